What follows belongs to an exercise in optimizing a design on an open flow for small area; a production flow would make more cautious choices.
Where RTL was checked, it was by simulation tests only, not by an equivalence proof against the original.
Order is by start time. A run may have started before the one above it ended, and the first run may already hold edits.
The series may have gaps, and a smaller design here may also do less where the tests do not look.
Only the layout flow was run in runs 2, 3 and 8; the RTL was not checked for function there.

==> flow/design.v <==
module gfte (
    input  wire        clk,
    input  wire        rst,         
    input  wire        hsel,
    input  wire        hwrite,
    input  wire [17:0] haddr,
    input  wire [2:0]  hsize,       
    input  wire [31:0] hwdata,
    output reg  [31:0] hrdata,
    output reg         bus_err,
    output reg         tx_valid,
    output reg  [7:0]  tx_data,
    input  wire        tx_ready,
    input  wire        rx_valid,
    input  wire [7:0]  rx_data,
    input  wire        ch_closed,
    input  wire        ch_err,
    input  wire        tick,
    output reg         irq
);
    localparam [7:0] START0      = 8'h01;
    localparam       MAX_PAYLOAD = 8;
    localparam       HDR_LEN     = 4;                         
    localparam       CHK_W       = 1;
    localparam       MAX_FRAME   = HDR_LEN + MAX_PAYLOAD + CHK_W;
    localparam       CAP         = MAX_FRAME;                 
    localparam       WW          = (MAX_PAYLOAD + 3) / 4;     
    localparam       CW          = $clog2(CAP + 1);           
    localparam       IW          = $clog2(MAX_FRAME + 1);     
    localparam [31:0] CFG0_VAL = 32'h0001_0205;
    localparam [31:0] CFG1_VAL = MAX_PAYLOAD;
    localparam [1:0] PH_IDLE = 2'd0, PH_TX = 2'd1, PH_RX = 2'd2, PH_HOLD = 2'd3;
    localparam [2:0] OC_NONE = 3'd0, OC_SUCCESS = 3'd1, OC_NAK = 3'd2,
                     OC_INVALID = 3'd3, OC_TIMEOUT = 3'd4, OC_CHANNEL = 3'd5;
    localparam [3:0] RS_NONE = 4'd0, RS_CHECKSUM = 4'd1, RS_LENGTH = 4'd2,
                     RS_UNEXPECTED = 4'd3, RS_CLOSED = 4'd4, RS_IO_ERROR = 4'd5,
                     RS_DEADLINE = 4'd6;
    localparam [3:0] EC_NONE = 4'd0, EC_PAYLOAD_TOO_LARGE = 4'd1, EC_BAD_TIMEOUT = 4'd2,
                     EC_EXEC_WHILE_BUSY = 4'd3, EC_WRITE_WHILE_BUSY = 4'd4,
                     EC_RESERVED_OP = 4'd5;
    reg [1:0]    phase;
    reg          done, err;
    reg [3:0]    err_code;
    reg [2:0]    outcome;
    reg [3:0]    reason;
    reg [31:0]   req;           
    reg [15:0]   tx_len;
    reg [25:0]   policy;        
    reg [7:0]    rsp_addr, rsp_cmd_rx;
    reg [15:0]   rx_len;
    reg [7:0]    nak_code;
    reg          nak_valid;
    reg [8:0]    attempts;
    reg [15:0]   dl;
    reg [IW-1:0] txidx;
    reg [7:0]    rxbuf [0:CAP-1];
    reg [CW-1:0] rxcnt;
    reg          inv_seen;
    reg [3:0]    inv_rsn, fail_rsn;
    reg [7:0]    txp [0:MAX_PAYLOAD-1];
    reg [7:0]    rxp [0:MAX_PAYLOAD-1];
    wire [7:0]  req_addr    = req[7:0];
    wire [7:0]  req_cmd     = req[15:8];
    wire [7:0]  req_rsp_cmd = req[23:16];
    wire [7:0]  req_nak_cmd = req[31:24];
    wire [15:0] pol_timeout = policy[15:0];
    wire [7:0]  pol_max_ret = policy[23:16];
    wire        pol_rt_to   = policy[24];
    wire        pol_rt_ch   = policy[25];
    integer i, k;
    wire size_ok = (hsize == 3'd4) && (haddr[1:0] == 2'b00);
    wire is_csr  = (haddr[17:6] == 12'd0) && (haddr[5:2] <= 4'd10);
    wire is_txw  = (haddr[17:16] == 2'b01) && (haddr[15:2] < WW);
    wire is_rxw  = (haddr[17:16] == 2'b10) && (haddr[15:2] < WW);
    wire mapped  = size_ok && (is_csr || is_txw || is_rxw);
    wire [13:0] word = haddr[15:2];
    wire host_rd = hsel && !hwrite && !rst;
    wire host_wr = hsel &&  hwrite && !rst && mapped;
    reg [7:0] tx_chk;
    always @(*) begin
        tx_chk = req_addr ^ req_cmd ^ tx_len[7:0];
        for (i = 0; i < MAX_PAYLOAD; i = i + 1)
            if (i < tx_len)
                tx_chk = tx_chk ^ txp[i];
    end
    always @(*) begin
        tx_valid = !rst && (phase == PH_TX);
        tx_data  = 8'h00;
        if (tx_valid) begin
            if (txidx == 0)
                tx_data = START0;
            else if (txidx == 1)
                tx_data = req_addr;
            else if (txidx == 2)
                tx_data = req_cmd;
            else if (txidx == 3)
                tx_data = tx_len[7:0];
            else if (txidx < HDR_LEN + tx_len)
                tx_data = txp[txidx - HDR_LEN];
            else
                tx_data = tx_chk;
        end
        irq = !rst && (done || err);
    end
    always @(*) begin
        hrdata  = 32'd0;
        bus_err = hsel && !rst && !mapped;
        if (host_rd && mapped) begin
            if (is_csr) begin
                case (haddr[5:2])
                    4'd0:  hrdata = CFG0_VAL;
                    4'd1:  hrdata = CFG1_VAL;
                    4'd2:  hrdata = 32'd0;                     
                    4'd3:  hrdata = {12'd0, reason, 2'd0, phase, 1'b0, outcome,
                                     err_code, 1'b0, err, done, (phase != PH_IDLE)};
                    4'd4:  hrdata = req;
                    4'd5:  hrdata = {16'd0, tx_len};
                    4'd6:  hrdata = {6'd0, policy};
                    4'd7:  hrdata = {rx_len, rsp_cmd_rx, rsp_addr};
                    4'd8:  hrdata = {23'd0, nak_valid, nak_code};
                    4'd9:  hrdata = {23'd0, attempts};
                    4'd10: hrdata = {16'd0, dl};
                    default: hrdata = 32'd0;
                endcase
            end else begin
                for (k = 0; k < 4; k = k + 1)
                    if (word * 4 + k < MAX_PAYLOAD)
                        hrdata[8*k +: 8] = is_txw ? txp[word * 4 + k] : rxp[word * 4 + k];
            end
        end
    end
    reg [7:0]    bb    [0:CAP-1];     
    reg [CW-1:0] nb;                  
    reg [CAP:0]  adv1, unex, term, bad_len, bad_chk;
    reg [7:0]    flen  [0:CAP];       
    reg [7:0]    plen, pchk;
    reg [CAP:0]  reach, stop;
    reg          w_term, w_inv;
    reg [3:0]    w_inv_rsn;
    reg [CW-1:0] w_s;
    reg [7:0]    w_addr, w_cmd, w_len;
    reg [7:0]    w_pay [0:MAX_PAYLOAD-1];
    reg [7:0]    w_buf [0:CAP-1];
    reg [CW-1:0] w_cnt;
    function [7:0] bbyte(input integer idx);
        bbyte = (idx < CAP) ? bb[idx] : 8'h00;
    endfunction
    always @(*) begin
        for (i = 0; i < CAP; i = i + 1)
            bb[i] = (i == rxcnt) ? rx_data : rxbuf[i];
        nb = rxcnt + 1'b1;
        for (i = 0; i <= CAP; i = i + 1) begin
            plen = bbyte(i + 3);
            pchk = 8'h00;
            for (k = 1; k <= HDR_LEN + MAX_PAYLOAD; k = k + 1)
                pchk = pchk ^ (bbyte(i + k) & {8{k <= HDR_LEN + plen}});
            flen[i] = HDR_LEN + plen + CHK_W;
            adv1[i]    = 1'b0;
            unex[i]    = 1'b0;
            term[i]    = 1'b0;
            bad_len[i] = 1'b0;
            bad_chk[i] = 1'b0;
            if (i < nb) begin
                if (bbyte(i) != START0)
                    adv1[i] = 1'b1;
                else if (i + HDR_LEN <= nb) begin
                    if (plen > MAX_PAYLOAD) begin
                        adv1[i]    = 1'b1;
                        bad_len[i] = 1'b1;
                    end else if (i + flen[i] <= nb) begin
                        if (pchk != 8'h00) begin
                            adv1[i]    = 1'b1;
                            bad_chk[i] = 1'b1;
                        end else if (bbyte(i + 2) == req_nak_cmd || bbyte(i + 2) == req_rsp_cmd)
                            term[i] = 1'b1;
                        else
                            unex[i] = 1'b1;
                    end
                end
            end
        end
        reach[0] = 1'b1;
        for (i = 1; i <= CAP; i = i + 1) begin
            reach[i] = reach[i - 1] && adv1[i - 1];
            for (k = 0; k < i; k = k + 1)
                if (reach[k] && unex[k] && flen[k] == i - k)
                    reach[i] = 1'b1;
        end
        stop = reach & ~adv1 & ~unex;
        w_inv     = 1'b0;
        w_inv_rsn = RS_NONE;
        for (i = 0; i <= CAP; i = i + 1) begin
            if (reach[i] && bad_chk[i]) begin
                w_inv = 1'b1; w_inv_rsn = RS_CHECKSUM;
            end
            if (reach[i] && bad_len[i]) begin
                w_inv = 1'b1; w_inv_rsn = RS_LENGTH;
            end
            if (reach[i] && unex[i]) begin
                w_inv = 1'b1; w_inv_rsn = RS_UNEXPECTED;
            end
        end
        w_term = |(stop & term);
        w_s    = 0;
        w_addr = 8'h00; w_cmd = 8'h00; w_len = 8'h00;
        for (k = 0; k < MAX_PAYLOAD; k = k + 1)
            w_pay[k] = 8'h00;
        for (k = 0; k < CAP; k = k + 1)
            w_buf[k] = 8'h00;
        for (i = 0; i <= CAP; i = i + 1) begin
            if (stop[i]) begin
                w_s    = w_s | i;
                w_addr = w_addr | bbyte(i + 1);
                w_cmd  = w_cmd  | bbyte(i + 2);
                w_len  = w_len  | bbyte(i + 3);
                for (k = 0; k < MAX_PAYLOAD; k = k + 1)
                    w_pay[k] = w_pay[k] | bbyte(i + HDR_LEN + k);
                for (k = 0; k < CAP; k = k + 1)
                    w_buf[k] = w_buf[k] | bbyte(i + k);
            end
        end
        w_cnt = nb - w_s;
    end
    reg [1:0]    n_phase;
    reg          n_done, n_err;
    reg [3:0]    n_err_code;
    reg [2:0]    n_outcome;
    reg [3:0]    n_reason;
    reg [31:0]   n_req;
    reg [15:0]   n_tx_len;
    reg [25:0]   n_policy;
    reg [7:0]    n_rsp_addr, n_rsp_cmd_rx;
    reg [15:0]   n_rx_len;
    reg [7:0]    n_nak_code;
    reg          n_nak_valid;
    reg [8:0]    n_attempts;
    reg [15:0]   n_dl;
    reg [IW-1:0] n_txidx;
    reg [CW-1:0] n_rxcnt;
    reg          rxbuf_we;       
    reg          n_inv_seen;
    reg [3:0]    n_inv_rsn, n_fail_rsn;
    reg          rxp_we;         
    reg          txp_we;         
    reg [2:0]    fail_kind;
    reg [3:0]    fail_rsn_v;
    reg          busy;
    always @(*) begin
        n_phase      = phase;
        n_done       = done;
        n_err        = err;
        n_err_code   = err_code;
        n_outcome    = outcome;
        n_reason     = reason;
        n_req        = req;
        n_tx_len     = tx_len;
        n_policy     = policy;
        n_rsp_addr   = rsp_addr;
        n_rsp_cmd_rx = rsp_cmd_rx;
        n_rx_len     = rx_len;
        n_nak_code   = nak_code;
        n_nak_valid  = nak_valid;
        n_attempts   = attempts;
        n_dl         = dl;
        n_txidx      = txidx;
        n_rxcnt      = rxcnt;
        rxbuf_we     = 1'b0;
        n_inv_seen   = inv_seen;
        n_inv_rsn    = inv_rsn;
        n_fail_rsn   = fail_rsn;
        rxp_we       = 1'b0;
        txp_we       = 1'b0;
        fail_kind    = OC_NONE;
        fail_rsn_v   = RS_NONE;
        busy         = 1'b0;
        if (n_phase == PH_TX && tx_ready) begin
            n_txidx = txidx + 1'b1;
            if (n_txidx == HDR_LEN + tx_len + CHK_W)
                n_phase = PH_RX;
        end
        if (rx_valid && n_phase == PH_RX) begin
            if (w_term) begin
                n_rsp_addr   = w_addr;
                n_rsp_cmd_rx = w_cmd;
                n_rx_len     = {8'd0, w_len};
                rxp_we       = 1'b1;
                if (w_cmd == req_nak_cmd) begin
                    n_nak_valid = (w_len != 8'd0);
                    n_nak_code  = (w_len != 8'd0) ? w_pay[0] : 8'h00;
                    n_outcome   = OC_NAK;
                end else begin
                    n_outcome   = OC_SUCCESS;
                end
                n_phase    = PH_IDLE;
                n_done     = 1'b1;
                n_reason   = RS_NONE;
                n_rxcnt    = 0;
                n_txidx    = 0;
                n_dl       = 16'd0;
                n_inv_seen = 1'b0;
                n_inv_rsn  = RS_NONE;
                n_fail_rsn = RS_NONE;
            end else begin
                rxbuf_we = 1'b1;
                n_rxcnt  = w_cnt;
                if (w_inv) begin
                    n_inv_seen = 1'b1;
                    n_inv_rsn  = w_inv_rsn;
                end
            end
        end
        if ((n_phase == PH_TX || n_phase == PH_RX) && (ch_closed || ch_err)) begin
            n_phase    = PH_HOLD;
            n_fail_rsn = ch_closed ? RS_CLOSED : RS_IO_ERROR;
            n_rxcnt    = 0;
        end
        if (tick && n_phase != PH_IDLE) begin
            n_dl = n_dl - 1'b1;
            if (n_dl == 16'd0) begin
                case (n_phase)
                    PH_TX: begin
                        fail_kind = OC_TIMEOUT; fail_rsn_v = RS_DEADLINE;
                    end
                    PH_RX: begin
                        if (n_inv_seen) begin
                            fail_kind = OC_INVALID; fail_rsn_v = n_inv_rsn;
                        end else begin
                            fail_kind = OC_TIMEOUT; fail_rsn_v = RS_DEADLINE;
                        end
                    end
                    default: begin
                        fail_kind = OC_CHANNEL; fail_rsn_v = n_fail_rsn;
                    end
                endcase
                if (((fail_kind == OC_TIMEOUT && pol_rt_to) ||
                     (fail_kind != OC_TIMEOUT && pol_rt_ch)) &&
                    (n_attempts <= {1'b0, pol_max_ret})) begin
                    n_attempts = n_attempts + 1'b1;
                    n_phase    = PH_TX;
                    n_txidx    = 0;
                    n_dl       = pol_timeout;
                    n_rxcnt    = 0;
                    n_inv_seen = 1'b0;
                    n_inv_rsn  = RS_NONE;
                    n_fail_rsn = RS_NONE;
                end else begin
                    n_phase    = PH_IDLE;
                    n_done     = 1'b1;
                    n_outcome  = fail_kind;
                    n_reason   = fail_rsn_v;
                    n_rxcnt    = 0;
                    n_txidx    = 0;
                    n_dl       = 16'd0;
                    n_inv_seen = 1'b0;
                    n_inv_rsn  = RS_NONE;
                    n_fail_rsn = RS_NONE;
                end
            end
        end
        busy = (n_phase != PH_IDLE);
        if (host_wr) begin
            if (is_txw) begin
                if (busy) begin
                    n_err = 1'b1; n_err_code = EC_WRITE_WHILE_BUSY;
                end else begin
                    txp_we = 1'b1;
                end
            end else if (is_csr) begin
                case (haddr[5:2])
                    4'd2: begin    
                        case (hwdata[1:0])
                            2'd1: begin
                                if (busy) begin
                                    n_err = 1'b1; n_err_code = EC_EXEC_WHILE_BUSY;
                                end else if (n_tx_len > MAX_PAYLOAD) begin
                                    n_err = 1'b1; n_err_code = EC_PAYLOAD_TOO_LARGE;
                                end else if (n_policy[15:0] == 16'd0) begin
                                    n_err = 1'b1; n_err_code = EC_BAD_TIMEOUT;
                                end else begin
                                    n_done       = 1'b0;
                                    n_outcome    = OC_NONE;
                                    n_reason     = RS_NONE;
                                    n_rsp_addr   = 8'h00;
                                    n_rsp_cmd_rx = 8'h00;
                                    n_rx_len     = 16'd0;
                                    n_nak_code   = 8'h00;
                                    n_nak_valid  = 1'b0;
                                    n_attempts   = 9'd1;
                                    n_phase      = PH_TX;
                                    n_txidx      = 0;
                                    n_dl         = n_policy[15:0];
                                    n_rxcnt      = 0;
                                    n_inv_seen   = 1'b0;
                                    n_inv_rsn    = RS_NONE;
                                    n_fail_rsn   = RS_NONE;
                                end
                            end
                            2'd2: begin
                                n_done = 1'b0; n_err = 1'b0; n_err_code = EC_NONE;
                            end
                            2'd3: begin
                                n_err = 1'b1; n_err_code = EC_RESERVED_OP;
                            end
                            default: ;
                        endcase
                    end
                    4'd4: begin    
                        if (busy) begin
                            n_err = 1'b1; n_err_code = EC_WRITE_WHILE_BUSY;
                        end else
                            n_req = hwdata;
                    end
                    4'd5: begin    
                        if (busy) begin
                            n_err = 1'b1; n_err_code = EC_WRITE_WHILE_BUSY;
                        end else
                            n_tx_len = hwdata[15:0];
                    end
                    4'd6: begin    
                        if (busy) begin
                            n_err = 1'b1; n_err_code = EC_WRITE_WHILE_BUSY;
                        end else
                            n_policy = hwdata[25:0];
                    end
                    default: ;     
                endcase
            end
        end
    end
    always @(posedge clk) begin
        if (rst) begin
            phase      <= PH_IDLE;
            done       <= 1'b0;
            err        <= 1'b0;
            err_code   <= EC_NONE;
            outcome    <= OC_NONE;
            reason     <= RS_NONE;
            req        <= 32'd0;
            tx_len     <= 16'd0;
            policy     <= 26'h300_0000;
            rsp_addr   <= 8'h00;
            rsp_cmd_rx <= 8'h00;
            rx_len     <= 16'd0;
            nak_code   <= 8'h00;
            nak_valid  <= 1'b0;
            attempts   <= 9'd0;
            dl         <= 16'd0;
            txidx      <= 0;
            rxcnt      <= 0;
            inv_seen   <= 1'b0;
            inv_rsn    <= RS_NONE;
            fail_rsn   <= RS_NONE;
        end else begin
            phase      <= n_phase;
            done       <= n_done;
            err        <= n_err;
            err_code   <= n_err_code;
            outcome    <= n_outcome;
            reason     <= n_reason;
            req        <= n_req;
            tx_len     <= n_tx_len;
            policy     <= n_policy;
            rsp_addr   <= n_rsp_addr;
            rsp_cmd_rx <= n_rsp_cmd_rx;
            rx_len     <= n_rx_len;
            nak_code   <= n_nak_code;
            nak_valid  <= n_nak_valid;
            attempts   <= n_attempts;
            dl         <= n_dl;
            txidx      <= n_txidx;
            rxcnt      <= n_rxcnt;
            inv_seen   <= n_inv_seen;
            inv_rsn    <= n_inv_rsn;
            fail_rsn   <= n_fail_rsn;
        end
    end
    always @(posedge clk) begin
        if (!rst && rxbuf_we)
            for (i = 0; i < CAP; i = i + 1)
                rxbuf[i] <= w_buf[i];
    end
    always @(posedge clk) begin
        if (!rst && txp_we)
            for (k = 0; k < 4; k = k + 1)
                if (word * 4 + k < MAX_PAYLOAD)
                    txp[word * 4 + k] <= hwdata[8*k +: 8];
        if (!rst && rxp_we)
            for (k = 0; k < MAX_PAYLOAD; k = k + 1)
                if (k < w_len)
                    rxp[k] <= w_pay[k];
    end
endmodule
==> flow/run.sh <==
#!/bin/bash
# synth_recipe.tcl (not shown) runs the flow's synth.tcl, then flattens the netlist and writes it again
# the make line also repeats each setting of config.mk as NAME=value (left out here)
make -C /OpenROAD-flow-scripts/flow DESIGN_CONFIG=/design/flow/config.mk WORK_HOME=/design/flow/orfs CLKGATE_MAP_FILE= SYNTH_SCRIPT=/design/flow/synth_recipe.tcl finish
==> flow/config.mk <==
export PLATFORM = sky130hd
export DESIGN_NAME = gfte
export DESIGN_NICKNAME = gfte
export VERILOG_FILES = /design/flow/design.v
export SDC_FILE = /design/flow/constraint.sdc
export NUM_CORES = 8
export LEC_CHECK = 0
export CAP_MARGIN = 20
export CORE_MARGIN = 2
export CORE_UTILIZATION = 20
export PLACE_DENSITY = 0.4
export SLEW_MARGIN = 20
==> flow/constraint.sdc <==
create_clock -name core_clock -period 25.0 [get_ports {clk}]
set_input_delay 5.0000 -clock core_clock [delete_from_list [all_inputs] [get_ports {clk}]]
set_output_delay 5.0000 -clock core_clock [all_outputs]
set_load 0.01 [all_outputs]
==> impl_metrics.toml, run 1 <==
[sta]
period_needed_ns = 19.58
fin_tns_setup_ns = 0
worstMarginPinSlew_ns = 1.26
rsz0062_at_grt = "no"
fin_hold_ws_ns = 0.446
skew_ns = 0.0413
fin_crit_sh_pct = 78.3
hold_violations = 0
slew_headroom_pct = 15.4
max_freq_ghz = 0.0511
setup_viol = 0
slew_viol_final = 0

[placed_design]
port_buffers = 112
dp_hpwl_um = 245000
place_congestion = 1.04

[setup_path]
worstPathMaxFanout = 45
worstSetupEndpointType = "flop"
crit_arrival_ns = 19.88
cp_top_family = "compound AO/OA/AOI/OAI gates"
critPathSlowestCell = "nor3_2"
regToRegSetupSlack_ns = 7.99
path_class = "in -> reg"
rr_endpoint = "txp[4][4]"
rr_worst_depth = 39
r2r-start = "rxcnt[0]"
cp_data_required_time_ns = 25.30
worstSetupStartpointType = "input pin"
path_buf_inv = 5
cpPeakStageDelay_ns = 0.86

[cts]
htreeDepth = 2
cts_num_sinks = 404
cts_buffers = 51
cts_setup_buffers = 0
cts_tree = "built"
holdBufCountCts = 0
cts_resized = 0
clk_pin_slew_ns = 0.06
clk-insertion-delay-late_ns = 0.67
cts-root-buf = "clkbuf_16"
clock_path_buffers = 3

[synthesis]
synth_mux_area_share_pct = 9.20
synth_comb_area_leader = "compound AO/OA/AOI/OAI gates"
synth.area.top_cells = "edfxtp_1 (15%), xnor2_1 (11%), dfxtp_1 (7.4%), mux2i_1 (5.3%), ha_1 (4.9%)"
syn_area_per_cell_um2 = 8.08
post-synth-top-count-cell = "nor2_1"
synth-adder-area-share_pct = 4.93
synthArstFlopShare_pct = 0
synth_seq_cells = 404
syn_nets = 6051
synth_top_area_share_pct = 14.9
synth_compound_area_share_pct = 25.4
synth_top_flop_cell = "edfxtp_1"
yosys.area_share.simple_pct = 18.8
synthTopCellsByCount = "nor2_1 (565), xnor2_1 (564), nand2_1 (491), clkbuf_1 (364), a21oi_1 (354)"
synthCells = 5798
yosysTopAreaCell = "edfxtp_1"
ys_types = 111
synth-edff-count = 232
syn_area_um2 = 46800
synth_xor_xnor_area_share_pct = 14.3
yosysSeqAreaShare_pct = 22.2
ys_warn_count = 7

[route]
drt-vias-per-instance = 6.00
post-route-drc-count = 0
routed_wl_um = 340000
met3_length_um = 40300
highest_layer = "met5"
drt_iter0_drc = 8482
m1WireLength_um = 140000
ant_nets = 0
vias = 54000
wl_per_cell_um = 37.8
drtPass1Iterations = 14
route.met2.wl_um = 136000

[global_routing]
grt_first_pass_wirelength_um = 450000
antenna_found_initial = 41
grt_usage_pct = 27.4
first_global_vias = 48900
grt_max_degree = 67
grt_overflow = 0

[floorplanning]
dieArea_um2 = 238000
die_w_um = 488
die_h_um = 488
rows = 177
core_um2 = 233000
initial_core_util_pct = 20.1
io-pin-count = 113

[final_layout]
multi_input_area_um2 = 34600
fillers = 25500
register_area_um2 = 10400
drive_above_1_share_pct = 11.9
areaGrowthSynthToFinish_pct = 16.7
final_nets = 6049

[hold_path]
holdPathStages = 2
hp-class = "reg -> reg"
hold_path_startpoint = "inv_rsn[2]"
hold-path-endpoint = "inv_rsn[2]"

[flow_run]
cap_violations = 0

[status]
status = "complete, no violations"
==> registers in the layout (all words and copies together), names as in the netlist <==
name	count
rxcnt	4
rx_len	16
attempts	9
tx_len	16
txidx	4
nak_valid	1
policy	26
done	1
rsp_cmd_rx	8
reason	4
fail_rsn	4
outcome	3
inv_seen	1
req	32
nak_code	8
rsp_addr	8
txp	64
rxp	64
inv_rsn	4
rxbuf	104
dl	16
phase	2
err	1
err_code	4
==> cells by family after synthesis <==
kind of cell | after synthesis
AOI/OAI and AO/OA | 1691
xor gates and xnor gates | 698
adders and majority gates | 184
buffers and inverters | 614
DFF | 404
muxes | 361
and+or+nand+nor | 1846
==> worst register-to-register path: cells and delay by family (launching register included) <==
family / cells / cell delay [ns]
fa+ha+maj: 4 / 1.66
mux: 2 / 0.55
compound gates: 17 / 7.90
simple gates: 9 / 3.37
buf+inv: 5 / 1.81
flops: 1 / 0.86
xor+xnor: 2 / 0.51
==> layout make-up <==
class                   instances  share of cell area, %
multi-input cells            4780                   63.4
repair buffers                420                   6.20
diodes                         22                  0.101
well taps                    3132                   7.17
clock buffers                  71                   2.67
flip-flops and latches        404                   19.1
inverters                     139                  0.955
clock inverters                25                  0.449
==> metrics by stage <==
stage	instance area, µm²	std cells	utilization (%)	setup WS, ns
6_report	54600	8993	23.5	5.42
4_1_cts	54500	8969	23.4	5.95
3_3_place_gp	52800	8871	22.7	5.19
2_1_floorplan	46800	5798	-	7.96
5_1_grt	54600	8971	23.4	5.04
3_5_place_dp	52800	8873	22.7	5.25
==> layout by cell type (no fill, tap or decap), drive strengths merged, types with 45 or more instances in the layout <==
master           n
nand3          157
nor3           127
dfxtp          172
inv            127
a211oi          69
nand4           62
clkbuf          72
edfxtp         232
o221ai         127
nand2          491
mux4            49
a22oi           64
mux2i          252
a221oi         127
o21ai          322
nor2           568
nor4            85
a222oi          45
nor2b           51
xnor2          564
xor2            91
o22ai           95
buf            316
ha             182
clkdlybuf4s50  103
a21oi          354
mux2            60
and2            54
a31oi           66
nand2b          55
o211ai          47
==> worst max path at each step <==
stage,from,endpoint,cells after the start
final,rx_data[1],txp[4][4],36
after global routing,rx_data[1],txp[0][5],37
after CTS,rx_data[3],txp[0][6],37
after detailed placement,rx_data[3],txp[0][6],37
after global placement,rx_data[3],txp[0][1],37
after floorplan,rx_data[3],rxbuf[0][0],31
==> per-layer routing <==
layer	GRT usage, %	vias up
li1	-	21900
met1	36.1	26800
met2	39.0	4188
met3	8.65	1062
met4	15.5	20
met5	0.0204	-
Power of run 1 is not shown: the default activity estimate is doubtful for this run.
==> inputs of run 2 (changes only) <==
==> flow/design.v (replaced) <==
module gfte (
    input  wire        clk,
    input  wire        rst,         
    input  wire        hsel,
    input  wire        hwrite,
    input  wire [17:0] haddr,
    input  wire [2:0]  hsize,
    input  wire [31:0] hwdata,
    output reg  [31:0] hrdata,
    output reg         bus_err,
    output reg         tx_valid,
    output reg  [7:0]  tx_data,
    input  wire        tx_ready,
    input  wire        rx_valid,
    input  wire [7:0]  rx_data,
    input  wire        ch_closed,
    input  wire        ch_err,
    input  wire        tick,
    output reg         irq
);
    localparam [1:0] PH_IDLE = 2'd0, PH_TX = 2'd1, PH_RX = 2'd2, PH_HOLD = 2'd3;
    reg [1:0]   phase;
    reg         done, err;
    reg [2:0]   err_code;
    reg [2:0]   outcome;
    reg [2:0]   reason;
    reg [31:0]  req;
    reg [15:0]  tx_len;
    reg [25:0]  policy;
    reg [7:0]   rsp_addr, rsp_cmd;
    reg [3:0]   rx_len;
    reg         nak_valid;
    reg [8:0]   attempts;
    reg [15:0]  dl;
    reg [3:0]   ctr;            
    reg [7:0]   acc;            
    reg [1:0]   rs;             
    reg [63:0]  txp;
    reg [63:0]  rxp;
    reg [7:0]   R [1:11];       
    reg [11:2]  M;              
    reg [7:1]   G;              
    wire [7:0]  req_addr = req[7:0];
    wire [7:0]  req_cmd  = req[15:8];
    wire [7:0]  req_rsp  = req[23:16];
    wire [7:0]  req_nak  = req[31:24];
    integer i, j, k;
    wire size_ok = (hsize == 3'd4) && (haddr[1:0] == 2'b00);
    wire is_csr  = (haddr[17:6] == 12'd0) && (haddr[5:2] <= 4'd10);
    wire win_ok  = (haddr[15:3] == 13'd0);
    wire is_txw  = (haddr[17:16] == 2'b01) && win_ok;
    wire is_rxw  = (haddr[17:16] == 2'b10) && win_ok;
    wire mapped  = size_ok && (is_csr || is_txw || is_rxw);
    wire host_rd = hsel && !hwrite && !rst && mapped;
    wire host_wr = hsel &&  hwrite && !rst && mapped;
    wire busy0 = (phase != PH_IDLE);
    reg [7:0] tx_byte;
    always @(*) begin
        case (ctr)
            4'd0:  tx_byte = 8'h01;
            4'd1:  tx_byte = req_addr;
            4'd2:  tx_byte = req_cmd;
            4'd3:  tx_byte = {4'd0, tx_len[3:0]};
            4'd4:  tx_byte = txp[7:0];
            4'd5:  tx_byte = txp[15:8];
            4'd6:  tx_byte = txp[23:16];
            4'd7:  tx_byte = txp[31:24];
            4'd8:  tx_byte = txp[39:32];
            4'd9:  tx_byte = txp[47:40];
            4'd10: tx_byte = txp[55:48];
            4'd11: tx_byte = txp[63:56];
            default: tx_byte = 8'h00;
        endcase
        if (ctr == {1'b0, tx_len[3:0]} + 4'd4)
            tx_byte = acc;
    end
    always @(*) begin
        tx_valid = !rst && (phase == PH_TX);
        tx_data  = tx_valid ? tx_byte : 8'h00;
        irq      = !rst && (done || err);
    end
    always @(*) begin
        hrdata  = 32'd0;
        bus_err = hsel && !rst && !mapped;
        if (host_rd) begin
            if (is_csr) begin
                case (haddr[5:2])
                    4'd0:  hrdata = 32'h0001_0205;
                    4'd1:  hrdata = 32'h0000_0008;
                    4'd3:  hrdata = {13'd0, reason, 2'd0, phase, 1'b0, outcome,
                                     1'b0, err_code, 1'b0, err, done, busy0};
                    4'd4:  hrdata = req;
                    4'd5:  hrdata = {16'd0, tx_len};
                    4'd6:  hrdata = {6'd0, policy};
                    4'd7:  hrdata = {12'd0, rx_len, rsp_cmd, rsp_addr};
                    4'd8:  hrdata = {23'd0, nak_valid, nak_valid ? rxp[7:0] : 8'h00};
                    4'd9:  hrdata = {23'd0, attempts};
                    4'd10: hrdata = {16'd0, dl};
                    default: hrdata = 32'd0;
                endcase
            end else if (is_txw)
                hrdata = haddr[2] ? txp[63:32] : txp[31:0];
            else
                hrdata = haddr[2] ? rxp[63:32] : rxp[31:0];
        end
    end
    reg [7:0]  B [0:12];
    reg [7:0]  S [1:13];        
    reg [3:0]  cnt;
    reg [12:0] at;
    reg [12:0] s;
    reg [8:0]  Gp;
    reg [12:2] Mp;
    reg [12:0] adv1, unex, term, blen, bchk;
    reg [13:0] reach, stop;
    reg        w_term, w_inv;
    reg [1:0]  w_rsn;
    reg [3:0]  w_cnt;
    reg [7:0]  w_addr, w_cmd;
    reg [3:0]  w_len;
    reg [7:0]  w_pay [0:7];
    reg        mx;
    always @(*) begin
        cnt = (phase == PH_RX) ? ctr : 4'd0;
        B[0] = 8'h01;
        for (j = 1; j <= 11; j = j + 1)
            B[j] = R[j];
        B[12] = rx_data;
        mx = (rx_data == req_nak) || (rx_data == req_rsp);
        S[13] = 8'h00;
        for (j = 12; j >= 1; j = j - 1)
            S[j] = S[j + 1] ^ B[j];
        for (j = 2; j <= 11; j = j + 1)
            Mp[j] = M[j];
        Mp[12] = mx;
        for (j = 0; j <= 8; j = j + 1)
            Gp[j] = ((j >= 1 && j <= 7) ? G[j] : 1'b0) |
                    ((B[j + 3] == 8 - j) && (S[j + 1] == 8'h00));
        for (j = 0; j <= 12; j = j + 1) begin
            at[j] = (cnt == 12 - j);
            s[j]  = (j == 0) ? 1'b1 : (B[j] == 8'h01);
            adv1[j] = !s[j];
            blen[j] = 1'b0;
            bchk[j] = 1'b0;
            unex[j] = 1'b0;
            term[j] = 1'b0;
            if (j <= 9 && s[j]) begin
                if (B[j + 3] > 8) begin
                    adv1[j] = 1'b1;
                    blen[j] = 1'b1;
                end else if (j <= 8 && B[j + 3] <= 8 - j) begin
                    if (!Gp[j]) begin
                        adv1[j] = 1'b1;
                        bchk[j] = 1'b1;
                    end else if (Mp[j + 2])
                        term[j] = 1'b1;
                    else
                        unex[j] = 1'b1;
                end
            end
        end
        reach[0] = at[0];
        for (j = 1; j <= 13; j = j + 1) begin
            reach[j] = reach[j - 1] & adv1[j - 1];
            if (j <= 12)
                reach[j] = reach[j] | at[j];
            for (i = 0; i <= 8; i = i + 1)
                if (i + 5 <= j && j - i - 5 <= 8 - i)
                    if (reach[i] && unex[i] && B[i + 3][3:0] == j - i - 5)
                        reach[j] = 1'b1;
        end
        for (j = 0; j <= 12; j = j + 1)
            stop[j] = reach[j] & ~adv1[j] & ~unex[j];
        stop[13] = reach[13];
        w_inv = 1'b0;
        w_rsn = 2'd0;
        for (j = 0; j <= 12; j = j + 1) begin
            if (reach[j] && bchk[j]) begin w_inv = 1'b1; w_rsn = 2'd1; end
            if (reach[j] && blen[j]) begin w_inv = 1'b1; w_rsn = 2'd2; end
            if (reach[j] && unex[j]) begin w_inv = 1'b1; w_rsn = 2'd3; end
        end
        w_term = 1'b0;
        for (j = 0; j <= 8; j = j + 1)
            w_term = w_term | (stop[j] & term[j]);
        w_cnt = 4'd0;
        for (j = 0; j <= 13; j = j + 1)
            if (stop[j]) w_cnt = w_cnt | (13 - j);
        w_addr = 8'h00; w_cmd = 8'h00; w_len = 4'h0;
        for (k = 0; k < 8; k = k + 1) w_pay[k] = 8'h00;
        for (j = 0; j <= 8; j = j + 1) begin
            if (stop[j]) begin
                w_addr = w_addr | B[j + 1];
                w_cmd  = w_cmd  | B[j + 2];
                w_len  = w_len  | B[j + 3][3:0];
                for (k = 0; k < 8; k = k + 1)
                    if (j + 4 + k <= 11)
                        w_pay[k] = w_pay[k] | B[j + 4 + k];
            end
        end
    end
    reg [1:0]   n_phase;
    reg         n_done, n_err;
    reg [2:0]   n_err_code, n_outcome, n_reason;
    reg [31:0]  n_req;
    reg [15:0]  n_tx_len;
    reg [25:0]  n_policy;
    reg [7:0]   n_rsp_addr, n_rsp_cmd;
    reg [3:0]   n_rx_len;
    reg         n_nak_valid;
    reg [8:0]   n_attempts;
    reg [15:0]  n_dl;
    reg [3:0]   n_ctr;
    reg [7:0]   n_acc;
    reg [1:0]   n_rs;
    reg         rxp_we, txp_we;
    reg         start;
    reg [2:0]   fk, fr;
    reg         tx_last;
    always @(*) begin
        n_phase     = phase;
        n_done      = done;
        n_err       = err;
        n_err_code  = err_code;
        n_outcome   = outcome;
        n_reason    = reason;
        n_req       = req;
        n_tx_len    = tx_len;
        n_policy    = policy;
        n_rsp_addr  = rsp_addr;
        n_rsp_cmd   = rsp_cmd;
        n_rx_len    = rx_len;
        n_nak_valid = nak_valid;
        n_attempts  = attempts;
        n_dl        = dl;
        n_ctr       = ctr;
        n_acc       = acc;
        n_rs        = rs;
        rxp_we      = 1'b0;
        txp_we      = 1'b0;
        start       = 1'b0;
        fk          = 3'd0;
        fr          = 3'd0;
        tx_last     = (ctr == {1'b0, tx_len[3:0]} + 4'd4);
        if (phase == PH_TX && tx_ready) begin
            n_acc = (ctr == 4'd0) ? 8'h00 : (acc ^ tx_byte);
            n_ctr = ctr + 4'd1;
            if (tx_last) begin
                n_phase = PH_RX;
                n_ctr   = 4'd0;
            end
        end
        if (rx_valid && n_phase == PH_RX) begin
            if (w_term) begin
                n_rsp_addr = w_addr;
                n_rsp_cmd  = w_cmd;
                n_rx_len   = w_len;
                rxp_we     = 1'b1;
                if (w_cmd == req_nak) begin
                    n_nak_valid = (w_len != 4'd0);
                    n_outcome   = 3'd2;
                end else
                    n_outcome   = 3'd1;
                n_phase  = PH_IDLE;
                n_done   = 1'b1;
                n_reason = 3'd0;
                n_dl     = 16'd0;
            end else begin
                n_ctr = w_cnt;
                if (w_inv) n_rs = w_rsn;
            end
        end
        if ((n_phase == PH_TX || n_phase == PH_RX) && (ch_closed || ch_err)) begin
            n_phase = PH_HOLD;
            n_rs    = {1'b1, !ch_closed};
        end
        if (tick && n_phase != PH_IDLE) begin
            n_dl = dl - 16'd1;
            if (dl == 16'd1) begin
                case (n_phase)
                    PH_TX:   begin fk = 3'd4; fr = 3'd6; end
                    PH_RX:   if (n_rs != 2'd0) begin fk = 3'd3; fr = {1'b0, n_rs}; end
                             else begin fk = 3'd4; fr = 3'd6; end
                    default: begin fk = 3'd5; fr = {1'b1, 1'b0, n_rs[0]}; end
                endcase
                if (((fk == 3'd4) ? policy[24] : policy[25]) &&
                    (attempts <= {1'b0, policy[23:16]})) begin
                    n_attempts = attempts + 9'd1;
                    start      = 1'b1;
                end else begin
                    n_phase   = PH_IDLE;
                    n_done    = 1'b1;
                    n_outcome = fk;
                    n_reason  = fr;
                    n_dl      = 16'd0;
                end
            end
        end
        if (host_wr) begin
            if (is_txw) begin
                if (n_phase != PH_IDLE) begin
                    n_err = 1'b1; n_err_code = 3'd4;
                end else
                    txp_we = 1'b1;
            end else if (is_csr) begin
                case (haddr[5:2])
                    4'd2: begin
                        case (hwdata[1:0])
                            2'd1: begin
                                if (n_phase != PH_IDLE) begin
                                    n_err = 1'b1; n_err_code = 3'd3;
                                end else if (tx_len > 16'd8) begin
                                    n_err = 1'b1; n_err_code = 3'd1;
                                end else if (policy[15:0] == 16'd0) begin
                                    n_err = 1'b1; n_err_code = 3'd2;
                                end else begin
                                    n_done      = 1'b0;
                                    n_outcome   = 3'd0;
                                    n_reason    = 3'd0;
                                    n_rsp_addr  = 8'h00;
                                    n_rsp_cmd   = 8'h00;
                                    n_rx_len    = 4'd0;
                                    n_nak_valid = 1'b0;
                                    n_attempts  = 9'd1;
                                    start       = 1'b1;
                                end
                            end
                            2'd2: begin
                                n_done = 1'b0; n_err = 1'b0; n_err_code = 3'd0;
                            end
                            2'd3: begin
                                n_err = 1'b1; n_err_code = 3'd5;
                            end
                            default: ;
                        endcase
                    end
                    4'd4: if (n_phase != PH_IDLE) begin
                              n_err = 1'b1; n_err_code = 3'd4;
                          end else
                              n_req = hwdata;
                    4'd5: if (n_phase != PH_IDLE) begin
                              n_err = 1'b1; n_err_code = 3'd4;
                          end else
                              n_tx_len = hwdata[15:0];
                    4'd6: if (n_phase != PH_IDLE) begin
                              n_err = 1'b1; n_err_code = 3'd4;
                          end else
                              n_policy = hwdata[25:0];
                    default: ;
                endcase
            end
        end
        if (start) begin
            n_phase = PH_TX;
            n_ctr   = 4'd0;
            n_dl    = policy[15:0];
            n_rs    = 2'd0;
        end
    end
    always @(posedge clk) begin
        if (rst) begin
            phase     <= PH_IDLE;
            done      <= 1'b0;
            err       <= 1'b0;
            err_code  <= 3'd0;
            outcome   <= 3'd0;
            reason    <= 3'd0;
            req       <= 32'd0;
            tx_len    <= 16'd0;
            policy    <= 26'h300_0000;
            rsp_addr  <= 8'h00;
            rsp_cmd   <= 8'h00;
            rx_len    <= 4'd0;
            nak_valid <= 1'b0;
            attempts  <= 9'd0;
            dl        <= 16'd0;
        end else begin
            phase     <= n_phase;
            done      <= n_done;
            err       <= n_err;
            err_code  <= n_err_code;
            outcome   <= n_outcome;
            reason    <= n_reason;
            req       <= n_req;
            tx_len    <= n_tx_len;
            policy    <= n_policy;
            rsp_addr  <= n_rsp_addr;
            rsp_cmd   <= n_rsp_cmd;
            rx_len    <= n_rx_len;
            nak_valid <= n_nak_valid;
            attempts  <= n_attempts;
            dl        <= n_dl;
        end
    end
    always @(posedge clk) begin
        ctr <= n_ctr;
        acc <= n_acc;
        rs  <= n_rs;
    end
    always @(posedge clk) begin
        if (rx_valid) begin
            for (j = 1; j <= 10; j = j + 1)
                R[j] <= R[j + 1];
            R[11] <= rx_data;
            for (j = 2; j <= 11; j = j + 1)
                M[j] <= Mp[j + 1];
            for (j = 1; j <= 7; j = j + 1)
                G[j] <= Gp[j + 1];
        end
    end
    always @(posedge clk) begin
        if (!rst && txp_we) begin
            if (haddr[2]) txp[63:32] <= hwdata;
            else          txp[31:0]  <= hwdata;
        end
        if (!rst && rxp_we)
            for (k = 0; k < 8; k = k + 1)
                if (k < w_len)
                    rxp[8*k +: 8] <= w_pay[k];
    end
endmodule
--- a/flow/config.mk
+++ b/flow/config.mk
@@ -6,4 +6,5 @@
 export NUM_CORES = 8
 export LEC_CHECK = 0
+export ABC_AREA = 1
 export CAP_MARGIN = 20
 export CORE_MARGIN = 2
==> impl_metrics.toml, run 2 <==
[synthesis]
yosysTopAreaCell = "edfxtp_1"
syn_area_per_cell_um2 = 7.29
ys_types = 69
yosysSeqAreaShare_pct = 40.0
synth_seq_cells = 380
synth-edff-count = 241
ys_warn_count = 6
syn_nets = 3529
synthTopCellsByCount = "nand2_1 (744), inv_1 (467), nor2_1 (443), nand3_1 (261), edfxtp_1 (241)"
synth_top_area_share_pct = 28.9
synth.area.top_cells = "edfxtp_1 (29%), nand2_1 (11%), dfxtp_1 (11%), inv_1 (7.0%), nor2_1 (6.6%)"
post-synth-top-count-cell = "nand2_1"
syn_area_um2 = 25000
synthArstFlopShare_pct = 0
synthCells = 3436
synth_top_flop_cell = "edfxtp_1"

[floorplanning]
io-pin-count = 113
initial_core_util_pct = 20.2
dieArea_um2 = 128000
die_w_um = 358
rows = 129
core_um2 = 124000
die_h_um = 358

[sta]
fin_tns_setup_ns = 0
hold_violations = 0
setup_viol = 0
fin_crit_sh_pct = 57.3
worstMarginPinSlew_ns = 1.08
slew_headroom_pct = 27.3
period_needed_ns = 14.32
max_freq_ghz = 0.0698
slew_viol_final = 0
skew_ns = 0.0339
rsz0062_at_grt = "no"

[setup_path]
critPathSlowestCell = "nor3_1"
worstSetupStartpointType = "input pin"
crit_chain = "clkdlybuf4s50_1 -> or4_1 -> nor4_1 -> nand2_1 -> nor3_2 -> buf_4 -> clkinv_1 -> buf_4 -> nor2_1 -> nor2_1 -> nor3_1 -> a211oi_1 -> clkdlybuf4s50_1"
cp_data_required_time_ns = 20.00
worstSetupEndpointType = "primary output"
path_class = "in -> out"
crit_arrival_ns = 9.32
cpPeakStageDelay_ns = 0.66
worstPathMaxFanout = 79

[final_layout]
mostFrequentLayoutCells = "nand2_1 (744), inv_1 (466), nor2_1 (439), nand3_1 (258), edfxtp_1 (241)"
areaGrowthSynthToFinish_pct = 18.4
final_nets = 3599
final_common_cell = "nand2_1"
diodes = 0
fillers = 13800
drive_above_1_share_pct = 7.42
stdcell_count = 5182
largest_reg_flops = 88
top_register = "R"
stdcell_area_um2 = 29700
largestRegisters = "R x88, rxp x64, txp x64"

[global_routing]
grt_max_degree = 80
antenna_found_initial = 3
first_global_vias = 23800
top_usage_layer = "met2"
grt_first_pass_wirelength_um = 179000
use_met3_pct = 2.77
grt_usage_pct = 19.2
gr-usage-met1_pct = 26.7
grt_overflow = 0
use_met2_pct = 30.2

[placed_design]
port_buffers = 112
place_congestion = 0.947
dp.cells = 5091
dp_hpwl_um = 96400
placed_area_um2 = 28000

[cts]
cts_tree = "built"
holdBufCountCts = 0
cts_resized = 0
cts_buffers = 48
cts-root-buf = "clkbuf_16"
htreeDepth = 2
cts_num_sinks = 380
cts_setup_buffers = 0
clk-insertion-delay-late_ns = 0.65
clock_path_buffers = 3
clk_pin_slew_ns = 0.06

[route]
post-route-drc-count = 0
drtPass1Iterations = 9
drt-vias-per-instance = 4.96
wl_per_cell_um = 24.5
routed_wl_um = 127000
ant_nets = 0
vias = 25700
drt_iter0_drc = 2916

[hold_path]
hp-class = "reg -> reg"

[status]
status = "complete, no violations"

[flow_run]
cap_violations = 0
## run 2: cell types whose count changed after synthesis, sizes merged, moves of 77 or more
cell,before,now
o21ai,322,144
nor2,568,451
nand2,491,801
inv,128,493
a21oi,354,136
mux2i,252,0
clkbuf,364,92
xor2,91,14
xnor2,564,6
ha,182,23
a221oi,127,33
nand3,157,278
## run 2: path summary, 6_finish.rpt
kind	from	end	slack, ns	cells after the start
worst max-delay path	haddr[10]	hrdata[16]	10.68	13
worst min register to register	M[11]	M[10]	0.44	0
worst min-delay path	M[11]	M[10]	0.44	0
worst max register to register	R[10][4]	dl[1]	16.64	53
## run 2: cells by family after synthesis
logic type | after synthesis | share of synthesized area (%)
AND/OR/NAND/NOR | 1711 | 30.2
AO/OA/AOI/OAI | 657 | 17.8
buffers and inverters | 645 | 10.2
flip-flops | 380 | 40.0
adder cells (fa/ha/maj) | 23 | 1.15
XOR/XNOR | 20 | 0.699
## run 2: per-layer routing
metal	wire (µm)	share of wire, %
met4	5230	4.1
met3	8410	6.6
met2	56300	44
met1	57200	45
met5	37	0.029
## run 2: through the flow
step	utilization, %	hold slack [ns]	setup WS (ns)
floorplan	-	0.400	12.22
global placement	22.6	0.404	10.66
detailed placement	22.6	0.413	10.72
CTS	23.9	0.442	10.71
global route	23.9	0.450	10.36
finish	23.9	0.440	10.68
## run 2: area by class of cell
type                            instances  area, µm²  area share (%)
Tap cell                             1637       2050            6.91
Clock buffer                           68       1370            4.62
Multi-Input combinational cell       2411      12600            42.4
Sequential cell                       380      10000            33.8
Timing Repair Buffer                  163       1520            5.14
Clock inverter                         21        233           0.785
Inverter                              502       1890            6.36
## run 2: critical path: cells and delay by family
family                 cells  cell delay (ns)
buffers and inverters      5             2.07
and+or+nand+nor            7             2.09
AOI/OAI and AO/OA          1             0.11
Power of run 2 is not shown: the default activity estimate is doubtful for this run.
==> inputs of run 3 (changes only) <==
--- a/flow/config.mk
+++ b/flow/config.mk
@@ -9,5 +9,6 @@
 export CAP_MARGIN = 20
 export CORE_MARGIN = 2
-export CORE_UTILIZATION = 20
-export PLACE_DENSITY = 0.4
+export CORE_UTILIZATION = 50
+export CTS_BUF_LIST = sky130_fd_sc_hd__clkbuf_4
+export PLACE_DENSITY = 0.65
 export SLEW_MARGIN = 20
==> impl_metrics.toml, run 3 <==
[status]
status = "complete, no violations"

[synthesis]
post-synth-top-count-cell = "nand2_1"
syn_area_per_cell_um2 = 7.29
syn_nets = 3529
synth_top_flop_cell = "edfxtp_1"
synth_seq_cells = 380
synth-edff-count = 241
ys_types = 69
yosysTopAreaCell = "edfxtp_1"
synth_top_area_share_pct = 28.9
synthCells = 3436
syn_area_um2 = 25000
synthArstFlopShare_pct = 0
synth.area.top_cells = "edfxtp_1 (29%), nand2_1 (11%), dfxtp_1 (11%), inv_1 (7.0%), nor2_1 (6.6%)"
yosysSeqAreaShare_pct = 40.0
synthTopCellsByCount = "nand2_1 (744), inv_1 (467), nor2_1 (443), nand3_1 (261), edfxtp_1 (241)"
ys_warn_count = 6

[final_layout]
final_nets = 3648
largest_reg_flops = 88
top_register = "R"
areaGrowthSynthToFinish_pct = 12.3
mostFrequentLayoutCells = "nand2_1 (743), inv_1 (466), nor2_1 (438), nand3_1 (258), edfxtp_1 (241)"
largestRegisters = "R x88, rxp x64, txp x64"
drive_above_1_share_pct = 9.52
final_common_cell = "nand2_1"

[placed_design]
place_congestion = 1.06
port_buffers = 112
dp_hpwl_um = 83800

[floorplanning]
rows = 82
core_um2 = 49800
initial_core_util_pct = 50.3
io-pin-count = 113
dieArea_um2 = 51900
die_w_um = 228
die_h_um = 228

[cts]
htreeDepth = 3
clk_pin_slew_ns = 0.07
clock_path_buffers = 3
cts_num_sinks = 380
cts_buffers = 108
cts_tree = "built"
cts_setup_buffers = 0
cts-root-buf = "clkbuf_4"
clk-insertion-delay-late_ns = 0.91
cts_resized = 0
holdBufCountCts = 0

[sta]
fin_crit_sh_pct = 60.2
setup_viol = 0
fin_tns_setup_ns = 0
hold_violations = 0
slew_headroom_pct = 21.0
max_freq_ghz = 0.0664
slew_viol_final = 0
rsz0062_at_grt = "no"
period_needed_ns = 15.05
skew_ns = 0.0607
worstMarginPinSlew_ns = 1.18

[global_routing]
first_global_vias = 25300
grt_overflow = 0
grt_max_degree = 80
antenna_found_initial = 3
use_met3_pct = 8.24
grt_first_pass_wirelength_um = 164000
use_met2_pct = 65.1
top_usage_layer = "met2"
grt_usage_pct = 42.0
gr-usage-met1_pct = 52.3

[route]
wl_per_cell_um = 26.0
vias = 27000
drt-vias-per-instance = 6.26
ant_nets = 0
drt_iter0_drc = 3379
drtPass1Iterations = 8
post-route-drc-count = 0
routed_wl_um = 112000

[hold_path]
hp-class = "reg -> reg"
holdPathStages = 2

[setup_path]
worstSetupEndpointType = "primary output"
crit_arrival_ns = 10.05
worstPathMaxFanout = 79
path_class = "in -> out"
rr_worst_depth = 55
worstSetupStartpointType = "input pin"
regToRegSetupSlack_ns = 16.33
cp_data_required_time_ns = 20.00

[flow_run]
cap_violations = 0
run 3: changes by cell type in the layout (fill, tap and decap cells not counted), moves of 3 or more:
cell        before  now
clkinvlp_4       4    0
clkinv_1        10   40
diode_2          0    5
clkbuf_1        14    0
clkbuf_8         3    0
buf_4           50   41
nor2_2           5    9
clkbuf_4         0  155
a2111oi_2        3    0
nor2_4           7    4
clkbuf_16       51    0
run 3: through the flow:
| stage | util, % | instance area (µm²) | instances | hold WS, ns | worst slack [ns] |
|---|---|---|---|---|---|
| after floorplan | - | 25000 | 3436 | 0.400 | 12.22 |
| after global placement | 53.7 | 26700 | 4117 | 0.453 | 10.00 |
| after detailed placement | 53.7 | 26700 | 4117 | 0.458 | 9.81 |
| after CTS | 56.5 | 28100 | 4318 | 0.469 | 9.81 |
| after global routing | 56.5 | 28100 | 4321 | 0.485 | 9.74 |
| final | 56.5 | 28100 | 4323 | 0.474 | 9.95 |
run 3: layout make-up:
type                    count  area [µm²]
multi-input cells        2411       12600
clock buffers             155        1160
flip-flops and latches    380       10000
clock inverters            46         245
inverters                 502        1890
diodes                      5        12.5
fillers                  4810       21600
repair buffers            152        1410
well taps                 672         841
run 3: critical path, cell delays in order:
cell	delay, ns
clkdlybuf4s50_1	0.39
or4_1	0.51
nor4_1	0.44
nand2_1	0.17
nor3_2	0.15
buf_4	0.63
clkinv_1	0.40
buf_4	0.34
nand3_1	0.11
and2_1	0.14
and3_1	0.19
nand2_2	0.39
a311oi_1	0.46
clkdlybuf4s50_1	0.61
run 3: per-layer routing:
layer | vias up | part of all wire [%]
met5 | - | 0.014
met4 | 2 | 8.6
met3 | 442 | 10
met2 | 1919 | 44
met1 | 12500 | 37
li1 | 12200 | -
run 3: cells by family (layout without fill, tap and decap cells):
family          Yosys count  in the layout  synth area share [%]
buf+inv                 645            855                  10.2
flops                   380            380                  40.0
simple gates           1711           1711                  30.2
compound gates          657            657                  17.8
fa+ha+maj                23             23                  1.15
xor+xnor                 20             20                 0.699
other cells               0              5                     0
run 3: worst paths after layout:
path / startpoint / end
max: haddr[10] / hrdata[1]
min: err_code[1] / err_code[1]
max reg2reg: R[10][3] / dl[4]
min reg2reg: err_code[1] / err_code[1]
Power of run 3 is not shown: the default activity estimate is doubtful for this run.
==> inputs of run 4 (changes only) <==
--- a/flow/design.v
+++ b/flow/design.v
@@ -23,6 +23,5 @@
     reg         done, err;
     reg [2:0]   err_code;
-    reg [2:0]   outcome;
-    reg [2:0]   reason;
+    reg [3:0]   res;            
     reg [31:0]  req;
     reg [15:0]  tx_len;
@@ -30,9 +29,7 @@
     reg [7:0]   rsp_addr, rsp_cmd;
     reg [3:0]   rx_len;
-    reg         nak_valid;
     reg [8:0]   attempts;
     reg [15:0]  dl;
     reg [3:0]   ctr;            
-    reg [7:0]   acc;            
     reg [1:0]   rs;             
     reg [63:0]  txp;
@@ -45,4 +42,10 @@
     wire [7:0]  req_rsp  = req[23:16];
     wire [7:0]  req_nak  = req[31:24];
+    wire [2:0]  reason  = res[3] ? 3'd0 : res[2:0];
+    wire [2:0]  outcome = res[3]           ? {1'b0, res[0], ~res[0]} :
+                          (res[2:0] == 3'd0) ? 3'd0 :
+                          !res[2]          ? 3'd3 :
+                          res[1]           ? 3'd4 : 3'd5;
+    wire        nak_valid = res[3] && res[0] && (rx_len != 4'd0);
     integer i, j, k;
     wire size_ok = (hsize == 3'd4) && (haddr[1:0] == 2'b00);
@@ -55,5 +58,7 @@
     wire host_wr = hsel &&  hwrite && !rst && mapped;
     wire busy0 = (phase != PH_IDLE);
-    reg [7:0] tx_byte;
+    wire in_tx = (phase == PH_TX);
+    wire       tx_last = (ctr == {1'b0, tx_len[3:0]} + 4'd4);
+    reg [7:0]  tx_byte;
     always @(*) begin
         case (ctr)
@@ -72,9 +77,9 @@
             default: tx_byte = 8'h00;
         endcase
-        if (ctr == {1'b0, tx_len[3:0]} + 4'd4)
-            tx_byte = acc;
+        if (tx_last)
+            tx_byte = R[11];
     end
     always @(*) begin
-        tx_valid = !rst && (phase == PH_TX);
+        tx_valid = !rst && in_tx;
         tx_data  = tx_valid ? tx_byte : 8'h00;
         irq      = !rst && (done || err);
@@ -120,5 +125,4 @@
     reg [3:0]  w_len;
     reg [7:0]  w_pay [0:7];
-    reg        mx;
     always @(*) begin
         cnt = (phase == PH_RX) ? ctr : 4'd0;
@@ -127,5 +131,4 @@
             B[j] = R[j];
         B[12] = rx_data;
-        mx = (rx_data == req_nak) || (rx_data == req_rsp);
         S[13] = 8'h00;
         for (j = 12; j >= 1; j = j - 1)
@@ -133,5 +136,5 @@
         for (j = 2; j <= 11; j = j + 1)
             Mp[j] = M[j];
-        Mp[12] = mx;
+        Mp[12] = (rx_data == req_nak) || (rx_data == req_rsp);
         for (j = 0; j <= 8; j = j + 1)
             Gp[j] = ((j >= 1 && j <= 7) ? G[j] : 1'b0) |
@@ -139,5 +142,10 @@
         for (j = 0; j <= 12; j = j + 1) begin
             at[j] = (cnt == 12 - j);
-            s[j]  = (j == 0) ? 1'b1 : (B[j] == 8'h01);
+            if (j == 0)
+                s[j] = 1'b1;
+            else if (j == 12)
+                s[j] = (B[j] == 8'h01);
+            else
+                s[j] = at[j] || (B[j] == 8'h01);
             adv1[j] = !s[j];
             blen[j] = 1'b0;
@@ -149,12 +157,14 @@
                     adv1[j] = 1'b1;
                     blen[j] = 1'b1;
-                end else if (j <= 8 && B[j + 3] <= 8 - j) begin
-                    if (!Gp[j]) begin
-                        adv1[j] = 1'b1;
-                        bchk[j] = 1'b1;
-                    end else if (Mp[j + 2])
-                        term[j] = 1'b1;
-                    else
-                        unex[j] = 1'b1;
+                end else if (j <= 8) begin
+                    if (B[j + 3] <= 8 - j) begin
+                        if (!Gp[j]) begin
+                            adv1[j] = 1'b1;
+                            bchk[j] = 1'b1;
+                        end else if (Mp[j + 2])
+                            term[j] = 1'b1;
+                        else
+                            unex[j] = 1'b1;
+                    end
                 end
             end
@@ -201,5 +211,6 @@
     reg [1:0]   n_phase;
     reg         n_done, n_err;
-    reg [2:0]   n_err_code, n_outcome, n_reason;
+    reg [2:0]   n_err_code;
+    reg [3:0]   n_res;
     reg [31:0]  n_req;
     reg [15:0]  n_tx_len;
@@ -207,14 +218,11 @@
     reg [7:0]   n_rsp_addr, n_rsp_cmd;
     reg [3:0]   n_rx_len;
-    reg         n_nak_valid;
     reg [8:0]   n_attempts;
     reg [15:0]  n_dl;
     reg [3:0]   n_ctr;
-    reg [7:0]   n_acc;
     reg [1:0]   n_rs;
     reg         rxp_we, txp_we;
     reg         start;
-    reg [2:0]   fk, fr;
-    reg         tx_last;
+    reg [2:0]   fr;
     always @(*) begin
         n_phase     = phase;
@@ -222,6 +230,5 @@
         n_err       = err;
         n_err_code  = err_code;
-        n_outcome   = outcome;
-        n_reason    = reason;
+        n_res       = res;
         n_req       = req;
         n_tx_len    = tx_len;
@@ -230,18 +237,13 @@
         n_rsp_cmd   = rsp_cmd;
         n_rx_len    = rx_len;
-        n_nak_valid = nak_valid;
         n_attempts  = attempts;
         n_dl        = dl;
         n_ctr       = ctr;
-        n_acc       = acc;
         n_rs        = rs;
         rxp_we      = 1'b0;
         txp_we      = 1'b0;
         start       = 1'b0;
-        fk          = 3'd0;
         fr          = 3'd0;
-        tx_last     = (ctr == {1'b0, tx_len[3:0]} + 4'd4);
-        if (phase == PH_TX && tx_ready) begin
-            n_acc = (ctr == 4'd0) ? 8'h00 : (acc ^ tx_byte);
+        if (in_tx && tx_ready) begin
             n_ctr = ctr + 4'd1;
             if (tx_last) begin
@@ -256,13 +258,8 @@
                 n_rx_len   = w_len;
                 rxp_we     = 1'b1;
-                if (w_cmd == req_nak) begin
-                    n_nak_valid = (w_len != 4'd0);
-                    n_outcome   = 3'd2;
-                end else
-                    n_outcome   = 3'd1;
-                n_phase  = PH_IDLE;
-                n_done   = 1'b1;
-                n_reason = 3'd0;
-                n_dl     = 16'd0;
+                n_res      = {3'b100, (w_cmd == req_nak)};
+                n_phase    = PH_IDLE;
+                n_done     = 1'b1;
+                n_dl       = 16'd0;
             end else begin
                 n_ctr = w_cnt;
@@ -277,20 +274,19 @@
             n_dl = dl - 16'd1;
             if (dl == 16'd1) begin
-                case (n_phase)
-                    PH_TX:   begin fk = 3'd4; fr = 3'd6; end
-                    PH_RX:   if (n_rs != 2'd0) begin fk = 3'd3; fr = {1'b0, n_rs}; end
-                             else begin fk = 3'd4; fr = 3'd6; end
-                    default: begin fk = 3'd5; fr = {1'b1, 1'b0, n_rs[0]}; end
-                endcase
-                if (((fk == 3'd4) ? policy[24] : policy[25]) &&
+                if (n_phase == PH_HOLD)
+                    fr = {2'b10, n_rs[0]};
+                else if (n_phase == PH_RX && n_rs != 2'd0)
+                    fr = {1'b0, n_rs};
+                else
+                    fr = 3'd6;
+                if (((fr == 3'd6) ? policy[24] : policy[25]) &&
                     (attempts <= {1'b0, policy[23:16]})) begin
                     n_attempts = attempts + 9'd1;
                     start      = 1'b1;
                 end else begin
-                    n_phase   = PH_IDLE;
-                    n_done    = 1'b1;
-                    n_outcome = fk;
-                    n_reason  = fr;
-                    n_dl      = 16'd0;
+                    n_phase = PH_IDLE;
+                    n_done  = 1'b1;
+                    n_res   = {1'b0, fr};
+                    n_dl    = 16'd0;
                 end
             end
@@ -315,10 +311,8 @@
                                 end else begin
                                     n_done      = 1'b0;
-                                    n_outcome   = 3'd0;
-                                    n_reason    = 3'd0;
+                                    n_res       = 4'd0;
                                     n_rsp_addr  = 8'h00;
                                     n_rsp_cmd   = 8'h00;
                                     n_rx_len    = 4'd0;
-                                    n_nak_valid = 1'b0;
                                     n_attempts  = 9'd1;
                                     start       = 1'b1;
@@ -363,6 +357,5 @@
             err       <= 1'b0;
             err_code  <= 3'd0;
-            outcome   <= 3'd0;
-            reason    <= 3'd0;
+            res       <= 4'd0;
             req       <= 32'd0;
             tx_len    <= 16'd0;
@@ -371,5 +364,4 @@
             rsp_cmd   <= 8'h00;
             rx_len    <= 4'd0;
-            nak_valid <= 1'b0;
             attempts  <= 9'd0;
             dl        <= 16'd0;
@@ -379,6 +371,5 @@
             err       <= n_err;
             err_code  <= n_err_code;
-            outcome   <= n_outcome;
-            reason    <= n_reason;
+            res       <= n_res;
             req       <= n_req;
             tx_len    <= n_tx_len;
@@ -387,5 +378,4 @@
             rsp_cmd   <= n_rsp_cmd;
             rx_len    <= n_rx_len;
-            nak_valid <= n_nak_valid;
             attempts  <= n_attempts;
             dl        <= n_dl;
@@ -394,12 +384,11 @@
     always @(posedge clk) begin
         ctr <= n_ctr;
-        acc <= n_acc;
         rs  <= n_rs;
     end
     always @(posedge clk) begin
-        if (rx_valid) begin
+        if (in_tx ? tx_ready : rx_valid) begin
             for (j = 1; j <= 10; j = j + 1)
                 R[j] <= R[j + 1];
-            R[11] <= rx_data;
+            R[11] <= in_tx ? (((ctr[3:1] == 3'd0) ? 8'h00 : R[11]) ^ tx_byte) : rx_data;
             for (j = 2; j <= 11; j = j + 1)
                 M[j] <= Mp[j + 1];
==> flow/flow/run.sh (new file) <==
#!/bin/bash
# Layout flow: the standard flow (standard.sh) with three changes:
#  - synthesis maps with an area-oriented ABC script (flow/my_synth.tcl, flow/area.abc);
#  - the clock tree uses clkbuf_8 leaf clusters and no dummy loads;
#  - port buffers are buf_1 cells.
set -euo pipefail
W=$PWD
export GFTE_ABC_SCRIPT=$W/flow/area.abc
CTS="-sink_clustering_enable -repair_clock_nets -sink_clustering_size 16 -sink_clustering_max_diameter 60 -buf_list sky130_fd_sc_hd__clkbuf_8 -dont_use_dummy_load"
bash standard.sh SYNTH_SCRIPT=$W/flow/my_synth.tcl "CTS_ARGS=$CTS" "BUFFER_PORTS_ARGS=-buffer_cell sky130_fd_sc_hd__buf_1" finish > $W/flow_make.log 2>&1
==> flow/flow/area.abc (new file) <==
strash
&get -n
&deepsyn -T 60
&put
dch -f
amap
mfs3 -a
==> flow/flow/my_synth.tcl (new file) <==
proc synth {args} { yosys synth -nofsm -noshare {*}$args }
proc abc {args} {
  set i [lsearch -exact $args -script]
  if { $i >= 0 } {
    lset args [expr { $i + 1 }] $::env(GFTE_ABC_SCRIPT)
  }
  yosys abc {*}$args
}
source $::env(SCRIPTS_DIR)/synth.tcl
# left out here: clear keep_hierarchy, flatten, clean up, hide names made inside functions, write 1_2_yosys.v
==> flow/standard.sh (new file) <==
#!/bin/bash
# synth_recipe.tcl (not shown) runs the flow's synth.tcl, then flattens the netlist and writes it again
# the make line also repeats each setting of config.mk as NAME=value (left out here)
make -C /OpenROAD-flow-scripts/flow DESIGN_CONFIG=/design/flow/config.mk WORK_HOME=/design/flow/orfs CLKGATE_MAP_FILE= SYNTH_SCRIPT=/design/flow/synth_recipe.tcl "${@:-finish}"
--- a/flow/config.mk
+++ b/flow/config.mk
@@ -6,9 +6,7 @@
 export NUM_CORES = 8
 export LEC_CHECK = 0
-export ABC_AREA = 1
 export CAP_MARGIN = 20
 export CORE_MARGIN = 2
 export CORE_UTILIZATION = 50
-export CTS_BUF_LIST = sky130_fd_sc_hd__clkbuf_4
 export PLACE_DENSITY = 0.65
 export SLEW_MARGIN = 20
removed: flow/run.sh
==> impl_metrics.toml, run 4 <==
[status]
haltStage = "synthesis"
status = "aborted with a tool error"
error = "ERROR: ABC failed with status 6"

[synthesis]
ys_warn_count = 5
==> inputs of run 5 (changes only) <==
==> flow/run.sh (new file) <==
#!/bin/bash
# synth_recipe.tcl (not shown) runs the flow's synth.tcl, then flattens the netlist and writes it again
# the make line also repeats each setting of config.mk as NAME=value (left out here)
make -C /OpenROAD-flow-scripts/flow DESIGN_CONFIG=/design/flow/config.mk WORK_HOME=/design/flow/orfs CLKGATE_MAP_FILE= SYNTH_SCRIPT=/design/flow/synth_recipe.tcl finish
--- a/flow/config.mk
+++ b/flow/config.mk
@@ -6,7 +6,11 @@
 export NUM_CORES = 8
 export LEC_CHECK = 0
+export ABC_AREA = 1
 export CAP_MARGIN = 20
 export CORE_MARGIN = 2
-export CORE_UTILIZATION = 50
-export PLACE_DENSITY = 0.65
+export CORE_UTILIZATION = 40
+export CTS_BUF_LIST = sky130_fd_sc_hd__clkbuf_8
+export CTS_CLUSTER_DIAMETER = 60
+export CTS_CLUSTER_SIZE = 16
+export PLACE_DENSITY = 0.6
 export SLEW_MARGIN = 20
removed: flow/flow/run.sh
removed: flow/flow/area.abc
removed: flow/flow/my_synth.tcl
removed: flow/standard.sh
==> impl_metrics.toml, run 5 <==
[setup_path]
path_class = "in -> out"
cp_top_family = "buffers and inverters"
critPathSlowestCell = "buf_4"
path_buf_inv = 7
worstSetupStartpointType = "input pin"
rr_worst_depth = 50
crit_arrival_ns = 9.83
cpPeakStageDelay_ns = 0.64
r2r-start = "R[9][1]"
worstSetupEndpointType = "primary output"
worstPathMaxFanout = 90
crit_chain = "clkdlybuf4s50_1 -> nor2_1 -> inv_1 -> nor2_1 -> inv_1 -> a21oi_1 -> nand2_1 -> nor3_2 -> buf_4 -> clkinv_1 -> buf_4 -> nand3_1 -> and2_1 -> and3_1 -> nand2_1 -> a311oi_1 -> clkdlybuf4s50_1"
cp_data_required_time_ns = 20.00
rr_endpoint = "phase[1]"
regToRegSetupSlack_ns = 16.55

[cts]
cts_tree = "built"
cts_setup_buffers = 0
clk-insertion-delay-late_ns = 0.71
clock_path_buffers = 3
cts_buffers = 42
cts_resized = 0
holdBufCountCts = 0
cts_num_sinks = 369
clk_pin_slew_ns = 0.08
htreeDepth = 2
cts-root-buf = "clkbuf_8"

[synthesis]
yosysSeqAreaShare_pct = 40.3
synthTopCellsByCount = "nand2_1 (530), inv_1 (483), nor2_1 (298), a21oi_1 (256), nand3_1 (254)"
synthArstFlopShare_pct = 0
ys_types = 60
post-synth-top-count-cell = "nand2_1"
synth_seq_cells = 369
yosysTopAreaCell = "edfxtp_1"
ys_warn_count = 5
syn_nets = 3358
syn_area_um2 = 24100
synth_top_flop_cell = "edfxtp_1"
synth_top_area_share_pct = 29.0
syn_area_per_cell_um2 = 7.38
synthCells = 3267
synth.area.top_cells = "edfxtp_1 (29%), dfxtp_1 (11%), nand2_1 (8.2%), inv_1 (7.5%), a21oi_1 (5.3%)"
synth-edff-count = 233

[final_layout]
multi_input_area_um2 = 11900
fillers = 6163
drive_above_1_share_pct = 6.39
register_area_um2 = 9720
largest_reg_flops = 88
top_register = "R"
final_common_cell = "nand2_1"
areaGrowthSynthToFinish_pct = 11.3
final_nets = 3405
largestRegisters = "R x88, rxp x64, txp x64"
mostFrequentLayoutCells = "nand2_1 (529), inv_1 (490), nor2_1 (295), a21oi_1 (256), nand3_1 (254)"

[hold_path]
hold_path_startpoint = "M[11]"
holdPathStages = 0
hp-class = "reg -> reg"
hold-path-endpoint = "M[10]"

[sta]
worstMarginPinSlew_ns = 1.09
skew_ns = 0.0922
slew_viol_final = 0
rsz0062_at_grt = "no"
fin_crit_sh_pct = 59.3
setup_viol = 0
slew_headroom_pct = 27.0
hold_violations = 0
period_needed_ns = 14.83
fin_tns_setup_ns = 0
max_freq_ghz = 0.0674

[floorplanning]
die_h_um = 250
initial_core_util_pct = 40.2
die_w_um = 250
core_um2 = 60000
dieArea_um2 = 62300
rows = 90
io-pin-count = 113

[route]
drt_iter0_drc = 3886
ant_nets = 0
routed_wl_um = 106000
post-route-drc-count = 0
drt-vias-per-instance = 6.10
drtPass1Iterations = 8
vias = 25200
wl_per_cell_um = 25.7

[flow_run]
cap_violations = 0

[global_routing]
antenna_found_initial = 5
grt_max_degree = 91
grt_first_pass_wirelength_um = 156000
grt_usage_pct = 33.5
grt_overflow = 0
first_global_vias = 23100

[placed_design]
place_congestion = 1.04
port_buffers = 112
dp_hpwl_um = 80800

[status]
status = "complete, no violations"
==> run 5: cell families after synthesis <==
logic type | share of synthesized area, %
flip-flops | 40.3
AO/OA/AOI/OAI | 21.9
adder cells (fa/ha/maj) | 1.09
buffers and inverters | 10.7
AND/OR/NAND/NOR | 24.7
XOR/XNOR | 1.31
==> run 5: final cells by class <==
| class | count | share of cell area [%] |
|---|---|---|
| clock buffers | 43 | 2.20 |
| diodes | 2 | 0.0186 |
| flip-flops and latches | 369 | 36.2 |
| multi-input cells | 2237 | 44.2 |
| inverters | 516 | 7.22 |
| well taps | 782 | 3.64 |
| clock inverters | 35 | 1.36 |
| repair buffers | 148 | 5.16 |
==> run 5: routing by layer <==
layer	vias up	global-route usage [%]	part of all wire, %
li1	11500	-	-
met1	11800	45.4	41
met2	1645	50.1	42
met3	296	6.21	11
met4	4	19.1	6.7
met5	-	0	0.023
==> run 5: worst max-delay path by stage <==
stage | from | end | slack, ns | cells past startpoint
CTS | haddr[10] | hrdata[16] | 10.25 | 14
global route | haddr[10] | hrdata[1] | 9.72 | 14
global placement | haddr[10] | hrdata[9] | 10.36 | 14
finish | haddr[5] | hrdata[1] | 10.17 | 17
floorplan | rx_valid | G[1] | 11.90 | 2
detailed placement | haddr[10] | hrdata[16] | 10.26 | 14
==> run 5: through the flow <==
step	hold slack, ns	setup slack [ns]	instances	instance area, µm²	utilization, %
2_1_floorplan	0.400	11.90	3267	24100	-
3_3_place_gp	0.405	10.36	4052	25900	43.1
3_5_place_dp	0.420	10.26	4052	25900	43.1
4_1_cts	0.431	10.25	4130	26800	44.7
5_1_grt	0.460	9.72	4132	26900	44.7
6_report	0.428	10.17	4132	26900	44.7
==> run 5: worst register-to-register path: cells and delay by family (launching register included) <==
| family | cells | cell delay [ns] |
|---|---|---|
| and+or+nand+nor | 38 | 5.71 |
| adders and majority gates | 1 | 0.25 |
| buffers and inverters | 8 | 1.19 |
| AOI/OAI and AO/OA | 3 | 0.64 |
| DFF | 1 | 0.57 |
Power of run 5 is not shown: the default activity estimate is doubtful for this run.
==> inputs of run 6 (changes only) <==
==> flow/flow/run.sh (new file) <==
#!/bin/bash
# Layout flow: the standard flow (standard.sh) with three changes:
#  - synthesis maps with an area-oriented ABC script (flow/my_synth.tcl, flow/area.abc);
#  - the clock tree uses clkbuf_8 leaf clusters and no dummy loads;
#  - port buffers are buf_1 cells.
set -euo pipefail
W=$PWD
export GFTE_ABC_SCRIPT=$W/flow/area.abc
CTS="-sink_clustering_enable -repair_clock_nets -sink_clustering_size 16 -sink_clustering_max_diameter 60 -buf_list sky130_fd_sc_hd__clkbuf_8 -dont_use_dummy_load"
bash standard.sh SYNTH_SCRIPT=$W/flow/my_synth.tcl "CTS_ARGS=$CTS" "BUFFER_PORTS_ARGS=-buffer_cell sky130_fd_sc_hd__buf_1" finish > $W/flow_make.log 2>&1
==> flow/flow/area.abc (new file) <==
strash
&get -n
&deepsyn -T 60
&put
dch -f
amap
==> flow/flow/my_synth.tcl (new file) <==
proc synth {args} { yosys synth -nofsm -noshare {*}$args }
proc abc {args} {
  set i [lsearch -exact $args -script]
  if { $i >= 0 } {
    lset args [expr { $i + 1 }] $::env(GFTE_ABC_SCRIPT)
  }
  yosys abc {*}$args
}
source $::env(SCRIPTS_DIR)/synth.tcl
# left out here: clear keep_hierarchy, flatten, clean up, hide names made inside functions, write 1_2_yosys.v
==> flow/standard.sh (new file) <==
#!/bin/bash
# synth_recipe.tcl (not shown) runs the flow's synth.tcl, then flattens the netlist and writes it again
# the make line also repeats each setting of config.mk as NAME=value (left out here)
make -C /OpenROAD-flow-scripts/flow DESIGN_CONFIG=/design/flow/config.mk WORK_HOME=/design/flow/orfs CLKGATE_MAP_FILE= SYNTH_SCRIPT=/design/flow/synth_recipe.tcl "${@:-finish}"
==> flow/config.mk (replaced) <==
export PLATFORM = sky130hd
export DESIGN_NAME = gfte
export DESIGN_NICKNAME = gfte
export VERILOG_FILES = /design/flow/design.v
export SDC_FILE = /design/flow/constraint.sdc
export NUM_CORES = 8
export LEC_CHECK = 0
export CAP_MARGIN = 20
export CORE_MARGIN = 2
export CORE_UTILIZATION = 50
export PLACE_DENSITY = 0.65
export SLEW_MARGIN = 20
removed: flow/run.sh
==> impl_metrics.toml, run 6 <==
[final_layout]
areaGrowthSynthToFinish_pct = 9.79
mostFrequentLayoutCells = "clkinv_1 (365), nor2_1 (288), edfxtp_1 (233), o22ai_1 (214), o21ai_0 (179)"
final_nets = 2563
final_common_cell = "clkinv_1"
stdcell_area_um2 = 22200
largest_reg_flops = 88
fillers = 3693
largestRegisters = "R x88, rxp x64, txp x64"
drive_above_1_share_pct = 3.68
utilization_pct = 55.6
top_register = "R"

[synthesis]
synth-edff-count = 233
yosysTopAreaCell = "edfxtp_1"
synth_top_area_share_pct = 34.7
post-synth-top-count-cell = "clkinv_1"
synthArstFlopShare_pct = 0
synth.area.top_cells = "edfxtp_1 (35%), dfxtp_1 (13%), clkinv_1 (6.8%), o22ai_1 (6.6%), nor2_1 (5.4%)"
synth_top_flop_cell = "edfxtp_1"
synth_seq_cells = 369
syn_area_per_cell_um2 = 8.85
synthTopCellsByCount = "clkinv_1 (365), nor2_1 (290), edfxtp_1 (233), o22ai_1 (214), o21ai_0 (179)"
syn_area_um2 = 20200
syn_nets = 2370
ys_types = 55
synthCells = 2279
yosysSeqAreaShare_pct = 48.2
ys_warn_count = 5

[status]
status = "complete, no violations"

[setup_path]
cpPeakStageDelay_ns = 0.87
critPathSlowestCell = "nand2_2"
crit_arrival_ns = 19.99
regToRegSetupSlack_ns = 9.09
worstSetupStartpointType = "input pin"
cp_common_cell = "nor2_1"
rr_worst_depth = 51
r2r-start = "R[9][6]"
cp_data_required_time_ns = 25.51
worstSetupEndpointType = "flop"
path_class = "in -> reg"
crit_start = "rx_data[1]"
worstPathMaxFanout = 32

[placed_design]
placed_area_um2 = 21600
pre_cts_ws_ns = 5.16
place_congestion = 1.09
dp_hpwl_um = 74200
port_buffers = 112

[global_routing]
first_global_vias = 20400
grt_overflow = 0
grt_max_degree = 83
grt_first_pass_wirelength_um = 139000
antenna_found_initial = 1
grt_usage_pct = 46.3

[floorplanning]
die_w_um = 205
initial_core_util_pct = 50.7
rows = 73
io-pin-count = 113
die_h_um = 205
dieArea_um2 = 42000
core_um2 = 39800

[sta]
slew_viol_final = 0
period_needed_ns = 19.49
worstMarginPinSlew_ns = 1.16
hold_violations = 0
max_freq_ghz = 0.0513
setup_ws_ns = 5.51
fin_crit_sh_pct = 77.9
skew_ns = 0.132
rsz0062_at_grt = "no"
slew_headroom_pct = 21.0
setup_viol = 0
fin_tns_setup_ns = 0

[cts]
cts_setup_buffers = 0
holdBufCountCts = 0
cts_tree = "built"
cts_num_sinks = 369
cts_resized = 0
clock_path_buffers = 3
cts-root-buf = "clkbuf_8"
htreeDepth = 2
clk-insertion-delay-late_ns = 0.71
clk_pin_slew_ns = 0.11
cts_buffers = 35

[hold_path]
hold_path_startpoint = "M[11]"
hp-class = "reg -> reg"
holdPathStages = 0

[route]
routed_wl_um = 99100
drt_iter0_drc = 4337
drt-vias-per-instance = 7.37
drtPass1Iterations = 11
ant_nets = 0
post-route-drc-count = 0
wl_per_cell_um = 33.1
vias = 22100

[flow_run]
cap_violations = 0
[run 6: cell types whose count changed after synthesis, sizes merged, moves of 85 or more]
cell and change:
o22ai +85, nand3 -210, clkbuf -91, inv -506, clkinv +355, nand2 -438, a21oi -159
[run 6: path summary, 6_finish.rpt]
kind	to
hold / removal	M[10]
setup / recovery	req[31]
hold reg to reg	M[10]
setup reg to reg	req[31]
[run 6: metal layers]
layer | global-route usage (%) | up-vias | wire length, µm
met1 | 56.7 | 10200 | 34200
met5 | 0 | - | 0
met3 | 14.6 | 523 | 14400
met2 | 70.7 | 2083 | 42500
li1 | - | 9234 | -
met4 | 29.3 | 0 | 8070
[run 6: metrics by stage]
step,instances,hold slack [ns]
detailed placement,2959,0.421
finish,2997,0.385
global placement,2959,0.405
global route,2995,0.382
CTS,2994,0.381
floorplan,2279,0.400
[run 6: cells by family after synthesis]
group | synth area share, %
AO/OA/AOI/OAI | 28.0
AND/OR/NAND/NOR | 15.7
flip-flops | 48.2
buffers and inverters | 6.79
adder cells (fa/ha/maj) | 1.30
XOR/XNOR | 0.0868
[run 6: layout make-up]
cell class	count	area, µm²	area share, %
multi-input cells	1545	9150	41.3
diodes	2	5.00	0.0226
well taps	525	657	2.97
flip-flops and latches	369	9720	43.9
clock buffers	35	482	2.17
repair buffers	156	771	3.48
inverters	365	1370	6.19
[run 6: critical path, delay by kind of cell]
kind                   cells  cell delay [ns]
buffers and inverters      9             2.54
AND/OR/NAND/NOR           19             5.88
AO/OA/AOI/OAI             25             6.55
Power of run 6 is not shown: the default activity estimate is doubtful for this run.
==> inputs of run 7 (changes only) <==
--- a/flow/flow/run.sh
+++ b/flow/flow/run.sh
@@ -7,4 +7,4 @@
 W=$PWD
 export GFTE_ABC_SCRIPT=$W/flow/area.abc
-CTS="-sink_clustering_enable -repair_clock_nets -sink_clustering_size 16 -sink_clustering_max_diameter 60 -buf_list sky130_fd_sc_hd__clkbuf_8 -dont_use_dummy_load"
+CTS="-sink_clustering_enable -repair_clock_nets -sink_clustering_size 14 -sink_clustering_max_diameter 50 -buf_list sky130_fd_sc_hd__clkbuf_8 -dont_use_dummy_load"
 bash standard.sh SYNTH_SCRIPT=$W/flow/my_synth.tcl "CTS_ARGS=$CTS" "BUFFER_PORTS_ARGS=-buffer_cell sky130_fd_sc_hd__buf_1" finish > $W/flow_make.log 2>&1
==> impl_metrics.toml, run 7 <==
[cts]
holdBufCountCts = 0
cts_num_sinks = 369
clk-insertion-delay-late_ns = 0.67
cts-root-buf = "clkbuf_8"
clock_path_buffers = 3
clk_pin_slew_ns = 0.07
cts_setup_buffers = 0
htreeDepth = 2
cts_resized = 0
cts_buffers = 44
cts_tree = "built"

[flow_run]
cap_violations = 0

[status]
status = "complete, no violations"

[setup_path]
regToRegSetupSlack_ns = 9.72
path_class = "in -> reg"
crit_arrival_ns = 19.60
critPathSlowestCell = "nand2_2"
cpPeakStageDelay_ns = 0.89
worstSetupEndpointType = "flop"
cp_data_required_time_ns = 25.49
worstPathMaxFanout = 32
rr_endpoint = "req[7]"
worstSetupStartpointType = "input pin"
cp_common_cell = "a21oi_1"
rr_worst_depth = 54
r2r-start = "R[9][5]"

[final_layout]
top_register = "R"
largestRegisters = "R x88, rxp x64, txp x64"
utilization_pct = 55.5
drive_above_1_share_pct = 3.65
largest_reg_flops = 88
final_common_cell = "clkinv_1"
final_nets = 2502
fillers = 3713
mostFrequentLayoutCells = "clkinv_1 (362), nor2_1 (280), edfxtp_1 (233), o22ai_1 (202), o21ai_0 (155)"
areaGrowthSynthToFinish_pct = 9.95

[synthesis]
syn_area_per_cell_um2 = 9.00
post-synth-top-count-cell = "clkinv_1"
synthArstFlopShare_pct = 0
ys_warn_count = 5
synth_top_flop_cell = "edfxtp_1"
synth_top_area_share_pct = 35.0
synth-edff-count = 233
synthCells = 2220
syn_area_um2 = 20000
syn_nets = 2311
synth_seq_cells = 369
synthTopCellsByCount = "clkinv_1 (362), nor2_1 (284), edfxtp_1 (233), o22ai_1 (202), o21ai_0 (157)"
yosysTopAreaCell = "edfxtp_1"
yosysSeqAreaShare_pct = 48.7
synth.area.top_cells = "edfxtp_1 (35%), dfxtp_1 (14%), clkinv_1 (6.8%), o22ai_1 (6.3%), nor2_1 (5.3%)"
ys_types = 51

[global_routing]
antenna_found_initial = 2
grt_overflow = 0
grt_usage_pct = 44.3
first_global_vias = 19800
grt_max_degree = 77
grt_first_pass_wirelength_um = 134000

[floorplanning]
die_h_um = 204
rows = 73
dieArea_um2 = 41600
core_um2 = 39500
io-pin-count = 113
die_w_um = 204
initial_core_util_pct = 50.5

[sta]
worstMarginPinSlew_ns = 1.14
skew_ns = 0.0808
setup_ws_ns = 5.90
fin_crit_sh_pct = 76.4
rsz0062_at_grt = "no"
slew_viol_final = 0
fin_tns_setup_ns = 0
max_freq_ghz = 0.0523
hold_violations = 0
period_needed_ns = 19.10
setup_viol = 0
slew_headroom_pct = 23.7

[route]
drtPass1Iterations = 9
routed_wl_um = 93900
ant_nets = 0
wl_per_cell_um = 32.0
vias = 21400
drt-vias-per-instance = 7.30
post-route-drc-count = 0
drt_iter0_drc = 3713

[placed_design]
port_buffers = 112
pre_cts_ws_ns = 5.44
place_congestion = 1.03
dp_hpwl_um = 70400

[hold_path]
holdPathStages = 0
hp-class = "reg -> reg"
hold_path_startpoint = "M[11]"
hold-path-endpoint = "M[10]"
run 7: cell types whose count changed in the layout (fill, tap and decap cells not counted), moves of 10 or more:
cell       delta
o22ai_1      -12
or4_1        -11
buf_4        -10
a21oi_1      -15
o2111ai_1    +10
a222oi_1     -10
nand3_1      -19
nand2_1      +14
and3_1       -19
o221ai_1     +36
a2111oi_0    -17
a221oi_1     +19
o21ai_0      -24
run 7: worst max path at each step:
| stage | start | endpoint | slack, ns | cells after the start |
|---|---|---|---|---|
| 6_report | rx_data[5] | req[7] | 5.90 | 55 |
| 5_1_grt | rx_data[7] | req[27] | 4.70 | 58 |
| 4_1_cts | rx_data[5] | req[31] | 6.11 | 55 |
| 3_5_place_dp | rx_data[5] | req[30] | 5.44 | 55 |
| 3_3_place_gp | rx_data[5] | req[28] | 6.05 | 55 |
| 2_1_floorplan | rx_data[1] | rxp[32] | 8.55 | 33 |
run 7: cells by family (layout without fill, tap and decap cells):
kind of cell,after synthesis,in the layout,share of synthesized area [%]
xor gates and xnor gates,1,1,0.0439
and+or+nand+nor,638,638,14.2
AOI/OAI and AO/OA,829,829,29.0
other,0,1,0
DFF,369,369,48.7
adders and majority gates,21,21,1.32
buffers and inverters,362,551,6.80
run 7: cell type report:
type	instances	area (µm²)	area share, %
multi-input combinational	1489	8950	40.7
timing repair buffer	145	668	3.04
antenna	1	2.50	0.0114
clock buffer	44	606	2.76
sequential	369	9720	44.3
tap	525	657	2.99
inverter	362	1360	6.19
run 7: worst max-delay path, delay by kind of cell:
family          cells  cell delay [ns]
compound gates     27             7.62
fa+ha+maj           1             0.35
buf+inv             8             2.39
simple gates       19             4.21
run 7: metrics by stage:
| step | std cells | hold WS [ns] | instance area [µm²] |
|---|---|---|---|
| 6_report | 2935 | 0.424 | 22000 |
| 2_1_floorplan | 2220 | 0.400 | 20000 |
| 4_1_cts | 2934 | 0.425 | 21900 |
| 3_3_place_gp | 2890 | 0.416 | 21300 |
| 3_5_place_dp | 2890 | 0.414 | 21300 |
| 5_1_grt | 2934 | 0.449 | 22000 |
run 7: routing by layer:
layer / wire length, µm / global-route usage (%) / vias up
met3: 11200 / 8.90 / 451
met4: 8070 / 29.7 / 2
met1: 33600 / 55.5 / 9996
li1: - / - / 9057
met5: 13 / 0 / -
met2: 41200 / 69.5 / 1917
Power of run 7 is not shown: the default activity estimate is doubtful for this run.
==> inputs of run 8 (changes only) <==
--- a/flow/design.v
+++ b/flow/design.v
@@ -213,9 +213,4 @@
     reg [2:0]   n_err_code;
     reg [3:0]   n_res;
-    reg [31:0]  n_req;
-    reg [15:0]  n_tx_len;
-    reg [25:0]  n_policy;
-    reg [7:0]   n_rsp_addr, n_rsp_cmd;
-    reg [3:0]   n_rx_len;
     reg [8:0]   n_attempts;
     reg [15:0]  n_dl;
@@ -223,5 +218,5 @@
     reg [1:0]   n_rs;
     reg         rxp_we, txp_we;
-    reg         start;
+    reg         start, exec, req_we, tl_we, pol_we, term_we;
     reg [2:0]   fr;
     always @(*) begin
@@ -231,10 +226,4 @@
         n_err_code  = err_code;
         n_res       = res;
-        n_req       = req;
-        n_tx_len    = tx_len;
-        n_policy    = policy;
-        n_rsp_addr  = rsp_addr;
-        n_rsp_cmd   = rsp_cmd;
-        n_rx_len    = rx_len;
         n_attempts  = attempts;
         n_dl        = dl;
@@ -244,4 +233,9 @@
         txp_we      = 1'b0;
         start       = 1'b0;
+        exec        = 1'b0;
+        req_we      = 1'b0;
+        tl_we       = 1'b0;
+        pol_we      = 1'b0;
+        term_we     = 1'b0;
         fr          = 3'd0;
         if (in_tx && tx_ready) begin
@@ -254,7 +248,5 @@
         if (rx_valid && n_phase == PH_RX) begin
             if (w_term) begin
-                n_rsp_addr = w_addr;
-                n_rsp_cmd  = w_cmd;
-                n_rx_len   = w_len;
+                term_we    = 1'b1;
                 rxp_we     = 1'b1;
                 n_res      = {3'b100, (w_cmd == req_nak)};
@@ -312,7 +304,5 @@
                                     n_done      = 1'b0;
                                     n_res       = 4'd0;
-                                    n_rsp_addr  = 8'h00;
-                                    n_rsp_cmd   = 8'h00;
-                                    n_rx_len    = 4'd0;
+                                    exec        = 1'b1;
                                     n_attempts  = 9'd1;
                                     start       = 1'b1;
@@ -331,13 +321,13 @@
                               n_err = 1'b1; n_err_code = 3'd4;
                           end else
-                              n_req = hwdata;
+                              req_we = 1'b1;
                     4'd5: if (n_phase != PH_IDLE) begin
                               n_err = 1'b1; n_err_code = 3'd4;
                           end else
-                              n_tx_len = hwdata[15:0];
+                              tl_we = 1'b1;
                     4'd6: if (n_phase != PH_IDLE) begin
                               n_err = 1'b1; n_err_code = 3'd4;
                           end else
-                              n_policy = hwdata[25:0];
+                              pol_we = 1'b1;
                     default: ;
                 endcase
@@ -358,10 +348,4 @@
             err_code  <= 3'd0;
             res       <= 4'd0;
-            req       <= 32'd0;
-            tx_len    <= 16'd0;
-            policy    <= 26'h300_0000;
-            rsp_addr  <= 8'h00;
-            rsp_cmd   <= 8'h00;
-            rx_len    <= 4'd0;
             attempts  <= 9'd0;
             dl        <= 16'd0;
@@ -372,14 +356,21 @@
             err_code  <= n_err_code;
             res       <= n_res;
-            req       <= n_req;
-            tx_len    <= n_tx_len;
-            policy    <= n_policy;
-            rsp_addr  <= n_rsp_addr;
-            rsp_cmd   <= n_rsp_cmd;
-            rx_len    <= n_rx_len;
             attempts  <= n_attempts;
             dl        <= n_dl;
         end
     end
+    always @(posedge clk) begin
+        if (rst || req_we)
+            req <= rst ? 32'd0 : hwdata;
+        if (rst || tl_we)
+            tx_len <= rst ? 16'd0 : hwdata[15:0];
+        if (rst || pol_we)
+            policy <= rst ? 26'h300_0000 : hwdata[25:0];
+        if (rst || term_we || exec) begin
+            rsp_addr <= (rst || exec) ? 8'h00 : w_addr;
+            rsp_cmd  <= (rst || exec) ? 8'h00 : w_cmd;
+            rx_len   <= (rst || exec) ? 4'd0  : w_len;
+        end
+    end
     always @(posedge clk) begin
         ctr <= n_ctr;
--- a/flow/config.mk
+++ b/flow/config.mk
@@ -6,7 +6,7 @@
 export NUM_CORES = 8
 export LEC_CHECK = 0
-export CAP_MARGIN = 20
+export CAP_MARGIN = 5
 export CORE_MARGIN = 2
 export CORE_UTILIZATION = 50
 export PLACE_DENSITY = 0.65
-export SLEW_MARGIN = 20
+export SLEW_MARGIN = 5
==> impl_metrics.toml, run 8 <==
[sta]
rsz0062_at_grt = "no"
period_needed_ns = 18.92
worstMarginPinSlew_ns = 1.59
skew_ns = 0.0838
max_freq_ghz = 0.0529
slew_headroom_pct = -9.03
fin_tns_setup_ns = 0
slew_viol_final = 2
fin_crit_sh_pct = 75.7
hold_violations = 0
setup_viol = 0

[cts]
clock_path_buffers = 3
holdBufCountCts = 0
clk-insertion-delay-late_ns = 0.68
cts_buffers = 44
cts_tree = "built"
htreeDepth = 2
cts_num_sinks = 369
cts_setup_buffers = 0
clk_pin_slew_ns = 0.09
cts_resized = 0
cts-root-buf = "clkbuf_8"

[final_layout]
mostFrequentLayoutCells = "edfxtp_1 (327), clkinv_1 (260), nor2_1 (257), o21ai_0 (189), a21oi_1 (153)"
top_register = "R"
final_nets = 2357
largest_reg_flops = 88
diodes = 0
drive_above_1_share_pct = 3.80
largestRegisters = "R x88, rxp x64, txp x64"
fillers = 3649
final_common_cell = "edfxtp_1"
areaGrowthSynthToFinish_pct = 9.67

[hold_path]
holdPathStages = 0
hp-class = "reg -> reg"

[setup_path]
critPathSlowestCell = "nor2_1"
cpPeakStageDelay_ns = 1.08
path_class = "in -> reg"
worstSetupStartpointType = "input pin"
cp_data_required_time_ns = 25.53
worstSetupEndpointType = "flop"
worstPathMaxFanout = 29
rr_worst_depth = 63
cp_common_cell = "nor2_1"
crit_arrival_ns = 19.45

[synthesis]
synthArstFlopShare_pct = 0
synth_top_flop_cell = "edfxtp_1"
yosysSeqAreaShare_pct = 52.7
synth-edff-count = 327
ys_types = 54
post-synth-top-count-cell = "edfxtp_1"
synth_seq_cells = 369
synthCells = 2080
syn_nets = 2171
synth_top_area_share_pct = 48.5
synthTopCellsByCount = "edfxtp_1 (327), clkinv_1 (263), nor2_1 (259), o21ai_0 (195), a21oi_1 (154)"
syn_area_per_cell_um2 = 9.73
yosysTopAreaCell = "edfxtp_1"
synth.area.top_cells = "edfxtp_1 (49%), clkinv_1 (4.9%), o21ai_0 (4.8%), nor2_1 (4.8%), a222oi_1 (4.3%)"
syn_area_um2 = 20200
ys_warn_count = 5

[route]
drtPass1Iterations = 10
highest_layer = "met5"
ant_nets = 0
drt-vias-per-instance = 7.37
vias = 20600
post-route-drc-count = 0
wl_per_cell_um = 32.2
met3_length_um = 14600
routed_wl_um = 89700
drt_iter0_drc = 4366
route.met2.wl_um = 36600
m1WireLength_um = 34600

[status]
status = "failed layout checks"
failed_checks = "capacitance limit, slew limit"

[global_routing]
grt_overflow = 0
antenna_found_initial = 3
grt_first_pass_wirelength_um = 127000
grt_usage_pct = 42.1
first_global_vias = 18600
grt_max_degree = 68

[floorplanning]
dieArea_um2 = 42100
io-pin-count = 113
initial_core_util_pct = 50.8
die_h_um = 205
core_um2 = 39800
die_w_um = 205
rows = 73

[placed_design]
port_buffers = 112
place_congestion = 1.05
dp_hpwl_um = 67300

[flow_run]
cap_violations = 1
run 8: cell types whose count changed after synthesis, moves of 38 or more:
cell	before	now
o22ai_1	202	90
clkinv_1	362	263
dfxtp_1	136	42
edfxtp_1	233	327
a21oi_1	92	154
o21ai_0	157	195
run 8: final cells by class:
cell class	instances	area (µm²)	area share, %
well taps	525	657	2.96
inverters	263	987	4.45
multi-input cells	1448	8660	39.0
flip-flops and latches	369	10700	48.0
clock buffers	44	606	2.73
repair buffers	140	632	2.85
run 8: worst paths after layout:
path / start / endpoint / slack (ns)
worst max-delay path: rx_data[1] / dl[8] / 6.08
worst min-delay path: M[11] / M[10] / 0.43
worst max register to register: R[9][1] / dl[8] / 10.03
worst min register to register: M[11] / M[10] / 0.43
run 8: worst max-delay path: cells and delay by family:
family / cells / cell delay (ns)
and+or+nand+nor: 25 / 5.48
AOI/OAI and AO/OA: 27 / 5.82
buffers and inverters: 12 / 3.14
run 8: logic make-up (layout without fill, tap and decap cells):
family                   count (synthesis)  in the layout  synth area share (%)
AO/OA/AOI/OAI                          778            778                  26.2
adder cells (fa/ha/maj)                 21             21                  1.30
buffers and inverters                  263            447                  4.88
flip-flops                             369            369                  52.7
AND/OR/NAND/NOR                        649            649                  15.0
run 8: stage by stage:
stage / area, µm² / util [%] / instances / worst slack [ns] / hold slack [ns]
after floorplan: 20200 / - / 2080 / 9.38 / 0.400
after global placement: 21600 / 54.2 / 2745 / 6.62 / 0.416
after detailed placement: 21600 / 54.2 / 2745 / 6.06 / 0.408
after CTS: 22200 / 55.7 / 2789 / 6.63 / 0.430
after global routing: 22200 / 55.7 / 2789 / 4.75 / 0.436
final: 22200 / 55.7 / 2789 / 6.08 / 0.430
run 8: routing by layer:
layer	track usage, %	vias up
met5	0	-
met4	14.5	4
met3	15.4	280
met2	58.9	1865
met1	59.9	9857
li1	-	8548
Power of run 8 is not shown: the default activity estimate is doubtful for this run.
==> inputs of run 9 (changes only) <==
==> flow/design.v: back to that of run 4 <==
--- a/flow/flow/run.sh
+++ b/flow/flow/run.sh
@@ -7,4 +7,4 @@
 W=$PWD
 export GFTE_ABC_SCRIPT=$W/flow/area.abc
-CTS="-sink_clustering_enable -repair_clock_nets -sink_clustering_size 14 -sink_clustering_max_diameter 50 -buf_list sky130_fd_sc_hd__clkbuf_8 -dont_use_dummy_load"
+CTS="-sink_clustering_enable -repair_clock_nets -sink_clustering_size 28 -sink_clustering_max_diameter 80 -buf_list sky130_fd_sc_hd__clkbuf_16 -dont_use_dummy_load"
 bash standard.sh SYNTH_SCRIPT=$W/flow/my_synth.tcl "CTS_ARGS=$CTS" "BUFFER_PORTS_ARGS=-buffer_cell sky130_fd_sc_hd__buf_1" finish > $W/flow_make.log 2>&1
==> flow/flow/area.abc (replaced) <==
strash
&get -n
&deepsyn -T 60
&put
dch -f
amap -F 6 -A 30
--- a/flow/config.mk
+++ b/flow/config.mk
@@ -6,7 +6,7 @@
 export NUM_CORES = 8
 export LEC_CHECK = 0
-export CAP_MARGIN = 5
+export CAP_MARGIN = 20
 export CORE_MARGIN = 2
 export CORE_UTILIZATION = 50
 export PLACE_DENSITY = 0.65
-export SLEW_MARGIN = 5
+export SLEW_MARGIN = 20
==> impl_metrics.toml, run 9 <==
[status]
status = "complete, no violations"

[route]
met3_length_um = 12100
wl_per_cell_um = 33.8
m1WireLength_um = 33200
ant_nets = 0
drt_iter0_drc = 4277
post-route-drc-count = 0
vias = 21100
drt-vias-per-instance = 7.47
drtPass1Iterations = 8
routed_wl_um = 95600
highest_layer = "met5"
route.met2.wl_um = 41600

[cts]
cts_num_sinks = 369
holdBufCountCts = 0
htreeDepth = 1
cts_tree = "built"
clk_pin_slew_ns = 0.11
cts_setup_buffers = 0
cts_resized = 0
clock_path_buffers = 3
cts-root-buf = "clkbuf_16"
cts_buffers = 23
clk-insertion-delay-late_ns = 0.62

[sta]
rsz0062_at_grt = "no"
worstMarginPinSlew_ns = 1.18
period_needed_ns = 18.71
max_freq_ghz = 0.0534
fin_tns_setup_ns = 0
slew_viol_final = 0
hold_violations = 0
setup_viol = 0
fin_crit_sh_pct = 74.8
slew_headroom_pct = 20.9
skew_ns = 0.0979

[hold_path]
hold_path_startpoint = "M[11]"
hp-class = "reg -> reg"

[floorplanning]
initial_core_util_pct = 50.8
io-pin-count = 113
rows = 72
dieArea_um2 = 41100
die_h_um = 203
die_w_um = 203
core_um2 = 38800

[synthesis]
synthArstFlopShare_pct = 0
synth_seq_cells = 369
ys_types = 55
synthCells = 2138
yosysSeqAreaShare_pct = 49.3
syn_area_per_cell_um2 = 9.23
yosysTopAreaCell = "edfxtp_1"
synth-edff-count = 233
syn_nets = 2229
ys_warn_count = 5
post-synth-top-count-cell = "clkinv_1"
syn_area_um2 = 19700
synth_top_flop_cell = "edfxtp_1"
synthTopCellsByCount = "clkinv_1 (327), edfxtp_1 (233), nor2_1 (228), o21ai_0 (179), o22ai_1 (177)"
synth.area.top_cells = "edfxtp_1 (35%), dfxtp_1 (14%), clkinv_1 (6.2%), o22ai_1 (5.6%), o21ai_0 (4.5%)"
synth_top_area_share_pct = 35.5

[setup_path]
path_class = "in -> reg"
crit_arrival_ns = 19.25
rr_worst_depth = 62
worstSetupEndpointType = "flop"
cpPeakStageDelay_ns = 0.71
cp.depth = 63
critPathSlowestCell = "nor4_1"
regToRegSetupSlack_ns = 10.23
path_buf_inv = 10
cp_data_required_time_ns = 25.54
r2r-start = "R[9][7]"
cp_common_cell = "o21ai_0"
endpoint = "dl[8]"
rr_endpoint = "dl[8]"
cp_top_family = "compound AO/OA/AOI/OAI gates"
worstSetupStartpointType = "input pin"
crit_start = "rx_data[7]"
worstPathMaxFanout = 14

[final_layout]
top_register = "R"
diodes = 0
areaGrowthSynthToFinish_pct = 10.0
mostFrequentLayoutCells = "clkinv_1 (327), edfxtp_1 (233), nor2_1 (222), o22ai_1 (177), o21ai_0 (177)"
final_nets = 2404
stdcell_count = 2829
largest_reg_flops = 88
drive_above_1_share_pct = 3.03
final_common_cell = "clkinv_1"
largestRegisters = "R x88, rxp x64, txp x64"

[placed_design]
dp_hpwl_um = 72400
place_congestion = 1.05
dp.cells = 2806
port_buffers = 112

[global_routing]
first_global_vias = 19500
grt_max_degree = 83
grt_first_pass_wirelength_um = 137000
grt_usage_pct = 45.6
antenna_found_initial = 2
grt_overflow = 0

[flow_run]
cap_violations = 0
[run 9: cell count changes after synthesis, sizes merged, moves of 14 or more]
cell and delta:
o22ai +87, dfxtp +94, clkinv +64, o221ai +17, o21ai -16, a221oi +14
nor2 -31, edfxtp -94, nor2b -37, a21oi -45, a31oi +17
[run 9: logic make-up (layout without fill, tap and decap cells)]
family                     Yosys count  count (layout)  synth area share (%)
AOI/OAI and AO/OA                  865             865                  30.6
and+or+nand+nor                    555             555                  12.6
DFF                                369             369                  49.3
buffers and inverters              327             500                  6.22
adders and majority gates           21              21                  1.33
xor gates and xnor gates             1               1                0.0444
[run 9: cell type report]
class | count | area, µm²
sequential | 369 | 9720
fill | 3509 | 17100
multi-input combinational | 1442 | 8820
timing repair buffer | 150 | 709
tap | 518 | 648
inverter | 327 | 1230
clock buffer | 23 | 576
[run 9: worst min path at each step]
stage               slack [ns]    end  cells past startpoint
floorplan                 0.40  M[10]                      0
global placement          0.40  M[10]                      0
detailed placement        0.41  M[10]                      0
CTS                       0.44  M[10]                      0
global route              0.47  M[10]                      0
finish                    0.44  M[10]                      0
[run 9: worst register-to-register path, delay by kind of cell (launching register included)]
family,cells,cell delay [ns]
adder cells (fa/ha/maj),1,0.31
AND/OR/NAND/NOR,20,4.35
XOR/XNOR,1,0.16
buffers and inverters,9,1.70
AO/OA/AOI/OAI,31,7.59
flip-flops,1,0.66
[run 9: per-stage QoR]
stage	area, µm²	utilization (%)	setup slack, ns	hold slack, ns
2_1_floorplan	19700	-	9.17	0.400
3_3_place_gp	21100	54.4	6.64	0.402
3_5_place_dp	21100	54.4	6.37	0.415
4_1_cts	21700	55.9	6.85	0.440
5_1_grt	21700	55.9	5.14	0.468
6_report	21700	55.9	6.29	0.442
[run 9: metal layers]
| layer | GRT usage, % | up-vias |
|---|---|---|
| met2 | 71.4 | 1998 |
| met3 | 7.37 | 432 |
| met4 | 31.8 | 2 |
| met1 | 58.1 | 9838 |
| li1 | - | 8860 |
| met5 | 0 | - |
Power of run 9 is not shown: the default activity estimate is doubtful for this run.
==> inputs of run 10 (changes only) <==
--- a/flow/flow/run.sh
+++ b/flow/flow/run.sh
@@ -7,4 +7,4 @@
 W=$PWD
 export GFTE_ABC_SCRIPT=$W/flow/area.abc
-CTS="-sink_clustering_enable -repair_clock_nets -sink_clustering_size 28 -sink_clustering_max_diameter 80 -buf_list sky130_fd_sc_hd__clkbuf_16 -dont_use_dummy_load"
+CTS="-sink_clustering_enable -repair_clock_nets -sink_clustering_size 14 -sink_clustering_max_diameter 50 -buf_list sky130_fd_sc_hd__clkbuf_8 -dont_use_dummy_load"
 bash standard.sh SYNTH_SCRIPT=$W/flow/my_synth.tcl "CTS_ARGS=$CTS" "BUFFER_PORTS_ARGS=-buffer_cell sky130_fd_sc_hd__buf_1" finish > $W/flow_make.log 2>&1
==> impl_metrics.toml, run 10 <==
[synthesis]
synth_top_flop_cell = "edfxtp_1"
synth_seq_cells = 369
post-synth-top-count-cell = "clkinv_1"
syn_area_per_cell_um2 = 9.23
syn_nets = 2236
syn_area_um2 = 19800
synth.area.top_cells = "edfxtp_1 (35%), dfxtp_1 (14%), clkinv_1 (6.7%), o22ai_1 (6.7%), o21ai_0 (4.6%)"
synth-edff-count = 233
yosysTopAreaCell = "edfxtp_1"
synthTopCellsByCount = "clkinv_1 (352), edfxtp_1 (233), nor2_1 (211), o22ai_1 (211), o21ai_0 (180)"
ys_types = 54
yosysSeqAreaShare_pct = 49.1
synth_top_area_share_pct = 35.4
ys_warn_count = 5
synthCells = 2145
synthArstFlopShare_pct = 0

[final_layout]
top_register = "R"
final_nets = 2425
largestRegisters = "R x88, rxp x64, txp x64"
fillers = 3562
mostFrequentLayoutCells = "clkinv_1 (352), edfxtp_1 (233), o22ai_1 (211), nor2_1 (207), o21ai_0 (176)"
largest_reg_flops = 88
drive_above_1_share_pct = 3.73
final_common_cell = "clkinv_1"
areaGrowthSynthToFinish_pct = 9.96

[sta]
hold_violations = 0
worstMarginPinSlew_ns = 1.18
skew_ns = 0.0676
fin_tns_setup_ns = 0
slew_headroom_pct = 20.6
slew_viol_final = 0
fin_hold_ws_ns = 0.448
period_needed_ns = 19.42
max_freq_ghz = 0.0515
fin_crit_sh_pct = 77.7
setup_viol = 0
rsz0062_at_grt = "no"

[global_routing]
grt_overflow = 0
grt_first_pass_wirelength_um = 131000
grt_usage_pct = 43.4
antenna_found_initial = 1
first_global_vias = 19100
grt_max_degree = 75

[floorplanning]
die_h_um = 203
die_w_um = 203
io-pin-count = 113
initial_core_util_pct = 51.0
rows = 72
core_um2 = 38800
dieArea_um2 = 41200

[route]
drtPass1Iterations = 11
vias = 21100
drt-vias-per-instance = 7.41
ant_nets = 0
wl_per_cell_um = 32.2
routed_wl_um = 91900
post-route-drc-count = 0
drt_iter0_drc = 4104

[setup_path]
cp_data_required_time_ns = 25.46
critPathSlowestCell = "nand2_1"
crit_arrival_ns = 19.88
worstPathMaxFanout = 29
cpPeakStageDelay_ns = 1.09
cp_common_cell = "clkinv_1"
worstSetupStartpointType = "input pin"
path_class = "in -> reg"
worstSetupEndpointType = "flop"

[cts]
cts_tree = "built"
clock_path_buffers = 3
clk_pin_slew_ns = 0.08
cts_num_sinks = 369
cts_buffers = 40
htreeDepth = 2
clk-insertion-delay-late_ns = 0.64
cts_resized = 0
holdBufCountCts = 0
cts-root-buf = "clkbuf_8"
cts_setup_buffers = 0

[placed_design]
dp_hpwl_um = 69400
port_buffers = 112
place_congestion = 1.09

[flow_run]
cap_violations = 0

[hold_path]
hp-class = "reg -> reg"

[status]
status = "complete, no violations"
run 10: changes by cell type after synthesis, sizes merged, moves of 8 or more:
cell | previous run | this run
o22ai | 177 | 211
clkinv | 327 | 352
nand2 | 141 | 130
nand3 | 30 | 40
nor2 | 228 | 211
a2111oi | 6 | 14
o211ai | 23 | 8
a221oi | 47 | 62
a21oi | 109 | 71
run 10: critical path, delay by kind of cell:
family,cells,cell delay (ns)
AO/OA/AOI/OAI,24,5.44
buffers and inverters,14,3.38
AND/OR/NAND/NOR,21,5.67
adder cells (fa/ha/maj),1,0.33
run 10: area by class of cell:
type | instances | area [µm²] | share of cell area (%)
clock buffers | 40 | 551 | 2.53
diodes | 2 | 5.00 | 0.0230
flip-flops and latches | 369 | 9720 | 44.7
well taps | 518 | 648 | 2.98
repair buffers | 147 | 703 | 3.23
inverters | 352 | 1320 | 6.07
multi-input cells | 1424 | 8810 | 40.5
run 10: metal layers:
layer	global-route usage (%)	wire length, µm	share of wire [%]
met4	28.8	7920	8.6
met2	65.9	38900	42
met5	0	0	0
met3	11.1	11700	13
met1	55.0	33400	36
run 10: kinds of logic after synthesis:
logic type                 synth area share, %
AOI/OAI and AO/OA                         30.3
xor gates and xnor gates                0.0443
adders and majority gates                 1.33
buffers and inverters                     6.68
DFF                                       49.1
and+or+nand+nor                           12.5
run 10: through the flow:
stage          instance area, µm²  cells  setup slack, ns  util, %
3_3_place_gp                21200   2809             6.12     54.5
6_report                    21800   2852             5.58     56.0
5_1_grt                     21800   2850             4.41     56.0
3_5_place_dp                21200   2810             5.40     54.6
4_1_cts                     21800   2850             6.03     56.0
2_1_floorplan               19800   2145             7.86        -
run 10: final timing paths:
path,endpoint,depth (start not counted),slack [ns],startpoint
setup / recovery,req[11],60,5.58,rx_data[4]
hold / removal,M[2],0,0.45,M[3]
setup reg to reg,req[11],59,9.21,R[10][4]
hold reg to reg,M[2],0,0.45,M[3]
Power of run 10 is not shown: the default activity estimate is doubtful for this run.
==> inputs of run 11 (changes only) <==
--- a/flow/design.v
+++ b/flow/design.v
@@ -21,6 +21,7 @@
     localparam [1:0] PH_IDLE = 2'd0, PH_TX = 2'd1, PH_RX = 2'd2, PH_HOLD = 2'd3;
     reg [1:0]   phase;
-    reg         done, err;
-    reg [2:0]   err_code;
+    reg         done;
+    reg [2:0]   err_code;       
+    wire        err = (err_code != 3'd0);
     reg [3:0]   res;            
     reg [31:0]  req;
@@ -98,8 +99,8 @@
                     4'd5:  hrdata = {16'd0, tx_len};
                     4'd6:  hrdata = {6'd0, policy};
-                    4'd7:  hrdata = {12'd0, rx_len, rsp_cmd, rsp_addr};
+                    4'd7:  hrdata = res[3] ? {12'd0, rx_len, rsp_cmd, rsp_addr} : 32'd0;
                     4'd8:  hrdata = {23'd0, nak_valid, nak_valid ? rxp[7:0] : 8'h00};
                     4'd9:  hrdata = {23'd0, attempts};
-                    4'd10: hrdata = {16'd0, dl};
+                    4'd10: hrdata = busy0 ? {16'd0, dl} : 32'd0;
                     default: hrdata = 32'd0;
                 endcase
@@ -210,5 +211,5 @@
     end
     reg [1:0]   n_phase;
-    reg         n_done, n_err;
+    reg         n_done;
     reg [2:0]   n_err_code;
     reg [3:0]   n_res;
@@ -216,6 +217,4 @@
     reg [15:0]  n_tx_len;
     reg [25:0]  n_policy;
-    reg [7:0]   n_rsp_addr, n_rsp_cmd;
-    reg [3:0]   n_rx_len;
     reg [8:0]   n_attempts;
     reg [15:0]  n_dl;
@@ -228,5 +227,4 @@
         n_phase     = phase;
         n_done      = done;
-        n_err       = err;
         n_err_code  = err_code;
         n_res       = res;
@@ -234,7 +232,4 @@
         n_tx_len    = tx_len;
         n_policy    = policy;
-        n_rsp_addr  = rsp_addr;
-        n_rsp_cmd   = rsp_cmd;
-        n_rx_len    = rx_len;
         n_attempts  = attempts;
         n_dl        = dl;
@@ -254,12 +249,8 @@
         if (rx_valid && n_phase == PH_RX) begin
             if (w_term) begin
-                n_rsp_addr = w_addr;
-                n_rsp_cmd  = w_cmd;
-                n_rx_len   = w_len;
                 rxp_we     = 1'b1;
                 n_res      = {3'b100, (w_cmd == req_nak)};
                 n_phase    = PH_IDLE;
                 n_done     = 1'b1;
-                n_dl       = 16'd0;
             end else begin
                 n_ctr = w_cnt;
@@ -288,5 +279,4 @@
                     n_done  = 1'b1;
                     n_res   = {1'b0, fr};
-                    n_dl    = 16'd0;
                 end
             end
@@ -295,5 +285,5 @@
             if (is_txw) begin
                 if (n_phase != PH_IDLE) begin
-                    n_err = 1'b1; n_err_code = 3'd4;
+                    n_err_code = 3'd4;
                 end else
                     txp_we = 1'b1;
@@ -304,15 +294,12 @@
                             2'd1: begin
                                 if (n_phase != PH_IDLE) begin
-                                    n_err = 1'b1; n_err_code = 3'd3;
+                                    n_err_code = 3'd3;
                                 end else if (tx_len > 16'd8) begin
-                                    n_err = 1'b1; n_err_code = 3'd1;
+                                    n_err_code = 3'd1;
                                 end else if (policy[15:0] == 16'd0) begin
-                                    n_err = 1'b1; n_err_code = 3'd2;
+                                    n_err_code = 3'd2;
                                 end else begin
                                     n_done      = 1'b0;
                                     n_res       = 4'd0;
-                                    n_rsp_addr  = 8'h00;
-                                    n_rsp_cmd   = 8'h00;
-                                    n_rx_len    = 4'd0;
                                     n_attempts  = 9'd1;
                                     start       = 1'b1;
@@ -320,8 +307,8 @@
                             end
                             2'd2: begin
-                                n_done = 1'b0; n_err = 1'b0; n_err_code = 3'd0;
+                                n_done = 1'b0; n_err_code = 3'd0;
                             end
                             2'd3: begin
-                                n_err = 1'b1; n_err_code = 3'd5;
+                                n_err_code = 3'd5;
                             end
                             default: ;
@@ -329,13 +316,13 @@
                     end
                     4'd4: if (n_phase != PH_IDLE) begin
-                              n_err = 1'b1; n_err_code = 3'd4;
+                              n_err_code = 3'd4;
                           end else
                               n_req = hwdata;
                     4'd5: if (n_phase != PH_IDLE) begin
-                              n_err = 1'b1; n_err_code = 3'd4;
+                              n_err_code = 3'd4;
                           end else
                               n_tx_len = hwdata[15:0];
                     4'd6: if (n_phase != PH_IDLE) begin
-                              n_err = 1'b1; n_err_code = 3'd4;
+                              n_err_code = 3'd4;
                           end else
                               n_policy = hwdata[25:0];
@@ -355,5 +342,4 @@
             phase     <= PH_IDLE;
             done      <= 1'b0;
-            err       <= 1'b0;
             err_code  <= 3'd0;
             res       <= 4'd0;
@@ -361,13 +347,8 @@
             tx_len    <= 16'd0;
             policy    <= 26'h300_0000;
-            rsp_addr  <= 8'h00;
-            rsp_cmd   <= 8'h00;
-            rx_len    <= 4'd0;
             attempts  <= 9'd0;
-            dl        <= 16'd0;
         end else begin
             phase     <= n_phase;
             done      <= n_done;
-            err       <= n_err;
             err_code  <= n_err_code;
             res       <= n_res;
@@ -375,13 +356,10 @@
             tx_len    <= n_tx_len;
             policy    <= n_policy;
-            rsp_addr  <= n_rsp_addr;
-            rsp_cmd   <= n_rsp_cmd;
-            rx_len    <= n_rx_len;
             attempts  <= n_attempts;
-            dl        <= n_dl;
         end
     end
     always @(posedge clk) begin
         ctr <= n_ctr;
+        dl  <= n_dl;
         rs  <= n_rs;
     end
@@ -402,4 +380,9 @@
             else          txp[31:0]  <= hwdata;
         end
+        if (rxp_we) begin
+            rsp_addr <= w_addr;
+            rsp_cmd  <= w_cmd;
+            rx_len   <= w_len;
+        end
         if (!rst && rxp_we)
             for (k = 0; k < 8; k = k + 1)
==> flow/flow/run.sh (replaced) <==
#!/bin/bash
# Layout flow: the standard flow (standard.sh) with three changes:
#  - synthesis maps with area-oriented ABC scripts (flow/my_synth.tcl,
#    flow/area*.abc), several tried and the smallest kept;
#  - the clock tree uses clkbuf_8 leaf clusters and no dummy loads;
#  - port buffers are buf_1 cells.
set -euo pipefail
W=$PWD
export GFTE_ABC_DIR=$W/flow
export GFTE_ABC_CANDS="area1.abc:0 area1.abc:1 area1.abc:2 area2.abc:0 area2.abc:1 area3.abc:3 area3.abc:5"
CTS="-sink_clustering_enable -repair_clock_nets -sink_clustering_size 14 -sink_clustering_max_diameter 50 -buf_list sky130_fd_sc_hd__clkbuf_8 -dont_use_dummy_load"
bash standard.sh SYNTH_SCRIPT=$W/flow/my_synth.tcl "CTS_ARGS=$CTS" "BUFFER_PORTS_ARGS=-buffer_cell sky130_fd_sc_hd__buf_1" finish > $W/flow_make.log 2>&1
==> flow/flow/area1.abc (new file) <==
strash
&get -n
&deepsyn -T 60 -S @SEED@
&put
dch -f
amap -F 6 -A 30
==> flow/flow/area2.abc (new file) <==
strash
&get -n
&syn2
&deepsyn -T 60 -S @SEED@
&put
dch -f
amap -F 6 -A 30
==> flow/flow/area3.abc (new file) <==
strash
&get -n
&deepsyn -T 60
&deepsyn -T 60 -S @SEED@
&put
dch -f
amap -F 6 -A 30
==> flow/flow/my_synth.tcl (replaced) <==
proc synth {args} { yosys synth -nofsm -noshare {*}$args }
proc abc {args} {
  set i [lsearch -exact $args -script]
  set j [lsearch -exact $args -liberty]
  set lib [lindex $args [expr { $j + 1 }]]
  set tmp $::env(OBJECTS_DIR)
  yosys design -save gfte_pre_abc
  set best_area -1
  set best_seed -1
  foreach cand $::env(GFTE_ABC_CANDS) {
    lassign [split $cand :] file s
    set seed [file rootname $file]_$s
    set template [read [open $::env(GFTE_ABC_DIR)/$file r]]
    set f [open $tmp/gfte_abc_$seed.script w]
    puts $f [string map [list @SEED@ $s] $template]
    close $f
    set a $args
    lset a [expr { $i + 1 }] $tmp/gfte_abc_$seed.script
    yosys design -load gfte_pre_abc
    if { [catch { yosys abc {*}$a } msg] } {
      puts "GFTE abc seed $seed failed: $msg"
      continue
    }
    yosys tee -q -o $tmp/gfte_stat_$seed.txt stat -liberty $lib
    set area -1
    foreach line [split [read [open $tmp/gfte_stat_$seed.txt r]] "\n"] {
      if { [regexp {Chip area for module.*:\s*([0-9.]+)} $line -> v] } { set area $v }
    }
    puts "GFTE abc seed $seed: area $area"
    if { $area > 0 && ($best_area < 0 || $area < $best_area) } {
      set best_area $area
      set best_seed $seed
      yosys design -save gfte_best_abc
    }
  }
  puts "GFTE abc: kept seed $best_seed, area $best_area"
  yosys design -load gfte_best_abc
}
source $::env(SCRIPTS_DIR)/synth.tcl
# left out here: clear keep_hierarchy, flatten, clean up, hide names made inside functions, write 1_2_yosys.v
removed: flow/flow/area.abc
==> impl_metrics.toml, run 11 <==
[synthesis]
synthCells = 2064
syn_area_per_cell_um2 = 9.55
synth_top_flop_cell = "edfxtp_1"
yosysSeqAreaShare_pct = 51.0
post-synth-top-count-cell = "clkinv_1"
syn_area_um2 = 19700
synth_seq_cells = 368
ys_types = 57
ys_warn_count = 5
syn_nets = 2155
synth-edff-count = 269
synthTopCellsByCount = "clkinv_1 (285), edfxtp_1 (269), nor2_1 (234), o21ai_0 (172), o22ai_1 (172)"
yosysTopAreaCell = "edfxtp_1"
synth.area.top_cells = "edfxtp_1 (41%), dfxtp_1 (10%), o22ai_1 (5.5%), clkinv_1 (5.4%), a222oi_1 (4.7%)"
synth_top_area_share_pct = 41.0
synthArstFlopShare_pct = 0

[sta]
skew_ns = 0.0650
rsz0062_at_grt = "no"
worstMarginPinSlew_ns = 1.19
fin_hold_ws_ns = 0.426
slew_headroom_pct = 20.2
hold_violations = 0
setup_viol = 0
period_needed_ns = 19.92
fin_tns_setup_ns = 0
slew_viol_final = 0
fin_crit_sh_pct = 79.7
max_freq_ghz = 0.0502

[cts]
cts_setup_buffers = 0
clk_pin_slew_ns = 0.07
clock_path_buffers = 3
cts_resized = 0
cts_buffers = 40
cts_num_sinks = 368
holdBufCountCts = 0
cts_tree = "built"
clk-insertion-delay-late_ns = 0.66
cts-root-buf = "clkbuf_8"
htreeDepth = 2

[placed_design]
port_buffers = 112
place_congestion = 1.08
placed_area_um2 = 21200
dp_hpwl_um = 65700

[status]
status = "complete, no violations"

[global_routing]
first_global_vias = 19000
antenna_found_initial = 2
grt_usage_pct = 42.7
grt_overflow = 0
grt_max_degree = 69
grt_first_pass_wirelength_um = 129000

[flow_run]
cap_violations = 0

[final_layout]
largestRegisters = "R x88, rxp x64, txp x64"
areaGrowthSynthToFinish_pct = 10.3
mostFrequentLayoutCells = "clkinv_1 (285), edfxtp_1 (269), nor2_1 (227), o22ai_1 (172), o21ai_0 (168)"
final_nets = 2352
utilization_pct = 56.0
drive_above_1_share_pct = 4.29
fillers = 3556
top_register = "R"
stdcell_area_um2 = 21700
final_common_cell = "clkinv_1"
largest_reg_flops = 88

[route]
ant_nets = 0
vias = 20400
wl_per_cell_um = 31.9
drtPass1Iterations = 11
drt_iter0_drc = 4198
routed_wl_um = 88600
post-route-drc-count = 0
drt-vias-per-instance = 7.35

[floorplanning]
die_h_um = 203
die_w_um = 203
rows = 72
initial_core_util_pct = 50.8
io-pin-count = 113
dieArea_um2 = 41000
core_um2 = 38800

[setup_path]
cpPeakStageDelay_ns = 0.96
worstPathMaxFanout = 29
crit_start = "rx_data[2]"
cp_data_required_time_ns = 25.27
endpoint = "dl[5]"
rr_worst_depth = 65
path_class = "in -> reg"
cp_common_cell = "nor2_1"
regToRegSetupSlack_ns = 9.06
critPathSlowestCell = "clkinv_1"
crit_arrival_ns = 20.19
worstSetupStartpointType = "input pin"
r2r-start = "R[9][1]"
rr_endpoint = "dl[5]"
worstSetupEndpointType = "flop"

[hold_path]
hp-class = "reg -> reg"
run 11: worst min-delay path by stage:
| stage | startpoint | to | slack, ns | cells past startpoint |
|---|---|---|---|---|
| finish | M[11] | M[10] | 0.43 | 0 |
| global route | M[11] | M[10] | 0.44 | 0 |
| CTS | M[11] | M[10] | 0.43 | 0 |
| detailed placement | M[11] | M[10] | 0.41 | 0 |
| global placement | M[11] | M[10] | 0.40 | 0 |
| floorplan | M[11] | M[10] | 0.40 | 0 |
run 11: cell families (layout without fill, tap and decap cells):
kind of cell | after synthesis | after routing | synth area share [%]
AOI/OAI and AO/OA | 819 | 819 | 28.9
and+or+nand+nor | 565 | 565 | 13.1
DFF | 368 | 368 | 51.0
buffers and inverters | 285 | 480 | 5.42
adders and majority gates | 21 | 21 | 1.33
xor gates and xnor gates | 6 | 6 | 0.266
other | 0 | 2 | 0
run 11: area by class of cell:
cell class                 instances  area [µm²]  share of cell area [%]
clock buffer                      40         551                    2.53
tap                              518         648                    2.98
sequential                       368       10100                    46.3
antenna                            2        5.00                  0.0230
multi-input combinational       1411        8670                    39.9
timing repair buffer             155         743                    3.42
inverter                         285        1070                    4.92
run 11: critical path: cells and delay by family:
kind	cells	cell delay (ns)
AOI/OAI and AO/OA	30	7.35
and+or+nand+nor	27	5.07
buffers and inverters	9	2.41
adders and majority gates	1	0.36
run 11: routing by layer:
metal  vias up  part of all wire (%)  global-route usage (%)
met3       433                    13                    10.7
met2      1785                    43                    64.9
met1      9579                    36                    54.2
met5         -                     0                       0
li1       8630                     -                       -
met4         0                   8.4                    27.8
run 11: metrics by stage:
step	worst slack [ns]	cells
floorplan	7.78	2064
global placement	5.69	2737
detailed placement	4.62	2737
CTS	5.16	2777
global route	3.51	2778
finish	5.08	2779
Power of run 11 is not shown: the default activity estimate is doubtful for this run.
==> inputs of run 12 (changes only) <==
==> flow/flow/run.sh (replaced) <==
#!/bin/bash
# Layout flow: the standard flow (standard.sh) with three changes:
#  - synthesis maps with area-oriented ABC scripts (flow/my_synth.tcl,
#    flow/area*.abc), several tried and the smallest kept;
#  - the clock tree uses clkbuf_4 leaf clusters and no dummy loads;
#  - port buffers are buf_1 cells.
set -euo pipefail
W=$PWD
export GFTE_ABC_DIR=$W/flow
export GFTE_ABC_CANDS="area2.abc:0"
CTS="-sink_clustering_enable -repair_clock_nets -sink_clustering_size 8 -sink_clustering_max_diameter 40 -buf_list sky130_fd_sc_hd__clkbuf_4 -dont_use_dummy_load"
bash standard.sh SYNTH_SCRIPT=$W/flow/my_synth.tcl "CTS_ARGS=$CTS" "BUFFER_PORTS_ARGS=-buffer_cell sky130_fd_sc_hd__buf_1" finish > $W/flow_make.log 2>&1
--- a/flow/config.mk
+++ b/flow/config.mk
@@ -8,5 +8,5 @@
 export CAP_MARGIN = 20
 export CORE_MARGIN = 2
-export CORE_UTILIZATION = 50
-export PLACE_DENSITY = 0.65
+export CORE_UTILIZATION = 65
+export PLACE_DENSITY = 0.75
 export SLEW_MARGIN = 20
==> impl_metrics.toml, run 12 <==
[final_layout]
areaGrowthSynthToFinish_pct = 8.49
largestRegisters = "R x88, rxp x64, txp x64"
final_common_cell = "clkinv_1"
mostFrequentLayoutCells = "clkinv_1 (304), edfxtp_1 (269), nor2_1 (202), o21ai_0 (191), o22ai_1 (165)"
top_register = "R"
drive_above_1_share_pct = 4.67
largest_reg_flops = 88
final_nets = 2365

[route]
post-route-drc-count = 0
drt-vias-per-instance = 8.00
vias = 21300
ant_nets = 0
wl_per_cell_um = 31.6
drt_iter0_drc = 5229
routed_wl_um = 84300
drtPass1Iterations = 17

[floorplanning]
dieArea_um2 = 31800
core_um2 = 29800
die_h_um = 178
io-pin-count = 113
die_w_um = 178
initial_core_util_pct = 66.2
rows = 63

[setup_path]
cp_data_required_time_ns = 25.70
path_buf_inv = 10
cpPeakStageDelay_ns = 0.99
critPathSlowestCell = "nand2_1"
rr_worst_depth = 57
worstPathMaxFanout = 30
regToRegSetupSlack_ns = 9.61
path_class = "in -> reg"
worstSetupStartpointType = "input pin"
rr_endpoint = "req[31]"
r2r-start = "R[9][0]"
cp_common_cell = "o21ai_0"
worstSetupEndpointType = "flop"
crit_arrival_ns = 19.65
cp_top_family = "compound AO/OA/AOI/OAI gates"

[synthesis]
synth_top_area_share_pct = 40.9
ys_types = 55
synth_seq_cells = 368
synthTopCellsByCount = "clkinv_1 (304), edfxtp_1 (269), nor2_1 (209), o21ai_0 (194), o22ai_1 (165)"
synth-edff-count = 269
syn_area_um2 = 19700
ys_warn_count = 5
syn_nets = 2157
synth_top_flop_cell = "edfxtp_1"
syn_area_per_cell_um2 = 9.55
post-synth-top-count-cell = "clkinv_1"
yosysTopAreaCell = "edfxtp_1"
synth.area.top_cells = "edfxtp_1 (41%), dfxtp_1 (10%), clkinv_1 (5.8%), a222oi_1 (5.4%), o22ai_1 (5.2%)"
synthCells = 2066
synthArstFlopShare_pct = 0
yosysSeqAreaShare_pct = 51.0

[sta]
rsz0062_at_grt = "no"
slew_headroom_pct = 12.1
max_freq_ghz = 0.0528
worstMarginPinSlew_ns = 1.31
period_needed_ns = 18.95
fin_tns_setup_ns = 0
fin_crit_sh_pct = 75.8
skew_ns = 0.0862
setup_viol = 0
slew_viol_final = 0
hold_violations = 0

[cts]
cts-root-buf = "clkbuf_4"
holdBufCountCts = 0
cts_num_sinks = 368
clk_pin_slew_ns = 0.10
cts_setup_buffers = 0
cts_resized = 0
clock_path_buffers = 3
htreeDepth = 2
cts_buffers = 56
cts_tree = "built"
clk-insertion-delay-late_ns = 0.86

[hold_path]
hold_path_startpoint = "M[11]"
hold-path-endpoint = "M[10]"
hp-class = "reg -> reg"
holdPathStages = 0

[global_routing]
grt_usage_pct = 52.4
grt_max_degree = 81
grt_first_pass_wirelength_um = 122000
antenna_found_initial = 3
grt_overflow = 0
first_global_vias = 19600

[placed_design]
dp_hpwl_um = 61100
port_buffers = 112
place_congestion = 1.13

[flow_run]
cap_violations = 0

[status]
status = "complete, no violations"
[run 12: worst max-delay path by stage]
stage	startpoint	endpoint	slack [ns]	depth (start not counted)
4_1_cts	rx_data[0]	req[31]	6.67	58
2_1_floorplan	rx_data[1]	dl[4]	6.76	48
6_report	rx_data[0]	req[31]	6.05	58
5_1_grt	rx_data[4]	dl[4]	4.38	61
3_5_place_dp	rx_data[4]	req[31]	5.83	57
3_3_place_gp	rx_data[0]	req[30]	6.50	58
[run 12: stage by stage]
stage / worst slack [ns] / std cells / area (µm²) / hold WS (ns) / util (%)
after detailed placement: 5.83 / 2604 / 21000 / 0.415 / 70.3
after global routing: 4.38 / 2664 / 21400 / 0.464 / 71.8
after floorplan: 6.76 / 2066 / 19700 / 0.400 / -
after CTS: 6.67 / 2660 / 21400 / 0.454 / 71.7
after global placement: 6.50 / 2604 / 21000 / 0.413 / 70.3
final: 6.05 / 2665 / 21400 / 0.451 / 71.9
[run 12: cell families after synthesis]
kind of cell | share of synthesized area, %
buf+inv | 5.78
simple gates | 12.2
xor+xnor | 0.0444
compound gates | 29.7
flops | 51.0
fa+ha+maj | 1.33
[run 12: area by class of cell]
type	instances	area, µm²
Antenna cell	3	7.51
Clock buffer	56	420
Fill cell	2287	8390
Inverter	304	1140
Multi-Input combinational cell	1394	8590
Sequential cell	368	10100
Tap cell	390	488
Timing Repair Buffer	150	703
[run 12: layer usage]
metal  global-route usage [%]  vias up  share of wire [%]
met5                    0.481        -              0.013
met1                     62.8     9537                 32
li1                         -     8712                  -
met4                     36.9        2                 11
met3                     18.6      686                 17
met2                     78.8     2388                 41
[run 12: worst register-to-register path, delay by kind of cell, from the launching register on]
kind	cells	cell delay, ns
buffers and inverters	9	3.08
DFF	1	0.65
adders and majority gates	1	0.32
and+or+nand+nor	17	4.47
AOI/OAI and AO/OA	30	6.78
Power of run 12 is not shown: the default activity estimate is doubtful for this run.
==> inputs of run 13 (changes only) <==
==> flow/flow/run.sh (replaced) <==
#!/bin/bash
# Layout flow: the standard flow (standard.sh) with three changes:
#  - synthesis maps with area-oriented ABC scripts (flow/my_synth.tcl,
#    flow/area*.abc), several tried and the smallest kept;
#  - the clock tree uses clkbuf_8 leaf clusters and no dummy loads;
#  - port buffers are buf_1 cells.
set -euo pipefail
W=$PWD
export GFTE_ABC_DIR=$W/flow
export GFTE_ABC_CANDS="area1.abc:2"
CTS="-sink_clustering_enable -repair_clock_nets -sink_clustering_size 14 -sink_clustering_max_diameter 50 -buf_list sky130_fd_sc_hd__clkbuf_8 -dont_use_dummy_load"
bash standard.sh SYNTH_SCRIPT=$W/flow/my_synth.tcl "CTS_ARGS=$CTS" "BUFFER_PORTS_ARGS=-buffer_cell sky130_fd_sc_hd__buf_1" finish > $W/flow_make.log 2>&1
--- a/flow/config.mk
+++ b/flow/config.mk
@@ -8,5 +8,6 @@
 export CAP_MARGIN = 20
 export CORE_MARGIN = 2
-export CORE_UTILIZATION = 65
-export PLACE_DENSITY = 0.75
+export CORE_UTILIZATION = 50
+export GPL_TIMING_DRIVEN = 0
+export PLACE_DENSITY = 0.65
 export SLEW_MARGIN = 20
==> impl_metrics.toml, run 13 <==
[flow_run]
cap_violations = 0

[synthesis]
syn_nets = 2155
synthCells = 2064
synth_top_flop_cell = "edfxtp_1"
ys_warn_count = 5
synth.area.top_cells = "edfxtp_1 (41%), dfxtp_1 (10%), o22ai_1 (5.5%), clkinv_1 (5.4%), a222oi_1 (4.7%)"
synth_seq_cells = 368
syn_area_per_cell_um2 = 9.55
post-synth-top-count-cell = "clkinv_1"
synth_top_area_share_pct = 41.0
synthArstFlopShare_pct = 0
synth-edff-count = 269
yosysSeqAreaShare_pct = 51.0
syn_area_um2 = 19700
ys_types = 57
yosysTopAreaCell = "edfxtp_1"
synthTopCellsByCount = "clkinv_1 (285), edfxtp_1 (269), nor2_1 (234), o21ai_0 (172), o22ai_1 (172)"

[global_routing]
grt_first_pass_wirelength_um = 129000
grt_usage_pct = 42.5
grt_overflow = 0
first_global_vias = 19100
antenna_found_initial = 1
grt_max_degree = 47

[cts]
clk-insertion-delay-late_ns = 0.66
htreeDepth = 2
cts_tree = "built"
cts-root-buf = "clkbuf_8"
cts_setup_buffers = 0
clock_path_buffers = 3
cts_resized = 0
cts_buffers = 43
cts_num_sinks = 368
holdBufCountCts = 0
clk_pin_slew_ns = 0.07

[route]
drtPass1Iterations = 10
post-route-drc-count = 0
ant_nets = 0
wl_per_cell_um = 32.1
drt_iter0_drc = 3893
drt-vias-per-instance = 7.39
routed_wl_um = 88800
vias = 20400

[final_layout]
areaGrowthSynthToFinish_pct = 11.4
stdcell_count = 2765
final_common_cell = "clkinv_1"
fillers = 3534
largestRegisters = "R x88, rxp x64, txp x64"
mostFrequentLayoutCells = "clkinv_1 (282), edfxtp_1 (269), nor2_1 (223), o22ai_1 (172), o21ai_0 (166)"
register_area_um2 = 10100
top_register = "R"
largest_reg_flops = 88
drive_above_1_share_pct = 4.27
final_nets = 2339
multi_input_area_um2 = 8720

[sta]
fin_tns_setup_ns = 0
rsz0062_at_grt = "no"
period_needed_ns = 22.20
worstMarginPinSlew_ns = 1.24
skew_ns = 0.0668
setup_viol = 0
fin_crit_sh_pct = 88.8
fin_hold_ws_ns = 0.464
slew_viol_final = 0
slew_headroom_pct = 16.3
max_freq_ghz = 0.0451
setup_ws_ns = 2.80
hold_violations = 0

[placed_design]
dp.cells = 2720
place_congestion = 1.01
pre_cts_ws_ns = 2.81
dp_hpwl_um = 66600
port_buffers = 112

[floorplanning]
initial_core_util_pct = 50.8
core_um2 = 38800
die_h_um = 203
die_w_um = 203
io-pin-count = 113
dieArea_um2 = 41000
rows = 72

[setup_path]
worstSetupStartpointType = "input pin"
cpPeakStageDelay_ns = 1.17
worstPathMaxFanout = 29
worstSetupEndpointType = "flop"
crit_arrival_ns = 22.45
critPathSlowestCell = "clkinv_1"
cp_common_cell = "nor2_1"
cp_data_required_time_ns = 25.25
path_class = "in -> reg"

[status]
status = "complete, no violations"

[hold_path]
hp-class = "reg -> reg"
-- run 13: per-layer routing --
| layer | part of all wire [%] | routed length [µm] | vias to the layer above | track usage (%) |
|---|---|---|---|---|
| met3 | 12 | 10400 | 401 | 8.39 |
| met5 | 0 | 0 | - | 0 |
| li1 | - | - | 8634 | - |
| met1 | 36 | 31800 | 9681 | 53.8 |
| met2 | 44 | 38800 | 1723 | 66.1 |
| met4 | 8.7 | 7770 | 0 | 29.1 |
-- run 13: worst max-delay path, delay by kind of cell --
kind	cells	cell delay, ns
and+or+nand+nor	26	5.60
buffers and inverters	5	1.91
AOI/OAI and AO/OA	31	9.89
-- run 13: per-stage QoR --
step | area [µm²] | utilization (%)
2_1_floorplan | 19700 | -
3_3_place_gp | 20800 | 53.5
3_5_place_dp | 21300 | 55.0
4_1_cts | 21900 | 56.5
5_1_grt | 22000 | 56.6
6_report | 22000 | 56.6
-- run 13: kinds of logic after synthesis --
group | Yosys count | synth area share (%)
buf+inv | 285 | 5.42
fa+ha+maj | 21 | 1.33
flops | 368 | 51.0
compound gates | 819 | 28.9
xor+xnor | 6 | 0.266
simple gates | 565 | 13.1
-- run 13: final timing paths --
| check | depth (start not counted) | start | end | slack [ns] |
|---|---|---|---|---|
| setup / recovery | 62 | rx_data[1] | dl[14] | 2.80 |
| hold / removal | 0 | M[3] | M[2] | 0.46 |
| setup reg to reg | 61 | R[9][1] | dl[14] | 6.68 |
| hold reg to reg | 0 | M[3] | M[2] | 0.46 |
-- run 13: final cells by class --
class                      instances  area share [%]
sequential                       368            45.8
multi-input combinational       1411            39.7
inverter                         285            4.89
timing repair buffer             139            3.99
tap                              518            2.95
clock buffer                      43            2.69
antenna                            1          0.0114
Power of run 13 is not shown: the default activity estimate is doubtful for this run.
==> inputs of run 14 (changes only) <==
==> flow/flow/run.sh (replaced) <==
#!/bin/bash
# Layout flow: the standard flow (standard.sh) with three changes:
#  - synthesis maps with area-oriented ABC scripts (flow/my_synth.tcl,
#    flow/area*.abc), several tried and the smallest kept;
#  - the clock tree uses clkbuf_4 leaf clusters and no dummy loads;
#  - port buffers are buf_1 cells.
set -euo pipefail
W=$PWD
export GFTE_ABC_DIR=$W/flow
export GFTE_ABC_CANDS="area1.abc:0 area1.abc:2 area2.abc:0 area4.abc:0 area4.abc:2"
CTS="-sink_clustering_enable -repair_clock_nets -sink_clustering_size 8 -sink_clustering_max_diameter 40 -buf_list sky130_fd_sc_hd__clkbuf_4 -dont_use_dummy_load"
bash standard.sh SYNTH_SCRIPT=$W/flow/my_synth.tcl "CTS_ARGS=$CTS" "BUFFER_PORTS_ARGS=-buffer_cell sky130_fd_sc_hd__buf_1" finish > $W/flow_make.log 2>&1
==> flow/flow/area4.abc (new file) <==
strash
&get -n
&deepsyn -T 60 -S @SEED@
&nf -p -R 1000
&put
--- a/flow/config.mk
+++ b/flow/config.mk
@@ -8,6 +8,5 @@
 export CAP_MARGIN = 20
 export CORE_MARGIN = 2
-export CORE_UTILIZATION = 50
-export GPL_TIMING_DRIVEN = 0
-export PLACE_DENSITY = 0.65
+export CORE_UTILIZATION = 65
+export PLACE_DENSITY = 0.75
 export SLEW_MARGIN = 20
==> impl_metrics.toml, run 14 <==
[route]
drt-vias-per-instance = 8.28
routed_wl_um = 90500
ant_nets = 0
post-route-drc-count = 0
wl_per_cell_um = 33.9
drt_iter0_drc = 6070
drtPass1Iterations = 17
vias = 22100

[final_layout]
areaGrowthSynthToFinish_pct = 8.74
largest_reg_flops = 88
drive_above_1_share_pct = 4.80
final_common_cell = "clkinv_1"
mostFrequentLayoutCells = "clkinv_1 (285), edfxtp_1 (269), nor2_1 (228), o22ai_1 (172), o21ai_0 (168)"
largestRegisters = "R x88, rxp x64, txp x64"
final_nets = 2365
top_register = "R"

[sta]
worstMarginPinSlew_ns = 1.10
setup_viol = 0
period_needed_ns = 19.87
fin_tns_setup_ns = 0
slew_viol_final = 0
slew_headroom_pct = 26.4
max_freq_ghz = 0.0503
rsz0062_at_grt = "no"
hold_violations = 0
skew_ns = 0.147
fin_crit_sh_pct = 79.5

[synthesis]
synth_top_flop_cell = "edfxtp_1"
synthTopCellsByCount = "clkinv_1 (285), edfxtp_1 (269), nor2_1 (234), o21ai_0 (172), o22ai_1 (172)"
post-synth-top-count-cell = "clkinv_1"
synthArstFlopShare_pct = 0
synthCells = 2064
synth-edff-count = 269
ys_warn_count = 5
yosysSeqAreaShare_pct = 51.0
synth_top_area_share_pct = 41.0
yosysTopAreaCell = "edfxtp_1"
synth_seq_cells = 368
syn_area_um2 = 19700
ys_types = 57
syn_area_per_cell_um2 = 9.55
synth.area.top_cells = "edfxtp_1 (41%), dfxtp_1 (10%), o22ai_1 (5.5%), clkinv_1 (5.4%), a222oi_1 (4.7%)"
syn_nets = 2155

[cts]
htreeDepth = 2
cts_tree = "built"
cts_buffers = 56
cts_num_sinks = 368
clk-insertion-delay-late_ns = 0.91
cts-root-buf = "clkbuf_4"
cts_resized = 0
clock_path_buffers = 3
clk_pin_slew_ns = 0.07
cts_setup_buffers = 0
holdBufCountCts = 0

[placed_design]
dp_hpwl_um = 65100
port_buffers = 112
place_congestion = 1.15

[setup_path]
worstSetupStartpointType = "input pin"
critPathSlowestCell = "clkinv_1"
cp_top_family = "compound AO/OA/AOI/OAI gates"
path_buf_inv = 10
worstSetupEndpointType = "flop"
worstPathMaxFanout = 29
crit_arrival_ns = 20.37
path_class = "in -> reg"
cp_common_cell = "nor2_1"
cpPeakStageDelay_ns = 0.91
cp_data_required_time_ns = 25.49

[floorplanning]
core_um2 = 29800
die_w_um = 178
dieArea_um2 = 31700
io-pin-count = 113
die_h_um = 178
rows = 63
initial_core_util_pct = 66.2

[global_routing]
first_global_vias = 20500
antenna_found_initial = 11
grt_first_pass_wirelength_um = 131000
grt_usage_pct = 57.3
grt_max_degree = 73
grt_overflow = 0

[hold_path]
hp-class = "reg -> reg"

[flow_run]
cap_violations = 0

[status]
status = "complete, no violations"
-- run 14: logic make-up after synthesis --
family	count (synthesis)	synth area share, %
AO/OA/AOI/OAI	819	28.9
XOR/XNOR	6	0.266
adder cells (fa/ha/maj)	21	1.33
buffers and inverters	285	5.42
flip-flops	368	51.0
AND/OR/NAND/NOR	565	13.1
-- run 14: cell type report --
| class | count | area (µm²) |
|---|---|---|
| Sequential cell | 368 | 10100 |
| Multi-Input combinational cell | 1411 | 8660 |
| Fill cell | 2316 | 8350 |
| Inverter | 285 | 1070 |
| Timing Repair Buffer | 152 | 721 |
| Tap cell | 390 | 488 |
| Clock buffer | 56 | 420 |
| Antenna cell | 11 | 27.5 |
-- run 14: metal layers --
layer / wire length [µm] / vias up / share of wire (%) / track usage, %
met5: 308 / - / 0.34 / 9.13
li1: - / 8697 / - / -
met1: 26900 / 9793 / 30 / 65.5
met2: 35700 / 2680 / 39 / 80.2
met3: 17100 / 944 / 19 / 29.7
met4: 10500 / 16 / 12 / 43.6
-- run 14: per-stage QoR --
stage          util, %  cells  cell area (µm²)  setup slack, ns  hold slack, ns
6_report          72.0   2673            21400             5.13           0.422
2_1_floorplan        -   2064            19700             7.78           0.400
5_1_grt           71.9   2667            21400             3.92           0.433
4_1_cts           71.8   2661            21400             5.53           0.424
3_3_place_gp      70.4   2605            21000             5.67           0.401
3_5_place_dp      70.4   2605            21000             4.81           0.406
-- run 14: worst paths after layout --
check / start / to / slack [ns] / cells after the start
max reg2reg: R[9][1] / dl[2] / 8.63 / 65
min: M[11] / M[10] / 0.42 / 0
max: rx_data[3] / dl[2] / 5.13 / 66
min reg2reg: M[11] / M[10] / 0.42 / 0
-- run 14: worst register-to-register path: cells and delay by family, from the launching register on --
kind	cells	cell delay [ns]
compound gates	30	7.92
fa+ha+maj	1	0.39
buf+inv	7	2.00
flops	1	0.69
simple gates	27	5.04
Power of run 14 is not shown: the default activity estimate is doubtful for this run.
==> inputs of run 15 (changes only) <==
--- a/flow/flow/run.sh
+++ b/flow/flow/run.sh
@@ -8,5 +8,5 @@
 W=$PWD
 export GFTE_ABC_DIR=$W/flow
-export GFTE_ABC_CANDS="area1.abc:0 area1.abc:2 area2.abc:0 area4.abc:0 area4.abc:2"
+export GFTE_ABC_CANDS="area2.abc:0"
 CTS="-sink_clustering_enable -repair_clock_nets -sink_clustering_size 8 -sink_clustering_max_diameter 40 -buf_list sky130_fd_sc_hd__clkbuf_4 -dont_use_dummy_load"
 bash standard.sh SYNTH_SCRIPT=$W/flow/my_synth.tcl "CTS_ARGS=$CTS" "BUFFER_PORTS_ARGS=-buffer_cell sky130_fd_sc_hd__buf_1" finish > $W/flow_make.log 2>&1
--- a/flow/config.mk
+++ b/flow/config.mk
@@ -6,7 +6,7 @@
 export NUM_CORES = 8
 export LEC_CHECK = 0
-export CAP_MARGIN = 20
+export CAP_MARGIN = 12
 export CORE_MARGIN = 2
 export CORE_UTILIZATION = 65
 export PLACE_DENSITY = 0.75
-export SLEW_MARGIN = 20
+export SLEW_MARGIN = 12
==> impl_metrics.toml, run 15 <==
[cts]
cts_setup_buffers = 0
clock_path_buffers = 3
cts_tree = "built"
clk-insertion-delay-late_ns = 0.81
clk_pin_slew_ns = 0.10
holdBufCountCts = 0
cts_buffers = 56
cts-root-buf = "clkbuf_4"
htreeDepth = 2
cts_num_sinks = 368
cts_resized = 0

[placed_design]
port_buffers = 112
place_congestion = 1.13
dp_hpwl_um = 61100

[route]
met3_length_um = 14100
highest_layer = "met5"
wl_per_cell_um = 31.7
vias = 21400
post-route-drc-count = 0
route.met2.wl_um = 35400
ant_nets = 0
drtPass1Iterations = 15
drt-vias-per-instance = 8.03
routed_wl_um = 84300
drt_iter0_drc = 5279
m1WireLength_um = 26400

[setup_path]
cpPeakStageDelay_ns = 1.01
cp_data_required_time_ns = 25.66
cp_common_cell = "o21ai_0"
crit_arrival_ns = 19.78
worstPathMaxFanout = 30
path_class = "in -> reg"
worstSetupStartpointType = "input pin"
worstSetupEndpointType = "flop"
critPathSlowestCell = "nand2_1"

[final_layout]
fillers = 2289
mostFrequentLayoutCells = "clkinv_1 (304), edfxtp_1 (269), nor2_1 (202), o21ai_0 (191), o22ai_1 (165)"
top_register = "R"
areaGrowthSynthToFinish_pct = 8.42
final_common_cell = "clkinv_1"
final_nets = 2364
drive_above_1_share_pct = 4.58
largest_reg_flops = 88
largestRegisters = "R x88, rxp x64, txp x64"

[sta]
worstMarginPinSlew_ns = 1.45
fin_tns_setup_ns = 0
slew_viol_final = 0
rsz0062_at_grt = "no"
skew_ns = 0.0837
fin_crit_sh_pct = 76.5
hold_violations = 0
max_freq_ghz = 0.0523
period_needed_ns = 19.12
setup_viol = 0
slew_headroom_pct = 3.05

[floorplanning]
io-pin-count = 113
die_w_um = 178
die_h_um = 178
initial_core_util_pct = 66.2
rows = 63
core_um2 = 29800
dieArea_um2 = 31800

[synthesis]
syn_area_per_cell_um2 = 9.55
synth_seq_cells = 368
yosysSeqAreaShare_pct = 51.0
syn_area_um2 = 19700
ys_warn_count = 5
post-synth-top-count-cell = "clkinv_1"
ys_types = 55
yosysTopAreaCell = "edfxtp_1"
synthArstFlopShare_pct = 0
synthCells = 2066
synth.area.top_cells = "edfxtp_1 (41%), dfxtp_1 (10%), clkinv_1 (5.8%), a222oi_1 (5.4%), o22ai_1 (5.2%)"
synth-edff-count = 269
synthTopCellsByCount = "clkinv_1 (304), edfxtp_1 (269), nor2_1 (209), o21ai_0 (194), o22ai_1 (165)"
synth_top_area_share_pct = 40.9
synth_top_flop_cell = "edfxtp_1"
syn_nets = 2157

[global_routing]
antenna_found_initial = 3
first_global_vias = 19600
grt_first_pass_wirelength_um = 122000
grt_max_degree = 81
grt_usage_pct = 52.4
grt_overflow = 0

[hold_path]
hp-class = "reg -> reg"

[status]
status = "complete, no violations"

[flow_run]
cap_violations = 0
run 15: cell count changes after synthesis, moves of 8 or more:
cell	previous run	this run
nor2_1	234	209
clkinv_1	285	304
or2_0	17	8
o21ai_0	172	194
a222oi_1	92	107
nand2_1	116	131
nor3_1	65	45
nand3_1	30	38
run 15: path summary, 6_finish.rpt:
| kind | slack, ns | cells past startpoint | end | from |
|---|---|---|---|---|
| setup / recovery | 5.88 | 58 | req[25] | rx_data[0] |
| hold / removal | 0.45 | 0 | M[10] | M[11] |
| setup reg to reg | 9.45 | 57 | req[25] | R[9][0] |
| hold reg to reg | 0.45 | 0 | M[10] | M[11] |
run 15: area by class of cell:
type	instances	area, µm²	share of cell area, %
antenna	2	5.00	0.0234
clock buffer	56	420	1.96
inverter	304	1140	5.33
multi-input combinational	1394	8580	40.1
sequential	368	10100	47.0
tap	390	488	2.28
timing repair buffer	149	698	3.26
run 15: critical path, delay by kind of cell:
| kind | cells | cell delay, ns |
|---|---|---|
| AO/OA/AOI/OAI | 30 | 6.56 |
| adder cells (fa/ha/maj) | 1 | 0.32 |
| buffers and inverters | 10 | 3.30 |
| AND/OR/NAND/NOR | 17 | 4.52 |
run 15: metrics by stage:
stage	hold WS, ns	cells	util, %	setup WS, ns	cell area, µm²
after detailed placement	0.415	2604	70.3	5.83	21000
after floorplan	0.400	2066	-	6.76	19700
after global placement	0.413	2604	70.3	6.50	21000
final	0.452	2663	71.8	5.88	21400
after global routing	0.464	2663	71.8	4.34	21400
after CTS	0.454	2660	71.7	6.67	21400
run 15: routing by layer:
layer,up-vias,track usage (%)
met5,-,0.481
met4,2,36.9
met3,641,18.6
met2,2421,78.8
met1,9615,62.8
li1,8716,-
run 15: cell families after synthesis:
group | Yosys count | synth area share [%]
adders and majority gates | 21 | 1.33
and+or+nand+nor | 532 | 12.2
buffers and inverters | 304 | 5.78
AOI/OAI and AO/OA | 840 | 29.7
DFF | 368 | 51.0
xor gates and xnor gates | 1 | 0.0444
Power of run 15 is not shown: the default activity estimate is doubtful for this run.
==> inputs of run 16 (changes only) <==
--- a/flow/flow/run.sh
+++ b/flow/flow/run.sh
@@ -8,5 +8,5 @@
 W=$PWD
 export GFTE_ABC_DIR=$W/flow
-export GFTE_ABC_CANDS="area2.abc:0"
+export GFTE_ABC_CANDS="area1.abc:0 area1.abc:2 area2.abc:0 area4.abc:0 area4.abc:2"
 CTS="-sink_clustering_enable -repair_clock_nets -sink_clustering_size 8 -sink_clustering_max_diameter 40 -buf_list sky130_fd_sc_hd__clkbuf_4 -dont_use_dummy_load"
 bash standard.sh SYNTH_SCRIPT=$W/flow/my_synth.tcl "CTS_ARGS=$CTS" "BUFFER_PORTS_ARGS=-buffer_cell sky130_fd_sc_hd__buf_1" finish > $W/flow_make.log 2>&1
--- a/flow/config.mk
+++ b/flow/config.mk
@@ -6,7 +6,7 @@
 export NUM_CORES = 8
 export LEC_CHECK = 0
-export CAP_MARGIN = 12
+export CAP_MARGIN = 20
 export CORE_MARGIN = 2
-export CORE_UTILIZATION = 65
-export PLACE_DENSITY = 0.75
-export SLEW_MARGIN = 12
+export CORE_UTILIZATION = 60
+export PLACE_DENSITY = 0.7
+export SLEW_MARGIN = 20
removed: flow/flow/area3.abc
==> impl_metrics.toml, run 16 <==
[synthesis]
synth_seq_cells = 368
ys_warn_count = 5
yosysTopAreaCell = "edfxtp_1"
synthTopCellsByCount = "clkinv_1 (285), edfxtp_1 (269), nor2_1 (234), o21ai_0 (172), o22ai_1 (172)"
syn_area_per_cell_um2 = 9.55
synth.area.top_cells = "edfxtp_1 (41%), dfxtp_1 (10%), o22ai_1 (5.5%), clkinv_1 (5.4%), a222oi_1 (4.7%)"
synth_top_flop_cell = "edfxtp_1"
synth-edff-count = 269
synth_top_area_share_pct = 41.0
syn_area_um2 = 19700
post-synth-top-count-cell = "clkinv_1"
ys_types = 57
synthArstFlopShare_pct = 0
syn_nets = 2155
yosysSeqAreaShare_pct = 51.0
synthCells = 2064

[route]
ant_nets = 0
drt-vias-per-instance = 7.77
vias = 21200
post-route-drc-count = 0
wl_per_cell_um = 31.9
drtPass1Iterations = 13
routed_wl_um = 87100
drt_iter0_drc = 4815

[sta]
fin_tns_setup_ns = 0
hold_violations = 0
rsz0062_at_grt = "no"
fin_crit_sh_pct = 79.0
fin_hold_ws_ns = 0.404
slew_headroom_pct = 17.2
period_needed_ns = 19.76
skew_ns = 0.116
slew_viol_final = 0
max_freq_ghz = 0.0506
worstMarginPinSlew_ns = 1.24
setup_viol = 0

[cts]
cts-root-buf = "clkbuf_4"
htreeDepth = 2
holdBufCountCts = 0
cts_resized = 0
cts_num_sinks = 368
clk_pin_slew_ns = 0.08
clock_path_buffers = 3
clk-insertion-delay-late_ns = 0.89
cts_tree = "built"
cts_setup_buffers = 0
cts_buffers = 58

[global_routing]
grt_usage_pct = 50.6
grt_overflow = 0
first_global_vias = 19400
antenna_found_initial = 8
grt_first_pass_wirelength_um = 126000
grt_max_degree = 80

[hold_path]
hold-path-endpoint = "M[10]"
hold_path_startpoint = "M[11]"
holdPathStages = 0
hp-class = "reg -> reg"

[floorplanning]
die_w_um = 185
die_h_um = 185
dieArea_um2 = 34300
core_um2 = 32500
initial_core_util_pct = 60.8
io-pin-count = 113
rows = 66

[setup_path]
worstSetupEndpointType = "flop"
rr_worst_depth = 66
regToRegSetupSlack_ns = 8.94
r2r-start = "R[11][3]"
rr_endpoint = "dl[6]"
critPathSlowestCell = "clkinv_1"
cp_data_required_time_ns = 25.52
crit_arrival_ns = 20.28
worstSetupStartpointType = "input pin"
cp_common_cell = "nor2_1"
worstPathMaxFanout = 29
cpPeakStageDelay_ns = 0.98
path_class = "in -> reg"

[final_layout]
areaGrowthSynthToFinish_pct = 9.31
register_area_um2 = 10100
drive_above_1_share_pct = 5.05
fillers = 2739
mostFrequentLayoutCells = "clkinv_1 (285), edfxtp_1 (269), nor2_1 (228), o22ai_1 (172), o21ai_0 (170)"
largest_reg_flops = 88
multi_input_area_um2 = 8670
largestRegisters = "R x88, rxp x64, txp x64"
final_nets = 2371
final_common_cell = "clkinv_1"
top_register = "R"

[placed_design]
place_congestion = 1.13
dp_hpwl_um = 63300
port_buffers = 112

[status]
status = "complete, no violations"

[flow_run]
cap_violations = 0
run 16: changes by cell type after synthesis, moves of 15 or more:
cell | previous run | this run
nand2_1 | 131 | 116
o21ai_0 | 194 | 172
clkinv_1 | 304 | 285
nor2_1 | 209 | 234
nor3_1 | 45 | 65
a222oi_1 | 107 | 92
run 16: worst max-delay path by stage:
stage,from,cells after the start,slack [ns],endpoint
floorplan,rx_data[4],65,7.78,dl[0]
global placement,rx_data[2],67,5.84,dl[2]
detailed placement,rx_data[2],67,4.65,dl[5]
CTS,rx_data[2],67,5.43,dl[6]
global route,rx_data[3],67,3.60,dl[6]
finish,rx_data[2],67,5.24,dl[6]
run 16: cell families (layout without fill, tap and decap cells):
group                    Yosys count  after routing  share of synthesized area (%)
AND/OR/NAND/NOR                  565            565                           13.1
other                              0              6                              0
adder cells (fa/ha/maj)           21             21                           1.33
AO/OA/AOI/OAI                    819            819                           28.9
XOR/XNOR                           6              6                          0.266
flip-flops                       368            368                           51.0
buffers and inverters            285            499                           5.42
run 16: cell type report:
class,instances,area share (%)
multi-input cells,1411,40.2
inverters,285,4.96
clock buffers,58,2.02
repair buffers,156,3.52
well taps,442,2.57
flip-flops and latches,368,46.7
diodes,6,0.0697
run 16: routing by layer:
layer,up-vias,share of wire [%],track usage (%)
met1,9531,32,61.1
met2,2299,41,73.8
met5,-,0.013,0
met3,620,16,17.3
li1,8717,-,-
met4,2,10,39.9
run 16: through the flow:
step	util (%)	worst slack, ns	std cells	area, µm²
floorplan	-	7.78	2064	19700
global placement	64.9	5.84	2660	21100
detailed placement	64.9	4.65	2661	21100
CTS	66.3	5.43	2719	21500
global route	66.4	3.60	2723	21500
finish	66.4	5.24	2726	21600
run 16: worst max-delay path: cells and delay by family:
family	cells	cell delay, ns
buffers and inverters	9	2.27
and+or+nand+nor	27	5.12
adders and majority gates	1	0.37
AOI/OAI and AO/OA	30	7.48
Power of run 16 is not shown: the default activity estimate is doubtful for this run.

port drivers added, routing unchanged:
The flow's constraints put no driver on any port. The routed layouts listed below were extracted and timed again, unchanged, in two steps. Step 1 assumes that a clkbuf_16 drives the clock port and a buf_2 every other input. Step 2 moves the port delays by t, midway between the first and last clock arrival at a register: inputs arrive t later, outputs are due t later. That takes back most of the time a late clock gives input paths. a / b / c = no drivers / after step 1 / after step 2; a / b = the first two.
run | t (ns) | setup WS [ns] | hold WS [ns] | latest minus earliest clock arrival (ns) | worst data-port slew with drivers (ns)
run 1 | 0.722 | 5.421 / 5.465 / 4.743 | 0.446 / 0.446 / 0.446 | 0.041 / 0.041 | 0.07
run 2 | 0.703 | 10.678 / 10.656 / 10.656 | 0.440 / 0.440 / 0.440 | 0.034 / 0.035 | 0.13
run 3 | 0.946 | 9.947 / 9.924 / 9.924 | 0.474 / 0.474 / 0.474 | 0.064 / 0.064 | 0.14
run 5 | 0.728 | 10.171 / 10.147 / 10.147 | 0.428 / 0.428 / 0.428 | 0.092 / 0.092 | 0.09
run 6 | 0.704 | 5.514 / 5.549 / 4.845 | 0.385 / 0.385 / 0.385 | 0.132 / 0.132 | 0.04
run 7 | 0.690 | 5.897 / 5.929 / 5.240 | 0.424 / 0.424 / 0.424 | 0.080 / 0.081 | 0.10
run 8 | 0.701 | 6.082 / 6.071 / 5.370 | 0.430 / 0.430 / 0.430 | 0.084 / 0.084 | 0.07
run 9 | 0.632 | 6.290 / 6.329 / 5.697 | 0.442 / 0.442 / 0.442 | 0.098 / 0.098 | 0.04
run 10 | 0.670 | 5.580 / 5.612 / 4.942 | 0.448 / 0.448 / 0.448 | 0.068 / 0.068 | 0.04
run 11 | 0.680 | 5.081 / 5.110 / 4.430 | 0.426 / 0.426 / 0.426 | 0.065 / 0.065 | 0.12
run 12 | 0.863 | 6.053 / 6.064 / 5.200 | 0.451 / 0.451 / 0.451 | 0.087 / 0.087 | 0.06
run 13 | 0.681 | 2.803 / 2.781 / 2.100 | 0.464 / 0.464 / 0.464 | 0.067 / 0.066 | 0.09
run 14 | 0.885 | 5.125 / 5.128 / 4.244 | 0.422 / 0.422 / 0.422 | 0.146 / 0.147 | 0.15
run 15 | 0.818 | 5.878 / 5.897 / 5.079 | 0.452 / 0.452 / 0.452 | 0.084 / 0.084 | 0.06
run 16 | 0.881 | 5.243 / 5.273 / 4.392 | 0.404 / 0.404 / 0.404 | 0.116 / 0.117 | 0.13
The setup slack of run 14, which loses most, moves by +0.003 ns with the drivers and by -0.881 ns with both steps.
